From an optimization exercise on the open Yosys and OpenROAD flow, aimed at small area; shortcuts taken in it are not production practice. At most, simulation tests tie the RTL to the original design; equivalence was not proved. The runs stand in the order in which they began. Some may have run side by side, so a run need not build on the results above it, and the first need not be the original design. Not every run is shown, and edits may drop behaviour that the tests do not exercise. No functional check of the RTL was part of runs 2 and 3. Power figures rest on the tool's default switching activity, not on a simulated workload.

`flow/run.sh`:
```
#!/bin/bash
# synth_recipe.tcl (not shown) runs the flow's synth.tcl, then flattens the netlist and writes it again
# the make line also repeats each setting of config.mk as NAME=value (left out here)
make -C /OpenROAD-flow-scripts/flow DESIGN_CONFIG=/design/flow/config.mk WORK_HOME=/design/flow/orfs CLKGATE_MAP_FILE= SYNTH_SCRIPT=/design/flow/synth_recipe.tcl finish
```
`flow/config.mk`:
```
export PLATFORM = sky130hd
export DESIGN_NAME = usbh_chan_ctl
export DESIGN_NICKNAME = usbh_chan_ctl
export VERILOG_FILES = /design/flow/design.v
export SDC_FILE = /design/flow/constraint.sdc
export NUM_CORES = 4
export LEC_CHECK = 0
export CAP_MARGIN = 20
export CORE_MARGIN = 2
export CORE_UTILIZATION = 40
export SLEW_MARGIN = 20
```
`flow/constraint.sdc`:
```
create_clock -name core_clock -period 10.0 [get_ports {clk}]
set_input_delay 2.0000 -clock core_clock [delete_from_list [all_inputs] [get_ports {clk}]]
set_output_delay 2.0000 -clock core_clock [all_outputs]
set_load 0.01 [all_outputs]
```
`flow/design.v`:
```
module usbh_chan_ctl (
    input  wire        clk,
    input  wire        rst,
    input  wire        cmd_valid,
    input  wire [63:0] cmd_word,
    output wire        ready,
    output reg         rsp_valid,
    output reg  [4:0]  rsp_code,
    output reg  [31:0] rsp_data,
    output reg  [31:0] rsp_aux,
    input  wire        pev_valid,
    input  wire [3:0]  pev_kind,
    input  wire [2:0]  pev_ch,
    input  wire [9:0]  pev_count,
    input  wire        pev_dtog,
    input  wire        pev_flag,
    input  wire [2:0]  bd_ch,
    output wire [31:0] bd_txbd,
    output wire [31:0] bd_rxbd,
    output wire        irq,
    output wire [4:0]  fault
);
    localparam [4:0] R_OK          = 5'd0;
    localparam [4:0] R_IN_USE      = 5'd5;
    localparam [4:0] R_OOM         = 5'd6;
    localparam [4:0] F_INVALID_LEN = 5'd16;
    localparam [4:0] F_REGION_OVF  = 5'd17;
    localparam [4:0] F_COUNT_LARGE = 5'd18;
    localparam [4:0] F_UNALIGNED   = 5'd19;
    localparam [4:0] F_MISALIGNED  = 5'd20;
    localparam [4:0] F_NO_HANDLE   = 5'd21;
    localparam [4:0] R_HALTED      = 5'd28;
    localparam [4:0] R_UNSUPPORTED = 5'd29;
    localparam [4:0] R_INVALID     = 5'd30;
    localparam E_TXA  = 0;     
    localparam E_TXC  = 14;    
    localparam E_RXA  = 24;    
    localparam E_MLC  = 38;    
    localparam E_INIT = 54;    
    localparam E_TYPE = 55;    
    localparam E_DEV  = 57;    
    localparam E_STX  = 64;    
    localparam E_DTX  = 66;    
    localparam E_CTX  = 67;    
    localparam E_SRX  = 68;    
    localparam E_DRX  = 70;    
    localparam E_CRX  = 71;    
    localparam E_ETX  = 72;    
    localparam E_ERX  = 73;    
    localparam E_IUI  = 74;    
    localparam E_IUO  = 75;    
    localparam E_TAG  = 76;    
    localparam E_HTI  = 77;    
    localparam E_HTO  = 78;    
    localparam EW     = 79;
    reg [EW*8-1:0] ring;
    reg [2:0]  cnt;           
    reg        scrub;         
    reg        gen;
    reg        nolow;         
    reg [9:0]  free4;         
    reg        istr_dcon;
    reg        istr_err;
    reg        istr_pmaovr;
    reg [2:0]  err_ch;
    reg        connected;
    reg        flt;           
    reg [2:0]  flt_lo;        
    integer s;
    wire [EW-1:0] t = ring[EW-1:0] & {EW{~scrub}};
    wire        t_ctr   = t[E_CRX] | t[E_CTX];
    wire [2:0]  t_ea    = {3{t[E_INIT]}} & cnt;
    wire [31:0] cur     = {5'd0, t[E_ERX], t[E_ETX], 2'd0, t[E_DEV +: 7],
                           t[E_CRX], t[E_DRX], t[E_SRX +: 2], 1'b0, t[E_TYPE +: 2], 1'b0,
                           t[E_CTX], t[E_DTX], t[E_STX +: 2], 1'b0, t_ea};
    wire        t_fresh = (t[E_TAG] == gen);
    wire        t_iui   = t[E_IUI] & t_fresh;
    wire        t_iuo   = t[E_IUO] & t_fresh;
    reg         ctr_any;
    always @* begin
        ctr_any = 1'b0;
        for (s = 0; s < 8; s = s + 1)
            if ((!scrub || (s + cnt >= 8)) && (ring[EW*s + E_CRX] || ring[EW*s + E_CTX]))
                ctr_any = 1'b1;
    end
    wire [2:0] bd_slot = bd_ch - cnt;
    wire       bd_en   = !scrub || (bd_ch < cnt);
    reg  [53:0] bd_sel;
    always @* begin
        bd_sel = 54'd0;
        for (s = 0; s < 8; s = s + 1)
            if (bd_en && bd_slot == s)
                bd_sel = bd_sel | ring[EW*s +: 54];
    end
    assign bd_txbd = {6'd0, bd_sel[E_TXC +: 10], bd_sel[E_TXA +: 14], 2'd0};
    assign bd_rxbd = {bd_sel[E_MLC +: 16], bd_sel[E_RXA +: 14], 2'd0};
    assign irq   = ctr_any | istr_dcon | istr_err | istr_pmaovr;
    assign fault = {flt, 1'b0, flt_lo};
    wire [63:0] cw     = cmd_word;
    wire [7:0]  f_op   = cw[63:56];
    wire [2:0]  f_ch   = cw[55:53];
    wire        f_dir  = cw[52];
    wire [1:0]  f_et   = cw[51:50];
    wire [6:0]  f_dev  = cw[49:43];
    wire [10:0] f_len  = cw[42:32];
    wire [31:0] f_arg  = cw[31:0];
    wire [15:0] f_off  = cw[31:16];
    wire [15:0] f_rlen = cw[15:0];
    wire op_alloc  = (f_op == 8'h01);
    wire op_pmrst  = (f_op == 8'h02);
    wire op_enc    = (f_op == 8'h10);
    wire op_dec    = (f_op == 8'h11);
    wire op_progrx = (f_op == 8'h12);
    wire op_progtx = (f_op == 8'h13);
    wire op_rxlen  = (f_op == 8'h14);
    wire op_crrd   = (f_op == 8'h30);
    wire op_canon  = (f_op == 8'h31);
    wire op_setst  = (f_op == 8'h32);
    wire op_clrctr = (f_op == 8'h33);
    wire op_clrerr = (f_op == 8'h34);
    wire op_init   = (f_op == 8'h35);
    wire op_touch  = (f_op == 8'h36);
    wire op_irq    = (f_op == 8'h40);
    wire op_claim  = (f_op == 8'h60);
    wire op_reconf = (f_op == 8'h61);
    wire op_drop   = (f_op == 8'h62);
    wire op_crw    = op_setst | op_clrctr | op_clrerr | op_init | op_touch;
    reg dec_ok;
    always @* begin
        case (f_op)
            8'h01, 8'h11:       dec_ok = (cw[55:16] == 40'd0);
            8'h02, 8'h40, 8'h52: dec_ok = (cw[55:0] == 56'd0);
            8'h10:              dec_ok = (cw[55:43] == 13'd0) && (cw[31:0] == 32'd0);
            8'h12, 8'h13:       dec_ok = (cw[52:43] == 10'd0);
            8'h14, 8'h30,
            8'h36, 8'h51:       dec_ok = (cw[52:0] == 53'd0);
            8'h20, 8'h31:       dec_ok = (cw[55:32] == 24'd0);
            8'h21:              dec_ok = (cw[55:43] == 13'd0);
            8'h32:              dec_ok = (cw[51:2] == 50'd0);
            8'h33, 8'h34:       dec_ok = (cw[52:2] == 51'd0);
            8'h35:              dec_ok = (cw[52] == 1'b0) && (cw[42:0] == 43'd0);
            8'h50:              dec_ok = (cw[52] == 1'b1) && (cw[51:32] == 20'd0);
            8'h53:              dec_ok = (cw[55:1] == 55'd0);
            8'h60:              dec_ok = (cw[31:0] == 32'd0);
            8'h61:              dec_ok = (cw[55:50] == 6'd0) && (cw[31:0] == 32'd0);
            8'h62:              dec_ok = (cw[51:0] == 52'd0);
            default:            dec_ok = 1'b0;
        endcase
    end
    wire need_ch  = op_progrx | op_progtx | op_rxlen | op_crrd | op_crw | op_claim | op_drop;
    wire need_0   = op_pmrst | op_reconf;
    wire cmd_wait = (need_ch & (f_ch != cnt)) | (need_0 & (cnt != 3'd0)) |
                    (op_irq & ctr_any & !(t_ctr & nolow));
    wire pev_wait = (pev_ch != cnt);
    assign ready  = !(cmd_valid ? cmd_wait : (pev_valid & pev_wait));
    wire acc_cmd = cmd_valid & ready;
    wire acc_pev = pev_valid & !cmd_valid & ready & !flt;
    wire run     = acc_cmd & !flt & dec_ok;    
    wire        len_bad  = (f_len < 11'd2) || (f_len > 11'd1024);    
    wire        out_bad  = (f_len == 11'd0) || (f_len > 11'd1023);   
    wire        big      = (f_len > 11'd60);
    wire [10:0] len_m1   = f_len - 11'd1;
    wire [5:0]  half_up  = f_len[5:0] + 6'd1;
    wire [4:0]  nb       = big ? len_m1[9:5] : half_up[5:1];
    wire [5:0]  enc6     = {big, nb};                  
    wire [5:0]  dec_in   = op_dec ? f_arg[15:10] : enc6;
    wire [5:0]  dec_inc  = {1'b0, dec_in[4:0]} + 6'd1;
    wire [10:0] dec_val  = dec_in[5] ? {dec_inc, 5'd0} : {5'd0, dec_in[4:0], 1'b0};
    wire [10:0] cmp_a    = op_progrx ? dec_val : f_len;
    wire        reg_ovf  = ({5'd0, cmp_a} > f_rlen);
    wire [8:0]  q4       = f_len[10:2] + {8'd0, |f_len[1:0]};    
    wire [5:0]  q32      = len_m1[10:5] + 6'd1;                   
    wire [8:0]  size_in  = big ? {q32, 3'd0} : q4;                
    wire [8:0]  size_out = q4;
    wire [9:0]  free1    = 10'd16 + {1'b0, size_in};              
    wire [9:0]  add_a    = op_reconf ? free1 : free4;
    wire [8:0]  add_b    = op_alloc ? f_rlen[10:2] : ((op_reconf | !f_dir) ? size_out : size_in);
    wire [10:0] add_s    = {1'b0, add_a} + {2'b0, add_b};
    wire        add_oom  = (add_s > 11'd512);
    wire claim_bad  = f_dir ? len_bad : out_bad;
    wire claim_used = f_dir ? t_iui : t_iuo;
    wire drop_none  = f_dir ? !t[E_HTI] : !t[E_HTO];
    wire rc_out_bad = (f_len == 11'd1024);     
    reg [4:0] code;
    always @* begin
        code = R_OK;
        if (op_alloc) begin
            if (f_rlen[1:0] != 2'b00)                 code = F_UNALIGNED;
            else if (f_rlen[15:11] != 5'd0 || add_oom) code = R_OOM;
        end
        if (op_enc && len_bad)                        code = F_INVALID_LEN;
        if (op_progrx) begin
            if (len_bad)                              code = F_INVALID_LEN;
            else if (f_off[1:0] != 2'b00)             code = F_MISALIGNED;
            else if (reg_ovf)                         code = F_REGION_OVF;
        end
        if (op_progtx) begin
            if (f_off[1:0] != 2'b00)                  code = F_MISALIGNED;
            else if (reg_ovf)                         code = F_REGION_OVF;
            else if (f_len[10])                       code = F_COUNT_LARGE;
        end
        if (op_claim) begin
            if (claim_bad)                            code = F_INVALID_LEN;
            else if (claim_used)                      code = R_IN_USE;
            else if (add_oom)                         code = R_OOM;
        end
        if (op_reconf) begin
            if (len_bad || rc_out_bad)                code = F_INVALID_LEN;
            else if (add_oom)                         code = R_OOM;
        end
        if (op_drop && drop_none)                     code = F_NO_HANDLE;
        if (!(op_alloc | op_pmrst | op_enc | op_dec | op_progrx | op_progtx | op_rxlen |
              op_crrd | op_canon | op_crw | op_irq | op_claim | op_reconf | op_drop))
                                                      code = R_UNSUPPORTED;
        if (!dec_ok)                                  code = R_INVALID;
        if (flt)                                      code = R_HALTED;
    end
    wire ok = (code == R_OK);
    wire is_fault_code = code[4] & !code[3];
    wire pm_clear = run & (op_pmrst | op_reconf);
    wire gen_next = gen ^ pm_clear;
    wire rx_en = connected & t[E_SRX + 1];
    wire tx_en = connected & t[E_STX + 1];
    reg [31:0] cr_w;
    reg [31:0] cr_new;
    always @* begin
        cr_new = cur;
        cr_w   = (cur & 32'h007F_060F) | 32'h0600_8080;
        if (op_setst) begin
            if (f_dir) begin
                cr_new[13:12] = f_arg[1:0];
                cr_w[13:12]   = cur[13:12] ^ f_arg[1:0];
            end else begin
                cr_new[5:4]   = f_arg[1:0];
                cr_w[5:4]     = cur[5:4] ^ f_arg[1:0];
            end
        end
        if (op_clrctr) begin
            if (f_arg[0]) begin cr_new[15] = 1'b0; cr_w[15] = 1'b0; end
            if (f_arg[1]) begin cr_new[7]  = 1'b0; cr_w[7]  = 1'b0; end
        end
        if (op_clrerr) begin
            if (f_arg[0]) begin cr_new[26] = 1'b0; cr_w[26] = 1'b0; end
            if (f_arg[1]) begin cr_new[25] = 1'b0; cr_w[25] = 1'b0; end
        end
        if (op_init) begin
            cr_new[22:16] = f_dev;   cr_w[22:16] = f_dev;
            cr_new[2:0]   = cnt;     cr_w[2:0]   = cnt;
            case (f_et)
                2'd0: begin cr_new[10:9] = 2'b01; cr_w[10:9] = 2'b01; end
                2'd1: begin cr_new[10:9] = 2'b10; cr_w[10:9] = 2'b10; end
                2'd2: begin cr_new[10:9] = 2'b00; cr_w[10:9] = 2'b00; end
                default: begin cr_new[10:9] = 2'b11; cr_w[10:9] = 2'b11; end
            endcase
        end
    end
    reg [1:0] claim_type;
    always @* begin
        case (f_et)
            2'd0: claim_type = 2'b01;
            2'd1: claim_type = 2'b10;
            2'd2: claim_type = 2'b00;
            default: claim_type = 2'b11;
        endcase
        if (op_reconf) claim_type = 2'b01;
    end
    reg [EW-1:0] ne;
    always @* begin
        ne = t;
        ne[E_TAG] = gen_next;
        ne[E_IUI] = t_iui & !pm_clear;
        ne[E_IUO] = t_iuo & !pm_clear;
        if (acc_pev) begin
            case (pev_kind)
                4'd0: if (rx_en) begin
                    ne[E_MLC +: 10] = pev_count;
                    ne[E_SRX +: 2]  = 2'b00;
                    ne[E_CRX]       = 1'b1;
                    ne[E_DRX]       = pev_dtog;
                end
                4'd1: if (rx_en) begin
                    ne[E_SRX +: 2]  = 2'b10;
                    if (pev_flag) ne[E_CRX] = 1'b1;
                end
                4'd2: if (rx_en) begin
                    ne[E_SRX +: 2]  = 2'b01;
                    ne[E_CRX]       = 1'b1;
                end
                4'd3: if (tx_en) begin
                    ne[E_STX +: 2]  = 2'b00;
                    ne[E_CTX]       = 1'b1;
                    ne[E_DTX]       = pev_dtog;
                end
                4'd4: if (tx_en) begin
                    ne[E_STX +: 2]  = 2'b10;
                    if (pev_flag) ne[E_CTX] = 1'b1;
                end
                4'd5: if (tx_en) begin
                    ne[E_STX +: 2]  = 2'b01;
                    ne[E_CTX]       = 1'b1;
                end
                4'd6: if (rx_en) ne[E_ERX] = 1'b1;
                4'd7: if (tx_en) ne[E_ETX] = 1'b1;
                default: ;
            endcase
        end
        if (run) begin
            if (op_progrx && ok) begin
                ne[E_RXA +: 14] = f_off[15:2];
                ne[E_MLC +: 16] = {enc6, 10'd0};
            end
            if (op_progtx && ok) begin
                ne[E_TXA +: 14] = f_off[15:2];
                ne[E_TXC +: 10] = f_len[9:0];
            end
            if (op_crw) begin
                ne[E_ERX]       = cr_new[26];
                ne[E_ETX]       = cr_new[25];
                ne[E_DEV +: 7]  = cr_new[22:16];
                ne[E_CRX]       = cr_new[15];
                ne[E_SRX +: 2]  = cr_new[13:12];
                ne[E_TYPE +: 2] = cr_new[10:9];
                ne[E_CTX]       = cr_new[7];
                ne[E_STX +: 2]  = cr_new[5:4];
                if (op_init) ne[E_INIT] = 1'b1;
            end
            if (op_irq && ctr_any) begin
                ne[E_ERX] = 1'b0;
                ne[E_ETX] = 1'b0;
                ne[E_CRX] = 1'b0;
                ne[E_CTX] = 1'b0;
            end
            if (op_drop && ok) begin
                if (f_dir) ne[E_HTI] = 1'b0;
                else       ne[E_HTO] = 1'b0;
            end
            if ((op_claim && f_dir && ok) || (op_reconf && !len_bad)) begin
                ne[E_IUI]       = 1'b1;
                ne[E_HTI]       = 1'b1;
                ne[E_RXA +: 14] = op_reconf ? 14'd16 : {4'd0, free4};
                ne[E_MLC +: 16] = {enc6, 10'd0};
            end
            if ((op_claim && !f_dir) || op_reconf) begin
                if (ok) begin
                    ne[E_IUO]       = 1'b1;
                    ne[E_HTO]       = 1'b1;
                    ne[E_TXA +: 14] = op_reconf ? {4'd0, free1} : {4'd0, free4};
                    ne[E_TXC +: 10] = 10'd0;
                end
            end
            if ((op_claim && ok) || (op_reconf && !len_bad)) begin
                ne[E_INIT]      = 1'b1;
                ne[E_TYPE +: 2] = claim_type;
                ne[E_DEV +: 7]  = f_dev;
            end
        end
    end
    wire [31:0] istr_val = {2'b00, connected, 13'd0, ctr_any, istr_pmaovr, istr_err,
                            2'b00, istr_dcon, 5'd0, ctr_any & t[E_CRX], 1'b0,
                            ctr_any ? cnt : err_ch};
    reg  [7:0]  ch_hot;
    always @* begin
        ch_hot = 8'd0;
        ch_hot[cnt] = 1'b1;
    end
    reg [31:0] d_data;
    reg [31:0] d_aux;
    always @* begin
        d_data = 32'd0;
        d_aux  = 32'd0;
        if (op_alloc)  d_data = {4'd0, free4, 2'd0, 5'd0, f_rlen[10:0]};
        if (op_enc)    d_data = {16'd0, enc6, 10'd0};
        if (op_dec)    d_data = {21'd0, dec_val};
        if (op_rxlen)  d_data = {22'd0, t[E_MLC +: 10]};
        if (op_crrd)   d_data = cur;
        if (op_canon)  d_data = (f_arg & 32'hF9FF_0F0F) | 32'h0600_8080;
        if (op_crw) begin
            d_data = cr_w;
            d_aux  = cr_new;
        end
        if (op_irq) begin
            d_data = istr_val;
            d_aux  = {15'd0, istr_dcon,
                      ch_hot & {8{ctr_any & t[E_CRX]}},
                      ch_hot & {8{ctr_any & t[E_CTX]}}};
        end
        if (op_claim)  d_data = {4'd0, free4, 2'd0, 5'd0, (f_dir ? size_in : size_out), 2'd0};
        if (op_reconf) begin
            d_data = {16'd64, 5'd0, size_in, 2'd0};
            d_aux  = {4'd0, free1, 2'd0, 5'd0, size_out, 2'd0};
        end
        if (!ok) begin
            d_data = 32'd0;
            d_aux  = 32'd0;
        end
    end
    always @(posedge clk) begin
        ring     <= {ne, ring[EW*8-1:EW]};
        rsp_code <= code;
        rsp_data <= d_data;
        rsp_aux  <= d_aux;
        if (rst) begin
            cnt         <= 3'd0;
            scrub       <= 1'b1;
            gen         <= 1'b0;
            nolow       <= 1'b1;
            free4       <= 10'd16;
            istr_dcon   <= 1'b0;
            istr_err    <= 1'b0;
            istr_pmaovr <= 1'b0;
            err_ch      <= 3'd0;
            connected   <= 1'b0;
            flt         <= 1'b0;
            flt_lo      <= 3'd0;
            rsp_valid   <= 1'b0;
        end else begin
            cnt       <= cnt + 3'd1;
            if (cnt == 3'd7) scrub <= 1'b0;
            gen       <= gen_next;
            nolow     <= (cnt == 3'd7) | (nolow & !(ne[E_CRX] | ne[E_CTX]));
            rsp_valid <= acc_cmd;
            if (acc_pev) begin
                case (pev_kind)
                    4'd6: if (rx_en) begin istr_err <= 1'b1; err_ch <= cnt; end
                    4'd7: if (tx_en) begin istr_err <= 1'b1; err_ch <= cnt; end
                    4'd8: begin connected <= ~connected; istr_dcon <= 1'b1; end
                    4'd9: if (rx_en | tx_en) begin istr_pmaovr <= 1'b1; err_ch <= cnt; end
                    default: ;
                endcase
            end
            if (run) begin
                if (op_irq) begin
                    if (istr_dcon)   istr_dcon   <= 1'b0;
                    if (istr_err)    istr_err    <= 1'b0;
                    if (istr_pmaovr) istr_pmaovr <= 1'b0;
                end
                if (op_pmrst) free4 <= 10'd16;
                if ((op_alloc || op_claim) && ok) free4 <= add_s[9:0];
                if (op_reconf) begin
                    if (len_bad)                      free4 <= 10'd16;
                    else if (rc_out_bad || add_oom)   free4 <= free1;
                    else                              free4 <= add_s[9:0];
                end
            end
            if (acc_cmd && !flt && is_fault_code) begin
                flt    <= 1'b1;
                flt_lo <= code[2:0];
            end
        end
    end
endmodule
```
==> flow_summary.json, run 1 <==
{
  "status": "finished clean",
  "required_ps": 10560,
  "fp.dieW_um": 252,
  "worst_slew_pin_slew_ps": 1280,
  "num_io_pins": 231,
  "critPathLaunchType": "primary input",
  "first_pass_iters": 6,
  "grt_pass1_vias": 19400,
  "end_kind": "flop",
  "yosys_warnings": 1,
  "finalCritPeriodShare_pct": 88.7,
  "num_vias": 20000,
  "p_int_uw": 4740,
  "antenna_found_initial": 1,
  "tns_ps": 0,
  "grt_pass1_wl_um": 131000,
  "cts_resized": 0,
  "max_clock_freq_mhz": 113,
  "dp_hpwl_um": 66000,
  "htreeDepth": 3,
  "path_max_fanout": 14,
  "peakVddDrop_v": 0.000127,
  "slowest_stage": "clkdlybuf4s50_1",
  "drc": 0,
  "fillers": 5541,
  "hold_buffers": 0,
  "whs_ps": 310,
  "critical_path.max_stage_delay_ps": 730,
  "clk_pin_slew_worst_paths_ps": 60,
  "relSlewSlack_pct": 14.2,
  "globalRouteTotalUtil_pct": 27.9,
  "cts_tree": "built",
  "final_nets": 2726,
  "synth.distinct_cells": 98,
  "cts_setup_buffers": 0,
  "rows": 90,
  "clk_latency_ps": 630,
  "dieArea_um2": 63500,
  "synth_top_cell_by_area": "dfxtp_1",
  "wl_per_cell_um": 26.3,
  "clock_path_buffers": 3,
  "p_comb_share_pct": 5.4,
  "ys_seq_area_share_pct": 59.0,
  "synth.area.top_cells": "dfxtp_1, a22oi_1, a21oi_1",
  "drtAntennaViolNets": 0,
  "clockRootBuffer": "clkbuf_16",
  "synthCells": 2361,
  "synth_top_area_share_pct": 59.0,
  "slew_viol_final": 0,
  "syn_area_per_cell_um2": 10.4,
  "async_flop_share_pct": 0,
  "die_h_um": 252,
  "fin_crit_ps": 8870,
  "power_frac_clock_pct": 47.4,
  "cellLeakagePower_uw": 0.0113,
  "finClkSkew_ps": 28.9,
  "synth_edf_count": 0,
  "areaGrowthSynthToFinish_pct": 23.6,
  "wl_um": 90400,
  "overflow": 0,
  "setup_viol": 0,
  "cp.arrival_ps": 9440,
  "hold_path.class": "reg -> reg",
  "crit_path_frequent_cell": "buf_4",
  "r2r_setup_slack_ps": 5150,
  "cts_buffers": 73,
  "hold_viol_final": 0,
  "place_congestion": 0.968,
  "power_density_nw_per_um2": 202,
  "cap_violations": 0,
  "grt_max_degree": 55,
  "critical_path_class": "in -> reg",
  "drive_above_1_share_pct": 9.58,
  "p_switching_uw": 1390,
  "initial_core_util_pct": 40.6,
  "synth_seq_cells": 725,
  "coreArea_um2": 60600,
  "rsz0062_at_grt": "no",
  "drt-initial-drc-count": 2062,
  "netSwitchingFraction_pct": 22.7,
  "portBuffers": 215,
  "cts.sinks": 725,
  "synth_flop_cell": "dfxtp_1",
  "netlist_area_um2": 24600,
  "via_per_inst": 5.82,
  "p_seq_share_pct": 47.2
}
## cell families (layout without fill, tap and decap cells)
logic type                 after synthesis  count (layout)  synth area share, %
AOI/OAI and AO/OA                      678             678                 19.4
xor gates and xnor gates                48              48                 1.71
adders and majority gates               40              40                 2.09
buffers and inverters                  213             487                 3.64
DFF                                    725             725                 59.0
muxes                                   31              31                 1.31
other                                    1              17               0.0152
and+or+nand+nor                        625             625                 12.9
## layer usage
metal	vias to the layer above	GRT usage, %	wire length (µm)
met4	0	12.6	4340
met3	226	5.06	6110
li1	9075	-	-
met1	9753	36.7	38400
met5	-	0	0
met2	914	44.6	41600
## path summary, 6_finish.rpt
kind,startpoint,endpoint,cells after the start
hold / removal,ring[392],ring[313],0
hold reg to reg,ring[392],ring[313],0
setup reg to reg,free4[4],rsp_aux[8],14
setup / recovery,cmd_word[39],ring[609],25
## cell type report
class	instances	area, µm²	area share [%]
clock buffers	97	2100	6.90
diodes	1	2.50	0.00823
multi-input cells	1438	9340	30.7
clock inverters	32	499	1.64
repair buffers	291	2740	8.99
inverters	67	251	0.827
well taps	782	978	3.22
flip-flops and latches	725	14500	47.7
## synth_stat cells (18+ instances only)
| cell | number |
|---|---|
| a211oi_1 | 23 |
| a21oi_1 | 124 |
| a22o_1 | 18 |
| a22oi_1 | 234 |
| and3_1 | 19 |
| clkbuf_1 | 107 |
| dfxtp_1 | 725 |
| ha_1 | 38 |
| inv_1 | 66 |
| mux2i_1 | 24 |
| nand2_1 | 157 |
| nand3_1 | 43 |
| nand4_1 | 64 |
| nor2_1 | 157 |
| nor2b_1 | 31 |
| nor3_1 | 34 |
| nor3b_1 | 20 |
| nor4_1 | 18 |
| o21ai_0 | 82 |
| o22ai_1 | 31 |
| xnor2_1 | 28 |
| xor2_1 | 20 |
## flip-flops by register name, indices dropped and copies added (netlist names), 3 cells and up
| signal | count |
|---|---|
| rsp_aux | 28 |
| free4 | 10 |
| ring | 632 |
| rsp_data | 32 |
| cnt | 3 |
| err_ch | 3 |
| rsp_code | 5 |
| flt_lo | 3 |
## through the flow
stage,util (%),cells,worst slack [ps],total power [µW],instance area [µm²]
floorplan,-,2376,2480,3120,24700
CTS,50.2,3432,1430,6170,30400
global route,50.2,3432,917,6310,30400
global placement,45.9,3303,580,3280,27800
finish,50.2,3433,1130,6130,30400
detailed placement,45.9,3303,850,3280,27800
## power by group through the flow
stage / logic [µW] / registers [µW] / clock network (µW)
floorplan: 169 / 2950 / 0
global placement: 323 / 2960 / 0
detailed placement: 321 / 2960 / 0
CTS: 323 / 2890 / 2960
global route: 346 / 2890 / 3070
finish: 329 / 2890 / 2910
## worst max-delay path: cells and delay by family
family	cells	cell delay [ps]
AO/OA/AOI/OAI	13	3800
AND/OR/NAND/NOR	4	1520
buffers and inverters	5	1450
adder cells (fa/ha/maj)	2	530
XOR/XNOR	1	90
## layout by cell type, fill, tap and decap left out, types with 28 or more instances in the layout
master	netlist	routed
dfxtp_1	725	725
a22oi_1	234	234
clkdlybuf4s50_1	0	215
nand2_1	157	157
nor2_1	157	152
a21oi_1	124	124
o21ai_0	82	81
buf_4	17	75
clkbuf_16	0	74
inv_1	66	66
nand4_1	64	64
nand3_1	43	43
ha_1	38	38
nor2b_1	31	31
o22ai_1	31	31
xnor2_1	28	28
==> run 2: changes to the inputs <==
--- a/flow/design.v
+++ b/flow/design.v
@@ -49,14 +49,13 @@
     localparam E_ERX  = 73;    
     localparam E_IUI  = 74;    
     localparam E_IUO  = 75;    
-    localparam E_TAG  = 76;    
-    localparam E_HTI  = 77;    
-    localparam E_HTO  = 78;    
-    localparam EW     = 79;
+    localparam E_HTI  = 76;    
+    localparam E_HTO  = 77;    
+    localparam EW     = 78;
     reg [EW*8-1:0] ring;
     reg [2:0]  cnt;           
     reg        scrub;         
-    reg        gen;
+    reg        clr;           
     reg        nolow;         
     reg [9:0]  free4;         
     reg        istr_dcon;
@@ -73,9 +72,8 @@
     wire [31:0] cur     = {5'd0, t[E_ERX], t[E_ETX], 2'd0, t[E_DEV +: 7],
                            t[E_CRX], t[E_DRX], t[E_SRX +: 2], 1'b0, t[E_TYPE +: 2], 1'b0,
                            t[E_CTX], t[E_DTX], t[E_STX +: 2], 1'b0, t_ea};
-    wire        t_fresh = (t[E_TAG] == gen);
-    wire        t_iui   = t[E_IUI] & t_fresh;
-    wire        t_iuo   = t[E_IUO] & t_fresh;
+    wire        t_iui   = t[E_IUI] & !clr;
+    wire        t_iuo   = t[E_IUO] & !clr;
     reg         ctr_any;
     always @* begin
         ctr_any = 1'b0;
@@ -125,28 +123,34 @@
     wire op_reconf = (f_op == 8'h61);
     wire op_drop   = (f_op == 8'h62);
     wire op_crw    = op_setst | op_clrctr | op_clrerr | op_init | op_touch;
-    reg dec_ok;
-    always @* begin
-        case (f_op)
-            8'h01, 8'h11:       dec_ok = (cw[55:16] == 40'd0);
-            8'h02, 8'h40, 8'h52: dec_ok = (cw[55:0] == 56'd0);
-            8'h10:              dec_ok = (cw[55:43] == 13'd0) && (cw[31:0] == 32'd0);
-            8'h12, 8'h13:       dec_ok = (cw[52:43] == 10'd0);
-            8'h14, 8'h30,
-            8'h36, 8'h51:       dec_ok = (cw[52:0] == 53'd0);
-            8'h20, 8'h31:       dec_ok = (cw[55:32] == 24'd0);
-            8'h21:              dec_ok = (cw[55:43] == 13'd0);
-            8'h32:              dec_ok = (cw[51:2] == 50'd0);
-            8'h33, 8'h34:       dec_ok = (cw[52:2] == 51'd0);
-            8'h35:              dec_ok = (cw[52] == 1'b0) && (cw[42:0] == 43'd0);
-            8'h50:              dec_ok = (cw[52] == 1'b1) && (cw[51:32] == 20'd0);
-            8'h53:              dec_ok = (cw[55:1] == 55'd0);
-            8'h60:              dec_ok = (cw[31:0] == 32'd0);
-            8'h61:              dec_ok = (cw[55:50] == 6'd0) && (cw[31:0] == 32'd0);
-            8'h62:              dec_ok = (cw[51:0] == 52'd0);
-            default:            dec_ok = 1'b0;
-        endcase
-    end
+    wire zc  = (cw[55:53] == 3'd0);
+    wire zd  = !cw[52];
+    wire ze  = (cw[51:50] == 2'd0);
+    wire zv  = (cw[49:43] == 7'd0);
+    wire zl  = (cw[42:32] == 11'd0);
+    wire zo  = (cw[31:16] == 16'd0);
+    wire zm  = (cw[15:2] == 14'd0);
+    wire z1  = !cw[1];
+    wire z0  = !cw[0];
+    wire zdv = zd & ze & zv;             
+    wire zm2 = zo & zm;                  
+    wire za  = zm2 & z1 & z0;            
+    wire dec_ok =
+          ((op_alloc | op_dec) & zc & zdv & zl & zo)
+        | ((op_pmrst | op_irq | (f_op == 8'h52)) & zc & zdv & zl & za)
+        | (op_enc & zc & zdv & za)
+        | ((op_progrx | op_progtx) & zdv)
+        | ((op_rxlen | op_crrd | op_touch | (f_op == 8'h51)) & zdv & zl & za)
+        | (((f_op == 8'h20) | op_canon) & zc & zdv & zl)
+        | ((f_op == 8'h21) & zc & zdv)
+        | (op_setst & ze & zv & zl & zm2)
+        | ((op_clrctr | op_clrerr) & zdv & zl & zm2)
+        | (op_init & zd & zl & za)
+        | ((f_op == 8'h50) & !zd & ze & zv & zl)
+        | ((f_op == 8'h53) & zc & zdv & zl & zm2 & z1)
+        | (op_claim & za)
+        | (op_reconf & zc & zd & ze & za)
+        | (op_drop & ze & zv & zl & za);
     wire need_ch  = op_progrx | op_progtx | op_rxlen | op_crrd | op_crw | op_claim | op_drop;
     wire need_0   = op_pmrst | op_reconf;
     wire cmd_wait = (need_ch & (f_ch != cnt)) | (need_0 & (cnt != 3'd0)) |
@@ -218,7 +222,6 @@
     wire ok = (code == R_OK);
     wire is_fault_code = code[4] & !code[3];
     wire pm_clear = run & (op_pmrst | op_reconf);
-    wire gen_next = gen ^ pm_clear;
     wire rx_en = connected & t[E_SRX + 1];
     wire tx_en = connected & t[E_STX + 1];
     reg [31:0] cr_w;
@@ -267,7 +270,6 @@
     reg [EW-1:0] ne;
     always @* begin
         ne = t;
-        ne[E_TAG] = gen_next;
         ne[E_IUI] = t_iui & !pm_clear;
         ne[E_IUO] = t_iuo & !pm_clear;
         if (acc_pev) begin
@@ -363,37 +365,30 @@
         ch_hot = 8'd0;
         ch_hot[cnt] = 1'b1;
     end
-    reg [31:0] d_data;
-    reg [31:0] d_aux;
-    always @* begin
-        d_data = 32'd0;
-        d_aux  = 32'd0;
-        if (op_alloc)  d_data = {4'd0, free4, 2'd0, 5'd0, f_rlen[10:0]};
-        if (op_enc)    d_data = {16'd0, enc6, 10'd0};
-        if (op_dec)    d_data = {21'd0, dec_val};
-        if (op_rxlen)  d_data = {22'd0, t[E_MLC +: 10]};
-        if (op_crrd)   d_data = cur;
-        if (op_canon)  d_data = (f_arg & 32'hF9FF_0F0F) | 32'h0600_8080;
-        if (op_crw) begin
-            d_data = cr_w;
-            d_aux  = cr_new;
-        end
-        if (op_irq) begin
-            d_data = istr_val;
-            d_aux  = {15'd0, istr_dcon,
-                      ch_hot & {8{ctr_any & t[E_CRX]}},
-                      ch_hot & {8{ctr_any & t[E_CTX]}}};
-        end
-        if (op_claim)  d_data = {4'd0, free4, 2'd0, 5'd0, (f_dir ? size_in : size_out), 2'd0};
-        if (op_reconf) begin
-            d_data = {16'd64, 5'd0, size_in, 2'd0};
-            d_aux  = {4'd0, free1, 2'd0, 5'd0, size_out, 2'd0};
-        end
-        if (!ok) begin
-            d_data = 32'd0;
-            d_aux  = 32'd0;
-        end
-    end
+    wire s_alloc  = op_alloc  & ok;
+    wire s_claim  = op_claim  & ok;
+    wire s_reconf = op_reconf & ok;
+    wire s_crw    = op_crw    & ok;
+    wire s_irq    = op_irq    & ok;
+    wire [8:0] size_sel = (op_reconf | f_dir) ? size_in : size_out;
+    wire [31:0] d_data =
+          ({32{s_alloc | s_claim}}     & {4'd0, free4, 18'd0})
+        | ({32{s_alloc}}               & {21'd0, f_rlen[10:0]})
+        | ({32{s_claim | s_reconf}}    & {21'd0, size_sel, 2'd0})
+        | ({32{s_reconf}}              & 32'h0040_0000)
+        | ({32{op_enc & ok}}           & {16'd0, enc6, 10'd0})
+        | ({32{op_dec & ok}}           & {21'd0, dec_val})
+        | ({32{op_rxlen & ok}}         & {22'd0, t[E_MLC +: 10]})
+        | ({32{op_crrd & ok}}          & cur)
+        | ({32{op_canon & ok}}         & ((f_arg & 32'hF9FF_0F0F) | 32'h0600_8080))
+        | ({32{s_crw}}                 & cr_w)
+        | ({32{s_irq}}                 & istr_val);
+    wire [31:0] d_aux =
+          ({32{s_crw}}                 & cr_new)
+        | ({32{s_irq}}                 & {15'd0, istr_dcon,
+                                          ch_hot & {8{ctr_any & t[E_CRX]}},
+                                          ch_hot & {8{ctr_any & t[E_CTX]}}})
+        | ({32{s_reconf}}              & {4'd0, free1, 2'd0, 5'd0, size_out, 2'd0});
     always @(posedge clk) begin
         ring     <= {ne, ring[EW*8-1:EW]};
         rsp_code <= code;
@@ -402,7 +397,7 @@
         if (rst) begin
             cnt         <= 3'd0;
             scrub       <= 1'b1;
-            gen         <= 1'b0;
+            clr         <= 1'b0;
             nolow       <= 1'b1;
             free4       <= 10'd16;
             istr_dcon   <= 1'b0;
@@ -416,7 +411,7 @@
         end else begin
             cnt       <= cnt + 3'd1;
             if (cnt == 3'd7) scrub <= 1'b0;
-            gen       <= gen_next;
+            clr       <= pm_clear | (clr & (cnt != 3'd7));
             nolow     <= (cnt == 3'd7) | (nolow & !(ne[E_CRX] | ne[E_CTX]));
             rsp_valid <= acc_cmd;
             if (acc_pev) begin
--- a/flow/config.mk
+++ b/flow/config.mk
@@ -8,4 +8,6 @@
 export CAP_MARGIN = 20
 export CORE_MARGIN = 2
 export CORE_UTILIZATION = 40
+export CTS_BUF_LIST = sky130_fd_sc_hd__clkbuf_4
+export CTS_CLUSTER_SIZE = 30
 export SLEW_MARGIN = 20
==> flow_summary.json, run 2 <==
{
  "cts_setup_buffers": 0,
  "antenna_found_initial": 6,
  "clk_pin_slew_worst_paths_ps": 60,
  "power_density_nw_per_um2": 184,
  "coreArea_um2": 61600,
  "initial_core_util_pct": 40.4,
  "cts_buffers": 175,
  "top_regs": "ring: 624 flops, rsp_data: 32 flops, rsp_aux: 28 flops",
  "dp_hpwl_um": 66000,
  "grt_max_degree": 55,
  "netlist_area_um2": 24900,
  "drive_above_1_share_pct": 15.7,
  "finalCritPeriodShare_pct": 83.3,
  "clk_latency_ps": 1040,
  "relSlewSlack_pct": 26.1,
  "worst_slew_pin_slew_ps": 1090,
  "required_ps": 10860,
  "synth.area.top_cells": "dfxtp_1, a22oi_1, nand2_1",
  "rows": 91,
  "rsz0062_at_grt": "no",
  "synth_compound_area_share_pct": 18.7,
  "cap_violations": 0,
  "synth_simple_gate_area_share_pct": 14.1,
  "synth_top_area_share_pct": 57.7,
  "fin_crit_ps": 8330,
  "synthAdderAreaFrac_pct": 2.17,
  "async_flop_share_pct": 0,
  "first_pass_iters": 6,
  "r2r_start": "free4[0]",
  "drc": 0,
  "yosysMostFrequentCell": "dfxtp_1",
  "max_clock_freq_mhz": 120,
  "critical_path.max_stage_delay_ps": 630,
  "wl_per_cell_um": 25.0,
  "clockRootBuffer": "clkbuf_4",
  "whs_ps": 283,
  "num_io_pins": 231,
  "final_nets": 2826,
  "globalRouteTotalUtil_pct": 28.4,
  "drtAntennaViolNets": 0,
  "worstRegToRegCells": 16,
  "critPathTopFamily": "simple AND/OR/NAND/NOR gates",
  "place_congestion": 1.00,
  "cts_resized": 0,
  "wl_um": 92000,
  "grt_pass1_wl_um": 134000,
  "hold_viol_final": 0,
  "path_max_fanout": 11,
  "syn_area_per_cell_um2": 10.5,
  "yosys_warnings": 1,
  "fp.dieW_um": 253,
  "htreeDepth": 4,
  "cp.arrival_ps": 9190,
  "ys_seq_area_share_pct": 57.7,
  "synthXorXnorAreaFrac_pct": 1.51,
  "num_vias": 20500,
  "overflow": 0,
  "synth.distinct_cells": 103,
  "final_cell_mix": "dfxtp_1, a22oi_1, clkbuf_4",
  "die_h_um": 253,
  "synthMuxAreaShare_pct": 1.93,
  "setup_viol": 0,
  "critPathLaunchType": "primary input",
  "end_kind": "flop",
  "totalPowerFinal_uw": 5620,
  "critical_path_class": "in -> reg",
  "top_register": "ring",
  "cp_num_buf_inv": 3,
  "min_to": "ring[66]",
  "synth_comb_area_leader": "compound AO/OA/AOI/OAI gates",
  "synthCells": 2360,
  "slowest_stage": "clkdlybuf4s50_1",
  "grt_pass1_vias": 20600,
  "synth_edf_count": 0,
  "tns_ps": 0,
  "portBuffers": 215,
  "areaGrowthSynthToFinish_pct": 22.6,
  "synth_top_cell_by_area": "dfxtp_1",
  "pre_cts_ws_ps": 805,
  "dieArea_um2": 64200,
  "clock_path_buffers": 3,
  "peakVddDrop_v": 0.000105,
  "layout_commonest_cell": "dfxtp_1",
  "yosys-top-cells-count": "dfxtp_1, a22oi_1, nand2_1, nor2_1, clkbuf_1",
  "r2r_end": "ring[607]",
  "drt-initial-drc-count": 1686,
  "cts_tree": "built",
  "hold_path.class": "reg -> reg",
  "holdPathStages": 0,
  "synth_flop_cell": "dfxtp_1",
  "cellLeakagePower_uw": 0.0114,
  "synth_seq_cells": 717,
  "min-delay-start": "ring[144]",
  "status": "finished clean",
  "finClkSkew_ps": 81.9,
  "largest_reg_flops": 624,
  "r2r_setup_slack_ps": 5100,
  "worst_slack_ps": 1670,
  "hold_buffers": 0,
  "via_per_inst": 5.58,
  "cts.sinks": 717,
  "slew_viol_final": 0
}
-- run 2: worst max-delay path by stage --
stage | start | end | slack, ps | cells after the start
finish | cmd_word[32] | ring[607] | 1670 | 26
global route | cmd_word[33] | ring[607] | 1170 | 26
CTS | cmd_word[32] | ring[607] | 1840 | 26
detailed placement | cmd_word[32] | ring[607] | 800 | 26
global placement | cmd_word[32] | ring[605] | 820 | 26
floorplan | cmd_word[57] | ring[603] | 2180 | 21
-- run 2: power by group --
group | internal (µW) | switching, µW
combinational | 110 | 234
clock | 1240 | 1180
sequential | 2860 | 3.67
-- run 2: through the flow --
step,std cells,instance area [µm²],util [%]
6_report,3675,30500,49.5
3_5_place_dp,3354,28200,45.8
3_3_place_gp,3354,28200,45.8
4_1_cts,3670,30500,49.5
2_1_floorplan,2375,24900,-
5_1_grt,3671,30500,49.5
-- run 2: logic make-up after synthesis --
| group | count (synthesis) |
|---|---|
| other | 1 |
| AO/OA/AOI/OAI | 625 |
| multiplexers | 43 |
| AND/OR/NAND/NOR | 669 |
| buffers and inverters | 220 |
| adder cells (fa/ha/maj) | 42 |
| XOR/XNOR | 43 |
| flip-flops | 717 |
-- run 2: routing by layer --
layer / global-route usage (%) / routed length, µm
met2: 45.0 / 42400
met5: 0 / 26
met1: 37.1 / 39800
met3: 6.59 / 6800
met4: 12.3 / 2890
-- run 2: area by class of cell --
type / instances / area [µm²]
flip-flops and latches: 717 / 14400
inverters: 65 / 244
well taps: 837 / 1050
repair buffers: 297 / 2830
multi-input cells: 1438 / 9740
fillers: 5747 / 31100
clock buffers: 246 / 1850
diodes: 5 / 12.5
clock inverters: 70 / 447
-- run 2: worst reg2reg max path: cells and delay by family (launching register included) --
kind,cells,cell delay [ps]
buffers and inverters,3,480
muxes,2,550
DFF,1,390
adders and majority gates,2,620
and+or+nand+nor,4,1130
AOI/OAI and AO/OA,5,1620
==> run 3: changes to the inputs <==
==> flow/flow/run.sh (new file) <==
#!/bin/bash
# Standard layout (standard.sh, standard synthesis) with two changes:
# the port buffers use the smallest buffer cell, and the clock tree is built
# from clkbuf_4 without dummy loads. Each step's full log stays under
# orfs/logs/; make's own output goes to flow_make.log here.
set -euo pipefail
bash standard.sh \
  "BUFFER_PORTS_ARGS=-buffer_cell sky130_fd_sc_hd__buf_1" \
  "CTS_ARGS=-sink_clustering_enable -repair_clock_nets -buf_list sky130_fd_sc_hd__clkbuf_4 -dont_use_dummy_load" \
  finish > flow_make.log 2>&1
==> flow/standard.sh (new file) <==
#!/bin/bash
# synth_recipe.tcl (not shown) runs the flow's synth.tcl, then flattens the netlist and writes it again
# the make line also repeats each setting of config.mk as NAME=value (left out here)
make -C /OpenROAD-flow-scripts/flow DESIGN_CONFIG=/design/flow/config.mk WORK_HOME=/design/flow/orfs CLKGATE_MAP_FILE= SYNTH_SCRIPT=/design/flow/synth_recipe.tcl "${@:-finish}"
--- a/flow/config.mk
+++ b/flow/config.mk
@@ -8,6 +8,4 @@
 export CAP_MARGIN = 20
 export CORE_MARGIN = 2
 export CORE_UTILIZATION = 40
-export CTS_BUF_LIST = sky130_fd_sc_hd__clkbuf_4
-export CTS_CLUSTER_SIZE = 30
 export SLEW_MARGIN = 20
removed: flow/run.sh
==> flow_summary.json, run 3 <==
{
  "die_h_um": 253,
  "yosys-top-cells-count": "dfxtp_1, a22oi_1, nand2_1, nor2_1, clkbuf_1",
  "p_int_uw": 3740,
  "final_nets": 2818,
  "setup_viol": 0,
  "grt_pass1_vias": 20200,
  "clockRootBuffer": "clkbuf_4",
  "hold_buffers": 0,
  "wl_um": 91600,
  "cellLeakagePower_uw": 0.0103,
  "layout_commonest_cell": "dfxtp_1",
  "drtAntennaViolNets": 0,
  "dp_hpwl_um": 66000,
  "num_io_pins": 231,
  "final_cell_mix": "dfxtp_1, a22oi_1, buf_1",
  "yosys_warnings": 1,
  "antenna_found_initial": 6,
  "synth_flop_cell": "dfxtp_1",
  "required_ps": 10780,
  "finClkSkew_ps": 96.6,
  "first_pass_iters": 6,
  "critical_path_class": "in -> reg",
  "clk_pin_slew_worst_paths_ps": 60,
  "path_max_fanout": 33,
  "synthCells": 2360,
  "top_regs": "ring: 624 flops, rsp_data: 32 flops, rsp_aux: 28 flops",
  "fin_util_pct": 45.6,
  "globalRouteTotalUtil_pct": 28.3,
  "initial_core_util_pct": 40.4,
  "relSlewSlack_pct": 20.9,
  "drc": 0,
  "hold_viol_final": 0,
  "p_seq_share_pct": 57.5,
  "areaGrowthSynthToFinish_pct": 12.9,
  "synthXorXnorAreaFrac_pct": 1.51,
  "clk_latency_ps": 1000,
  "grtUsageMet3_pct": 6.53,
  "grt_busiest_layer": "met2",
  "peakVddDrop_v": 0.000126,
  "synth_edf_count": 0,
  "synthMuxAreaShare_pct": 1.93,
  "cp.arrival_ps": 9520,
  "max_clock_freq_mhz": 114,
  "status": "finished clean",
  "tns_ps": 0,
  "place_congestion": 1.09,
  "synthAdderAreaFrac_pct": 2.17,
  "overflow": 0,
  "rows": 91,
  "synth.distinct_cells": 103,
  "drt-initial-drc-count": 1735,
  "cts_resized": 0,
  "num_vias": 20600,
  "gr-usage-met2_pct": 43.2,
  "synth_top_cell_by_area": "dfxtp_1",
  "portBuffers": 215,
  "end_kind": "flop",
  "finalCritPeriodShare_pct": 87.4,
  "synth_comb_area_leader": "compound AO/OA/AOI/OAI gates",
  "slew_viol_final": 0,
  "grt_pass1_wl_um": 133000,
  "fin_crit_ps": 8740,
  "power_frac_clock_pct": 36.2,
  "ys_seq_area_share_pct": 57.7,
  "dieArea_um2": 64200,
  "syn_area_per_cell_um2": 10.5,
  "fillers": 5978,
  "netSwitchingFraction_pct": 24.8,
  "synth_compound_area_share_pct": 18.7,
  "netlist_area_um2": 24900,
  "cts_buffers": 178,
  "drive_above_1_share_pct": 12.7,
  "synth_seq_cells": 717,
  "grt_util_met1_pct": 37.1,
  "power_density_nw_per_um2": 177,
  "cap_violations": 0,
  "htreeDepth": 4,
  "critPathLaunchType": "primary input",
  "cts.sinks": 717,
  "async_flop_share_pct": 0,
  "rsz0062_at_grt": "no",
  "synth_simple_gate_area_share_pct": 14.1,
  "wl_per_cell_um": 26.0,
  "largest_reg_flops": 624,
  "synth.area.top_cells": "dfxtp_1, a22oi_1, nand2_1",
  "top_register": "ring",
  "clock_path_buffers": 3,
  "cts_tree": "built",
  "coreArea_um2": 61600,
  "hold_path.class": "reg -> reg",
  "yosysMostFrequentCell": "dfxtp_1",
  "cts_setup_buffers": 0,
  "fp.dieW_um": 253,
  "synth_top_area_share_pct": 57.7,
  "p_switching_uw": 1230,
  "p_comb_share_pct": 6.3,
  "via_per_inst": 5.83,
  "worst_slew_pin_slew_ps": 1180,
  "grt_max_degree": 55
}
==> run 3: power groups by stage <==
| stage | Sequential, µW | Clock (µW) | Combinational (µW) |
|---|---|---|---|
| 2_1_floorplan | 2920 | 0 | 176 |
| 3_3_place_gp | 2920 | 0 | 306 |
| 3_5_place_dp | 2920 | 0 | 304 |
| 4_1_cts | 2860 | 1880 | 305 |
| 5_1_grt | 2860 | 2010 | 329 |
| 6_report | 2860 | 1800 | 313 |
==> run 3: cell type report <==
| type | instances | area, µm² | area share [%] |
|---|---|---|---|
| sequential | 717 | 14400 | 51.1 |
| multi-input combinational | 1438 | 9750 | 34.7 |
| antenna | 8 | 20.0 | 0.0713 |
| inverter | 65 | 244 | 0.869 |
| tap | 837 | 1050 | 3.73 |
| timing repair buffer | 286 | 1340 | 4.77 |
| clock buffer | 178 | 1340 | 4.76 |
==> run 3: cell families after synthesis <==
logic type | after synthesis
DFF | 717
and+or+nand+nor | 669
AOI/OAI and AO/OA | 625
buffers and inverters | 220
xor gates and xnor gates | 43
muxes | 43
adders and majority gates | 42
other | 1
==> run 3: critical path: stages <==
cell,delay (ps)
buf_1,450
inv_1,190
ha_1,370
inv_1,120
ha_1,190
ha_1,200
nand3_1,130
xnor2_1,770
or2_2,260
o21a_1,310
ha_1,240
nor3b_1,250
xor2_1,130
nand3_1,240
nand2_1,160
ha_1,340
o21ai_0,160
or3_1,460
a32oi_1,420
nor2_1,190
o31ai_4,630
or3_2,660
buf_4,480
nor2_1,130
==> run 3: layer usage <==
layer / vias up / part of all wire [%]
met4: 2 / 4.6
met2: 1009 / 45
met5: - / 0.016
li1: 9290 / -
met3: 196 / 8.0
met1: 10100 / 43
==> run 3: metrics by stage <==
step / setup slack [ps] / power, µW / instance area (µm²) / instances / hold slack, ps
after CTS: 1340 / 5040 / 28100 / 3521 / 269
after detailed placement: 274 / 3230 / 26700 / 3343 / 312
after global routing: 1050 / 5200 / 28100 / 3528 / 267
after global placement: 169 / 3230 / 26700 / 3343 / 310
after floorplan: 2180 / 3100 / 24900 / 2375 / 310
final: 1260 / 4980 / 28100 / 3529 / 273
==> run 3: path summary, 6_finish.rpt <==
check             slack (ps)            to  cells after the start    startpoint
setup / recovery        1260  rsp_data[11]                     24  cmd_word[33]
hold reg to reg          270     ring[155]                      0     ring[233]
setup reg to reg        4870   rsp_data[7]                     16      free4[0]
hold / removal           270     ring[155]                      0     ring[233]
==> run 4: changes to the inputs <==
--- a/flow/design.v
+++ b/flow/design.v
@@ -7,7 +7,7 @@
     output reg         rsp_valid,
     output reg  [4:0]  rsp_code,
     output reg  [31:0] rsp_data,
-    output reg  [31:0] rsp_aux,
+    output wire [31:0] rsp_aux,
     input  wire        pev_valid,
     input  wire [3:0]  pev_kind,
     input  wire [2:0]  pev_ch,
@@ -225,35 +225,31 @@
     wire rx_en = connected & t[E_SRX + 1];
     wire tx_en = connected & t[E_STX + 1];
     reg [31:0] cr_w;
-    reg [31:0] cr_new;
     always @* begin
-        cr_new = cur;
         cr_w   = (cur & 32'h007F_060F) | 32'h0600_8080;
         if (op_setst) begin
             if (f_dir) begin
-                cr_new[13:12] = f_arg[1:0];
                 cr_w[13:12]   = cur[13:12] ^ f_arg[1:0];
             end else begin
-                cr_new[5:4]   = f_arg[1:0];
                 cr_w[5:4]     = cur[5:4] ^ f_arg[1:0];
             end
         end
         if (op_clrctr) begin
-            if (f_arg[0]) begin cr_new[15] = 1'b0; cr_w[15] = 1'b0; end
-            if (f_arg[1]) begin cr_new[7]  = 1'b0; cr_w[7]  = 1'b0; end
+            if (f_arg[0]) begin cr_w[15] = 1'b0; end
+            if (f_arg[1]) begin cr_w[7]  = 1'b0; end
         end
         if (op_clrerr) begin
-            if (f_arg[0]) begin cr_new[26] = 1'b0; cr_w[26] = 1'b0; end
-            if (f_arg[1]) begin cr_new[25] = 1'b0; cr_w[25] = 1'b0; end
+            if (f_arg[0]) begin cr_w[26] = 1'b0; end
+            if (f_arg[1]) begin cr_w[25] = 1'b0; end
         end
         if (op_init) begin
-            cr_new[22:16] = f_dev;   cr_w[22:16] = f_dev;
-            cr_new[2:0]   = cnt;     cr_w[2:0]   = cnt;
+            cr_w[22:16] = f_dev;
+            cr_w[2:0]   = cnt;
             case (f_et)
-                2'd0: begin cr_new[10:9] = 2'b01; cr_w[10:9] = 2'b01; end
-                2'd1: begin cr_new[10:9] = 2'b10; cr_w[10:9] = 2'b10; end
-                2'd2: begin cr_new[10:9] = 2'b00; cr_w[10:9] = 2'b00; end
-                default: begin cr_new[10:9] = 2'b11; cr_w[10:9] = 2'b11; end
+                2'd0: begin cr_w[10:9] = 2'b01; end
+                2'd1: begin cr_w[10:9] = 2'b10; end
+                2'd2: begin cr_w[10:9] = 2'b00; end
+                default: begin cr_w[10:9] = 2'b11; end
             endcase
         end
     end
@@ -267,95 +263,65 @@
         endcase
         if (op_reconf) claim_type = 2'b01;
     end
+    wire pk0 = acc_pev & (pev_kind == 4'd0) & rx_en;
+    wire pk1 = acc_pev & (pev_kind == 4'd1) & rx_en;
+    wire pk2 = acc_pev & (pev_kind == 4'd2) & rx_en;
+    wire pk3 = acc_pev & (pev_kind == 4'd3) & tx_en;
+    wire pk4 = acc_pev & (pev_kind == 4'd4) & tx_en;
+    wire pk5 = acc_pev & (pev_kind == 4'd5) & tx_en;
+    wire pk6 = acc_pev & (pev_kind == 4'd6) & rx_en;
+    wire pk7 = acc_pev & (pev_kind == 4'd7) & tx_en;
+    wire rc_in   = op_reconf & !len_bad;                 
+    wire w_tx    = run & ok & (op_progtx | (op_claim & !f_dir) | op_reconf);
+    wire w_rx    = run & ((ok & (op_progrx | (op_claim & f_dir))) | rc_in);
+    wire w_init  = run & (op_init | (op_claim & ok) | rc_in);
+    wire w_cr    = run & op_crw;
+    wire w_irq   = run & op_irq & ctr_any;
+    wire w_setrx = run & op_setst & f_dir;
+    wire w_settx = run & op_setst & !f_dir;
+    wire w_clr0  = run & f_arg[0];
+    wire w_clr1  = run & f_arg[1];
     reg [EW-1:0] ne;
     always @* begin
         ne = t;
-        ne[E_IUI] = t_iui & !pm_clear;
-        ne[E_IUO] = t_iuo & !pm_clear;
-        if (acc_pev) begin
-            case (pev_kind)
-                4'd0: if (rx_en) begin
-                    ne[E_MLC +: 10] = pev_count;
-                    ne[E_SRX +: 2]  = 2'b00;
-                    ne[E_CRX]       = 1'b1;
-                    ne[E_DRX]       = pev_dtog;
-                end
-                4'd1: if (rx_en) begin
-                    ne[E_SRX +: 2]  = 2'b10;
-                    if (pev_flag) ne[E_CRX] = 1'b1;
-                end
-                4'd2: if (rx_en) begin
-                    ne[E_SRX +: 2]  = 2'b01;
-                    ne[E_CRX]       = 1'b1;
-                end
-                4'd3: if (tx_en) begin
-                    ne[E_STX +: 2]  = 2'b00;
-                    ne[E_CTX]       = 1'b1;
-                    ne[E_DTX]       = pev_dtog;
-                end
-                4'd4: if (tx_en) begin
-                    ne[E_STX +: 2]  = 2'b10;
-                    if (pev_flag) ne[E_CTX] = 1'b1;
-                end
-                4'd5: if (tx_en) begin
-                    ne[E_STX +: 2]  = 2'b01;
-                    ne[E_CTX]       = 1'b1;
-                end
-                4'd6: if (rx_en) ne[E_ERX] = 1'b1;
-                4'd7: if (tx_en) ne[E_ETX] = 1'b1;
-                default: ;
-            endcase
-        end
-        if (run) begin
-            if (op_progrx && ok) begin
-                ne[E_RXA +: 14] = f_off[15:2];
-                ne[E_MLC +: 16] = {enc6, 10'd0};
-            end
-            if (op_progtx && ok) begin
-                ne[E_TXA +: 14] = f_off[15:2];
-                ne[E_TXC +: 10] = f_len[9:0];
-            end
-            if (op_crw) begin
-                ne[E_ERX]       = cr_new[26];
-                ne[E_ETX]       = cr_new[25];
-                ne[E_DEV +: 7]  = cr_new[22:16];
-                ne[E_CRX]       = cr_new[15];
-                ne[E_SRX +: 2]  = cr_new[13:12];
-                ne[E_TYPE +: 2] = cr_new[10:9];
-                ne[E_CTX]       = cr_new[7];
-                ne[E_STX +: 2]  = cr_new[5:4];
-                if (op_init) ne[E_INIT] = 1'b1;
-            end
-            if (op_irq && ctr_any) begin
-                ne[E_ERX] = 1'b0;
-                ne[E_ETX] = 1'b0;
-                ne[E_CRX] = 1'b0;
-                ne[E_CTX] = 1'b0;
-            end
-            if (op_drop && ok) begin
-                if (f_dir) ne[E_HTI] = 1'b0;
-                else       ne[E_HTO] = 1'b0;
-            end
-            if ((op_claim && f_dir && ok) || (op_reconf && !len_bad)) begin
-                ne[E_IUI]       = 1'b1;
-                ne[E_HTI]       = 1'b1;
-                ne[E_RXA +: 14] = op_reconf ? 14'd16 : {4'd0, free4};
-                ne[E_MLC +: 16] = {enc6, 10'd0};
-            end
-            if ((op_claim && !f_dir) || op_reconf) begin
-                if (ok) begin
-                    ne[E_IUO]       = 1'b1;
-                    ne[E_HTO]       = 1'b1;
-                    ne[E_TXA +: 14] = op_reconf ? {4'd0, free1} : {4'd0, free4};
-                    ne[E_TXC +: 10] = 10'd0;
-                end
-            end
-            if ((op_claim && ok) || (op_reconf && !len_bad)) begin
-                ne[E_INIT]      = 1'b1;
-                ne[E_TYPE +: 2] = claim_type;
-                ne[E_DEV +: 7]  = f_dev;
-            end
-        end
+        if (w_tx) begin
+            ne[E_TXA +: 14] = op_progtx ? f_off[15:2] : {4'd0, add_a};
+            ne[E_TXC +: 10] = op_progtx ? f_len[9:0] : 10'd0;
+        end
+        if (w_rx) begin
+            ne[E_RXA +: 14] = op_progrx ? f_off[15:2] : (op_reconf ? 14'd16 : {4'd0, free4});
+            ne[E_MLC +: 16] = {enc6, 10'd0};
+        end else if (pk0)
+            ne[E_MLC +: 10] = pev_count;
+        if (w_init) begin
+            ne[E_INIT]      = 1'b1;
+            ne[E_TYPE +: 2] = claim_type;
+            ne[E_DEV +: 7]  = f_dev;
+        end
+        if (w_setrx)    ne[E_SRX +: 2] = f_arg[1:0];
+        else if (pk0)   ne[E_SRX +: 2] = 2'b00;
+        else if (pk1)   ne[E_SRX +: 2] = 2'b10;
+        else if (pk2)   ne[E_SRX +: 2] = 2'b01;
+        if (w_settx)    ne[E_STX +: 2] = f_arg[1:0];
+        else if (pk3)   ne[E_STX +: 2] = 2'b00;
+        else if (pk4)   ne[E_STX +: 2] = 2'b10;
+        else if (pk5)   ne[E_STX +: 2] = 2'b01;
+        if (pk0) ne[E_DRX] = pev_dtog;
+        if (pk3) ne[E_DTX] = pev_dtog;
+        if (pk0 | pk2 | (pk1 & pev_flag)) ne[E_CRX] = 1'b1;
+        if (pk3 | pk5 | (pk4 & pev_flag)) ne[E_CTX] = 1'b1;
+        if (pk6) ne[E_ERX] = 1'b1;
+        if (pk7) ne[E_ETX] = 1'b1;
+        if (w_irq | (op_clrctr & w_clr0)) ne[E_CRX] = 1'b0;
+        if (w_irq | (op_clrctr & w_clr1)) ne[E_CTX] = 1'b0;
+        if (w_irq | (op_clrerr & w_clr0)) ne[E_ERX] = 1'b0;
+        if (w_irq | (op_clrerr & w_clr1)) ne[E_ETX] = 1'b0;
+        ne[E_IUI] = (t_iui & !pm_clear) | (run & ((op_claim & f_dir & ok) | rc_in));
+        ne[E_IUO] = (t_iuo & !pm_clear) | (run & ok & ((op_claim & !f_dir) | op_reconf));
+        if (run & ((op_claim & f_dir & ok) | rc_in))           ne[E_HTI] = 1'b1;
+        if (run & ok & ((op_claim & !f_dir) | op_reconf))      ne[E_HTO] = 1'b1;
+        if (run & ok & op_drop & f_dir)                        ne[E_HTI] = 1'b0;
+        if (run & ok & op_drop & !f_dir)                       ne[E_HTO] = 1'b0;
     end
     wire [31:0] istr_val = {2'b00, connected, 13'd0, ctr_any, istr_pmaovr, istr_err,
                             2'b00, istr_dcon, 5'd0, ctr_any & t[E_CRX], 1'b0,
@@ -383,17 +349,30 @@
         | ({32{op_canon & ok}}         & ((f_arg & 32'hF9FF_0F0F) | 32'h0600_8080))
         | ({32{s_crw}}                 & cr_w)
         | ({32{s_irq}}                 & istr_val);
-    wire [31:0] d_aux =
-          ({32{s_crw}}                 & cr_new)
-        | ({32{s_irq}}                 & {15'd0, istr_dcon,
-                                          ch_hot & {8{ctr_any & t[E_CRX]}},
-                                          ch_hot & {8{ctr_any & t[E_CTX]}}})
-        | ({32{s_reconf}}              & {4'd0, free1, 2'd0, 5'd0, size_out, 2'd0});
+    reg        a_crw, a_rc, a_bus, a_in, a_out;
+    wire [EW-1:0] s7  = ring[EW*7 +: EW];
+    wire [2:0]  pch   = cnt - 3'd1;
+    reg  [7:0]  p_hot;
+    always @* begin
+        p_hot = 8'd0;
+        p_hot[pch] = 1'b1;
+    end
+    wire [31:0] s7_chep = {5'd0, s7[E_ERX], s7[E_ETX], 2'd0, s7[E_DEV +: 7],
+                           s7[E_CRX], s7[E_DRX], s7[E_SRX +: 2], 1'b0, s7[E_TYPE +: 2], 1'b0,
+                           s7[E_CTX], s7[E_DTX], s7[E_STX +: 2], 1'b0, {3{s7[E_INIT]}} & pch};
+    wire [9:0]  rc_sz = free4 - s7[E_TXA +: 10];
+    assign rsp_aux = ({32{a_crw}} & s7_chep)
+                   | {15'd0, a_bus, p_hot & {8{a_in}}, p_hot & {8{a_out}}}
+                   | ({32{a_rc}} & {4'd0, s7[E_TXA +: 10], 2'd0, 5'd0, rc_sz[8:0], 2'd0});
     always @(posedge clk) begin
         ring     <= {ne, ring[EW*8-1:EW]};
         rsp_code <= code;
         rsp_data <= d_data;
-        rsp_aux  <= d_aux;
+        a_crw    <= run & op_crw;
+        a_rc     <= s_reconf;
+        a_bus    <= s_irq & istr_dcon;
+        a_in     <= s_irq & ctr_any & t[E_CRX];
+        a_out    <= s_irq & ctr_any & t[E_CTX];
         if (rst) begin
             cnt         <= 3'd0;
             scrub       <= 1'b1;
==> flow/flow/run.sh (replaced) <==
#!/bin/bash
# Own layout flow: standard.sh (the standard ORFS flow and synthesis
# script) with three changes:
#  - synthesis maps the combinational logic with an area-oriented ABC script
#    (flow/abc.script); registers are mapped before ABC, exactly as in the
#    standard synthesis;
#  - the port buffers use the smallest buffer cell;
#  - the clock tree is built from clkbuf_8 clusters of up to 12 sinks (50 um across),
#    without dummy loads.
# make's output goes to flow_make.log here; every step's full log stays under
# orfs/logs/.
set -euo pipefail
HERE=$(cd "$(dirname "${BASH_SOURCE[0]}")" && pwd)
WORK=$(pwd)
cat > "$WORK/own_synth.tcl" <<EOS
proc abc {args} {
  set i [lsearch -exact \$args -script]
  if { \$i >= 0 } { lset args [expr { \$i + 1 }] {$HERE/abc.script} }
  yosys abc {*}\$args
}
source {$WORK/synth_recipe.tcl}
EOS
bash standard.sh \
  "SYNTH_SCRIPT=$WORK/own_synth.tcl" \
  "BUFFER_PORTS_ARGS=-buffer_cell sky130_fd_sc_hd__buf_1" \
  "CTS_ARGS=-sink_clustering_enable -repair_clock_nets -buf_list sky130_fd_sc_hd__clkbuf_8 -sink_clustering_size 12 -sink_clustering_max_diameter 50 -dont_use_dummy_load" \
  finish > "$WORK/flow_make.log" 2>&1
==> flow/flow/abc.script (new file) <==
&get -n
&st
&synch2
&dch -f
&nf -p -F 8 -A 4
&st
&syn2
&dch -f
&nf -p -F 8 -A 4
&st
&synch2
&dch -f
&nf -p -a -F 8 -A 4
&put
topo
stime -c
dnsize -c
--- a/flow/config.mk
+++ b/flow/config.mk
@@ -7,5 +7,5 @@
 export LEC_CHECK = 0
 export CAP_MARGIN = 20
 export CORE_MARGIN = 2
-export CORE_UTILIZATION = 40
+export CORE_UTILIZATION = 60
 export SLEW_MARGIN = 20
==> flow_summary.json, run 4 <==
{
  "synthCells": 2045,
  "first_pass_iters": 7,
  "status": "finished clean",
  "cap_violations": 0,
  "required_ps": 10550,
  "clk_latency_ps": 650,
  "grt_pass1_wl_um": 111000,
  "slowest_stage": "nor4_1",
  "antenna_found_initial": 2,
  "critical_path.max_stage_delay_ps": 850,
  "num_io_pins": 231,
  "synth_top_area_share_pct": 59.8,
  "drt-initial-drc-count": 2183,
  "critPathLaunchType": "primary input",
  "cts_resized": 0,
  "worst_slew_pin_slew_ps": 1050,
  "dp_hpwl_um": 52000,
  "cts_buffers": 71,
  "yosysMostFrequentCell": "dfxtp_1",
  "die_h_um": 201,
  "htreeDepth": 3,
  "synth_top_cell_by_area": "dfxtp_1",
  "layout_commonest_cell": "dfxtp_1",
  "ys_seq_area_share_pct": 59.8,
  "finClkSkew_ps": 50.4,
  "cts_setup_buffers": 0,
  "synth.area.top_cells": "dfxtp_1, mux4_2, nand2_1",
  "grt_pass1_vias": 18600,
  "place_congestion": 0.961,
  "fillers": 3001,
  "final_cell_mix": "dfxtp_1, nand2_1, buf_1",
  "finalCritPeriodShare_pct": 88.6,
  "areaGrowthSynthToFinish_pct": 12.2,
  "initial_core_util_pct": 60.4,
  "cellLeakagePower_uw": 0.00980,
  "drive_above_1_share_pct": 8.00,
  "portBuffers": 215,
  "power_density_nw_per_um2": 175,
  "rows": 72,
  "hold_viol_final": 0,
  "synth_flop_cell": "dfxtp_1",
  "globalRouteTotalUtil_pct": 36.1,
  "max_clock_freq_mhz": 113,
  "clock_path_buffers": 3,
  "drtAntennaViolNets": 0,
  "rsz0062_at_grt": "no",
  "fin_crit_ps": 8860,
  "coreArea_um2": 38500,
  "largest_reg_flops": 624,
  "synth_seq_cells": 694,
  "setup_viol": 0,
  "yosys_warnings": 1,
  "relSlewSlack_pct": 29.5,
  "path_max_fanout": 20,
  "top_register": "ring",
  "crit_path_frequent_cell": "ha_1",
  "dieArea_um2": 40300,
  "num_vias": 18400,
  "hold_buffers": 0,
  "hold_path.class": "reg -> reg",
  "drc": 0,
  "slew_viol_final": 0,
  "clk_pin_slew_worst_paths_ps": 80,
  "via_per_inst": 6.36,
  "yosys-top-cells-count": "dfxtp_1, nand2_1, nor2_1, a21oi_1, o21ai_0",
  "top_regs": "ring: 624 flops, rsp_data: 32 flops, free4: 10 flops",
  "async_flop_share_pct": 0,
  "overflow": 0,
  "synth_edf_count": 0,
  "pre_cts_ws_ps": 807,
  "syn_area_per_cell_um2": 11.4,
  "wl_um": 73300,
  "cts_tree": "built",
  "fp.dieW_um": 201,
  "tns_ps": 0,
  "netlist_area_um2": 23200,
  "crit_chain": "buf_1 -> nor4_1 -> nand2_1 -> xnor2_1 -> ha_1 -> nor2_1 -> a21oi_1 -> ha_1 -> xor2_1 -> o21ai_0 -> ha_1 -> a21boi_0 -> nor2_1 -> or4_1 -> a211oi_1 -> o211a_1 -> o21bai_1 -> a211o_1 -> nor2_2 -> buf_4 -> buf_4 -> nand3_1 -> o221ai_1",
  "synth.distinct_cells": 68,
  "cts.sinks": 694,
  "peakVddDrop_v": 0.000181,
  "cp.arrival_ps": 9400,
  "grt_max_degree": 55,
  "clockRootBuffer": "clkbuf_8",
  "end_kind": "flop",
  "wl_per_cell_um": 25.3,
  "critical_path_class": "in -> reg",
  "final_nets": 2519,
  "worst_slack_ps": 1140
}
run 4: metal layers:
layer  share of wire [%]  track usage, %
met3                 7.8            6.56
met1                  41            48.1
met5               0.018               0
met2                  47            57.8
met4                 4.4            16.5
run 4: worst paths after layout:
kind	slack [ps]	start	endpoint	cells after the start
hold / removal	300	ring[101]	ring[23]	0
setup reg to reg	4250	free4[0]	rsp_data[12]	21
setup / recovery	1140	cmd_word[36]	rsp_data[12]	23
hold reg to reg	300	ring[101]	ring[23]	0
run 4: kinds of logic (layout without fill, tap and decap cells):
logic type	after synthesis	in the layout	synth area share (%)
AO/OA/AOI/OAI	485	485	14.9
XOR/XNOR	48	48	1.81
adder cells (fa/ha/maj)	52	52	2.90
buffers and inverters	86	402	1.65
flip-flops	694	694	59.8
multiplexers	97	97	7.12
other	1	16	0.0161
AND/OR/NAND/NOR	582	582	11.8
run 4: worst max-delay path: cells and delay by family:
family	cells	cell delay (ps)
AO/OA/AOI/OAI	8	2500
XOR/XNOR	2	490
adder cells (fa/ha/maj)	3	1080
buffers and inverters	3	730
AND/OR/NAND/NOR	7	2590
run 4: power by group:
part	total, µW	switching [µW]	internal (µW)
clock network	1500	863	633
logic	314	217	96.4
registers	2770	3.69	2760
total	4580	1080	3490
run 4: layout make-up:
| class | instances | area [µm²] | area share (%) |
|---|---|---|---|
| Tap cell | 518 | 648 | 2.48 |
| Sequential cell | 694 | 13900 | 53.3 |
| Multi-Input combinational cell | 1279 | 9150 | 35.1 |
| Antenna cell | 1 | 2.50 | 0.00959 |
| Clock buffer | 71 | 977 | 3.75 |
| Timing Repair Buffer | 261 | 1150 | 4.42 |
| Inverter | 70 | 263 | 1.01 |
run 4: stage by stage:
stage	cells	area, µm²	util, %	total power [µW]	hold WS [ps]
2_1_floorplan	2059	23300	-	3000	310
3_3_place_gp	2822	25100	65.3	3140	310
3_5_place_dp	2822	25100	65.3	3140	312
4_1_cts	2893	26100	67.8	4590	287
5_1_grt	2893	26100	67.8	4720	287
6_report	2894	26100	67.8	4580	295
==> run 5: changes to the inputs <==
--- a/flow/design.v
+++ b/flow/design.v
@@ -135,22 +135,31 @@
     wire zdv = zd & ze & zv;             
     wire zm2 = zo & zm;                  
     wire za  = zm2 & z1 & z0;            
-    wire dec_ok =
-          ((op_alloc | op_dec) & zc & zdv & zl & zo)
-        | ((op_pmrst | op_irq | (f_op == 8'h52)) & zc & zdv & zl & za)
-        | (op_enc & zc & zdv & za)
-        | ((op_progrx | op_progtx) & zdv)
-        | ((op_rxlen | op_crrd | op_touch | (f_op == 8'h51)) & zdv & zl & za)
-        | (((f_op == 8'h20) | op_canon) & zc & zdv & zl)
-        | ((f_op == 8'h21) & zc & zdv)
-        | (op_setst & ze & zv & zl & zm2)
-        | ((op_clrctr | op_clrerr) & zdv & zl & zm2)
-        | (op_init & zd & zl & za)
-        | ((f_op == 8'h50) & !zd & ze & zv & zl)
-        | ((f_op == 8'h53) & zc & zdv & zl & zm2 & z1)
-        | (op_claim & za)
-        | (op_reconf & zc & zd & ze & za)
-        | (op_drop & ze & zv & zl & za);
+    wire op_pmw    = (f_op == 8'h20);
+    wire op_pmr    = (f_op == 8'h21);
+    wire op_epr    = (f_op == 8'h50);
+    wire op_epw    = (f_op == 8'h51);
+    wire op_epp    = (f_op == 8'h52);
+    wire op_bw     = (f_op == 8'h53);
+    wire op_known  = op_alloc | op_pmrst | op_enc | op_dec | op_progrx | op_progtx | op_rxlen |
+                     op_pmw | op_pmr | op_crrd | op_canon | op_crw | op_irq |
+                     op_epr | op_epw | op_epp | op_bw | op_claim | op_reconf | op_drop;
+    wire n_c  = op_alloc | op_dec | op_pmrst | op_irq | op_epp | op_enc | op_pmw | op_canon |
+                op_pmr | op_bw | op_reconf;
+    wire n_d  = !(op_setst | op_claim | op_drop | op_epr);
+    wire n_ev = !(op_claim | op_init | op_reconf);
+    wire n_e  = n_ev | op_reconf;
+    wire n_l  = op_alloc | op_dec | op_pmrst | op_irq | op_epp | op_rxlen | op_crrd | op_touch |
+                op_epw | op_pmw | op_canon | op_setst | op_clrctr | op_clrerr | op_init |
+                op_epr | op_bw | op_drop;
+    wire n_o  = !(op_progrx | op_progtx | op_pmw | op_canon | op_pmr | op_epr);
+    wire n_m  = n_o & !op_alloc & !op_dec;
+    wire n_1  = n_m & !op_setst & !op_clrctr & !op_clrerr;
+    wire n_0  = n_1 & !op_bw;
+    wire dec_ok = op_known &
+                  (!n_c  | zc) & (!n_d | zd | op_epr) & (!op_epr | !zd) &
+                  (!n_e  | ze) & (!n_ev | zv) & (!n_l | zl) &
+                  (!n_o  | zo) & (!n_m | zm) & (!n_1 | z1) & (!n_0 | z0);
     wire need_ch  = op_progrx | op_progtx | op_rxlen | op_crrd | op_crw | op_claim | op_drop;
     wire need_0   = op_pmrst | op_reconf;
     wire cmd_wait = (need_ch & (f_ch != cnt)) | (need_0 & (cnt != 3'd0)) |
@@ -173,8 +182,7 @@
     wire [10:0] cmp_a    = op_progrx ? dec_val : f_len;
     wire        reg_ovf  = ({5'd0, cmp_a} > f_rlen);
     wire [8:0]  q4       = f_len[10:2] + {8'd0, |f_len[1:0]};    
-    wire [5:0]  q32      = len_m1[10:5] + 6'd1;                   
-    wire [8:0]  size_in  = big ? {q32, 3'd0} : q4;                
+        wire [8:0]  size_in  = big ? {dec_inc, 3'd0} : q4;    
     wire [8:0]  size_out = q4;
     wire [9:0]  free1    = 10'd16 + {1'b0, size_in};              
     wire [9:0]  add_a    = op_reconf ? free1 : free4;
--- a/flow/flow/run.sh
+++ b/flow/flow/run.sh
@@ -5,7 +5,7 @@
 #    (flow/abc.script); registers are mapped before ABC, exactly as in the
 #    standard synthesis;
 #  - the port buffers use the smallest buffer cell;
-#  - the clock tree is built from clkbuf_8 clusters of up to 12 sinks (50 um across),
+#  - the clock tree is built from clkbuf_8 clusters of up to 18 sinks (60 um across),
 #    without dummy loads.
 # make's output goes to flow_make.log here; every step's full log stays under
 # orfs/logs/.
@@ -23,5 +23,5 @@
 bash standard.sh \
   "SYNTH_SCRIPT=$WORK/own_synth.tcl" \
   "BUFFER_PORTS_ARGS=-buffer_cell sky130_fd_sc_hd__buf_1" \
-  "CTS_ARGS=-sink_clustering_enable -repair_clock_nets -buf_list sky130_fd_sc_hd__clkbuf_8 -sink_clustering_size 12 -sink_clustering_max_diameter 50 -dont_use_dummy_load" \
+  "CTS_ARGS=-sink_clustering_enable -repair_clock_nets -buf_list sky130_fd_sc_hd__clkbuf_8 -sink_clustering_size 18 -sink_clustering_max_diameter 60 -dont_use_dummy_load" \
   finish > "$WORK/flow_make.log" 2>&1
==> flow_summary.json, run 5 <==
{
  "synth_flop_cell": "dfxtp_1",
  "antenna_found_initial": 1,
  "place_congestion": 1.03,
  "cts_setup_buffers": 0,
  "cts.sinks": 694,
  "whs_ps": 280,
  "num_vias": 17500,
  "rows": 71,
  "syn_area_per_cell_um2": 11.6,
  "overflow": 0,
  "synth_edf_count": 0,
  "cp.arrival_ps": 9450,
  "grt_max_degree": 43,
  "top_regs": "ring: 624 flops, rsp_data: 32 flops, free4: 10 flops",
  "grt_pass1_vias": 16900,
  "finClkSkew_ps": 91.6,
  "status": "finished clean",
  "p_switching_uw": 1020,
  "globalRouteTotalUtil_pct": 34.9,
  "cts_tree": "built",
  "fp.dieW_um": 199,
  "drive_above_1_share_pct": 7.01,
  "p_int_uw": 3280,
  "num_io_pins": 231,
  "tns_ps": 0,
  "clk_latency_ps": 680,
  "wl_per_cell_um": 25.1,
  "netlist_area_um2": 22900,
  "dieArea_um2": 39700,
  "drt-initial-drc-count": 1830,
  "peakVddDrop_v": 0.000169,
  "pre_cts_ws_ps": 663,
  "diodes": 0,
  "synthCells": 1974,
  "async_flop_share_pct": 0,
  "cellLeakagePower_uw": 0.00966,
  "required_ps": 10510,
  "synth_seq_cells": 694,
  "p_seq_share_pct": 64.4,
  "synth.distinct_cells": 67,
  "path_max_fanout": 15,
  "htreeDepth": 2,
  "placed_area_um2": 24700,
  "drc": 0,
  "coreArea_um2": 37600,
  "critPathLaunchType": "primary input",
  "hold_buffers": 0,
  "holdPathStages": 0,
  "end_kind": "flop",
  "design_area_um2": 25300,
  "critical_path_class": "in -> reg",
  "p_comb_share_pct": 7.0,
  "cts_resized": 0,
  "drtAntennaViolNets": 0,
  "power_frac_clock_pct": 28.6,
  "grt_pass1_wl_um": 103000,
  "max_clock_freq_mhz": 112,
  "synth_top_area_share_pct": 60.8,
  "dp_hpwl_um": 50600,
  "slew_viol_final": 0,
  "via_per_inst": 6.27,
  "worstRegToRegCells": 17,
  "layout_commonest_cell": "dfxtp_1",
  "power_density_nw_per_um2": 170,
  "final_nets": 2425,
  "wl_um": 70100,
  "clock_path_buffers": 3,
  "die_h_um": 199,
  "initial_core_util_pct": 60.8,
  "fillers": 2882,
  "first_pass_iters": 8,
  "clockRootBuffer": "clkbuf_8",
  "yosys-top-cells-count": "dfxtp_1, nand2_1, a21oi_1, nor2_1, o21ai_0",
  "totalPowerFinal_uw": 4300,
  "worst_slack_ps": 1060,
  "yosys_warnings": 1,
  "synth_top_cell_by_area": "dfxtp_1",
  "largest_reg_flops": 624,
  "portBuffers": 215,
  "hold_viol_final": 0,
  "fin_crit_ps": 8940,
  "final_cell_mix": "dfxtp_1, buf_1, nand2_1",
  "clk_pin_slew_worst_paths_ps": 100,
  "ys_seq_area_share_pct": 60.8,
  "finalCritPeriodShare_pct": 89.4,
  "netSwitchingFraction_pct": 23.7,
  "setup_viol": 0,
  "rsz0062_at_grt": "no",
  "areaGrowthSynthToFinish_pct": 10.8,
  "relSlewSlack_pct": 25.0,
  "hold_path.class": "reg -> reg",
  "cap_violations": 0,
  "top_register": "ring",
  "yosysMostFrequentCell": "dfxtp_1",
  "worst_slew_pin_slew_ps": 1120,
  "cts_buffers": 47,
  "synth.area.top_cells": "dfxtp_1, mux4_2, nand2_1"
}
## run 5: cell types whose count changed after synthesis, moves of 12 or more
cell	previous run	this run
nand2_1	239	189
a21oi_1	87	106
mux2i_1	37	17
clkinv_1	70	58
nor2_1	113	100
## run 5: power groups by stage
stage | clock network (µW) | logic (µW) | registers (µW)
after floorplan | 0 | 169 | 2830
after global placement | 0 | 295 | 2830
after detailed placement | 0 | 297 | 2830
after CTS | 1250 | 298 | 2770
after global routing | 1340 | 319 | 2770
final | 1230 | 301 | 2770
## run 5: path summary, 6_finish.rpt
path | start | slack (ps) | to
max | cmd_word[56] | 1060 | rsp_data[12]
min | ring[622] | 280 | ring[544]
max reg2reg | free4[0] | 4250 | rsp_data[12]
min reg2reg | ring[622] | 280 | ring[544]
## run 5: routing by layer
layer	track usage [%]	wire length, µm
met1	48.6	29400
met2	54.3	31900
met3	5.38	5750
met4	15.5	3050
met5	0	18
## run 5: cell type report
class | count | area (µm²) | share of cell area (%)
clock buffer | 47 | 647 | 2.55
timing repair buffer | 262 | 1170 | 4.63
inverter | 58 | 218 | 0.860
multi-input combinational | 1220 | 8760 | 34.6
tap | 511 | 639 | 2.52
sequential | 694 | 13900 | 54.9
## run 5: cell families (layout without fill, tap and decap cells)
group / after synthesis / after routing / share of synthesized area [%]
compound gates: 485 / 485 / 15.0
xor+xnor: 43 / 43 / 1.65
fa+ha+maj: 52 / 52 / 2.94
buf+inv: 74 / 367 / 1.48
flops: 694 / 694 / 60.8
mux: 79 / 79 / 6.46
other cells: 1 / 15 / 0.0164
simple gates: 546 / 546 / 11.7
## run 5: stage by stage
stage | util (%) | cells
6_report | 67.4 | 2792
5_1_grt | 67.4 | 2792
4_1_cts | 67.4 | 2792
3_5_place_dp | 65.7 | 2745
3_3_place_gp | 65.7 | 2745
2_1_floorplan | - | 1988
## run 5: critical path, stage by stage
cell	delay [ps]
buf_1	380
nor4b_1	290
buf_4	200
nand3b_1	140
nand2b_1	410
o21ai_0	600
clkinv_1	160
ha_1	250
xnor2_1	430
and2_0	200
ha_1	180
xnor2_1	200
o21ai_0	170
ha_1	350
a21boi_0	160
o21ai_0	380
a21oi_1	150
o41ai_1	620
a31oi_1	230
o311a_1	550
nor2_1	810
a31oi_1	360
o21ai_0	220
==> run 6: changes to the inputs <==
--- a/flow/config.mk
+++ b/flow/config.mk
@@ -7,5 +7,5 @@
 export LEC_CHECK = 0
 export CAP_MARGIN = 20
 export CORE_MARGIN = 2
-export CORE_UTILIZATION = 60
+export CORE_UTILIZATION = 70
 export SLEW_MARGIN = 20
==> flow_summary.json, run 6 <==
{
  "netlist_area_um2": 22900,
  "final_cell_mix": "dfxtp_1, buf_1, nand2_1",
  "wl_met3_um": 7900,
  "required_ps": 10460,
  "grt_max_degree": 58,
  "end_kind": "flop",
  "tns_ps": 0,
  "synthCells": 1974,
  "die_h_um": 185,
  "synth_top_area_share_pct": 60.8,
  "path_max_fanout": 15,
  "coreArea_um2": 32400,
  "wl_um": 72200,
  "cts.sinks": 694,
  "grt_pass1_vias": 18100,
  "htreeDepth": 2,
  "design_area_um2": 25200,
  "top_regs": "ring: 624 flops, rsp_data: 32 flops, free4: 10 flops",
  "drive_above_1_share_pct": 6.97,
  "largest_reg_flops": 624,
  "setup_viol": 0,
  "synth_flop_cell": "dfxtp_1",
  "place_congestion": 1.03,
  "synth_top_cell_by_area": "dfxtp_1",
  "clockRootBuffer": "clkbuf_8",
  "synthAdderAreaFrac_pct": 2.94,
  "dr_wl_met2_um": 32700,
  "holdPathStages": 0,
  "drtAntennaViolNets": 0,
  "synth_seq_cells": 694,
  "whs_ps": 285,
  "grt_pass1_wl_um": 107000,
  "totalPowerFinal_uw": 4300,
  "slowest_stage": "o21ai_0",
  "synth_comb_area_leader": "compound AO/OA/AOI/OAI gates",
  "critical_path_class": "in -> reg",
  "cellLeakagePower_uw": 0.00966,
  "worstRegToRegCells": 18,
  "ys_seq_area_share_pct": 60.8,
  "globalRouteTotalUtil_pct": 41.7,
  "relSlewSlack_pct": 25.8,
  "first_pass_iters": 9,
  "drc": 0,
  "antenna_found_initial": 1,
  "synth_edf_count": 0,
  "power_density_nw_per_um2": 170,
  "clk_pin_slew_worst_paths_ps": 110,
  "placed_area_um2": 24600,
  "via_per_inst": 6.75,
  "hold_path.class": "reg -> reg",
  "clock_path_buffers": 3,
  "fin_crit_ps": 8990,
  "dieArea_um2": 34100,
  "areaGrowthSynthToFinish_pct": 10.4,
  "pre_cts_ws_ps": 777,
  "initial_core_util_pct": 70.6,
  "critical_path.max_stage_delay_ps": 660,
  "synth_simple_gate_area_share_pct": 11.7,
  "wl_per_cell_um": 26.5,
  "cts_tree": "built",
  "status": "finished clean",
  "drt-initial-drc-count": 2518,
  "portBuffers": 215,
  "num_io_pins": 231,
  "peakVddDrop_v": 0.000175,
  "async_flop_share_pct": 0,
  "synthXorXnorAreaFrac_pct": 1.65,
  "top_layer_used": "met5",
  "fp.dieW_um": 185,
  "final_nets": 2424,
  "yosys_warnings": 1,
  "rows": 66,
  "cts_setup_buffers": 0,
  "cts_resized": 0,
  "hold_viol_final": 0,
  "synth.area.top_cells": "dfxtp_1, mux4_2, nand2_1",
  "fillers": 2076,
  "finClkSkew_ps": 73.6,
  "slew_viol_final": 0,
  "layout_commonest_cell": "dfxtp_1",
  "critPathLaunchType": "primary input",
  "max_clock_freq_mhz": 111,
  "hold_buffers": 0,
  "dp_hpwl_um": 51000,
  "synth.distinct_cells": 67,
  "worst_slew_pin_slew_ps": 1110,
  "cts_buffers": 47,
  "overflow": 0,
  "cp.arrival_ps": 9460,
  "num_vias": 18400,
  "top_register": "ring",
  "yosysMostFrequentCell": "dfxtp_1",
  "cap_violations": 0,
  "clk_latency_ps": 630,
  "diodes": 0,
  "synth_compound_area_share_pct": 15.0,
  "yosys-top-cells-count": "dfxtp_1, nand2_1, a21oi_1, nor2_1, o21ai_0",
  "finalCritPeriodShare_pct": 89.9,
  "worst_slack_ps": 1010,
  "syn_area_per_cell_um2": 11.6,
  "synthMuxAreaShare_pct": 6.46,
  "met1_length_um": 27800,
  "rsz0062_at_grt": "no"
}
run 6: final timing paths:
kind                                    from  slack, ps        end
worst min-delay path               ring[366]        280  ring[288]
worst max-delay path            cmd_word[56]       1010  ring[567]
worst max register to register      free4[0]       4310  ring[567]
worst min register to register     ring[366]        280  ring[288]
run 6: logic make-up (layout without fill, tap and decap cells):
kind of cell / after synthesis / after routing
adder cells (fa/ha/maj): 52 / 52
flip-flops: 694 / 694
XOR/XNOR: 43 / 43
AO/OA/AOI/OAI: 485 / 485
other: 1 / 15
multiplexers: 79 / 79
buffers and inverters: 74 / 366
AND/OR/NAND/NOR: 546 / 546
run 6: stage by stage:
step,cells,util (%)
after floorplan,1988,-
after global placement,2675,76.0
after detailed placement,2675,76.0
after CTS,2722,78.0
after global routing,2722,78.0
final,2722,78.0
run 6: layout make-up:
cell class              count  area (µm²)  share of cell area [%]
repair buffers            261        1160                    4.62
flip-flops and latches    694       13900                    55.1
well taps                 442         553                    2.19
clock buffers              47         647                    2.56
inverters                  58         218                   0.863
multi-input cells        1220        8760                    34.7
run 6: where the power goes:
group	internal (µW)	switching, µW
Clock	424	810
Combinational	93.4	207
Sequential	2760	4.64
run 6: layer usage:
metal  track usage [%]  vias to the layer above
met4              20.4                        4
li1                  -                     7908
met2              65.5                     1329
met1              55.6                     8854
met5                 0                        -
met3              8.34                      265
run 6: critical path: cells and delay by family:
family / cells / cell delay [ps]
compound gates: 10 / 3380
simple gates: 5 / 1720
buf+inv: 5 / 840
fa+ha+maj: 3 / 790
xor+xnor: 2 / 680
==> run 7: changes to the inputs <==
--- a/flow/config.mk
+++ b/flow/config.mk
@@ -5,7 +5,8 @@
 export SDC_FILE = /design/flow/constraint.sdc
 export NUM_CORES = 4
 export LEC_CHECK = 0
-export CAP_MARGIN = 20
+export CAP_MARGIN = 0
 export CORE_MARGIN = 2
-export CORE_UTILIZATION = 70
-export SLEW_MARGIN = 20
+export CORE_UTILIZATION = 60
+export GPL_TIMING_DRIVEN = 0
+export SLEW_MARGIN = 0
==> flow_summary.json, run 7 <==
{
  "critPathLaunchType": "primary input",
  "clockRootBuffer": "clkbuf_8",
  "async_flop_share_pct": 0,
  "areaGrowthSynthToFinish_pct": 11.9,
  "place_congestion": 0.953,
  "worst_slack_ps": 484,
  "crit_path_frequent_cell": "a21oi_1",
  "via_per_inst": 6.24,
  "status": "finished clean",
  "final_nets": 2423,
  "yosysMostFrequentCell": "dfxtp_1",
  "cap_violations": 0,
  "rsz0062_at_grt": "no",
  "end_kind": "flop",
  "multiInputGateArea_um2": 8820,
  "peakVddDrop_v": 0.000177,
  "yosys_warnings": 1,
  "synth.area.top_cells": "dfxtp_1, mux4_2, nand2_1",
  "initial_core_util_pct": 60.8,
  "slowest_stage": "nor3_1",
  "globalRouteTotalUtil_pct": 34.0,
  "drt-initial-drc-count": 1768,
  "drtAntennaViolNets": 0,
  "setup_viol": 0,
  "synth_seq_cells": 694,
  "clk_latency_ps": 660,
  "wl_um": 68100,
  "rows": 71,
  "cp_num_buf_inv": 2,
  "grt_pass1_wl_um": 101000,
  "p_int_uw": 3290,
  "worst_slew_pin_slew_ps": 1310,
  "slew_viol_final": 0,
  "tns_ps": 0,
  "dieArea_um2": 39700,
  "cellLeakagePower_uw": 0.00973,
  "fin_crit_ps": 9520,
  "cts.sinks": 694,
  "synth_edf_count": 0,
  "drive_above_1_share_pct": 7.46,
  "fp.dieW_um": 199,
  "grt_pass1_vias": 17000,
  "dp_hpwl_um": 49200,
  "cts_tree": "built",
  "grt_max_degree": 44,
  "synth.distinct_cells": 67,
  "layout_commonest_cell": "dfxtp_1",
  "finClkSkew_ps": 55.6,
  "p_comb_share_pct": 7.5,
  "cts_buffers": 46,
  "ys_seq_area_share_pct": 60.8,
  "overflow": 0,
  "synth_top_area_share_pct": 60.8,
  "top_regs": "ring: 624 flops, rsp_data: 32 flops, free4: 10 flops",
  "hold_viol_final": 0,
  "largest_reg_flops": 624,
  "first_pass_iters": 8,
  "yosys-top-cells-count": "dfxtp_1, nand2_1, a21oi_1, nor2_1, o21ai_0",
  "clk_pin_slew_worst_paths_ps": 100,
  "critical_path_class": "in -> reg",
  "antenna_found_initial": 2,
  "relSlewSlack_pct": 11.5,
  "coreArea_um2": 37600,
  "wl_per_cell_um": 24.4,
  "num_vias": 17400,
  "p_seq_share_pct": 64.3,
  "syn_area_per_cell_um2": 11.6,
  "synth_flop_cell": "dfxtp_1",
  "fillers": 2963,
  "htreeDepth": 2,
  "synthCells": 1974,
  "max_clock_freq_mhz": 105,
  "required_ps": 10540,
  "die_h_um": 199,
  "synth_top_cell_by_area": "dfxtp_1",
  "power_density_nw_per_um2": 168,
  "crit_chain": "buf_1 -> nor2_1 -> o211a_1 -> a21oi_1 -> a21oi_1 -> nand2_1 -> o21ai_2 -> clkinv_1 -> ha_1 -> nor2_1 -> a21oi_1 -> ha_1 -> xnor2_1 -> o21ai_0 -> ha_1 -> a21boi_0 -> o21ai_0 -> a21oi_1 -> o41ai_1 -> a31oi_1 -> o311a_1 -> nor3_1 -> a222oi_1 -> o211ai_1",
  "top_register": "ring",
  "finalCritPeriodShare_pct": 95.2,
  "netSwitchingFraction_pct": 23.5,
  "drc": 0,
  "critPathTopFamily": "compound AO/OA/AOI/OAI gates",
  "pre_cts_ws_ps": -797,
  "fin_util_pct": 68.1,
  "p_switching_uw": 1010,
  "power_frac_clock_pct": 28.2,
  "netlist_area_um2": 22900,
  "critical_path.max_stage_delay_ps": 990,
  "num_io_pins": 231,
  "path_max_fanout": 17,
  "clock_path_buffers": 3,
  "hold_path.class": "reg -> reg",
  "regArea_um2": 13900,
  "totalPowerFinal_uw": 4300,
  "cp.arrival_ps": 10050,
  "final_cell_mix": "dfxtp_1, buf_1, nand2_1",
  "portBuffers": 215
}
run 7: cell types whose count changed in the layout (fill, tap and decap cells not counted), moves of 2 or more:
cell,delta
nor3_2,+4
buf_12,+6
nor3_1,-4
o21ai_1,+3
buf_8,+2
buf_6,+12
o21ai_0,-4
buf_4,-23
buf_16,+3
run 7: repair_timing:
item,in CTS,in global routing
resized for setup,1,8
hold buffers,0,0
cloned,0,0
endpoints found under the setup margin,11,112
setup buffers,0,0
run 7: layer usage:
layer / vias up / GRT usage [%] / share of wire (%)
met2: 820 / 54.3 / 46
met1: 8530 / 46.8 / 43
li1: 7915 / - / -
met3: 139 / 4.93 / 7.5
met5: - / 0 / 0.023
met4: 2 / 13.9 / 3.6
run 7: power by group through the flow:
stage                     combinational (µW)  clock, µW  sequential, µW
after floorplan                          169          0            2830
after global placement                   289          0            2830
after detailed placement                 316          0            2830
after CTS                                317       1230            2770
after global routing                     340       1320            2770
final                                    321       1210            2770
run 7: cells by family after synthesis:
family / synth area share, %
flops: 60.8
simple gates: 11.7
compound gates: 15.0
mux: 6.46
buf+inv: 1.48
fa+ha+maj: 2.94
xor+xnor: 1.65
other cells: 0.0164
run 7: area by class of cell:
class | instances | area share [%]
antenna | 1 | 0.00979
buffer | 16 | 0.470
clock buffer | 46 | 2.48
inverter | 58 | 0.856
multi-input combinational | 1220 | 34.5
sequential | 694 | 54.3
tap | 511 | 2.50
timing repair buffer | 245 | 4.85
run 7: path summary, 6_finish.rpt:
| check | start | end | slack, ps | cells past startpoint |
|---|---|---|---|---|
| min | ring[155] | ring[77] | 290 | 0 |
| max reg2reg | scrub | free4[9] | 3590 | 13 |
| min reg2reg | ring[155] | ring[77] | 290 | 0 |
| max | cmd_word[38] | rsp_data[1] | 480 | 24 |
run 7: per-stage QoR:
step / hold WS (ps) / area [µm²] / instances
after floorplan: 310 / 22900 / 1988
after global placement: 310 / 24400 / 2714
after detailed placement: 312 / 24900 / 2744
after CTS: 293 / 25500 / 2790
after global routing: 299 / 25600 / 2790
final: 286 / 25600 / 2791
==> run 8: changes to the inputs <==
--- a/flow/design.v
+++ b/flow/design.v
@@ -83,13 +83,19 @@
     end
     wire [2:0] bd_slot = bd_ch - cnt;
     wire       bd_en   = !scrub || (bd_ch < cnt);
-    reg  [53:0] bd_sel;
+    reg  [7:0]  bd_hot;
     always @* begin
-        bd_sel = 54'd0;
+        bd_hot = 8'd0;
         for (s = 0; s < 8; s = s + 1)
             if (bd_en && bd_slot == s)
-                bd_sel = bd_sel | ring[EW*s +: 54];
+                bd_hot[s] = 1'b1;
     end
+    wire [53:0] bd_sel;
+    usbh_chan_ctl_bdmux bdmux (
+        .d0(ring[EW*0 +: 54]), .d1(ring[EW*1 +: 54]), .d2(ring[EW*2 +: 54]), .d3(ring[EW*3 +: 54]),
+        .d4(ring[EW*4 +: 54]), .d5(ring[EW*5 +: 54]), .d6(ring[EW*6 +: 54]), .d7(ring[EW*7 +: 54]),
+        .hot(bd_hot), .q(bd_sel)
+    );
     assign bd_txbd = {6'd0, bd_sel[E_TXC +: 10], bd_sel[E_TXA +: 14], 2'd0};
     assign bd_rxbd = {bd_sel[E_MLC +: 16], bd_sel[E_RXA +: 14], 2'd0};
     assign irq   = ctr_any | istr_dcon | istr_err | istr_pmaovr;
@@ -172,9 +178,9 @@
     wire        len_bad  = (f_len < 11'd2) || (f_len > 11'd1024);    
     wire        out_bad  = (f_len == 11'd0) || (f_len > 11'd1023);   
     wire        big      = (f_len > 11'd60);
-    wire [10:0] len_m1   = f_len - 11'd1;
-    wire [5:0]  half_up  = f_len[5:0] + 6'd1;
-    wire [4:0]  nb       = big ? len_m1[9:5] : half_up[5:1];
+    wire [4:0]  len_m1   = f_len[9:5] - {4'd0, (f_len[4:0] == 5'd0)};    
+    wire [4:0]  half_up  = f_len[5:1] + {4'd0, f_len[0]};                
+    wire [4:0]  nb       = big ? len_m1 : half_up;
     wire [5:0]  enc6     = {big, nb};                  
     wire [5:0]  dec_in   = op_dec ? f_arg[15:10] : enc6;
     wire [5:0]  dec_inc  = {1'b0, dec_in[4:0]} + 6'd1;
@@ -431,3 +437,11 @@
         end
     end
 endmodule
+module usbh_chan_ctl_bdmux (
+    input  wire [53:0] d0, d1, d2, d3, d4, d5, d6, d7,
+    input  wire [7:0]  hot,
+    output wire [53:0] q
+);
+    assign q = ({54{hot[0]}} & d0) | ({54{hot[1]}} & d1) | ({54{hot[2]}} & d2) | ({54{hot[3]}} & d3) |
+               ({54{hot[4]}} & d4) | ({54{hot[5]}} & d5) | ({54{hot[6]}} & d6) | ({54{hot[7]}} & d7);
+endmodule
==> flow/flow/abc.script (replaced) <==
&get -n
&st
&synch2
&dch -f
&nf -p -R 1000 -F 8 -A 4
&st
&syn2
&dch -f
&nf -p -R 1000 -F 8 -A 4
&st
&synch2
&dch -f
&nf -p -a -R 1000 -F 8 -A 4
&put
topo
dnsize
--- a/flow/config.mk
+++ b/flow/config.mk
@@ -5,8 +5,7 @@
 export SDC_FILE = /design/flow/constraint.sdc
 export NUM_CORES = 4
 export LEC_CHECK = 0
-export CAP_MARGIN = 0
+export CAP_MARGIN = 20
 export CORE_MARGIN = 2
 export CORE_UTILIZATION = 60
-export GPL_TIMING_DRIVEN = 0
-export SLEW_MARGIN = 0
+export SLEW_MARGIN = 20
==> flow_summary.json, run 8 <==
{
  "status": "finished clean",
  "synth_compound_area_share_pct": 17.0,
  "portBuffers": 215,
  "dp_hpwl_um": 47800,
  "areaGrowthSynthToFinish_pct": 11.1,
  "final_nets": 2478,
  "synth_edf_count": 0,
  "clk_pin_slew_worst_paths_ps": 100,
  "initial_core_util_pct": 60.7,
  "num_io_pins": 231,
  "coreArea_um2": 36400,
  "syn_area_per_cell_um2": 11.0,
  "yosys_warnings": 1,
  "num_vias": 17400,
  "finalCritPeriodShare_pct": 92.2,
  "cellLeakagePower_uw": 0.00911,
  "critPathLaunchType": "primary input",
  "dp.cells": 2753,
  "cts.sinks": 694,
  "r2r_start": "free4[0]",
  "die_h_um": 196,
  "cp.arrival_ps": 9710,
  "r2r_setup_slack_ps": 3800,
  "cts_resized": 0,
  "clock_path_buffers": 3,
  "finClkSkew_ps": 74.9,
  "synth_seq_cells": 694,
  "rsz0062_at_grt": "no",
  "synthXorXnorAreaFrac_pct": 1.74,
  "power_density_nw_per_um2": 172,
  "worstRegToRegCells": 28,
  "antenna_found_initial": 3,
  "crit_path_frequent_cell": "ha_1",
  "drc": 0,
  "fin_crit_ps": 9220,
  "fillers": 2937,
  "synth_top_cell_by_area": "dfxtp_1",
  "end_kind": "flop",
  "max_clock_freq_mhz": 108,
  "drive_above_1_share_pct": 4.76,
  "synth_top_area_share_pct": 62.9,
  "drt-initial-drc-count": 2114,
  "slowest_stage": "o41ai_1",
  "async_flop_share_pct": 0,
  "fp.dieW_um": 196,
  "synth.distinct_cells": 57,
  "slew_viol_final": 0,
  "netlist_area_um2": 22100,
  "hold_path.class": "reg -> reg",
  "cts_buffers": 46,
  "min-delay-start": "ring[438]",
  "first_pass_iters": 8,
  "peakVddDrop_v": 0.000139,
  "ys_seq_area_share_pct": 62.9,
  "cap_violations": 0,
  "synth.area.top_cells": "dfxtp_1, a222oi_1, nand2_1",
  "via_per_inst": 6.21,
  "yosys-top-cells-count": "dfxtp_1, nand2_1, nor2_1, a21oi_1, o21ai_0",
  "cts_setup_buffers": 0,
  "required_ps": 10490,
  "min_to": "ring[360]",
  "synth_comb_area_leader": "compound AO/OA/AOI/OAI gates",
  "largest_reg_flops": 624,
  "worst_slew_pin_slew_ps": 1130,
  "clk_latency_ps": 660,
  "top_register": "ring",
  "final_cells": 2804,
  "holdPathStages": 0,
  "yosysMostFrequentCell": "dfxtp_1",
  "fin_util_pct": 67.4,
  "overflow": 0,
  "hold_viol_final": 0,
  "grt_pass1_wl_um": 99800,
  "clockRootBuffer": "clkbuf_8",
  "synth_flop_cell": "dfxtp_1",
  "critical_path_class": "in -> reg",
  "cts_tree": "built",
  "htreeDepth": 2,
  "synth_simple_gate_area_share_pct": 13.0,
  "synthCells": 2018,
  "setup_viol": 0,
  "synthAdderAreaFrac_pct": 3.16,
  "final_cell_mix": "dfxtp_1, buf_1, nand2_1",
  "grt_max_degree": 55,
  "layout_commonest_cell": "dfxtp_1",
  "rows": 70,
  "wl_um": 66700,
  "place_congestion": 1.08,
  "dieArea_um2": 38400,
  "globalRouteTotalUtil_pct": 34.1,
  "relSlewSlack_pct": 23.8,
  "path_max_fanout": 24,
  "drtAntennaViolNets": 0,
  "critical_path.max_stage_delay_ps": 520,
  "top_regs": "ring: 624 flops, rsp_data: 32 flops, free4: 10 flops",
  "synthMuxAreaShare_pct": 0.787,
  "tns_ps": 0,
  "r2r_end": "ring[554]",
  "hold_buffers": 0,
  "grt_pass1_vias": 16700,
  "wl_per_cell_um": 23.8
}
-- run 8: cell count changes in the layout (fill, tap and decap cells not counted), moves of 14 or more --
cell      before  now
a21oi_1      106  125
nand4_1       16   39
a222oi_1      63   84
o21ai_0       72   97
mux4_2        54    0
buf_4         22   55
nand3_1       45   64
nor2_1        97  122
a22oi_1       60   74
nand2_1      189  204
a221oi_1       2   19
a31oi_1       21    7
-- run 8: layout make-up --
class	count	area, µm²	share of cell area (%)
inverters	58	218	0.887
clock buffers	46	633	2.58
repair buffers	270	1220	4.97
diodes	4	10.0	0.0408
multi-input cells	1264	8000	32.6
well taps	468	586	2.38
flip-flops and latches	694	13900	56.6
-- run 8: metal layers --
metal	part of all wire [%]	track usage (%)	vias up
li1	-	-	8023
met1	44	48.9	8296
met2	43	51.0	944
met3	8.9	5.66	160
met4	4.3	15.2	0
met5	0	0	-
-- run 8: logic make-up after synthesis --
logic type | after synthesis
DFF | 694
and+or+nand+nor | 601
AOI/OAI and AO/OA | 533
buffers and inverters | 74
adders and majority gates | 54
xor gates and xnor gates | 44
muxes | 17
other | 1
-- run 8: through the flow --
| stage | worst slack [ps] | total power [µW] | hold WS, ps | area (µm²) |
|---|---|---|---|---|
| finish | 783 | 4210 | 300 | 24600 |
| global placement | 575 | 3060 | 310 | 23900 |
| CTS | 802 | 4230 | 296 | 24500 |
| detailed placement | 148 | 3060 | 312 | 23900 |
| global route | 62.9 | 4350 | 289 | 24500 |
| floorplan | 688 | 2950 | 310 | 22200 |
-- run 8: worst max-delay path by stage --
stage	startpoint	end	slack, ps	cells past startpoint
after global placement	cmd_word[32]	ring[555]	580	38
after floorplan	cmd_word[59]	ring[556]	690	29
after detailed placement	cmd_word[32]	ring[546]	150	38
after global routing	cmd_word[32]	ring[554]	60	38
after CTS	cmd_word[32]	ring[554]	800	37
final	cmd_word[32]	ring[554]	780	37
-- run 8: critical path: cells and delay by family --
kind	cells	cell delay, ps
buffers and inverters	5	850
AO/OA/AOI/OAI	11	2640
adder cells (fa/ha/maj)	6	1720
XOR/XNOR	1	170
AND/OR/NAND/NOR	14	2330
-- run 8: power by group --
part           switching [µW]  internal [µW]  total, µW
sequential               3.05           2760       2770
clock                     792            415       1210
combinational             176           65.9        242
==> run 9: changes to the inputs <==
--- a/flow/config.mk
+++ b/flow/config.mk
@@ -5,7 +5,7 @@
 export SDC_FILE = /design/flow/constraint.sdc
 export NUM_CORES = 4
 export LEC_CHECK = 0
-export CAP_MARGIN = 20
+export CAP_MARGIN = 0
 export CORE_MARGIN = 2
 export CORE_UTILIZATION = 60
-export SLEW_MARGIN = 20
+export SLEW_MARGIN = 0
==> flow_summary.json, run 9 <==
{
  "cp.arrival_ps": 9780,
  "synth_flop_cell": "dfxtp_1",
  "p_switching_uw": 971,
  "power_density_nw_per_um2": 172,
  "hold_path.class": "reg -> reg",
  "multiInputGateArea_um2": 8000,
  "tns_ps": 0,
  "globalRouteTotalUtil_pct": 34.1,
  "finalCritPeriodShare_pct": 92.9,
  "worst_slack_ps": 714,
  "clockRootBuffer": "clkbuf_8",
  "status": "finished clean",
  "netlist_area_um2": 22100,
  "grt_pass1_wl_um": 99900,
  "slew_viol_final": 0,
  "htreeDepth": 2,
  "relSlewSlack_pct": 9.07,
  "slowest_stage": "o41ai_1",
  "dp.cells": 2753,
  "grt_max_degree": 55,
  "wl_um": 66700,
  "wl_per_cell_um": 23.8,
  "gr-usage-met2_pct": 51.4,
  "portBuffers": 215,
  "yosys-top-cells-count": "dfxtp_1, nand2_1, nor2_1, a21oi_1, o21ai_0",
  "cts_setup_buffers": 0,
  "grt_pass1_vias": 16700,
  "rows": 70,
  "r2r_setup_slack_ps": 3780,
  "setup_viol": 0,
  "initial_core_util_pct": 60.7,
  "dieArea_um2": 38400,
  "path_max_fanout": 24,
  "p_comb_share_pct": 5.7,
  "final_nets": 2477,
  "worst_slew_pin_slew_ps": 1350,
  "drc": 0,
  "synth_edf_count": 0,
  "end_kind": "flop",
  "hold_viol_final": 0,
  "synth_top_cell_by_area": "dfxtp_1",
  "synth.area.top_cells": "dfxtp_1, a222oi_1, nand2_1",
  "p_seq_share_pct": 65.6,
  "cap_violations": 0,
  "rsz0062_at_grt": "no",
  "p_int_uw": 3240,
  "die_h_um": 196,
  "antenna_found_initial": 3,
  "yosys_warnings": 1,
  "areaGrowthSynthToFinish_pct": 11.0,
  "netSwitchingFraction_pct": 23.0,
  "fin_crit_ps": 9290,
  "synth.distinct_cells": 57,
  "overflow": 0,
  "async_flop_share_pct": 0,
  "top_register": "ring",
  "pre_cts_ws_ps": 126,
  "syn_area_per_cell_um2": 11.0,
  "largest_reg_flops": 624,
  "ys_seq_area_share_pct": 62.9,
  "synth_seq_cells": 694,
  "layout_commonest_cell": "dfxtp_1",
  "cellLeakagePower_uw": 0.00911,
  "required_ps": 10500,
  "synthCells": 2018,
  "final_cells": 2803,
  "crit_path_frequent_cell": "ha_1",
  "drive_above_1_share_pct": 4.72,
  "synth_top_area_share_pct": 62.9,
  "clk_pin_slew_worst_paths_ps": 100,
  "power_frac_clock_pct": 28.6,
  "grtUsageMet3_pct": 5.86,
  "num_io_pins": 231,
  "fin_util_pct": 67.4,
  "peakVddDrop_v": 0.000136,
  "cts_tree": "built",
  "num_vias": 17400,
  "fp.dieW_um": 196,
  "critical_path.max_stage_delay_ps": 530,
  "via_per_inst": 6.22,
  "drtAntennaViolNets": 0,
  "critPathLaunchType": "primary input",
  "fillers": 2909,
  "drt-initial-drc-count": 1851,
  "grt_util_met1_pct": 48.4,
  "first_pass_iters": 8,
  "max_clock_freq_mhz": 108,
  "yosysMostFrequentCell": "dfxtp_1",
  "dp_hpwl_um": 47800,
  "placed_area_um2": 23900,
  "final_cell_mix": "dfxtp_1, buf_1, nand2_1",
  "grt_busiest_layer": "met2",
  "design_area_um2": 24500,
  "cts.sinks": 694,
  "finClkSkew_ps": 75.1,
  "critical_path_class": "in -> reg",
  "top_regs": "ring: 624 flops, rsp_data: 32 flops, free4: 10 flops",
  "place_congestion": 1.08,
  "clk_latency_ps": 670,
  "clock_path_buffers": 3,
  "coreArea_um2": 36400,
  "cts_buffers": 46,
  "regArea_um2": 13900
}
-- run 9: cell count changes in the layout (fill, tap and decap cells not counted) --
| cell | delta |
|---|---|
| buf_4 | -1 |
| a21boi_1 | -1 |
| a21boi_0 | +1 |
-- run 9: per-stage QoR --
step                      hold slack (ps)  power, µW
after floorplan                       310       2950
after global placement                310       3060
after detailed placement              312       3060
after CTS                             297       4220
after global routing                  306       4340
final                                 288       4210
-- run 9: final timing paths --
path	startpoint	endpoint	depth (start not counted)
max	cmd_word[32]	ring[546]	38
min	ring[438]	ring[360]	0
max reg2reg	free4[0]	ring[546]	29
min reg2reg	ring[438]	ring[360]	0
-- run 9: power by group through the flow --
stage | logic [µW] | clock network [µW] | registers (µW)
2_1_floorplan | 119 | 0 | 2830
3_3_place_gp | 234 | 0 | 2830
3_5_place_dp | 234 | 0 | 2830
4_1_cts | 235 | 1220 | 2770
5_1_grt | 256 | 1320 | 2770
6_report | 242 | 1210 | 2770
-- run 9: final cells by class --
| class | instances | area share (%) |
|---|---|---|
| timing repair buffer | 269 | 4.94 |
| antenna | 4 | 0.0408 |
| inverter | 58 | 0.887 |
| tap | 468 | 2.39 |
| multi-input combinational | 1264 | 32.6 |
| clock buffer | 46 | 2.58 |
| sequential | 694 | 56.6 |
-- run 9: per-layer routing --
layer,part of all wire [%],vias to the layer above
li1,-,8025
met3,9.9,159
met5,0,-
met1,43,8280
met2,43,972
met4,4.4,0
-- run 9: timing repair --
item                                    4_1_cts  5_1_grt
endpoints found under the setup margin        0       22
resized for setup                             0        1
hold buffers                                  0        0
-- run 9: cells by family (layout without fill, tap and decap cells) --
kind of cell / Yosys count / after routing / share of synthesized area [%]
and+or+nand+nor: 601 / 601 / 13.0
buffers and inverters: 74 / 373 / 1.53
xor gates and xnor gates: 44 / 44 / 1.74
muxes: 17 / 17 / 0.787
DFF: 694 / 694 / 62.9
AOI/OAI and AO/OA: 533 / 533 / 17.0
adders and majority gates: 54 / 54 / 3.16
other: 1 / 19 / 0.0170
-- run 9: critical path, delay by kind of cell --
kind	cells	cell delay, ps
compound gates	11	2690
simple gates	14	2050
fa+ha+maj	6	1720
buf+inv	6	1120
xor+xnor	1	170
==> run 10: changes to the inputs <==
==> flow/flow/abc.script (replaced) <==
&get -n
&st
&synch2
&dch -f
&nf -p -R 1000 -F 8 -A 4
&st
&deepsyn -T 40
&dch -f
&nf -p -a -R 1000 -F 8 -A 4
&put
topo
dnsize
--- a/flow/config.mk
+++ b/flow/config.mk
@@ -5,7 +5,7 @@
 export SDC_FILE = /design/flow/constraint.sdc
 export NUM_CORES = 4
 export LEC_CHECK = 0
-export CAP_MARGIN = 0
+export CAP_MARGIN = 20
 export CORE_MARGIN = 2
 export CORE_UTILIZATION = 60
-export SLEW_MARGIN = 0
+export SLEW_MARGIN = 20
==> flow_summary.json, run 10 <==
{
  "layout_commonest_cell": "dfxtp_1",
  "path_max_fanout": 10,
  "clock_path_buffers": 3,
  "yosys-top-cells-count": "dfxtp_1, nand2_1, a222oi_1, o21ai_0, nor2_1",
  "hold_path.class": "reg -> reg",
  "required_ps": 10530,
  "end_kind": "flop",
  "top_regs": "ring: 624 flops, rsp_data: 32 flops, free4: 10 flops",
  "cts_buffers": 46,
  "synth_seq_cells": 694,
  "whs_ps": 296,
  "worstRegToRegCells": 23,
  "cts_tree": "built",
  "overflow": 0,
  "diodes": 0,
  "first_pass_iters": 7,
  "dp_hpwl_um": 46400,
  "synthCells": 1902,
  "synth_top_cell_by_area": "dfxtp_1",
  "ys_seq_area_share_pct": 64.4,
  "critical_path_class": "in -> reg",
  "cts_resized": 0,
  "synth.area.top_cells": "dfxtp_1, a222oi_1, nand2_1",
  "fin_crit_ps": 9260,
  "via_per_inst": 6.30,
  "initial_core_util_pct": 60.8,
  "largest_reg_flops": 624,
  "htreeDepth": 2,
  "cap_violations": 0,
  "antenna_found_initial": 0,
  "cellLeakagePower_uw": 0.00905,
  "grt_max_degree": 55,
  "dieArea_um2": 37500,
  "worst_slew_pin_slew_ps": 954,
  "synth_top_area_share_pct": 64.4,
  "drtAntennaViolNets": 0,
  "final_nets": 2362,
  "finClkSkew_ps": 89.0,
  "holdPathStages": 0,
  "globalRouteTotalUtil_pct": 34.5,
  "power_density_nw_per_um2": 176,
  "place_congestion": 1.02,
  "max_clock_freq_mhz": 108,
  "final_cell_mix": "dfxtp_1, buf_1, nand2_1",
  "cp.arrival_ps": 9790,
  "drc": 0,
  "synth.distinct_cells": 60,
  "top_register": "ring",
  "rsz0062_at_grt": "no",
  "tns_ps": 0,
  "drt-initial-drc-count": 1946,
  "wl_um": 66000,
  "areaGrowthSynthToFinish_pct": 11.3,
  "portBuffers": 215,
  "cts_setup_buffers": 0,
  "hold_viol_final": 0,
  "grt_pass1_vias": 16500,
  "clockRootBuffer": "clkbuf_8",
  "wl_per_cell_um": 24.7,
  "num_vias": 16900,
  "async_flop_share_pct": 0,
  "clk_latency_ps": 670,
  "critPathLaunchType": "primary input",
  "multiInputGateArea_um2": 7430,
  "critical_path.max_stage_delay_ps": 520,
  "peakVddDrop_v": 0.000175,
  "regArea_um2": 13900,
  "fp.dieW_um": 194,
  "fillers": 2790,
  "netlist_area_um2": 21600,
  "synth_flop_cell": "dfxtp_1",
  "setup_viol": 0,
  "hold_buffers": 0,
  "synth_edf_count": 0,
  "status": "finished clean",
  "yosysMostFrequentCell": "dfxtp_1",
  "yosys_warnings": 1,
  "die_h_um": 194,
  "relSlewSlack_pct": 36.4,
  "num_io_pins": 231,
  "finalCritPeriodShare_pct": 92.6,
  "slew_viol_final": 0,
  "cts.sinks": 694,
  "grt_pass1_wl_um": 99600,
  "drive_above_1_share_pct": 5.05,
  "syn_area_per_cell_um2": 11.4,
  "slowest_stage": "or4_1",
  "rows": 69,
  "clk_pin_slew_worst_paths_ps": 110,
  "coreArea_um2": 35500
}
-- run 10: changes by cell type after synthesis, sizes merged, moves of 9 or more --
cell    change
a211oi     -12
a21oi      -60
a222oi     +17
a22o       +28
clkinv     +13
mux2i      -11
nand3      +12
nand4      -21
nor2       -42
nor2b      -12
nor3b      -11
o21ai       -9
-- run 10: routing by layer --
metal	part of all wire (%)	up-vias	global-route usage, %
met1	42	8100	47.7
met4	4.2	0	15.7
li1	-	7670	-
met5	0	-	0
met2	45	939	53.9
met3	8.8	148	4.92
-- run 10: kinds of logic after synthesis --
| logic type | count (synthesis) | share of synthesized area [%] |
|---|---|---|
| compound gates | 500 | 17.5 |
| xor+xnor | 39 | 1.58 |
| fa+ha+maj | 54 | 3.23 |
| buf+inv | 87 | 1.79 |
| flops | 694 | 64.4 |
| mux | 4 | 0.191 |
| other cells | 1 | 0.0174 |
| simple gates | 523 | 11.4 |
-- run 10: worst paths after layout --
kind                                   start   endpoint  slack (ps)
worst min register to register     ring[563]  ring[485]         300
worst max register to register      free4[0]   free4[7]        3840
worst max-delay path            cmd_word[38]   free4[7]         740
worst min-delay path               ring[563]  ring[485]         300
-- run 10: critical path, delay by kind of cell --
| family | cells | cell delay, ps |
|---|---|---|
| xor gates and xnor gates | 1 | 130 |
| AOI/OAI and AO/OA | 12 | 3230 |
| buffers and inverters | 5 | 890 |
| adders and majority gates | 3 | 1120 |
| and+or+nand+nor | 11 | 2410 |
-- run 10: cell type report --
type	instances	area share, %
Sequential cell	694	57.8
Inverter	71	1.11
Timing Repair Buffer	270	5.08
Tap cell	461	2.40
Clock buffer	46	2.64
Multi-Input combinational cell	1135	30.9
-- run 10: power by group --
group	total (µW)	internal, µW	switching [µW]
Sequential	2770	2760	2.86
Clock	1210	415	794
Combinational	251	67.1	184
-- run 10: metrics by stage --
step | total power [µW] | instance area, µm² | setup WS (ps) | utilization [%] | instances
floorplan | 2950 | 21600 | 177 | - | 1916
finish | 4230 | 24000 | 745 | 67.7 | 2677
detailed placement | 3070 | 23400 | 297 | 65.9 | 2631
global route | 4350 | 24000 | 154 | 67.7 | 2677
CTS | 4240 | 24000 | 977 | 67.7 | 2677
global placement | 3070 | 23400 | 533 | 65.9 | 2631
==> run 11: changes to the inputs <==
==> flow/flow/run.sh (replaced) <==
#!/bin/bash
# Own layout flow: standard.sh (the standard ORFS flow and synthesis
# script) with these changes:
#  - synthesis maps the combinational logic with an area-oriented ABC script
#    (flow/abc.script) and leaves adders to ABC instead of mapping them to
#    half/full-adder cells first (ADDER_MAP_FILE empty); registers are mapped
#    before ABC exactly as in the standard synthesis;
#  - the port buffers use the smallest buffer cell;
#  - the clock tree is built from clkbuf_8 clusters of up to 18 sinks
#    (60 um across), without dummy loads.
# make's output goes to flow_make.log here; every step's full log stays under
# orfs/logs/.
set -euo pipefail
HERE=$(cd "$(dirname "${BASH_SOURCE[0]}")" && pwd)
WORK=$(pwd)
cat > "$WORK/own_synth.tcl" <<EOS
proc abc {args} {
  set i [lsearch -exact \$args -script]
  if { \$i >= 0 } { lset args [expr { \$i + 1 }] {$HERE/abc.script} }
  yosys abc {*}\$args
}
source {$WORK/synth_recipe.tcl}
EOS
bash standard.sh \
  "SYNTH_SCRIPT=$WORK/own_synth.tcl" \
  "ADDER_MAP_FILE=" \
  "BUFFER_PORTS_ARGS=-buffer_cell sky130_fd_sc_hd__buf_1" \
  "CTS_ARGS=-sink_clustering_enable -repair_clock_nets -buf_list sky130_fd_sc_hd__clkbuf_8 -sink_clustering_size 18 -sink_clustering_max_diameter 60 -dont_use_dummy_load" \
  finish > "$WORK/flow_make.log" 2>&1
==> flow_summary.json, run 11 <==
{
  "max_clock_freq_mhz": 108,
  "synth_seq_cells": 694,
  "first_pass_iters": 9,
  "cp_num_buf_inv": 6,
  "pre_cts_ws_ps": 244,
  "status": "finished clean",
  "antenna_found_initial": 5,
  "top_register": "ring",
  "dieArea_um2": 36400,
  "setup_viol": 0,
  "layout_commonest_cell": "dfxtp_1",
  "end_kind": "flop",
  "yosys_warnings": 1,
  "synth_top_cell_by_area": "dfxtp_1",
  "clk_pin_slew_worst_paths_ps": 110,
  "cts_resized": 0,
  "slew_viol_final": 0,
  "drive_above_1_share_pct": 4.96,
  "hold_viol_final": 0,
  "peakVddDrop_v": 0.000190,
  "grt_pass1_vias": 15900,
  "fp.dieW_um": 191,
  "initial_core_util_pct": 60.8,
  "finClkSkew_ps": 68.5,
  "areaGrowthSynthToFinish_pct": 11.5,
  "critPathLaunchType": "primary input",
  "final_nets": 2270,
  "worst_slack_ps": 759,
  "clock_path_buffers": 3,
  "globalRouteTotalUtil_pct": 35.3,
  "final_cell_mix": "dfxtp_1, nand2_1, buf_1",
  "slowest_stage": "o21ai_0",
  "drt-initial-drc-count": 1903,
  "cts.sinks": 694,
  "cellLeakagePower_uw": 0.00888,
  "num_io_pins": 231,
  "place_congestion": 0.985,
  "fin_crit_ps": 9240,
  "power_density_nw_per_um2": 179,
  "critical_path_class": "in -> reg",
  "via_per_inst": 6.18,
  "clk_latency_ps": 660,
  "drc": 0,
  "async_flop_share_pct": 0,
  "fillers": 2731,
  "tns_ps": 0,
  "grt_max_degree": 55,
  "multiInputGateArea_um2": 6940,
  "portBuffers": 215,
  "wl_um": 65000,
  "required_ps": 10530,
  "critical_path.max_stage_delay_ps": 820,
  "regArea_um2": 13900,
  "htreeDepth": 2,
  "dp_hpwl_um": 46300,
  "grt_pass1_wl_um": 96500,
  "cts_tree": "built",
  "cp.arrival_ps": 9770,
  "rsz0062_at_grt": "no",
  "synth.area.top_cells": "dfxtp_1, a222oi_1, nand2_1",
  "coreArea_um2": 34500,
  "num_vias": 16300,
  "top_regs": "ring: 624 flops, rsp_data: 32 flops, free4: 10 flops",
  "hold_path.class": "reg -> reg",
  "drtAntennaViolNets": 0,
  "synth_top_area_share_pct": 66.3,
  "cap_violations": 0,
  "worst_slew_pin_slew_ps": 1110,
  "overflow": 0,
  "diodes": 0,
  "finalCritPeriodShare_pct": 92.4,
  "hold_buffers": 0,
  "netlist_area_um2": 21000,
  "die_h_um": 191,
  "cts_buffers": 46,
  "yosysMostFrequentCell": "dfxtp_1",
  "critPathTopFamily": "simple AND/OR/NAND/NOR gates",
  "yosys-top-cells-count": "dfxtp_1, nand2_1, a222oi_1, a21oi_1, nor2_1",
  "clockRootBuffer": "clkbuf_8",
  "syn_area_per_cell_um2": 11.2,
  "largest_reg_flops": 624,
  "cts_setup_buffers": 0,
  "ys_seq_area_share_pct": 66.3,
  "synthCells": 1868,
  "synth_edf_count": 0,
  "rows": 68,
  "path_max_fanout": 12,
  "wl_per_cell_um": 24.7,
  "relSlewSlack_pct": 25.4,
  "synth_flop_cell": "dfxtp_1",
  "synth.distinct_cells": 56
}
-- run 11: layout make-up --
cell class,count,share of cell area (%)
flip-flops and latches,694,59.5
multi-input cells,1136,29.7
repair buffers,266,5.09
clock buffers,46,2.71
well taps,455,2.44
inverters,36,0.579
-- run 11: stage by stage --
stage / power [µW] / hold slack, ps / util (%) / std cells / area [µm²]
after floorplan: 2930 / 310 / - / 1882 / 21000
after global placement: 3030 / 310 / 65.9 / 2587 / 22700
after detailed placement: 3030 / 312 / 65.9 / 2587 / 22700
after CTS: 4190 / 290 / 67.8 / 2633 / 23400
after global routing: 4300 / 287 / 67.8 / 2633 / 23400
final: 4180 / 292 / 67.8 / 2633 / 23400
-- run 11: cell families (layout without fill, tap and decap cells) --
family / after synthesis / in the layout / synth area share (%)
mux: 5 / 5 / 0.257
compound gates: 487 / 487 / 17.3
simple gates: 561 / 561 / 12.0
flops: 694 / 694 / 66.3
buf+inv: 52 / 348 / 1.22
other cells: 1 / 15 / 0.0179
xor+xnor: 56 / 56 / 2.34
fa+ha+maj: 12 / 12 / 0.573
-- run 11: per-layer routing --
layer	share of wire [%]	vias to the layer above	global-route usage [%]
met1	42	7875	47.8
met5	0.075	-	0
li1	-	7439	-
met3	8.9	140	7.91
met2	46	816	55.9
met4	3.1	8	12.5
-- run 11: power by group --
part	internal (µW)	switching [µW]	total, µW
clock network	415	792	1210
logic	53.5	151	204
registers	2760	4.96	2770
-- run 11: worst paths after layout --
check	startpoint	end	slack [ps]	cells after the start
hold reg to reg	ring[543]	ring[465]	290	0
setup reg to reg	free4[1]	ring[601]	3380	25
hold / removal	ring[543]	ring[465]	290	0
setup / recovery	cmd_word[33]	ring[601]	760	31
==> run 12: changes to the inputs <==
==> flow/flow/run.sh (replaced) <==
#!/bin/bash
# Own layout flow: standard.sh (the standard ORFS flow and synthesis
# script) with these changes:
#  - synthesis maps the combinational logic with an area-oriented ABC script
#    (flow/abc.script) and leaves adders to ABC instead of mapping them to
#    half/full-adder cells first (ADDER_MAP_FILE empty); registers are mapped
#    before ABC exactly as in the standard synthesis;
#  - the descriptor read multiplexer (module usbh_chan_ctl_bdmux) is kept
#    apart through synthesis and then replaced by an AND-OR cell netlist
#    (flow/gen_synth.sh writes it) before the design is flattened;
#  - the port buffers use the smallest buffer cell;
#  - the clock tree is built from clkbuf_8 clusters of up to 18 sinks
#    (60 um across), without dummy loads.
# make's output goes to flow_make.log here; every step's full log stays under
# orfs/logs/.
set -euo pipefail
HERE=$(cd "$(dirname "${BASH_SOURCE[0]}")" && pwd)
WORK=$(pwd)
bash "$HERE/gen_synth.sh" "$HERE" "$WORK" "$WORK"
bash standard.sh \
  "SYNTH_SCRIPT=$WORK/own_synth.tcl" \
  "SYNTH_KEEP_MODULES=usbh_chan_ctl_bdmux" \
  "ADDER_MAP_FILE=" \
  "BUFFER_PORTS_ARGS=-buffer_cell sky130_fd_sc_hd__buf_1" \
  "CTS_ARGS=-sink_clustering_enable -repair_clock_nets -buf_list sky130_fd_sc_hd__clkbuf_8 -sink_clustering_size 18 -sink_clustering_max_diameter 60 -dont_use_dummy_load" \
  finish > "$WORK/flow_make.log" 2>&1
==> flow/flow/gen_synth.sh (new file) <==
#!/bin/bash
set -euo pipefail
HERE=$1; OUT=$2; WORK=$3
{
  echo "// usbh_chan_ctl_bdmux mapped to cells: per bit two a222oi, one a22oi and a nand3."
  echo "module usbh_chan_ctl_bdmux (d0, d1, d2, d3, d4, d5, d6, d7, hot, q);"
  echo "  input [53:0] d0, d1, d2, d3, d4, d5, d6, d7;"
  echo "  input [7:0] hot;"
  echo "  output [53:0] q;"
  echo "  wire [53:0] y0, y1, y2;"
  for i in $(seq 0 53); do
    echo "  sky130_fd_sc_hd__a222oi_1 ma_$i (.A1(hot[0]), .A2(d0[$i]), .B1(hot[1]), .B2(d1[$i]), .C1(hot[2]), .C2(d2[$i]), .Y(y0[$i]));"
    echo "  sky130_fd_sc_hd__a222oi_1 mb_$i (.A1(hot[3]), .A2(d3[$i]), .B1(hot[4]), .B2(d4[$i]), .C1(hot[5]), .C2(d5[$i]), .Y(y1[$i]));"
    echo "  sky130_fd_sc_hd__a22oi_1 mc_$i (.A1(hot[6]), .A2(d6[$i]), .B1(hot[7]), .B2(d7[$i]), .Y(y2[$i]));"
    echo "  sky130_fd_sc_hd__nand3_1 md_$i (.A(y0[$i]), .B(y1[$i]), .C(y2[$i]), .Y(q[$i]));"
  done
  echo "endmodule"
} > "$OUT/bdmux_mapped.v"
cat > "$OUT/own_synth.tcl" <<EOS
# The standard synthesis (synth_recipe.tcl), with the ABC script replaced
# and, before the final flatten, the descriptor read multiplexer (kept as its
# own module through synthesis) replaced by its hand-mapped netlist.
proc abc {args} {
  set i [lsearch -exact \$args -script]
  if { \$i >= 0 } { lset args [expr { \$i + 1 }] {$HERE/abc.script} }
  yosys abc {*}\$args
}
proc flatten {args} {
  yosys read_verilog -overwrite {$OUT/bdmux_mapped.v}
  yosys hierarchy -top \$::env(DESIGN_NAME)
  yosys flatten {*}\$args
}
source {$WORK/synth_recipe.tcl}
EOS
==> flow_summary.json, run 12 <==
{
  "clockRootBuffer": "clkbuf_8",
  "relSlewSlack_pct": 19.7,
  "hold_buffers": 0,
  "netlist_area_um2": 20800,
  "p_comb_share_pct": 4.9,
  "status": "finished clean",
  "r2r_end": "ring[573]",
  "hold_viol_final": 0,
  "portBuffers": 215,
  "slew_viol_final": 0,
  "required_ps": 10520,
  "finalCritPeriodShare_pct": 90.3,
  "drive_above_1_share_pct": 4.85,
  "p_seq_share_pct": 66.1,
  "largest_reg_flops": 624,
  "num_io_pins": 231,
  "critical_path.max_stage_delay_ps": 560,
  "grt_max_degree": 55,
  "dp_hpwl_um": 46500,
  "pre_cts_ws_ps": 542,
  "htreeDepth": 2,
  "cts_tree": "built",
  "drtAntennaViolNets": 0,
  "cts.sinks": 694,
  "hold_path.class": "reg -> reg",
  "die_h_um": 190,
  "synthCells": 1798,
  "via_per_inst": 6.38,
  "top_register": "ring",
  "cts_resized": 0,
  "final_cell_mix": "dfxtp_1, buf_1, nand2_1",
  "drc": 0,
  "clk_pin_slew_worst_paths_ps": 100,
  "rows": 68,
  "initial_core_util_pct": 60.6,
  "min-delay-start": "ring[337]",
  "first_pass_iters": 13,
  "setup_viol": 0,
  "num_vias": 16300,
  "cts_setup_buffers": 0,
  "power_density_nw_per_um2": 180,
  "dieArea_um2": 36200,
  "clk_latency_ps": 650,
  "p_int_uw": 3240,
  "layout_commonest_cell": "dfxtp_1",
  "yosys_warnings": 1,
  "place_congestion": 1.01,
  "cts_buffers": 47,
  "worstRegToRegCells": 26,
  "cellLeakagePower_uw": 0.00858,
  "end_kind": "flop",
  "netSwitchingFraction_pct": 22.6,
  "drt-initial-drc-count": 1931,
  "max_clock_freq_mhz": 111,
  "final_nets": 2193,
  "syn_area_per_cell_um2": 11.6,
  "clock_path_buffers": 3,
  "r2r_setup_slack_ps": 3540,
  "critical_path_depth": 33,
  "holdPathStages": 0,
  "critical_path_class": "in -> reg",
  "peakVddDrop_v": 0.000175,
  "globalRouteTotalUtil_pct": 35.5,
  "tns_ps": 0,
  "critPathTopFamily": "simple AND/OR/NAND/NOR gates",
  "areaGrowthSynthToFinish_pct": 11.4,
  "power_frac_clock_pct": 28.9,
  "worst_slack_ps": 966,
  "worst_slew_pin_slew_ps": 1200,
  "cp.arrival_ps": 9560,
  "cp_num_buf_inv": 2,
  "critPathLaunchType": "primary input",
  "grt_pass1_wl_um": 96400,
  "coreArea_um2": 34400,
  "finClkSkew_ps": 42.9,
  "rsz0062_at_grt": "no",
  "wl_per_cell_um": 25.5,
  "overflow": 0,
  "top_regs": "ring: 624 flops, rsp_data: 32 flops, free4: 10 flops",
  "wl_um": 65300,
  "slowest_stage": "or3b_1",
  "p_switching_uw": 944,
  "fin_crit_ps": 9030,
  "antenna_found_initial": 4,
  "crit_path_frequent_cell": "nand2_1",
  "grt_pass1_vias": 15800,
  "fp.dieW_um": 190,
  "path_max_fanout": 20,
  "min_to": "ring[259]",
  "whs_ps": 314,
  "cap_violations": 0,
  "r2r_start": "free4[0]"
}
run 12: how the worst max path moves through the flow:
stage,slack [ps],start,endpoint
3_3_place_gp,730,cmd_word[38],ring[588]
6_report,970,cmd_word[33],ring[573]
2_1_floorplan,1030,cmd_word[38],ring[555]
4_1_cts,1170,cmd_word[33],ring[573]
5_1_grt,540,cmd_word[32],ring[573]
3_5_place_dp,540,cmd_word[33],ring[573]
run 12: power groups by stage:
stage,logic [µW],clock network [µW],registers (µW)
floorplan,97.3,0,2830
global placement,199,0,2830
detailed placement,199,0,2830
CTS,199,1230,2770
global route,215,1320,2770
finish,206,1210,2770
run 12: area by class of cell:
cell class	instances	area [µm²]
Sequential cell	694	13900
Fill cell	2709	11200
Inverter	35	131
Timing Repair Buffer	258	1140
Multi-Input combinational cell	1067	6800
Clock buffer	47	647
Tap cell	455	569
Antenna cell	2	5.00
run 12: metal layers:
metal	vias up	track usage, %	wire (µm)
li1	7296	-	-
met1	7921	47.4	26400
met2	923	56.8	30100
met3	177	5.91	5690
met4	6	16.7	3010
met5	-	0	42
run 12: per-stage QoR:
stage	power (µW)	cells	utilization, %	cell area, µm²
2_1_floorplan	2930	1812	-	20900
3_3_place_gp	3030	2509	65.6	22500
3_5_place_dp	3030	2509	65.6	22500
4_1_cts	4190	2556	67.5	23200
5_1_grt	4310	2557	67.5	23200
6_report	4180	2558	67.5	23200
==> run 13: changes to the inputs <==
--- a/flow/design.v
+++ b/flow/design.v
@@ -295,15 +295,16 @@
     wire w_settx = run & op_setst & !f_dir;
     wire w_clr0  = run & f_arg[0];
     wire w_clr1  = run & f_arg[1];
+    wire [13:0] av = (op_progrx | op_progtx) ? f_off[15:2] : {4'd0, add_a};
     reg [EW-1:0] ne;
     always @* begin
         ne = t;
         if (w_tx) begin
-            ne[E_TXA +: 14] = op_progtx ? f_off[15:2] : {4'd0, add_a};
+            ne[E_TXA +: 14] = av;
             ne[E_TXC +: 10] = op_progtx ? f_len[9:0] : 10'd0;
         end
         if (w_rx) begin
-            ne[E_RXA +: 14] = op_progrx ? f_off[15:2] : (op_reconf ? 14'd16 : {4'd0, free4});
+            ne[E_RXA +: 14] = op_reconf ? 14'd16 : av;
             ne[E_MLC +: 16] = {enc6, 10'd0};
         end else if (pk0)
             ne[E_MLC +: 10] = pev_count;
@@ -340,21 +341,15 @@
     wire [31:0] istr_val = {2'b00, connected, 13'd0, ctr_any, istr_pmaovr, istr_err,
                             2'b00, istr_dcon, 5'd0, ctr_any & t[E_CRX], 1'b0,
                             ctr_any ? cnt : err_ch};
-    reg  [7:0]  ch_hot;
-    always @* begin
-        ch_hot = 8'd0;
-        ch_hot[cnt] = 1'b1;
-    end
     wire s_alloc  = op_alloc  & ok;
     wire s_claim  = op_claim  & ok;
     wire s_reconf = op_reconf & ok;
     wire s_crw    = op_crw    & ok;
     wire s_irq    = op_irq    & ok;
-    wire [8:0] size_sel = (op_reconf | f_dir) ? size_in : size_out;
     wire [31:0] d_data =
           ({32{s_alloc | s_claim}}     & {4'd0, free4, 18'd0})
-        | ({32{s_alloc}}               & {21'd0, f_rlen[10:0]})
-        | ({32{s_claim | s_reconf}}    & {21'd0, size_sel, 2'd0})
+        | ({32{s_alloc | s_claim}}     & {21'd0, add_b, 2'd0})
+        | ({32{s_reconf}}              & {21'd0, size_in, 2'd0})
         | ({32{s_reconf}}              & 32'h0040_0000)
         | ({32{op_enc & ok}}           & {16'd0, enc6, 10'd0})
         | ({32{op_dec & ok}}           & {21'd0, dec_val})
==> flow_summary.json, run 13 <==
{
  "status": "finished clean",
  "netlist_area_um2": 20800,
  "drc": 0,
  "num_vias": 16300,
  "globalRouteTotalUtil_pct": 35.5,
  "required_ps": 10530,
  "wl_um": 64600,
  "portBuffers": 215,
  "r2r_start": "free4[0]",
  "areaGrowthSynthToFinish_pct": 12.0,
  "worstRegToRegCells": 27,
  "die_h_um": 190,
  "grt_busiest_layer": "met2",
  "layout_commonest_cell": "dfxtp_1",
  "setup_viol": 0,
  "max_clock_freq_mhz": 108,
  "worst_slew_pin_slew_ps": 1090,
  "hold_viol_final": 0,
  "path_max_fanout": 10,
  "overflow": 0,
  "min_to": "ring[490]",
  "holdPathStages": 0,
  "min-delay-start": "ring[568]",
  "drtAntennaViolNets": 0,
  "coreArea_um2": 34400,
  "top_register": "ring",
  "power_density_nw_per_um2": 179,
  "placed_area_um2": 22600,
  "hold_path.class": "reg -> reg",
  "syn_area_per_cell_um2": 11.6,
  "totalPowerFinal_uw": 4180,
  "design_area_um2": 23300,
  "regArea_um2": 13900,
  "worst_slack_ps": 700,
  "multiInputGateArea_um2": 6800,
  "place_congestion": 1.05,
  "grt_pass1_wl_um": 96000,
  "htreeDepth": 2,
  "clk_pin_slew_worst_paths_ps": 100,
  "slew_viol_final": 0,
  "via_per_inst": 6.34,
  "drt-initial-drc-count": 1911,
  "clock_path_buffers": 3,
  "grt_max_degree": 55,
  "pre_cts_ws_ps": 202,
  "final_nets": 2201,
  "r2r_end": "ring[590]",
  "crit_path_frequent_cell": "maj3_1",
  "cp.arrival_ps": 9830,
  "clockRootBuffer": "clkbuf_8",
  "first_pass_iters": 9,
  "cts_tree": "built",
  "clk_latency_ps": 650,
  "fp.dieW_um": 190,
  "rsz0062_at_grt": "no",
  "gr-usage-met2_pct": 55.4,
  "peakVddDrop_v": 0.000159,
  "grt_util_met1_pct": 47.9,
  "top_regs": "ring: 624 flops, rsp_data: 32 flops, free4: 10 flops",
  "dp_hpwl_um": 45900,
  "grt_pass1_vias": 15900,
  "cp_num_buf_inv": 3,
  "drive_above_1_share_pct": 5.22,
  "final_cell_mix": "dfxtp_1, buf_1, a222oi_1",
  "slowest_stage": "nor4_1",
  "finalCritPeriodShare_pct": 93.0,
  "critPathTopFamily": "simple AND/OR/NAND/NOR gates",
  "critical_path_class": "in -> reg",
  "cts.sinks": 694,
  "wl_per_cell_um": 25.2,
  "r2r_setup_slack_ps": 3500,
  "cap_violations": 0,
  "yosys_warnings": 1,
  "rows": 68,
  "tns_ps": 0,
  "cellLeakagePower_uw": 0.00857,
  "fillers": 2621,
  "antenna_found_initial": 2,
  "cts_resized": 0,
  "hold_buffers": 0,
  "cts_setup_buffers": 0,
  "relSlewSlack_pct": 27.1,
  "synthCells": 1796,
  "initial_core_util_pct": 60.5,
  "finClkSkew_ps": 90.5,
  "num_io_pins": 231,
  "fin_crit_ps": 9300,
  "dieArea_um2": 36200,
  "largest_reg_flops": 624,
  "whs_ps": 289,
  "cts_buffers": 49,
  "critical_path.max_stage_delay_ps": 600,
  "critPathLaunchType": "primary input",
  "grtUsageMet3_pct": 7.20,
  "end_kind": "flop"
}
==> run 13: power by group <==
part	switching [µW]	internal (µW)
Clock	793	440
Combinational	124	53.1
Sequential	5.45	2760
Total	923	3260
==> run 13: metal layers <==
| layer | up-vias | wire (µm) |
|---|---|---|
| li1 | 7336 | - |
| met1 | 7935 | 26600 |
| met2 | 867 | 29000 |
| met3 | 142 | 6320 |
| met4 | 0 | 2710 |
| met5 | - | 0 |
==> run 13: how the worst max path moves through the flow <==
stage,cells past startpoint,startpoint,endpoint
2_1_floorplan,28,cmd_word[60],ring[555]
3_3_place_gp,31,cmd_word[39],ring[562]
3_5_place_dp,32,cmd_word[39],ring[575]
4_1_cts,32,cmd_word[39],ring[590]
5_1_grt,33,cmd_word[39],ring[593]
6_report,32,cmd_word[39],ring[590]
==> run 13: stage by stage <==
step	utilization [%]	cells
2_1_floorplan	-	1810
3_3_place_gp	65.7	2514
3_5_place_dp	65.8	2515
4_1_cts	67.8	2564
5_1_grt	67.8	2565
6_report	67.8	2566
==> run 13: cell type report <==
class	instances	share of cell area (%)
sequential	694	59.6
multi-input combinational	1062	29.2
timing repair buffer	266	5.19
clock buffer	49	2.90
tap	455	2.44
inverter	38	0.612
antenna	2	0.0215
==> run 14: changes to the inputs <==
--- a/flow/design.v
+++ b/flow/design.v
@@ -6,7 +6,7 @@
     output wire        ready,
     output reg         rsp_valid,
     output reg  [4:0]  rsp_code,
-    output reg  [31:0] rsp_data,
+    output wire [31:0] rsp_data,
     output wire [31:0] rsp_aux,
     input  wire        pev_valid,
     input  wire [3:0]  pev_kind,
@@ -66,7 +66,7 @@
     reg        flt;           
     reg [2:0]  flt_lo;        
     integer s;
-    wire [EW-1:0] t = ring[EW-1:0] & {EW{~scrub}};
+    wire [EW-1:0] t = ring[EW-1:0];
     wire        t_ctr   = t[E_CRX] | t[E_CTX];
     wire [2:0]  t_ea    = {3{t[E_INIT]}} & cnt;
     wire [31:0] cur     = {5'd0, t[E_ERX], t[E_ETX], 2'd0, t[E_DEV +: 7],
@@ -171,7 +171,7 @@
     wire cmd_wait = (need_ch & (f_ch != cnt)) | (need_0 & (cnt != 3'd0)) |
                     (op_irq & ctr_any & !(t_ctr & nolow));
     wire pev_wait = (pev_ch != cnt);
-    assign ready  = !(cmd_valid ? cmd_wait : (pev_valid & pev_wait));
+    assign ready  = !scrub & !(cmd_valid ? cmd_wait : (pev_valid & pev_wait));
     wire acc_cmd = cmd_valid & ready;
     wire acc_pev = pev_valid & !cmd_valid & ready & !flt;
     wire run     = acc_cmd & !flt & dec_ok;    
@@ -295,17 +295,19 @@
     wire w_settx = run & op_setst & !f_dir;
     wire w_clr0  = run & f_arg[0];
     wire w_clr1  = run & f_arg[1];
-    wire [13:0] av = (op_progrx | op_progtx) ? f_off[15:2] : {4'd0, add_a};
+    wire [13:0] av = ((op_progrx | op_progtx) ? f_off[15:2] : {4'd0, add_a}) & {14{!scrub}};
+    wire        wz_tx = w_tx | scrub;
+    wire        wz_rx = w_rx | scrub;
     reg [EW-1:0] ne;
     always @* begin
         ne = t;
-        if (w_tx) begin
+        if (wz_tx) begin
             ne[E_TXA +: 14] = av;
-            ne[E_TXC +: 10] = op_progtx ? f_len[9:0] : 10'd0;
+            ne[E_TXC +: 10] = f_len[9:0] & {10{op_progtx & !scrub}};
         end
-        if (w_rx) begin
-            ne[E_RXA +: 14] = op_reconf ? 14'd16 : av;
-            ne[E_MLC +: 16] = {enc6, 10'd0};
+        if (wz_rx) begin
+            ne[E_RXA +: 14] = (op_reconf & !scrub) ? 14'd16 : av;
+            ne[E_MLC +: 16] = {enc6 & {6{!scrub}}, 10'd0};
         end else if (pk0)
             ne[E_MLC +: 10] = pev_count;
         if (w_init) begin
@@ -337,6 +339,7 @@
         if (run & ok & ((op_claim & !f_dir) | op_reconf))      ne[E_HTO] = 1'b1;
         if (run & ok & op_drop & f_dir)                        ne[E_HTI] = 1'b0;
         if (run & ok & op_drop & !f_dir)                       ne[E_HTO] = 1'b0;
+        if (scrub) ne[EW-1:E_INIT] = {(EW-E_INIT){1'b0}};
     end
     wire [31:0] istr_val = {2'b00, connected, 13'd0, ctr_any, istr_pmaovr, istr_err,
                             2'b00, istr_dcon, 5'd0, ctr_any & t[E_CRX], 1'b0,
@@ -349,7 +352,7 @@
     wire [31:0] d_data =
           ({32{s_alloc | s_claim}}     & {4'd0, free4, 18'd0})
         | ({32{s_alloc | s_claim}}     & {21'd0, add_b, 2'd0})
-        | ({32{s_reconf}}              & {21'd0, size_in, 2'd0})
+        | ({32{s_reconf}}              & {size_out, 12'd0, size_in, 2'd0})
         | ({32{s_reconf}}              & 32'h0040_0000)
         | ({32{op_enc & ok}}           & {16'd0, enc6, 10'd0})
         | ({32{op_dec & ok}}           & {21'd0, dec_val})
@@ -359,6 +362,7 @@
         | ({32{s_crw}}                 & cr_w)
         | ({32{s_irq}}                 & istr_val);
     reg        a_crw, a_rc, a_bus, a_in, a_out;
+    reg [31:0] rsp_q;
     wire [EW-1:0] s7  = ring[EW*7 +: EW];
     wire [2:0]  pch   = cnt - 3'd1;
     reg  [7:0]  p_hot;
@@ -369,14 +373,14 @@
     wire [31:0] s7_chep = {5'd0, s7[E_ERX], s7[E_ETX], 2'd0, s7[E_DEV +: 7],
                            s7[E_CRX], s7[E_DRX], s7[E_SRX +: 2], 1'b0, s7[E_TYPE +: 2], 1'b0,
                            s7[E_CTX], s7[E_DTX], s7[E_STX +: 2], 1'b0, {3{s7[E_INIT]}} & pch};
-    wire [9:0]  rc_sz = free4 - s7[E_TXA +: 10];
     assign rsp_aux = ({32{a_crw}} & s7_chep)
                    | {15'd0, a_bus, p_hot & {8{a_in}}, p_hot & {8{a_out}}}
-                   | ({32{a_rc}} & {4'd0, s7[E_TXA +: 10], 2'd0, 5'd0, rc_sz[8:0], 2'd0});
+                   | ({32{a_rc}} & {4'd0, s7[E_TXA +: 10], 2'd0, 5'd0, rsp_q[31:23], 2'd0});
+    assign rsp_data = {rsp_q[31:23] & {9{!a_rc}}, rsp_q[22:0]};
     always @(posedge clk) begin
         ring     <= {ne, ring[EW*8-1:EW]};
         rsp_code <= code;
-        rsp_data <= d_data;
+        rsp_q    <= d_data;
         a_crw    <= run & op_crw;
         a_rc     <= s_reconf;
         a_bus    <= s_irq & istr_dcon;
==> flow_summary.json, run 14 <==
{
  "status": "finished clean",
  "drt-initial-drc-count": 1958,
  "rows": 68,
  "critical_path_class": "in -> reg",
  "cts_buffers": 46,
  "required_ps": 10620,
  "cp.arrival_ps": 9980,
  "place_congestion": 1.03,
  "rsz0062_at_grt": "no",
  "num_io_pins": 231,
  "grt_pass1_vias": 15400,
  "drtAntennaViolNets": 0,
  "finClkSkew_ps": 68.0,
  "yosys_warnings": 1,
  "hold_path.class": "reg -> reg",
  "portBuffers": 215,
  "design_area_um2": 23200,
  "critPathLaunchType": "primary input",
  "fin_crit_ps": 9360,
  "dp_hpwl_um": 45000,
  "p_seq_share_pct": 66.4,
  "top_regs": "ring: 624 flops, rsp_q: 32 flops, free4: 10 flops",
  "first_pass_iters": 10,
  "critical_path.max_stage_delay_ps": 470,
  "p_switching_uw": 936,
  "layout_commonest_cell": "dfxtp_1",
  "wl_per_cell_um": 25.3,
  "hold_buffers": 0,
  "final_cells": 2535,
  "cp_num_buf_inv": 4,
  "worst_slew_pin_slew_ps": 1040,
  "diodes": 0,
  "netSwitchingFraction_pct": 22.4,
  "cts_resized": 0,
  "largest_reg_flops": 624,
  "areaGrowthSynthToFinish_pct": 11.6,
  "wl_um": 64100,
  "syn_area_per_cell_um2": 11.7,
  "p_int_uw": 3230,
  "via_per_inst": 6.27,
  "hold_viol_final": 0,
  "cap_violations": 0,
  "globalRouteTotalUtil_pct": 35.3,
  "path_max_fanout": 21,
  "clk_latency_ps": 660,
  "clk_pin_slew_worst_paths_ps": 110,
  "coreArea_um2": 34300,
  "dieArea_um2": 36100,
  "final_nets": 2172,
  "num_vias": 15900,
  "overflow": 0,
  "grt_max_degree": 55,
  "htreeDepth": 2,
  "top_register": "ring",
  "final_cell_mix": "dfxtp_1, buf_1, nand2_1",
  "clockRootBuffer": "clkbuf_8",
  "p_comb_share_pct": 4.6,
  "peakVddDrop_v": 0.000158,
  "antenna_found_initial": 1,
  "fp.dieW_um": 190,
  "slew_viol_final": 0,
  "critPathTopFamily": "simple AND/OR/NAND/NOR gates",
  "die_h_um": 190,
  "slowest_stage": "or3_1",
  "crit_path_frequent_cell": "maj3_1",
  "finalCritPeriodShare_pct": 93.6,
  "max_clock_freq_mhz": 107,
  "cellLeakagePower_uw": 0.00866,
  "clock_path_buffers": 3,
  "end_kind": "flop",
  "setup_viol": 0,
  "synthCells": 1773,
  "cts_setup_buffers": 0,
  "grt_pass1_wl_um": 95000,
  "drc": 0,
  "netlist_area_um2": 20800,
  "r2r_setup_slack_ps": 3170,
  "fin_util_pct": 67.6,
  "power_frac_clock_pct": 29.1,
  "placed_area_um2": 22500,
  "power_density_nw_per_um2": 180,
  "dp.cells": 2487,
  "drive_above_1_share_pct": 6.25,
  "cts_tree": "built",
  "cts.sinks": 694,
  "initial_core_util_pct": 60.5,
  "relSlewSlack_pct": 30.4
}
run 14: power by group through the flow:
stage	logic, µW	clock network (µW)	registers, µW
floorplan	85.2	0	2830
global placement	183	0	2830
CTS	185	1230	2770
global route	200	1330	2770
detailed placement	184	0	2830
finish	190	1210	2770
run 14: stage by stage:
step / setup TNS (ps) / total power, µW / hold slack, ps / setup WS (ps)
5_1_grt: 0 / 4300 / 252 / 217
4_1_cts: 0 / 4180 / 259 / 867
3_3_place_gp: -121 / 3010 / 309 / -14.9
6_report: 0 / 4170 / 261 / 639
2_1_floorplan: 0 / 2920 / 310 / 199
3_5_place_dp: 0 / 3020 / 312 / 203
run 14: layer usage:
metal	vias up	share of wire, %	GRT usage (%)
met2	820	44	53.5
met4	2	4.7	16.6
met1	7716	42	48.8
li1	7206	-	-
met5	-	0.022	0
met3	144	8.9	7.32
run 14: area by class of cell:
class / count / area (µm²)
multi-input combinational: 1023 / 6600
timing repair buffer: 286 / 1350
fill: 2644 / 11100
inverter: 31 / 116
sequential: 694 / 13900
clock buffer: 46 / 633
tap: 455 / 569
run 14: final timing paths:
path | startpoint | end | cells after the start
worst max-delay path | cmd_word[39] | free4[0] | 29
worst min-delay path | ring[382] | ring[304] | 0
worst max register to register | free4[1] | free4[0] | 24
worst min register to register | ring[382] | ring[304] | 0

==> static timing again, ports no longer ideal <==
The flow's constraints put no driver on any port. The routed layouts listed below were extracted and timed again, unchanged, in two steps. Step 1 assumes that a clkbuf_16 drives the clock port and a buf_2 every other input. Step 2 moves the port delays by t, midway between the first and last clock arrival at a register: inputs arrive t later, outputs are due t later. That takes back most of the time a late clock gives input paths. a / b / c = ideal / step 1 / step 2; a / b = the first two.
run	shift t [ns]	setup WS [ns]	worst setup path at the end	latest minus earliest clock arrival (ns)	worst slew at a driven data input, ns
run 1	0.673	1.127 / 1.155 / 0.482	input to register	0.029 / 0.029	0.08
run 2	1.061	1.671 / 1.690 / 0.629	input to register	0.086 / 0.086	0.07
run 3	1.014	1.256 / 1.250 / 0.235	input to register	0.107 / 0.107	0.10
run 4	0.675	1.144 / 1.153 / 0.478	input to register	0.052 / 0.053	0.08
run 5	0.691	1.059 / 1.085 / 0.394	input to register	0.095 / 0.094	0.11
run 6	0.652	1.007 / 1.031 / 0.379	input to register	0.074 / 0.074	0.08
run 7	0.690	0.484 / 0.517 / -0.173	input to register	0.057 / 0.057	0.09
run 8	0.673	0.783 / 0.814 / 0.141	input to register	0.076 / 0.075	0.08
run 9	0.686	0.714 / 0.747 / 0.061	input to register	0.075 / 0.075	0.08
run 10	0.672	0.745 / 0.774 / 0.102	input to register	0.089 / 0.089	0.07
run 11	0.679	0.759 / 0.787 / 0.108	input to register	0.069 / 0.069	0.08
run 12	0.674	0.966 / 0.997 / 0.323	input to register	0.043 / 0.043	0.08
run 13	0.661	0.700 / 0.732 / 0.071	input to register	0.091 / 0.091	0.08
run 14	0.666	0.639 / 0.669 / 0.003	input to register	0.101 / 0.101	0.07
With both steps, setup timing fails in run 7, where it was met with ideal ports. The setup slack of run 2, which loses most, moves by +0.019 ns with the drivers and by -1.042 ns with both steps.
